This design comes from an exercise in tuning for small area, a short achievable clock period and few clock cycles on the open sky130 flow, not from production work.
Function was checked by simulation only, so behaviour that the tests miss may differ from the original.
Runs are listed by start time; runs that overlapped did not see each other's results, and the first one shown may already differ from the original design.
Not every run is shown, and edits may drop behaviour that the tests do not exercise.
No activity file was given, so power comes from the tool's default toggle rates.

[flow/config.mk]
export PLATFORM = sky130hd
export DESIGN_NAME = scrb_line
export DESIGN_NICKNAME = scrb_line
export VERILOG_FILES = /design/flow/design.v
export SDC_FILE = /design/flow/constraint.sdc
export NUM_CORES = 4
export LEC_CHECK = 0
export CAP_MARGIN = 20
export CORE_MARGIN = 2
export CORE_UTILIZATION = 40
export PLACE_DENSITY = 0.6
export SLEW_MARGIN = 20
[flow/constraint.sdc]
create_clock -name core_clock -period 11.0 [get_ports {clk}]
set_input_delay 2.2000 -clock core_clock [delete_from_list [all_inputs] [get_ports {clk}]]
set_output_delay 2.2000 -clock core_clock [all_outputs]
set_load 0.01 [all_outputs]
[flow/design.v]
module scrb_line (
    input  wire        clk,
    input  wire        rst,         
    input  wire        cmd_valid,
    output wire        cmd_ready,
    input  wire [15:0] cmd_x1,      
    input  wire [15:0] cmd_y1,      
    input  wire [15:0] cmd_x2,      
    input  wire [15:0] cmd_y2,      
    input  wire [7:0]  cmd_width,   
    input  wire [10:0] cmd_w,       
    input  wire [10:0] cmd_h,       
    output wire        px_valid,
    input  wire        px_ready,
    output wire [9:0]  px_x,
    output wire [9:0]  px_y,
    output wire        done
);
    localparam [2:0] S_IDLE  = 3'd0,
                     S_CHECK = 3'd1,
                     S_CELL  = 3'd2,
                     S_TRACE = 3'd3,
                     S_DONE  = 3'd4;
    reg [2:0] state;
    reg signed [15:0] x1, y1, x2, y2;
    reg        [7:0]  width;
    reg        [10:0] bw, bh;
    reg        [6:0]  r;        
    reg        [7:0]  dlast;    
    reg               dot;
    reg        [16:0] dx, dy;   
    reg               sx, sy;   
    reg        [7:0]  ci, cj;
    reg signed [17:0] tx, ty;   
    reg signed [17:0] tbx, tby;  
    reg signed [19:0] err;
    wire signed [17:0] sx1 = x1, sy1 = y1, sx2 = x2, sy2 = y2;
    wire signed [17:0] swd = {10'd0, width};
    wire signed [17:0] xmin = (sx1 < sx2) ? sx1 : sx2;
    wire signed [17:0] xmax = (sx1 < sx2) ? sx2 : sx1;
    wire signed [17:0] ymin = (sy1 < sy2) ? sy1 : sy2;
    wire signed [17:0] ymax = (sy1 < sy2) ? sy2 : sy1;
    wire signed [17:0] sbw = {7'd0, bw};
    wire signed [17:0] sbh = {7'd0, bh};
    wire box_empty = (xmax + swd < 0) || (xmin - swd > sbw - 1) ||
                     (ymax + swd < 0) || (ymin - swd > sbh - 1);
    wire signed [17:0] ddx = sx2 - sx1;
    wire signed [17:0] ddy = sy2 - sy1;
    wire signed [8:0]  oi = $signed({1'b0, ci}) - $signed({2'b0, r});
    wire signed [8:0]  oj = $signed({1'b0, cj}) - $signed({2'b0, r});
    wire        [16:0] d2 = oi * oi + oj * oj;
    wire        [16:0] rsq = r * r;
    wire        [6:0]  rm2 = r - 7'd2;
    wire        [16:0] rm2sq = rm2 * rm2;
    wire cell_outside  = d2 > rsq;
    wire cell_interior = (r >= 7'd3) && (d2 < rm2sq);
    wire cell_sel = !cell_outside && (!cell_interior || dot);
    wire cells_last = (ci == dlast) && (cj == dlast);
    wire in_bounds = (tx >= 0) && (tx < sbw) && (ty >= 0) && (ty < sbh);
    wire at_end    = (tx == tbx) && (ty == tby);
    wire signed [19:0] e2  = err <<< 1;
    wire signed [19:0] sdx = {3'd0, dx};
    wire signed [19:0] sdy = {3'd0, dy};
    wire step_x = e2 > -sdy;
    wire step_y = e2 < sdx;
    wire advance = !in_bounds || px_ready;
    assign cmd_ready = (state == S_IDLE);
    assign px_valid  = (state == S_TRACE) && in_bounds;
    assign px_x      = tx[9:0];
    assign px_y      = ty[9:0];
    assign done      = (state == S_DONE);
    always @(posedge clk) begin
        if (rst) begin
            state <= S_IDLE;
        end else begin
            case (state)
                S_IDLE: begin
                    if (cmd_valid) begin
                        x1    <= cmd_x1;
                        y1    <= cmd_y1;
                        x2    <= cmd_x2;
                        y2    <= cmd_y2;
                        width <= cmd_width;
                        bw    <= cmd_w;
                        bh    <= cmd_h;
                        state <= S_CHECK;
                    end
                end
                S_CHECK: begin
                    r     <= width[7:1];
                    dlast <= (width[7:1] == 7'd0) ? 8'd0 : {width[7:1], 1'b0} - 8'd1;
                    dot   <= (x1 == x2) && (y1 == y2);
                    dx    <= ddx[17] ? -ddx[16:0] : ddx[16:0];
                    dy    <= ddy[17] ? -ddy[16:0] : ddy[16:0];
                    sx    <= sx1 < sx2;
                    sy    <= sy1 < sy2;
                    ci    <= 8'd0;
                    cj    <= 8'd0;
                    if (width == 8'd0 || box_empty)
                        state <= S_DONE;
                    else
                        state <= S_CELL;
                end
                S_CELL: begin
                    if (cell_sel) begin
                        tx    <= sx1 + oi;
                        ty    <= sy1 + oj;
                        tbx   <= sx2 + oi;
                        tby   <= sy2 + oj;
                        err   <= sdx - sdy;
                        state <= S_TRACE;
                    end else if (cells_last) begin
                        state <= S_DONE;
                    end else begin
                        if (ci == dlast) begin
                            ci <= 8'd0;
                            cj <= cj + 8'd1;
                        end else begin
                            ci <= ci + 8'd1;
                        end
                    end
                end
                S_TRACE: begin
                    if (advance) begin
                        if (at_end) begin
                            if (cells_last) begin
                                state <= S_DONE;
                            end else begin
                                if (ci == dlast) begin
                                    ci <= 8'd0;
                                    cj <= cj + 8'd1;
                                end else begin
                                    ci <= ci + 8'd1;
                                end
                                state <= S_CELL;
                            end
                        end else begin
                            if (step_x) tx <= sx ? tx + 18'sd1 : tx - 18'sd1;
                            if (step_y) ty <= sy ? ty + 18'sd1 : ty - 18'sd1;
                            err <= err - (step_x ? sdy : 20'sd0) + (step_y ? sdx : 20'sd0);
                        end
                    end
                end
                S_DONE: begin
                    state <= S_IDLE;
                end
                default: state <= S_IDLE;
            endcase
        end
    end
endmodule
[flow/run.sh]
#!/bin/bash
# synth_recipe.tcl (not shown) runs the flow's synth.tcl, then flattens the netlist and writes it again
# the make line also repeats each setting of config.mk as NAME=value (left out here)
make -C /OpenROAD-flow-scripts/flow DESIGN_CONFIG=/design/flow/config.mk WORK_HOME=/design/flow/orfs CLKGATE_MAP_FILE= SYNTH_SCRIPT=/design/flow/synth_recipe.tcl finish
==> impl_metrics.tcl, run 1 <==
set metrics [dict create \
    status "finished clean" \
    fin_nets 4226 \
    r2r_setup_slack_ps 670 \
    maxCapViolCount 0 \
    grt_pass1_wl_um 139000 \
    start_util 0.404 \
    ys.flop_type "edfxtp_1" \
    tritoncts "built" \
    post-route-period-util 0.939 \
    wire_per_inst_um 19.8 \
    synth_seq_area_share 0.243 \
    netlist_area_mm2 0.0312 \
    synth-edff-count 251 \
    drt_iter0_drc 1888 \
    area_growth_pct 11.6 \
    yosysTopAreaCell "edfxtp_1" \
    ys_top_cells_by_count "ha_1, inv_1, nor2_1" \
    routed_wirelength_um 89900 \
    setup_viol 0 \
    cp-start-kind "flop" \
    crit_slowest_cell "fa_1" \
    viasPerCell 5.42 \
    routabilityCongestion 0.928 \
    critPathTopFamily "adder cells" \
    hold_viol_final 0 \
    detail-route-antenna-nets 0 \
    port_buffers 120 \
    yosysMostFrequentCell "ha_1" \
    pre_cts_slack_ps 200 \
    cts_buffers 34 \
    slew_headroom 0.270 \
    grt_max_degree 71 \
    r2r_cells 35 \
    grt_remaining_overflow 0 \
    clockBufferDepth 3 \
    cp.required_ps 11250 \
    core_mm2 0.0773 \
    synth_top_area_share 0.241 \
    slew_violations 0 \
    skew_ps 24.9 \
    worst-path-buf-inv 4 \
    critical_path_depth 35 \
    vias 24664 \
    diodes 0 \
    rsz0062_at_grt "false" \
    dr.pass1.iters 5 \
    fmax_mhz 96.8 \
    dieArea_mm2 0.0803 \
    critPathCaptureType "flop" \
    worst_pin_slew_ps 1100 \
    placed_cells 4489 \
    antenna_found_initial 0 \
    cp_max_fo 15 \
    fin_hold_ws_ps 658 \
    ys_ff_latch 254 \
    htree_levels 2 \
    cp-startpoint "cj[0]" \
    cts-root-buf "clkbuf_16" \
    criticalPathCategory "reg2reg" \
    grt_usage 0.222 \
    die_width_um 283 \
    synth_area_per_cell_um2 9.30 \
    ctsHoldBuffers 0 \
    ys_top_cells_by_area "edfxtp_1, ha_1, fa_1" \
    r2r_end "tx[15]" \
    drc 0 \
    num_rows 102 \
    endpoint "tx[15]" \
    hold_path_depth 1 \
    ios 121 \
    hold_path.class "reg2reg" \
    hpwl_um 73500 \
    period_needed_ps 10330 \
    die_h_um 283 \
    worst_slack_ps 673 \
    clk_pin_slew_worst_paths_ps 60 \
    syn_nets 4098 \
    layoutNonFillerInstCount 4552 \
    grt_pass1_vias 24035 \
    cts_sinks 254 \
    crit_path_frequent_cell "fa_1" \
    async_reset_ff_frac 0 \
    yosysWarningCount 1 \
    syn_inst 3360 \
    clock_latency_ps 560 \
    synth_cell_types 89 \
    cpPeakStageDelay_ps 580 \
    drive_gt1_frac 0.0424 \
    cp.arrival_ps 10570 \
    utilization 0.451 \
    rr_startpoint "cj[0]" \
]
## cell families (layout without fill, tap and decap cells)
family | after synthesis | count (layout) | share of synthesized area
AOI/OAI and AO/OA | 646 | 648 | 0.135
xor gates and xnor gates | 351 | 351 | 0.0989
adders and majority gates | 640 | 640 | 0.302
buffers and inverters | 493 | 643 | 0.0620
DFF | 254 | 254 | 0.243
muxes | 39 | 39 | 0.0131
and+or+nand+nor | 937 | 937 | 0.146
## what timing repair did
action / 4_1_cts / 5_1_grt
endpoints found under the setup margin: 0 / 89
gates resized for setup: 0 / 8
setup buffers: 0 / 1
## flip-flops by register name (all words and copies together), names as in the netlist, 17 cells and up
signal,cells
err,19
tx,18
ty,18
dx,17
dy,17
tbx,17
tby,17
## layer usage
metal / up-vias / part of all wire / GRT usage
met3: 106 / 0.074 / 0.0407
met2: 697 / 0.42 / 0.335
met5: - / 0 / 0
met1: 11861 / 0.48 / 0.328
li1: 12000 / - / -
met4: 0 / 0.024 / 0.0534
## how the worst min path moves through the flow
stage | from | to | slack (ps)
after global placement | state[2] | state[0] | 620
after CTS | state[2] | state[0] | 650
final | width[7] | r[6] | 660
after global routing | width[7] | r[6] | 670
after floorplan | width[5] | r[4] | 490
after detailed placement | state[2] | state[0] | 640
## layout make-up
cell class	count	area, um^2
fill	7612	42500
multi-input combinational	2615	21800
sequential	254	7600
inverter	430	1620
timing repair buffer	153	1450
tap	1040	1300
clock buffer	39	870
clock inverter	21	229
## cells in the final DEF (no fill, tap or decap), types with 33 or more instances in the layout
cell type,count
fa_1,189
nor3_1,86
nand3_1,72
nor2b_1,46
a21o_1,88
xor2_1,109
clkbuf_16,34
inv_1,424
o21ai_0,128
buf_4,33
nand4_1,56
xnor2_1,241
edfxtp_1,251
a21oi_1,198
nand2_1,196
and2_1,42
nand2b_1,38
clkdlybuf4s50_1,120
nor2_1,273
ha_1,451
and3_1,33
## per-stage QoR
| step | area [um^2] | setup TNS, ps |
|---|---|---|
| after CTS | 34800 | 0 |
| final | 34900 | 0 |
| after global routing | 34900 | 0 |
| after floorplan | 31300 | -2800 |
| after detailed placement | 33700 | 0 |
| after global placement | 33700 | 0 |
Testbench counts, summed over its fixed seeds: cycles 1,284,536.
Power of run 1 is not shown: the default activity estimate is doubtful for this run.
==> run 2: changes to the inputs <==
==> flow/design.v (replaced) <==
module scrb_line (
    input  wire        clk,
    input  wire        rst,         
    input  wire        cmd_valid,
    output wire        cmd_ready,
    input  wire [15:0] cmd_x1,      
    input  wire [15:0] cmd_y1,      
    input  wire [15:0] cmd_x2,      
    input  wire [15:0] cmd_y2,      
    input  wire [7:0]  cmd_width,   
    input  wire [10:0] cmd_w,       
    input  wire [10:0] cmd_h,       
    output wire        px_valid,
    input  wire        px_ready,
    output wire [9:0]  px_x,
    output wire [9:0]  px_y,
    output wire        done
);
    function [6:0] isqrt14;
        input [13:0] v;
        reg   [9:0]  rem;
        reg   [9:0]  trial;
        reg   [6:0]  root;
        integer      i;
        begin
            rem  = 10'd0;
            root = 7'd0;
            for (i = 6; i >= 0; i = i - 1) begin
                rem   = {rem[7:0], v[2*i+1], v[2*i]};
                trial = {1'b0, root, 2'b01};
                if (rem >= trial) begin
                    rem  = rem - trial;
                    root = {root[5:0], 1'b1};
                end else begin
                    root = {root[5:0], 1'b0};
                end
            end
            isqrt14 = root;
        end
    endfunction
    localparam [1:0] S_IDLE = 2'd0, S_SET1 = 2'd1, S_SET2 = 2'd2, S_RUN = 2'd3;
    reg [1:0] state;
    reg signed [15:0] x1, y1, x2, y2;
    reg        [7:0]  width;
    reg        [10:0] bw, bh;
    reg        [16:0] dx, dy;
    reg               sx, sy;      
    reg        [6:0]  r, rh;       
    reg               noinner;
    reg        [13:0] r2;          
    reg signed [14:0] u0;          
    reg               wact;        
    reg signed [17:0] wpx;         
    reg signed [18:0] werr;
    reg signed [8:0]  woj;         
    reg        [16:0] wn;          
    reg               cap;         
    reg signed [17:0] spx;
    reg signed [18:0] serr;
    reg signed [8:0]  soj;
    reg        [16:0] sn;
    reg signed [16:0] rowy;        
    reg               rowvis;
    reg               p1_pv, p1_eor, p1_z;
    reg signed [11:0] p1_px;
    reg        [13:0] p1_osq;
    reg               p2_pv, p2_eor, p2_z, p2_bv;
    reg signed [11:0] p2_px;
    reg        [6:0]  p2_a, p2_b;
    reg               p3_pv, p3_eor, p3_bv;
    reg signed [11:0] p3_l, p3_h, p3_hl, p3_hh;
    reg               ac_have, ac_hole;
    reg signed [11:0] ac_lo, ac_hi, ac_hlo, ac_hhi;
    reg        [9:0]  ac_y;
    reg               f_v, f_have, f_hole;
    reg signed [11:0] f_lo, f_hi, f_hlo, f_hhi;
    reg        [9:0]  f_y;
    reg               rb_v, rb_v2;
    reg        [9:0]  rb_s1, rb_e1, rb_s2, rb_e2, rb_y;
    reg               e_v, e2_v;
    reg        [9:0]  e_x, e_end, e_y, e2_s, e2_e;
    wire signed [16:0] ddx = {x2[15], x2} - {x1[15], x1};
    wire signed [16:0] ddy = {y2[15], y2} - {y1[15], y1};
    wire        [6:0]  wr  = width[7:1];
    wire signed [16:0] y0_dn = {y1[15], y1} - {10'd0, wr};                        
    wire signed [16:0] y0_up = {y1[15], y1} + {10'd0, (wr == 7'd0) ? 7'd0 : wr - 7'd1};  
    wire signed [16:0] y0    = (y2 > y1) ? y0_dn : y0_up;
    wire signed [16:0] sbh   = {6'd0, bh};
    wire        [6:0]  wm2   = wr - 7'd2;
    wire        [13:0] wm2sq = wm2 * wm2;
    wire y0_past = (y2 > y1) ? (y0 >= sbh) : y0[16];
    wire stall;
    wire signed [8:0]  snr  = -$signed({2'b0, r});
    wire signed [8:0]  srh  = $signed({2'b0, rh});
    wire rel    = (woj >= snr) && (woj <= srh);
    wire capc   = sy ? (woj < srh) : (woj > snr);
    wire cap_now = capc && !cap;
    wire last_pt = (wn == 17'd0);
    wire rowend = !rel || last_pt || (!rowvis && capc);
    wire signed [19:0] e2p = {werr, 1'b0} + $signed({3'd0, dy});
    wire signed [19:0] e2m = {werr, 1'b0} - $signed({3'd0, dx});
    wire stepx = !e2p[19] && (e2p != 20'sd0);
    wire stepy = e2m[19];
    wire signed [18:0] nerr = werr - (stepx ? $signed({2'd0, dy}) : 19'sd0)
                                   + (stepy ? $signed({2'd0, dx}) : 19'sd0);
    wire signed [8:0]  ojadj = sy ? woj + 9'sd1 : woj - 9'sd1;
    wire signed [16:0] nrowy = sy ? rowy + 17'sd1 : rowy - 17'sd1;
    wire nrow_past = sy ? (nrowy >= sbh) : nrowy[16];
    wire nrow_vis  = !nrowy[16] && (nrowy < sbh);
    wire signed [11:0] px_sat = (wpx < -18'sd256)  ? -12'sd256 :
                                (wpx >  18'sd1280) ?  12'sd1280 : wpx[11:0];
    wire [7:0] ojmag = woj[8] ? -woj[7:0] : woj[7:0];
    wire        [13:0] t2 = r2 - p1_osq;
    wire signed [15:0] u2 = $signed({u0[14], u0}) - $signed({2'b0, p1_osq});
    wire        [6:0]  a2 = isqrt14(t2);
    wire        [6:0]  b2 = isqrt14(u2[13:0]);
    wire        [6:0]  ar = p2_z ? rh : p2_a;
    wire signed [11:0] c_lo  = (ac_have && ac_lo  < p3_l)  ? ac_lo  : p3_l;
    wire signed [11:0] c_hi  = (ac_have && ac_hi  > p3_h)  ? ac_hi  : p3_h;
    wire signed [11:0] c_hlo = (ac_have && ac_hlo > p3_hl) ? ac_hlo : p3_hl;
    wire signed [11:0] c_hhi = (ac_have && ac_hhi < p3_hh) ? ac_hhi : p3_hh;
    wire               c_hole = (ac_have ? ac_hole : 1'b1) && p3_bv;
    wire sel_lo = !p3_pv;    
    wire signed [11:0] n_lo  = sel_lo ? ac_lo  : c_lo;
    wire signed [11:0] n_hi  = sel_lo ? ac_hi  : c_hi;
    wire signed [11:0] n_hlo = sel_lo ? ac_hlo : c_hlo;
    wire signed [11:0] n_hhi = sel_lo ? ac_hhi : c_hhi;
    wire               n_hole = sel_lo ? ac_hole : c_hole;
    wire               n_have = ac_have || p3_pv;
    wire signed [11:0] sbw1 = {1'b0, bw} - 12'sd1;
    wire signed [11:0] cs   = f_lo[11] ? 12'sd0 : f_lo;
    wire signed [11:0] ce   = (f_hi > sbw1) ? sbw1 : f_hi;
    wire               hole = f_hole && (f_hlo <= f_hhi);
    wire signed [11:0] s1e  = (hole && (f_hlo - 12'sd1 < ce)) ? f_hlo - 12'sd1 : ce;
    wire signed [11:0] s2s  = (hole && (f_hhi + 12'sd1 > cs)) ? f_hhi + 12'sd1 : cs;
    wire               v1   = f_have && (cs <= s1e);
    wire               v2   = f_have && hole && (s2s <= ce);
    assign stall = f_v && rb_v;
    wire fire     = e_v && px_ready;
    wire seg_over = !e_v || (fire && (e_x == e_end));
    wire take_rb  = seg_over && !e2_v && rb_v;
    wire all_empty = !wact && !p1_pv && !p1_eor && !p2_pv && !p2_eor &&
                     !p3_pv && !p3_eor && !f_v && !rb_v && !e_v && !e2_v;
    wire fin = (state == S_RUN) && all_empty;
    assign cmd_ready = (state == S_IDLE) || fin;
    assign done      = fin;
    assign px_valid  = e_v;
    assign px_x      = e_x;
    assign px_y      = e_y;
    always @(posedge clk) begin
        if (cmd_ready) begin
            x1    <= cmd_x1;
            y1    <= cmd_y1;
            x2    <= cmd_x2;
            y2    <= cmd_y2;
            width <= cmd_width;
            bw    <= cmd_w;
            bh    <= cmd_h;
        end
        if (state == S_SET1) begin
            dx      <= ddx[16] ? -ddx : ddx;
            dy      <= ddy[16] ? -ddy : ddy;
            sx      <= x2 > x1;
            sy      <= y2 > y1;
            r       <= wr;
            rh      <= (wr == 7'd0) ? 7'd0 : wr - 7'd1;
            noinner <= ((x1 == x2) && (y1 == y2)) || (wr < 7'd3);
            r2      <= wr * wr;
            u0      <= $signed({1'b0, wm2sq}) - 15'sd1;
            rowy    <= y0;
            rowvis  <= !y0[16] && (y0 < sbh);
            ac_y    <= (y2 > y1) ? (y0[16] ? 10'd0 : y0[9:0])
                                 : ((y0 >= sbh) ? bh[9:0] - 10'd1 : y0[9:0]);
        end
        if (state == S_SET1) begin
            wpx  <= {{2{x1[15]}}, x1};
            woj  <= (y2 > y1) ? -$signed({2'b0, wr}) : $signed({2'b0, ((wr == 7'd0) ? 7'd0 : wr - 7'd1)});
            cap  <= 1'b0;
        end
        if (state == S_SET2) begin
            werr <= $signed({2'b0, dx}) - $signed({2'b0, dy});
            wn   <= (dx > dy) ? dx : dy;
        end
        if (state == S_RUN && wact && !stall) begin
            if (cap_now) begin
                spx  <= wpx;
                serr <= werr;
                soj  <= ojadj;
                sn   <= wn;
            end
            if (rowend) begin
                cap    <= 1'b0;
                rowy   <= nrowy;
                rowvis <= nrow_vis;
                if (cap_now) begin
                    woj  <= ojadj;
                end else begin
                    wpx  <= spx;
                    werr <= serr;
                    woj  <= soj;
                    wn   <= sn;
                end
            end else begin
                if (cap_now) cap <= 1'b1;
                if (stepx) wpx <= sx ? wpx + 18'sd1 : wpx - 18'sd1;
                if (stepy) woj <= sy ? woj - 9'sd1 : woj + 9'sd1;
                werr <= nerr;
                wn   <= wn - 17'd1;
            end
        end
        if (!stall) begin
            p1_px  <= px_sat;
            p1_osq <= ojmag[6:0] * ojmag[6:0];
            p1_z   <= (woj == 9'sd0);
            p2_px  <= p1_px;
            p2_z   <= p1_z;
            p2_a   <= a2;
            p2_b   <= b2;
            p2_bv  <= !noinner && !u2[15];
            p3_l   <= p2_px - $signed({5'd0, p2_a});
            p3_h   <= p2_px + $signed({5'd0, ar});
            p3_hl  <= p2_px - $signed({5'd0, p2_b});
            p3_hh  <= p2_px + $signed({5'd0, p2_b});
            p3_bv  <= p2_bv;
            if (p3_eor) begin
                f_lo   <= n_lo;
                f_hi   <= n_hi;
                f_hlo  <= n_hlo;
                f_hhi  <= n_hhi;
                f_hole <= n_hole;
                f_have <= n_have;
                f_y    <= ac_y;
                ac_y   <= sy ? ac_y + 10'd1 : ac_y - 10'd1;
            end else begin
                ac_lo   <= n_lo;
                ac_hi   <= n_hi;
                ac_hlo  <= n_hlo;
                ac_hhi  <= n_hhi;
                ac_hole <= n_hole;
            end
        end
        if (f_v && !rb_v) begin
            rb_s1 <= v1 ? cs[9:0] : s2s[9:0];
            rb_e1 <= v1 ? s1e[9:0] : ce[9:0];
            rb_s2 <= s2s[9:0];
            rb_e2 <= ce[9:0];
            rb_y  <= f_y;
        end
        if (seg_over) begin
            if (e2_v) begin
                e_x   <= e2_s;
                e_end <= e2_e;
            end else begin
                e_x   <= rb_s1;
                e_end <= rb_e1;
                e_y   <= rb_y;
                e2_s  <= rb_s2;
                e2_e  <= rb_e2;
            end
        end else if (fire) begin
            e_x <= e_x + 10'd1;
        end
        if (rst) begin
            state   <= S_IDLE;
            wact    <= 1'b0;
            p1_pv   <= 1'b0; p1_eor <= 1'b0;
            p2_pv   <= 1'b0; p2_eor <= 1'b0;
            p3_pv   <= 1'b0; p3_eor <= 1'b0;
            ac_have <= 1'b0;
            f_v     <= 1'b0;
            rb_v    <= 1'b0; rb_v2 <= 1'b0;
            e_v     <= 1'b0; e2_v  <= 1'b0;
        end else begin
            case (state)
                S_IDLE: if (cmd_valid) state <= S_SET1;
                S_SET1: state <= S_SET2;
                S_SET2: begin
                    state <= S_RUN;
                    wact  <= (width != 8'd0) && !y0_past_r;
                end
                S_RUN: begin
                    if (all_empty) state <= cmd_valid ? S_SET1 : S_IDLE;
                    if (wact && !stall && rowend && (!(cap || cap_now) || nrow_past))
                        wact <= 1'b0;
                end
                default: state <= S_IDLE;
            endcase
            if (!stall) begin
                p1_pv   <= (state == S_RUN) && wact && rel && rowvis;
                p1_eor  <= (state == S_RUN) && wact && rowend && rowvis;
                p2_pv   <= p1_pv;  p2_eor <= p1_eor;
                p3_pv   <= p2_pv;  p3_eor <= p2_eor;
                ac_have <= p3_eor ? 1'b0 : n_have;
            end
            f_v <= stall || p3_eor;
            if (f_v && !rb_v) begin
                rb_v  <= v1 || v2;
                rb_v2 <= v1 && v2;
            end
            if (seg_over) begin
                if (e2_v) begin
                    e_v  <= 1'b1;
                    e2_v <= 1'b0;
                end else if (rb_v) begin
                    e_v  <= 1'b1;
                    e2_v <= rb_v2;
                    rb_v <= 1'b0;
                end else begin
                    e_v  <= 1'b0;
                end
            end
        end
    end
    reg y0_past_r;
    always @(posedge clk) if (state == S_SET1) y0_past_r <= y0_past;
endmodule
==> run 2 against run 1 <==
Net effect:
- hold slack got worse by 250 ps
- sequential share of layout area rose by 13 points
- critical path depth rose by 16
- critical endpoint is now p2_a[0]
- critical path type unchanged
- non-clock buffer count rose by 66
- via count rose by 41%
==> impl_metrics.tcl, run 2 <==
set metrics [dict create \
    vias 34846 \
    worst-path-buf-inv 5 \
    synth_area_per_cell_um2 9.94 \
    hold_end "p2_z" \
    skew_ps 39.7 \
    critPathCaptureType "flop" \
    crit_slowest_cell "or3_1" \
    detail-route-antenna-nets 0 \
    yosysMostFrequentCell "edfxtp_1" \
    start_util 0.404 \
    netlist_area_mm2 0.0470 \
    cp-startpoint "r[0]" \
    cpPeakStageDelay_ps 400 \
    status "finished clean" \
    slew_violations 0 \
    drive_gt1_frac 0.0891 \
    synth_top_area_share 0.348 \
    fmax_mhz 95.1 \
    clockBufferDepth 3 \
    criticalPathCategory "reg2reg" \
    synth_compound_gate_area_share 0.150 \
    crit_path_frequent_cell "ha_1" \
    synth_comb_area_leader "adder cells" \
    dieArea_mm2 0.120 \
    dr.pass1.iters 6 \
    layoutNonFillerInstCount 6489 \
    num_rows 125 \
    wire_per_inst_um 18.7 \
    routed_wirelength_um 121000 \
    cts-root-buf "clkbuf_16" \
    hpwl_um 91400 \
    grt_pass1_vias 33863 \
    r2r_cells 51 \
    cp.required_ps 11390 \
    placed_cells 6328 \
    multi_input_area_mm2 0.0265 \
    ios 121 \
    setup_viol 0 \
    area_growth_pct 13.6 \
    final_cell_mix "edfxtp_1, ha_1, inv_1" \
    reg_top3 "serr (19), werr (19)" \
    r2r_end "p2_a[0]" \
    yosysWarningCount 1 \
    die_h_um 347 \
    cp-start-kind "flop" \
    post-route-period-util 0.956 \
    syn_inst 4735 \
    r2r_setup_slack_ps 490 \
    period_needed_ps 10510 \
    worst_pin_slew_ps 1150 \
    grt_pass1_wl_um 190000 \
    grt_remaining_overflow 0 \
    synth_cell_types 115 \
    synth_seq_area_share 0.393 \
    hold_path_depth 0 \
    ys_top_cells_by_area "edfxtp_1, ha_1, dfxtp_1" \
    final_common_cell "edfxtp_1" \
    hold_path.class "reg2reg" \
    htree_levels 3 \
    drt_iter0_drc 2444 \
    grt_max_degree 72 \
    clk_pin_slew_worst_paths_ps 70 \
    cts_buffers 78 \
    ys_top_cells_by_count "edfxtp_1, ha_1, inv_1" \
    ys_ff_latch 652 \
    ys.flop_type "edfxtp_1" \
    cp.arrival_ps 10900 \
    rr_startpoint "r[0]" \
    min_from "p1_z" \
    antenna_found_initial 1 \
    maxCapViolCount 0 \
    slew_headroom 0.232 \
    num-fill-cells 10988 \
    synthAdderAreaFrac 0.172 \
    synth-edff-count 545 \
    syn_nets 5434 \
    cts_sinks 652 \
    die_width_um 347 \
    async_reset_ff_frac 0 \
    critPathTopFamily "compound AO/OA/AOI/OAI gates" \
    yosysTopAreaCell "edfxtp_1" \
    core_mm2 0.116 \
    yosys-mux-area-fraction 0.0399 \
    cp_max_fo 7 \
    tritoncts "built" \
    synth_xor_area_frac 0.0641 \
    hold_viol_final 0 \
    synthSimpleGateAreaFrac 0.127 \
    drc 0 \
    grt_usage 0.197 \
    routabilityCongestion 0.902 \
    fin_nets 5599 \
    viasPerCell 5.37 \
    regArea_mm2 0.0185 \
    port_buffers 120 \
    clock_latency_ps 670 \
]
## run 2: cell types whose count changed after synthesis, sizes merged, moves of 69 or more
| cell | previous run | this run |
|---|---|---|
| inv | 426 | 509 |
| edfxtp | 251 | 545 |
| dfxtp | 3 | 107 |
| nand2 | 196 | 334 |
| ha | 451 | 522 |
| fa | 189 | 79 |
| o21ai | 134 | 268 |
| clkbuf | 34 | 108 |
| mux2i | 25 | 94 |
## run 2: logic make-up (layout without fill, tap and decap cells)
| family | after synthesis | after routing |
|---|---|---|
| muxes | 176 | 176 |
| DFF | 652 | 652 |
| adders and majority gates | 601 | 601 |
| buffers and inverters | 646 | 874 |
| xor gates and xnor gates | 341 | 341 |
| and+or+nand+nor | 1234 | 1234 |
| other | 1 | 3 |
| AOI/OAI and AO/OA | 1084 | 1084 |
## run 2: per-layer routing
metal  share of wire  GRT usage  wire length, um
met1            0.47      0.275            57000
met2            0.46      0.325            56000
met3           0.041     0.0219             5020
met4           0.025     0.0549             2990
met5        0.000099          0               12
## run 2: how the worst max path moves through the flow
stage / slack (ps) / to / cells after the start
finish: 490 / p2_a[0] / 51
global route: -120 / p2_b[0] / 56
CTS: 8 / p2_a[0] / 52
detailed placement: -200 / p2_b[0] / 55
global placement: 10 / p2_a[0] / 52
floorplan: 60 / p2_a[0] / 55
## run 2: per-stage QoR
step	util	hold WS [ps]	setup TNS, ps	instance area [um^2]	worst slack, ps
after floorplan	-	400	0	47100	57.3
after detailed placement	0.432	405	-387	50300	-197
final	0.459	408	0	53400	489
after CTS	0.456	411	0	53000	8.07
after global placement	0.432	400	0	50300	11.3
after global routing	0.459	413	-152	53400	-121
## run 2: worst register-to-register path, delay by kind of cell (launching register included)
family	cells	cell delay, ps
AO/OA/AOI/OAI	18	3540
AND/OR/NAND/NOR	15	2440
adder cells (fa/ha/maj)	8	2150
multiplexers	5	1160
buffers and inverters	5	580
flip-flops	1	380
## run 2: timing repair
| action | CTS | global route |
|---|---|---|
| endpoints found under the setup margin | 2 | 2 |
| hold buffers | 0 | 0 |
| setup buffers | 1 | 15 |
| pin swaps | 2 | 21 |
| resized for setup | 9 | 65 |
| gates cloned | 0 | 0 |
## run 2: area by class of cell
cell class	count	area share
Antenna cell	2	0.0000937
Clock buffer	96	0.0386
Clock inverter	47	0.0110
Inverter	512	0.0361
Multi-Input combinational cell	3437	0.495
Sequential cell	652	0.346
Tap cell	1524	0.0357
Timing Repair Buffer	219	0.0368
Testbench counts for the RTL of run 2, summed over its fixed seeds: cycles 386,125.
Power of run 2 is left out: the tool's default activity adds up to more than one toggle a clock period on the data nets, which glitch-free logic cannot reach.
==> run 3: changes to the inputs <==
==> flow/design.v (replaced) <==
module scrb_line (
    input  wire        clk,
    input  wire        rst,         
    input  wire        cmd_valid,
    output wire        cmd_ready,
    input  wire [15:0] cmd_x1,      
    input  wire [15:0] cmd_y1,      
    input  wire [15:0] cmd_x2,      
    input  wire [15:0] cmd_y2,      
    input  wire [7:0]  cmd_width,   
    input  wire [10:0] cmd_w,       
    input  wire [10:0] cmd_h,       
    output wire        px_valid,
    input  wire        px_ready,
    output wire [9:0]  px_x,
    output wire [9:0]  px_y,
    output wire        done
);
    function [6:0] isqrt14;
        input [13:0] v;
        reg   [9:0]  rem;
        reg   [9:0]  trial;
        reg   [6:0]  root;
        integer      i;
        begin
            rem  = 10'd0;
            root = 7'd0;
            for (i = 6; i >= 0; i = i - 1) begin
                rem   = {rem[7:0], v[2*i+1], v[2*i]};
                trial = {1'b0, root, 2'b01};
                if (rem >= trial) begin
                    rem  = rem - trial;
                    root = {root[5:0], 1'b1};
                end else begin
                    root = {root[5:0], 1'b0};
                end
            end
            isqrt14 = root;
        end
    endfunction
    localparam [1:0] S_IDLE = 2'd0, S_SET1 = 2'd1, S_SET2 = 2'd2, S_RUN = 2'd3;
    reg [1:0] state;
    reg        [7:0]  width;
    reg        [9:0]  bw1, bh1;    
    reg        [16:0] dx, dy;      
    reg               sx, sy;      
    reg               noinner;
    wire       [6:0]  r = width[7:1];
    reg               wact;        
    reg signed [17:0] wpx;         
    reg signed [18:0] werr;
    reg signed [8:0]  woj;         
    reg signed [14:0] wt;          
    reg        [16:0] wn;          
    reg               cap;         
    reg signed [17:0] spx;
    reg signed [18:0] serr;
    reg signed [8:0]  soj;
    reg signed [14:0] st;
    reg        [16:0] sn;
    reg signed [16:0] rowy;
    reg               rowvis;
    reg               p_pv, p_eor, p_z, p_bv;
    reg signed [11:0] p_px;
    reg        [6:0]  p_a, p_b;
    reg               ac_have, ac_bv;
    reg signed [11:0] ac_lo, ac_hi, ac_hl, ac_hh;    
    reg               rb_v, rb_have, rb_bv;
    reg signed [11:0] rb_lo, rb_hi, rb_hl, rb_hh;
    reg               e_v, e2_v;
    reg        [9:0]  e_x, e_end, e_y, e2_s, e2_e;
    wire signed [16:0] ddx = $signed(dx) - $signed(wpx[16:0]);
    wire signed [16:0] ddy = $signed(dy) - rowy;
    wire        [6:0]  rh  = (r == 7'd0) ? 7'd0 : r - 7'd1;
    wire signed [16:0] y0  = sy ? rowy - $signed({10'd0, r}) : rowy + $signed({10'd0, rh});
    wire signed [16:0] sbh1 = $signed({7'd0, bh1});
    wire y0_lo = y0[16];
    wire y0_hi = y0 > sbh1;
    wire signed [8:0]  snr   = -$signed({2'b0, r});
    wire signed [8:0]  sr    = $signed({2'b0, r});
    wire rel    = (woj >= snr) && ((woj < sr) || (woj == 9'sd0));
    wire capc   = sy ? ((woj + 9'sd1 < sr) || woj[8]) : (woj > snr);
    wire cap_now = capc && !cap;
    wire last_pt = (wn == 17'd0);
    wire rowend = !rel || last_pt || (!rowvis && capc);
    wire wstall = rowend && rowvis && (rb_v || p_eor);
    wire wgo    = (state == S_RUN) && wact && !wstall;
    wire signed [19:0] e2p = {werr, 1'b0} + $signed({3'd0, dy});
    wire signed [19:0] e2m = {werr, 1'b0} - $signed({3'd0, dx});
    wire stepx = !e2p[19] && (e2p != 20'sd0);
    wire stepy = e2m[19];
    wire signed [18:0] nerr = werr - (stepx ? $signed({2'd0, dy}) : 19'sd0)
                                   + (stepy ? $signed({2'd0, dx}) : 19'sd0);
    wire signed [14:0] oj2  = {{5{woj[8]}}, woj, 1'b0};
    wire signed [14:0] tp   = wt - oj2 - 15'sd1;         
    wire signed [14:0] tm   = wt + oj2 - 15'sd1;         
    wire signed [8:0]  ojadj = sy ? woj + 9'sd1 : woj - 9'sd1;
    wire signed [14:0] tadj  = sy ? tp : tm;
    wire signed [16:0] nrowy = sy ? rowy + 17'sd1 : rowy - 17'sd1;
    wire nrow_past = sy ? (nrowy > sbh1) : nrowy[16];
    wire nrow_vis  = !nrowy[16] && !(nrowy > sbh1);
    wire signed [11:0] px_sat = (wpx < -18'sd256)  ? -12'sd256 :
                                (wpx >  18'sd1280) ?  12'sd1280 : wpx[11:0];
    wire signed [14:0] kin  = $signed({6'd0, r, 2'b00}) - 15'sd3;    
    wire signed [14:0] wu   = wt - kin;                              
    wire        [6:0]  ar  = (p_z && p_a != 7'd0) ? p_a - 7'd1 : p_a;
    wire signed [11:0] q_l  = p_px - $signed({5'd0, p_a});
    wire signed [11:0] q_h  = p_px + $signed({5'd0, ar});
    wire signed [11:0] q_hl = p_px + $signed({5'b11111, ~p_b});      
    wire signed [11:0] q_hh = p_px + $signed({5'd0, p_b}) + 12'sd1;
    wire signed [11:0] n_lo = !p_pv ? ac_lo : (ac_have && ac_lo < q_l)  ? ac_lo : q_l;
    wire signed [11:0] n_hi = !p_pv ? ac_hi : (ac_have && ac_hi > q_h)  ? ac_hi : q_h;
    wire signed [11:0] n_hl = !p_pv ? ac_hl : (ac_have && ac_hl > q_hl) ? ac_hl : q_hl;
    wire signed [11:0] n_hh = !p_pv ? ac_hh : (ac_have && ac_hh < q_hh) ? ac_hh : q_hh;
    wire               n_bv = !p_pv ? ac_bv : (ac_have ? ac_bv : 1'b1) && p_bv;
    wire               n_have = ac_have || p_pv;
    wire signed [11:0] sbw1 = $signed({2'd0, bw1});
    wire signed [11:0] cs   = rb_lo[11] ? 12'sd0 : rb_lo;
    wire signed [11:0] ce   = (rb_hi > sbw1) ? sbw1 : rb_hi;
    wire               hole = rb_bv && (rb_hl + 12'sd2 <= rb_hh);
    wire signed [11:0] s1e  = (hole && (rb_hl < ce)) ? rb_hl : ce;
    wire signed [11:0] s2s  = (hole && (rb_hh > cs)) ? rb_hh : cs;
    wire               v1   = rb_have && (cs <= s1e);
    wire               v2   = rb_have && hole && (s2s <= ce);
    wire fire     = e_v && px_ready;
    wire seg_over = !e_v || (fire && (e_x == e_end));
    wire take_rb  = seg_over && !e2_v && rb_v;
    wire all_empty = !wact && !p_pv && !p_eor && !rb_v && !e_v && !e2_v;
    wire fin = (state == S_RUN) && all_empty;
    assign cmd_ready = (state == S_IDLE) || fin;
    assign done      = fin;
    assign px_valid  = e_v;
    assign px_x      = e_x;
    assign px_y      = e_y;
    always @(posedge clk) begin
        if (cmd_ready) begin
            wpx   <= {{2{cmd_x1[15]}}, cmd_x1};
            rowy  <= {cmd_y1[15], cmd_y1};
            dx    <= {cmd_x2[15], cmd_x2};
            dy    <= {cmd_y2[15], cmd_y2};
            width <= cmd_width;
            bw1   <= cmd_w[9:0] - 10'd1;
            bh1   <= cmd_h[9:0] - 10'd1;
        end
        if (state == S_SET1) begin
            dx      <= ddx[16] ? -ddx : ddx;
            dy      <= ddy[16] ? -ddy : ddy;
            sx      <= !ddx[16] && (ddx != 17'sd0);
            sy      <= !ddy[16] && (ddy != 17'sd0);
            noinner <= ((ddx == 17'sd0) && (ddy == 17'sd0)) || (r < 7'd3);
        end
        if (state == S_SET2) begin
            rowy   <= y0;
            rowvis <= !y0_lo && !y0_hi;
            e_y    <= sy ? (y0_lo ? 10'h3ff : y0[9:0] - 10'd1)
                         : (y0_hi ? bh1 + 10'd1 : y0[9:0] + 10'd1);
            woj    <= sy ? snr : $signed({2'b0, rh});
            wt     <= (sy || r == 7'd0) ? 15'sd0 : $signed({7'd0, r, 1'b0}) - 15'sd1;
            werr   <= $signed({2'b0, dx}) - $signed({2'b0, dy});
            wn     <= (dx > dy) ? dx : dy;
            cap    <= 1'b0;
        end
        if (wgo) begin
            if (cap_now) begin
                spx  <= wpx;
                serr <= werr;
                soj  <= ojadj;
                st   <= tadj;
                sn   <= wn;
            end
            if (rowend) begin
                cap    <= 1'b0;
                rowy   <= nrowy;
                rowvis <= nrow_vis;
                if (cap_now) begin
                    woj <= ojadj;
                    wt  <= tadj;
                end else begin
                    wpx  <= spx;
                    werr <= serr;
                    woj  <= soj;
                    wt   <= st;
                    wn   <= sn;
                end
            end else begin
                if (cap_now) cap <= 1'b1;
                if (stepx) wpx <= sx ? wpx + 18'sd1 : wpx - 18'sd1;
                if (stepy) begin
                    woj <= sy ? woj - 9'sd1 : woj + 9'sd1;
                    wt  <= sy ? tm : tp;
                end
                werr <= nerr;
                wn   <= wn - 17'd1;
            end
        end
        p_px <= px_sat;
        p_a  <= isqrt14(wt[13:0]);
        p_b  <= isqrt14(wu[13:0]);
        p_bv <= !noinner && !wu[14];
        p_z  <= (woj == 9'sd0);
        if (p_eor) begin
            rb_lo   <= n_lo;
            rb_hi   <= n_hi;
            rb_hl   <= n_hl;
            rb_hh   <= n_hh;
            rb_bv   <= n_bv;
            rb_have <= n_have;
        end else begin
            ac_lo <= n_lo;
            ac_hi <= n_hi;
            ac_hl <= n_hl;
            ac_hh <= n_hh;
            ac_bv <= n_bv;
        end
        if (seg_over) begin
            if (e2_v) begin
                e_x   <= e2_s;
                e_end <= e2_e;
            end else begin
                e_x   <= v1 ? cs[9:0]  : s2s[9:0];
                e_end <= v1 ? s1e[9:0] : ce[9:0];
                e2_s  <= s2s[9:0];
                e2_e  <= ce[9:0];
            end
        end else if (fire) begin
            e_x <= e_x + 10'd1;
        end
        if (take_rb) e_y <= sy ? e_y + 10'd1 : e_y - 10'd1;
        if (rst) begin
            state   <= S_IDLE;
            wact    <= 1'b0;
            p_pv    <= 1'b0;
            p_eor   <= 1'b0;
            ac_have <= 1'b0;
            rb_v    <= 1'b0;
            e_v     <= 1'b0;
            e2_v    <= 1'b0;
        end else begin
            case (state)
                S_IDLE: if (cmd_valid) state <= S_SET1;
                S_SET1: state <= S_SET2;
                S_SET2: begin
                    state <= S_RUN;
                    wact  <= (width != 8'd0) && !(sy ? y0_hi : y0_lo);
                end
                S_RUN: begin
                    if (all_empty) state <= cmd_valid ? S_SET1 : S_IDLE;
                    if (wgo && rowend && (!(cap || cap_now) || nrow_past))
                        wact <= 1'b0;
                end
                default: state <= S_IDLE;
            endcase
            p_pv    <= wgo && rel && rowvis;
            p_eor   <= wgo && rowend && rowvis;
            ac_have <= p_eor ? 1'b0 : n_have;
            if (p_eor) rb_v <= 1'b1;
            else if (take_rb) rb_v <= 1'b0;
            if (seg_over) begin
                if (e2_v) begin
                    e_v  <= 1'b1;
                    e2_v <= 1'b0;
                end else begin
                    e_v  <= rb_v && (v1 || v2);
                    e2_v <= rb_v && v1 && v2;
                end
            end
        end
    end
endmodule
==> run 3 against run 2 <==
Net effect:
- non-clock buffer count increased by 3
- maximum frequency decreased by 0.15%
- cell count decreased by 12%
- area after synthesis decreased by 20%
- synthesized cell count decreased by 9.3%
- critical path type unchanged
- hold slack improved by 51 ps
- register-to-register slack got worse by 20 ps
==> impl_metrics.tcl, run 3 <==
set metrics [dict create \
    status "finished clean" \
    syn_inst 4293 \
    fin_nets 5037 \
    ys.flop_type "edfxtp_1" \
    die_width_um 310 \
    maxCapViolCount 0 \
    synth_cell_types 100 \
    cts_sinks 426 \
    reg_top3 "serr (19), werr (19)" \
    vias 31015 \
    skew_ps 36.7 \
    num-fill-cells 9124 \
    detail-route-antenna-nets 0 \
    synth_area_per_cell_um2 8.72 \
    crit_path_frequent_cell "ha_1" \
    antenna_found_initial 4 \
    final_cell_mix "ha_1, inv_1, nand2_1" \
    ys_ff_latch 426 \
    viasPerCell 5.41 \
    post-route-period-util 0.957 \
    yosysTopAreaCell "edfxtp_1" \
    grt_max_degree 76 \
    clockBufferDepth 3 \
    grt_pass1_vias 29974 \
    port_buffers 118 \
    final_cell_area_mm2 0.0425 \
    cts_buffers 52 \
    crit_slowest_cell "o311ai_4" \
    drc 0 \
    tritoncts "built" \
    worst_pin_slew_ps 1060 \
    period_needed_ps 10530 \
    utilization 0.456 \
    drt_iter0_drc 1883 \
    yosysMostFrequentCell "ha_1" \
    cp.required_ps 11480 \
    criticalPathCategory "reg2reg" \
    wire_per_inst_um 18.2 \
    routed_wirelength_um 105000 \
    routabilityCongestion 0.913 \
    die_h_um 310 \
    postPlaceCellArea_mm2 0.0405 \
    critPathCaptureType "flop" \
    synth_top_area_share 0.234 \
    cp-start-kind "flop" \
    grt_pass1_wl_um 164000 \
    cts-root-buf "clkbuf_16" \
    clock_latency_ps 640 \
    netlist_area_mm2 0.0374 \
    syn_nets 4891 \
    hpwl_um 80000 \
    core_mm2 0.0930 \
    cpPeakStageDelay_ps 420 \
    dieArea_mm2 0.0961 \
    synth_seq_area_share 0.306 \
    cp_max_fo 7 \
    drive_gt1_frac 0.0721 \
    ys_top_cells_by_area "edfxtp_1, ha_1, dfxtp_1" \
    slew_headroom 0.293 \
    hold_viol_final 0 \
    cp.arrival_ps 11010 \
    start_util 0.402 \
    area_growth_pct 13.4 \
    setup_viol 0 \
    grt_remaining_overflow 0 \
    htree_levels 2 \
    ios 121 \
    yosysWarningCount 1 \
    fin_hold_ws_ps 459 \
    fin_setup_tns_ps 0 \
    grt_usage 0.215 \
    async_reset_ff_frac 0 \
    hold_path.class "reg2reg" \
    ys_top_cells_by_count "ha_1, inv_1, nand2_1" \
    synth-edff-count 292 \
    num_rows 112 \
    dr.pass1.iters 7 \
    clk_pin_slew_worst_paths_ps 60 \
    slew_violations 0 \
    final_common_cell "ha_1" \
    fmax_mhz 95.0 \
]
## run 3: path summary, 6_finish.rpt
check / endpoint / cells after the start / start / slack (ps)
worst max-delay path: p_b[0] / 50 / width[4] / 470
worst min-delay path: wpx[16] / 2 / spx[16] / 460
worst max register to register: p_b[0] / 50 / width[4] / 470
worst min register to register: wpx[16] / 2 / spx[16] / 460
## run 3: stage by stage
stage	instances	worst slack (ps)
floorplan	4293	15.3
global placement	5627	-66.1
detailed placement	5627	-223
CTS	5726	33.7
global route	5736	-111
finish	5737	474
## run 3: cells by family after synthesis
logic type	count (synthesis)	share of synthesized area
compound gates	1136	0.191
buf+inv	577	0.0582
flops	426	0.306
other cells	1	0.000100
xor+xnor	348	0.0820
mux	144	0.0398
fa+ha+maj	501	0.174
simple gates	1160	0.149
## run 3: timing repair
action                     4_1_cts  5_1_grt
setup endpoints to repair        1        2
setup buffers                    2       10
hold buffers                     0        0
gates resized for setup          6       48
pin swaps                        1       19
## run 3: area by class of cell
cell class	count	area, um^2	share of cell area
Sequential cell	426	11500	0.270
Inverter	447	1680	0.0396
Multi-Input combinational cell	3290	24200	0.569
Tap cell	1254	1570	0.0369
Clock buffer	62	1360	0.0320
Antenna cell	1	2.50	0.0000589
Clock inverter	35	294	0.00692
Timing Repair Buffer	222	1960	0.0462
## run 3: routing by layer
layer / track usage / part of all wire
met3: 0.0212 / 0.041
met5: 0 / 0
met1: 0.288 / 0.46
met2: 0.367 / 0.48
met4: 0.0592 / 0.025
## run 3: critical path, delay by kind of cell (launching register included)
| family | cells | cell delay, ps |
|---|---|---|
| fa+ha+maj | 6 | 1830 |
| buf+inv | 6 | 780 |
| flops | 1 | 380 |
| xor+xnor | 1 | 220 |
| simple gates | 10 | 1810 |
| compound gates | 24 | 4480 |
| mux | 3 | 840 |
Testbench counts for the RTL of run 3, summed over its fixed seeds: cycles 383,509.
Power of run 3 is left out for the same reason.
==> run 4: changes to the inputs <==
==> flow/design.v (replaced) <==
module scrb_line (
    input  wire        clk,
    input  wire        rst,         
    input  wire        cmd_valid,
    output wire        cmd_ready,
    input  wire [15:0] cmd_x1,      
    input  wire [15:0] cmd_y1,      
    input  wire [15:0] cmd_x2,      
    input  wire [15:0] cmd_y2,      
    input  wire [7:0]  cmd_width,   
    input  wire [10:0] cmd_w,       
    input  wire [10:0] cmd_h,       
    output wire        px_valid,
    input  wire        px_ready,
    output wire [9:0]  px_x,
    output wire [9:0]  px_y,
    output wire        done
);
    function [8:0] isqrt_hi;
        input [7:0] v;
        reg [1:0] x0;  reg       g0;  reg [1:0] m0;
        reg [3:0] x1;  reg [2:0] t1;  reg [2:0] m1;
        reg [4:0] x2;  reg [3:0] t2;  reg [3:0] m2;
        reg [5:0] x3;  reg [4:0] t3;  reg [4:0] m3;
        reg [3:0] rt;
        begin
            x0 = v[7:6];
            g0 = (x0 != 2'd0);
            m0 = x0 - {1'b0, g0};
            rt = {3'd0, g0};
            x1 = {m0, v[5:4]};
            t1 = {rt[0], 2'b01};
            if (x1 >= {1'b0, t1}) begin m1 = x1 - {1'b0, t1}; rt = {rt[2:0], 1'b1}; end
            else                  begin m1 = x1[2:0];          rt = {rt[2:0], 1'b0}; end
            x2 = {m1, v[3:2]};
            t2 = {rt[1:0], 2'b01};
            if (x2 >= {1'b0, t2}) begin m2 = x2 - {1'b0, t2}; rt = {rt[2:0], 1'b1}; end
            else                  begin m2 = x2[3:0];          rt = {rt[2:0], 1'b0}; end
            x3 = {m2, v[1:0]};
            t3 = {rt[2:0], 2'b01};
            if (x3 >= {1'b0, t3}) begin m3 = x3 - {1'b0, t3}; rt = {rt[2:0], 1'b1}; end
            else                  begin m3 = x3[4:0];          rt = {rt[2:0], 1'b0}; end
            isqrt_hi = {m3, rt};
        end
    endfunction
    function [6:0] isqrt_lo;
        input [8:0] s;
        input [5:0] v;
        reg [6:0] x4;  reg [5:0] t4;  reg [5:0] m4;
        reg [7:0] x5;  reg [6:0] t5;  reg [6:0] m5;
        reg [8:0] x6;  reg [7:0] t6;
        reg [6:0] rt;
        begin
            rt = {3'd0, s[3:0]};
            x4 = {s[8:4], v[5:4]};
            t4 = {rt[3:0], 2'b01};
            if (x4 >= {1'b0, t4}) begin m4 = x4 - {1'b0, t4}; rt = {rt[5:0], 1'b1}; end
            else                  begin m4 = x4[5:0];          rt = {rt[5:0], 1'b0}; end
            x5 = {m4, v[3:2]};
            t5 = {rt[4:0], 2'b01};
            if (x5 >= {1'b0, t5}) begin m5 = x5 - {1'b0, t5}; rt = {rt[5:0], 1'b1}; end
            else                  begin m5 = x5[6:0];          rt = {rt[5:0], 1'b0}; end
            x6 = {m5, v[1:0]};
            t6 = {rt[5:0], 2'b01};
            rt = {rt[5:0], (x6 >= {1'b0, t6})};
            isqrt_lo = rt;
        end
    endfunction
    reg       setup;               
    reg [2:0] step;
    reg       run;
    reg        [7:0]  width;
    reg        [9:0]  bw1, bh1;    
    reg        [16:0] dx;
    reg        [17:0] dy;
    reg               sx, sy;      
    reg               noinner;
    reg               xmaj;        
    reg signed [8:0]  snr;         
    reg        [6:0]  rh;          
    reg        [8:0]  kin;         
    wire       [6:0]  r = width[7:1];
    reg               wact;        
    reg signed [17:0] wpx;         
    reg signed [19:0] wd;          
    reg signed [8:0]  woj;         
    reg signed [14:0] wt;          
    reg        [16:0] wn;          
    reg               cap;         
    reg signed [17:0] spx;
    reg signed [19:0] sd;
    reg signed [8:0]  soj;
    reg signed [14:0] st;
    reg        [16:0] sn;
    reg signed [16:0] rowy;
    reg               rowvis;
    reg               pa_pv, pa_eor, pa_z, pa_bv;
    reg signed [11:0] pa_px;
    reg        [8:0]  pa_sa, pa_sb;
    reg        [5:0]  pa_va, pa_vb;
    reg               pb_pv, pb_eor, pb_z, pb_bv;
    reg signed [11:0] pb_px;
    reg        [6:0]  pb_a, pb_b;
    reg               pc_pv, pc_eor;
    reg signed [11:0] pc_l, pc_h, pc_hl, pc_hh;
    reg signed [11:0] ac_lo, ac_hi, ac_hl, ac_hh;    
    reg               rb_v;
    reg signed [11:0] rb_lo, rb_hi, rb_hl, rb_hh;
    reg               e_v, e2_v, e_first;
    reg        [9:0]  e_x, e_end, e_y, e2_s, e2_e;
    reg        [19:0] sa, sb;
    reg               sc;
    always @* begin
        sa = 20'd0;
        sb = 20'd0;
        sc = 1'b0;
        case (step)
            3'd0: begin sa = {{3{dx[16]}}, dx}; sb = ~{{3{wpx[16]}}, wpx[16:0]}; sc = 1'b1; end
            3'd1: begin sa = {{3{dy[16]}}, dy[16:0]}; sb = ~{{3{rowy[16]}}, rowy}; sc = 1'b1; end
            3'd2: begin sa = {{3{dx[16]}}, dx} ^ {20{dx[16]}}; sc = dx[16]; end
            3'd3: begin sa = {{3{dy[16]}}, dy[16:0]} ^ {20{dy[16]}}; sc = dy[16]; end
            3'd4: begin sa = {3'd0, dx}; sb = ~{3'd0, dy[16:0]}; sc = 1'b1; end
            3'd5: begin sa = wd; sb = xmaj ? ~{3'd0, dy[16:0]} : {3'd0, dx}; sc = xmaj; end
            3'd6: begin sa = {{3{rowy[16]}}, rowy}; sb = sy ? {{11{snr[8]}}, snr} : {13'd0, rh}; end
            default: begin sa = {10'd0, bh1}; sb = ~{{3{rowy[16]}}, rowy}; sc = 1'b1; end
        endcase
    end
    wire        [19:0] su   = sa + sb + {19'd0, sc};
    wire               su_pos = !su[19] && (su != 20'd0);
    wire y0_lo = rowy[16];
    wire y0_hi = su[19];
    wire signed [8:0]  srh  = $signed({2'b0, rh});
    wire rel    = (woj >= snr) && (woj <= srh);
    wire capc   = sy ? (woj < srh) : (woj > snr);
    wire cap_now = capc && !cap;
    wire last_pt = (wn == 17'd0);
    wire rowend = !rel || last_pt || (!rowvis && capc);
    wire eor_busy = pa_eor || pb_eor || pc_eor || rb_v;
    wire wstall = rowend && rowvis && eor_busy;
    wire wgo    = run && wact && !wstall;
    wire dec   = xmaj ? wd[19] : (!wd[19] && (wd != 20'sd0));
    wire stepx = xmaj || dec;
    wire stepy = !xmaj || dec;
    wire               kinv = xmaj && !dec;
    wire        [19:0] k0   = {2'd0, dx, 1'b0};
    wire        [19:0] k1   = {dy[17], dy, 1'b0};
    wire        [19:0] kop  = (dec ? k1 : k0) ^ {20{kinv}};
    wire signed [19:0] nd   = wd + $signed(kop) + $signed({19'd0, kinv});
    wire signed [8:0]  ojp  = woj + 9'sd1;
    wire signed [8:0]  ojm  = woj - 9'sd1;
    wire signed [14:0] tp   = wt + $signed({{5{~woj[8]}}, ~woj, 1'b1});    
    wire signed [14:0] tm   = wt + $signed({{5{ojm[8]}}, ojm, 1'b1});      
    wire signed [8:0]  ojadj = sy ? ojp : ojm;
    wire signed [14:0] tadj  = sy ? tp : tm;
    wire signed [16:0] nrowy = rowy + $signed({{16{!sy}}, 1'b1});
    wire nrow_past = rowvis && (sy ? (rowy == $signed({7'd0, bh1})) : (rowy == 17'sd0));
    wire nrow_vis  = rowvis ? !nrow_past : (sy ? (nrowy == 17'sd0) : (nrowy == $signed({7'd0, bh1})));
    wire px_low  = wpx[17] && !(&wpx[16:9]);
    wire px_high = !wpx[17] && ((|wpx[16:11]) || (&wpx[10:9]));
    wire signed [11:0] px_sat = px_low ? -12'sd512 : px_high ? 12'sd1535 : wpx[11:0];
    wire signed [14:0] wu   = wt - $signed({6'd0, kin});                              
    wire        [6:0]  a_pb = isqrt_lo(pa_sa, pa_va);
    wire        [6:0]  b_pb = isqrt_lo(pa_sb, pa_vb);
    wire        [6:0]  ar   = (pb_z && pb_a != 7'd0) ? pb_a - 7'd1 : pb_a;
    wire signed [11:0] sbw1 = $signed({2'd0, bw1});
    wire signed [11:0] q_l  = pb_px - $signed({5'd0, pb_a});
    wire signed [11:0] q_h  = pb_px + $signed({5'd0, ar});
    wire signed [11:0] q_hl = pb_px + $signed({5'b11111, ~pb_b});     
    wire signed [11:0] q_hh = pb_px + $signed({5'd0, pb_b}) + 12'sd1;
    wire signed [11:0] n_lo = (ac_lo < pc_l)  ? ac_lo : pc_l;
    wire signed [11:0] n_hi = (ac_hi > pc_h)  ? ac_hi : pc_h;
    wire signed [11:0] n_hl = (ac_hl > pc_hl) ? ac_hl : pc_hl;
    wire signed [11:0] n_hh = (ac_hh < pc_hh) ? ac_hh : pc_hh;
    wire hole  = rb_hl + 12'sd2 <= rb_hh;
    wire o_hl  = rb_hl > sbw1;
    wire o_hi  = rb_hi > sbw1;
    wire i_lo  = rb_lo <= sbw1;
    wire i_hh  = rb_hh <= sbw1;
    wire [9:0] s1s = rb_lo[11] ? 10'd0 : rb_lo[9:0];
    wire [9:0] s1e = hole ? (o_hl ? bw1 : rb_hl[9:0]) : (o_hi ? bw1 : rb_hi[9:0]);
    wire [9:0] s2s = rb_hh[11] ? 10'd0 : rb_hh[9:0];
    wire [9:0] s2e = o_hi ? bw1 : rb_hi[9:0];
    wire v1    = i_lo && !(hole ? rb_hl[11] : rb_hi[11]);
    wire v2    = hole && i_hh && !rb_hi[11];
    wire fire     = e_v && px_ready;
    wire seg_over = !e_v || (fire && (e_x == e_end));
    wire take_rb  = seg_over && !e2_v && rb_v;
    wire all_empty = !wact && !pa_pv && !pa_eor && !pb_pv && !pb_eor && !pc_pv && !pc_eor &&
                     !rb_v && !e_v && !e2_v;
    wire fin = run && all_empty;
    assign cmd_ready = (!setup && !run) || fin;
    assign done      = fin;
    assign px_valid  = e_v;
    assign px_x      = e_x;
    assign px_y      = e_y;
    always @(posedge clk) begin
        if (cmd_ready) begin
            wpx   <= {{2{cmd_x1[15]}}, cmd_x1};
            rowy  <= {cmd_y1[15], cmd_y1};
            dx    <= {cmd_x2[15], cmd_x2};
            dy    <= {{2{cmd_y2[15]}}, cmd_y2};
            width <= cmd_width;
            bw1   <= cmd_w[9:0] - 10'd1;
            bh1   <= cmd_h[9:0] - 10'd1;
        end
        if (setup) begin
            snr <= -$signed({2'b0, r});
            rh  <= (r == 7'd0) ? 7'd0 : r - 7'd1;
            kin <= {r, 2'b00} - 9'd3;
            case (step)
                3'd0: begin dx <= su[16:0]; sx <= su_pos; end
                3'd1: begin dy <= su[17:0]; sy <= su_pos; end
                3'd2: dx <= su[16:0];
                3'd3: begin
                    dy      <= {1'b0, su[16:0]};
                    noinner <= ((dx == 17'd0) && (dy[16:0] == 17'd0)) || (r < 7'd3);
                end
                3'd4: begin wd <= su; xmaj <= !su[19]; end
                3'd5: begin
                    wd <= su;
                    dy <= wd[17:0];
                    dx <= xmaj ? dy[16:0] : dx;
                    wn <= xmaj ? dx : dy[16:0];
                end
                3'd6: rowy <= su[16:0];
                default: ;
            endcase
        end
        if (setup && step == 3'd7) begin
            rowvis  <= !y0_lo && !y0_hi;
            e_y     <= sy ? (y0_lo ? 10'd0 : rowy[9:0]) : (y0_hi ? bh1 : rowy[9:0]);
            e_first <= 1'b1;
            woj     <= sy ? snr : $signed({2'b0, rh});
            wt      <= (sy || r == 7'd0) ? 15'sd0 : $signed({7'd0, r, 1'b0}) - 15'sd1;
            cap     <= 1'b0;
        end
        if (wgo) begin
            if (cap_now) begin
                spx <= wpx;
                sd  <= wd;
                soj <= ojadj;
                st  <= tadj;
                sn  <= wn;
            end
            if (rowend) begin
                cap    <= 1'b0;
                rowy   <= nrowy;
                rowvis <= nrow_vis;
                if (cap_now) begin
                    woj <= ojadj;
                    wt  <= tadj;
                end else begin
                    wpx <= spx;
                    wd  <= sd;
                    woj <= soj;
                    wt  <= st;
                    wn  <= sn;
                end
            end else begin
                if (cap_now) cap <= 1'b1;
                if (stepx) wpx <= wpx + $signed({{17{!sx}}, 1'b1});
                if (stepy) begin
                    woj <= sy ? ojm : ojp;
                    wt  <= sy ? tm : tp;
                end
                wd <= nd;
                wn <= wn - 17'd1;
            end
        end
        pa_px <= px_sat;
        pa_sa <= isqrt_hi(wt[13:6]);
        pa_va <= wt[5:0];
        pa_sb <= isqrt_hi(wu[13:6]);
        pa_vb <= wu[5:0];
        pa_bv <= !noinner && !wu[14];
        pa_z  <= (woj == 9'sd0);
        pb_px <= pa_px;
        pb_a  <= a_pb;
        pb_b  <= b_pb;
        pb_bv <= pa_bv;
        pb_z  <= pa_z;
        pc_l  <= (!pb_pv || rst) ?  12'sd2047 : q_l;
        pc_h  <= (!pb_pv || rst) ? -12'sd2048 : q_h;
        pc_hl <= (!pb_pv || rst) ? -12'sd2048 : pb_bv ? q_hl :  12'sd2047;
        pc_hh <= (!pb_pv || rst) ?  12'sd2047 : pb_bv ? q_hh : -12'sd2048;
        if (pc_eor) begin
            rb_lo   <= n_lo;
            rb_hi   <= n_hi;
            rb_hl   <= n_hl;
            rb_hh   <= n_hh;
        end
        ac_lo <= (pc_eor || rst) ?  12'sd2047 : n_lo;
        ac_hi <= (pc_eor || rst) ? -12'sd2048 : n_hi;
        ac_hl <= (pc_eor || rst) ? -12'sd2048 : n_hl;
        ac_hh <= (pc_eor || rst) ?  12'sd2047 : n_hh;
        if (seg_over) begin
            if (e2_v) begin
                e_x   <= e2_s;
                e_end <= e2_e;
            end else begin
                e_x   <= v1 ? s1s : s2s;
                e_end <= v1 ? s1e : s2e;
                e2_s  <= s2s;
                e2_e  <= s2e;
            end
        end else if (fire) begin
            e_x <= e_x + 10'd1;
        end
        if (take_rb) begin
            e_first <= 1'b0;
            if (!e_first) e_y <= e_y + {{9{!sy}}, 1'b1};
        end
        if (rst) begin
            setup   <= 1'b0;
            step    <= 3'd0;
            run     <= 1'b0;
            wact    <= 1'b0;
            pa_pv   <= 1'b0;
            pa_eor  <= 1'b0;
            pb_pv   <= 1'b0;
            pb_eor  <= 1'b0;
            pc_pv   <= 1'b0;
            pc_eor  <= 1'b0;
            rb_v    <= 1'b0;
            e_v     <= 1'b0;
            e2_v    <= 1'b0;
        end else begin
            if (cmd_valid && cmd_ready) setup <= 1'b1;
            if (setup) step <= step + 3'd1;
            if (setup && step == 3'd7) begin
                setup <= 1'b0;
                run  <= 1'b1;
                wact <= (width != 8'd0) && !(sy ? y0_hi : y0_lo);
            end else if (fin) begin
                run  <= 1'b0;
            end
            if (wgo && rowend && (!(cap || cap_now) || nrow_past))
                wact <= 1'b0;
            pa_pv   <= wgo && rel && rowvis;
            pa_eor  <= wgo && rowend && rowvis;
            pb_pv   <= pa_pv;  pb_eor <= pa_eor;
            pc_pv   <= pb_pv;  pc_eor <= pb_eor;
            if (pc_eor) rb_v <= 1'b1;
            else if (take_rb) rb_v <= 1'b0;
            if (seg_over) begin
                if (e2_v) begin
                    e_v  <= 1'b1;
                    e2_v <= 1'b0;
                end else begin
                    e_v  <= rb_v && (v1 || v2);
                    e2_v <= rb_v && v1 && v2;
                end
            end
        end
    end
endmodule
==> run 4 against run 3 <==
Net effect:
- via count is 2.0% higher
- wire length is 10% higher
- highest routed layer unchanged
- sequential cell count is 123 higher
- cell area is 1.3% lower
- critical path type unchanged
- maximum frequency is 58% higher
- synthesized cell count is 1.7% lower
- global-route usage is 2.2 points higher
- non-clock buffer count is 54 lower
- still clean on timing, DRC and antenna
- sequential share of layout area is 5.0 points higher
==> impl_metrics.tcl, run 4 <==
set metrics [dict create \
    status "finished clean" \
    leakage_nw 17.2 \
    cp_max_fo 36 \
    async_reset_ff_frac 0 \
    grt_usage 0.236 \
    reg_top3 "sd (20), wd (20)" \
    grt_pass1_wl_um 177000 \
    cpPeakStageDelay_ps 690 \
    drive_gt1_frac 0.0694 \
    cp.arrival_ps 7000 \
    rsz0062_at_grt "false" \
    grt_max_degree 53 \
    grt_pass1_vias 29955 \
    crit_slowest_cell "dfxtp_1" \
    synth_top_area_share 0.193 \
    viasPerCell 5.72 \
    port_buffers 118 \
    fmax_mhz 150 \
    rr_startpoint "step[2]" \
    vias 31624 \
    maxCapViolCount 0 \
    ys_ff_latch 549 \
    ios 121 \
    clockBufferDepth 3 \
    r2r_setup_slack_ps 4330 \
    clk_pin_slew_worst_paths_ps 60 \
    cts_resized 0 \
    ys_top_cells_by_count "nand2_1, nor2_1, ha_1" \
    detail-route-antenna-nets 0 \
    grt_remaining_overflow 0 \
    wire_per_inst_um 20.8 \
    cts_sinks 549 \
    clock_latency_ps 620 \
    placed_cells 5410 \
    skew_ps 36.7 \
    dieArea_mm2 0.0958 \
    antenna_found_initial 3 \
    drt_iter0_drc 2675 \
    syn_nets 4667 \
    yosysMostFrequentCell "nand2_1" \
    tritoncts "built" \
    worst-path-buf-inv 2 \
    min_from "pa_px[8]" \
    hold_end "pb_px[8]" \
    cts_buffers 68 \
    num_rows 112 \
    hold_path_depth 0 \
    worst_pin_slew_ps 1130 \
    cp-start-kind "flop" \
    synth_area_per_cell_um2 8.85 \
    p_per_area_mw_per_mm2 212 \
    pre_cts_slack_ps 4550 \
    post-route-period-util 0.606 \
    hold_path.class "reg2reg" \
    die_h_um 309 \
    area_growth_pct 12.3 \
    hpwl_um 84300 \
    routabilityCongestion 0.950 \
    crit_chain "inv_1 -> ha_1 -> nor4_4 -> buf_4 -> nand2_1 -> o2111ai_1 -> o21ai_0 -> fa_1 -> fa_1 -> nor2b_1 -> o2111ai_1 -> nand2_1 -> nor2_1 -> xnor2_1 -> nor4_1 -> nand3_1 -> or3_1 -> or4_1 -> o41a_1" \
    ctsHoldBuffers 0 \
    diodes 0 \
    final_cell_mix "nand2_1, nor2_1, ha_1" \
    cp-startpoint "step[2]" \
    htree_levels 3 \
    critPathCaptureType "flop" \
    core_mm2 0.0929 \
    peakVddDrop_mv 0.130 \
    final_common_cell "nand2_1" \
    r2r_end "sx" \
    routed_wirelength_um 115000 \
    slew_headroom 0.240 \
    ys.flop_type "dfxtp_1" \
    criticalPathCategory "reg2reg" \
    slew_violations 0 \
    die_width_um 309 \
    r2r_cells 19 \
    ys_top_cells_by_area "edfxtp_1, dfxtp_1, ha_1" \
    setup_viol 0 \
    hold_viol_final 0 \
    period_needed_ps 6670 \
    yosysWarningCount 1 \
    dr.pass1.iters 6 \
    yosysTopAreaCell "edfxtp_1" \
    worst_slack_ps 4330 \
    cts-root-buf "clkbuf_16" \
    synth-edff-count 240 \
    drc 0 \
    cp.required_ps 11330 \
    total_power_w 0.00887 \
    layoutNonFillerInstCount 5532 \
    critPathTopFamily "simple AND/OR/NAND/NOR gates" \
    start_util 0.402 \
    netlist_area_mm2 0.0373 \
    cts_setup_buffers 0 \
    synth_cell_types 95 \
    fin_nets 4675 \
    syn_inst 4218 \
    synth_seq_area_share 0.359 \
    fin_setup_tns_ps 0 \
]
[run 4: worst max path at each step]
stage	end	slack [ps]	cells after the start
final	sx	4330	19
after global routing	sx	4000	19
after CTS	sx	4480	21
after detailed placement	sx	4550	19
after global placement	sx	4640	19
after floorplan	cmd_ready	5510	7
[run 4: kinds of logic after synthesis]
| kind of cell | Yosys count | synth area share |
|---|---|---|
| AOI/OAI and AO/OA | 1152 | 0.198 |
| and+or+nand+nor | 1181 | 0.145 |
| adders and majority gates | 351 | 0.120 |
| buffers and inverters | 483 | 0.0489 |
| muxes | 218 | 0.0615 |
| DFF | 549 | 0.359 |
| xor gates and xnor gates | 284 | 0.0674 |
[run 4: worst reg2reg max path: stages, from the launching register on]
cell and delay [ps]:
dfxtp_1 690, inv_1 190, ha_1 340, nor4_4 230, buf_4 380, nand2_1 520, o2111ai_1 240, o21ai_0 190
fa_1 500, fa_1 450, nor2b_1 180, o2111ai_1 160, nand2_1 110, nor2_1 50, xnor2_1 280, nor4_1 420
nand3_1 110, or3_1 330, or4_1 570, o41a_1 470
[run 4: final cells by class]
class                   instances  area (um^2)
repair buffers                168         1560
flip-flops and latches        549        13400
well taps                    1254         1570
inverters                     253          952
multi-input cells            3186        22200
clock buffers                  95         2000
clock inverters                27          243
fillers                      9025        51000
[run 4: report_power, final]
group	total (W)	switching, W	leakage [nW]	internal (W)
registers	0.00277	0.000366	4.82	0.00240
clock network	0.00225	0.000924	1.10	0.00132
logic	0.00386	0.00226	11.2	0.00160
[run 4: stage by stage]
step	utilization	hold slack, ps	area (um^2)
4_1_cts	0.451	325	41900
3_3_place_gp	0.427	313	39700
3_5_place_dp	0.427	312	39700
2_1_floorplan	-	310	37300
6_report	0.451	325	41900
5_1_grt	0.451	332	41900
[run 4: layer usage]
metal,GRT usage,vias up,part of all wire
met5,0,-,0
met4,0.0901,0,0.038
met3,0.0361,222,0.065
met2,0.383,1089,0.46
met1,0.316,14965,0.44
li1,-,15348,-
Testbench counts for the RTL of run 4, summed over its fixed seeds: cycles 393,043.
==> run 5: changes to the inputs <==
--- a/flow/config.mk
+++ b/flow/config.mk
@@ -8,5 +8,5 @@
 export CAP_MARGIN = 20
 export CORE_MARGIN = 2
 export CORE_UTILIZATION = 40
-export PLACE_DENSITY = 0.6
+export PLACE_DENSITY = 0.5
 export SLEW_MARGIN = 20
==> run 5 against run 4 <==
Net effect:
- cell area increased by 0.21%
- area after synthesis unchanged
- maximum frequency down 0.31%
- die area did not move
- power up 2.1%
- largest cell class unchanged
- sequential power hardly changed
- cell count about the same
- via count down 1.5%
- critical endpoint is now sy
- hold slack about the same
- largest power group unchanged
- first-iteration DRC count decreased by 9.6%
==> impl_metrics.tcl, run 5 <==
set metrics [dict create \
    viasPerCell 5.62 \
    grt_usage 0.250 \
    syn_nets 4667 \
    leakage_nw 17.2 \
    grt_max_degree 54 \
    detail-route-antenna-nets 0 \
    cts_sinks 549 \
    criticalPathCategory "reg2reg" \
    wire_per_inst_um 21.9 \
    final_cell_area_mm2 0.0420 \
    antenna_found_initial 0 \
    grt_remaining_overflow 0 \
    worst_pin_slew_ps 1160 \
    cp_max_fo 36 \
    peakVddDrop_mv 0.155 \
    cp.arrival_ps 7060 \
    htree_levels 3 \
    ys_top_cells_by_count "nand2_1, nor2_1, ha_1" \
    final_common_cell "nand2_1" \
    die_h_um 309 \
    cp-start-kind "flop" \
    rsz0062_at_grt "false" \
    core_mm2 0.0929 \
    die_width_um 309 \
    port_buffers 118 \
    vias 31135 \
    pre_cts_slack_ps 4510 \
    area_growth_pct 12.6 \
    drt_iter0_drc 2419 \
    cts-root-buf "clkbuf_16" \
    synth-edff-count 240 \
    dr.pass1.iters 6 \
    reg_top3 "sd (20), wd (20)" \
    ios 121 \
    synth_cell_types 95 \
    hold_viol_final 0 \
    cp.required_ps 11370 \
    clk_pin_slew_worst_paths_ps 60 \
    total_power_w 0.00906 \
    num-fill-cells 9152 \
    async_reset_ff_frac 0 \
    yosysTopAreaCell "edfxtp_1" \
    post-route-period-util 0.608 \
    dieArea_mm2 0.0958 \
    status "finished clean" \
    fin_setup_tns_ps 0 \
    slew_violations 0 \
    p_per_area_mw_per_mm2 216 \
    fmax_mhz 149 \
    final_cell_mix "nand2_1, nor2_1, ha_1" \
    routabilityCongestion 0.915 \
    yosysMostFrequentCell "nand2_1" \
    fin_nets 4675 \
    critPathCaptureType "flop" \
    cts_resized 0 \
    cts_setup_buffers 0 \
    postPlaceCellArea_mm2 0.0397 \
    period_needed_ps 6690 \
    syn_inst 4218 \
    hold_path.class "reg2reg" \
    start_util 0.402 \
    grt_pass1_vias 29716 \
    synth_seq_area_share 0.359 \
    netlist_area_mm2 0.0373 \
    worst_slack_ps 4310 \
    synth_area_per_cell_um2 8.85 \
    layoutNonFillerInstCount 5536 \
    ctsHoldBuffers 0 \
    clock_latency_ps 650 \
    tritoncts "built" \
    routed_wirelength_um 121000 \
    ys_ff_latch 549 \
    cts_buffers 68 \
    ys_top_cells_by_area "edfxtp_1, dfxtp_1, ha_1" \
    synth_top_area_share 0.193 \
    skew_ps 31.5 \
    drc 0 \
    slew_headroom 0.219 \
    ys.flop_type "dfxtp_1" \
    clockBufferDepth 3 \
    grt_pass1_wl_um 183000 \
    hpwl_um 88900 \
    yosysWarningCount 1 \
    num_rows 112 \
    drive_gt1_frac 0.0691 \
    maxCapViolCount 0 \
    setup_viol 0 \
    placed_cells 5410 \
]
## run 5: cell counts after synthesis
No cell type changed its count.
## run 5: kinds of logic (layout without fill, tap and decap cells)
group	Yosys count	in the layout	share of synthesized area
buffers and inverters	483	546	0.0489
AOI/OAI and AO/OA	1152	1152	0.198
adders and majority gates	351	351	0.120
and+or+nand+nor	1181	1181	0.145
DFF	549	549	0.359
xor gates and xnor gates	284	284	0.0674
muxes	218	218	0.0615
other	0	1	0
## run 5: final timing paths
check             slack, ps  depth (start not counted)      from        to
setup / recovery       4310                         19   step[2]        sy
hold / removal          320                          0  pa_px[1]  pb_px[1]
setup reg to reg       4310                         19   step[2]        sy
hold reg to reg         320                          0  pa_px[1]  pb_px[1]
## run 5: cell type report
class | instances | area, um^2 | share of cell area
repair buffers | 168 | 1560 | 0.0370
clock inverters | 33 | 377 | 0.00896
diodes | 1 | 2.50 | 0.0000596
inverters | 253 | 952 | 0.0227
clock buffers | 92 | 1940 | 0.0462
well taps | 1254 | 1570 | 0.0373
multi-input cells | 3186 | 22200 | 0.529
flip-flops and latches | 549 | 13400 | 0.319
## run 5: report_power, final
| part | total [W] | leakage, nW | internal [W] | switching [W] |
|---|---|---|---|---|
| combinational | 0.00392 | 11.2 | 0.00163 | 0.00229 |
| sequential | 0.00280 | 4.82 | 0.00240 | 0.000395 |
| clock | 0.00234 | 1.13 | 0.00137 | 0.000968 |
| total | 0.00906 | 17.2 | 0.00540 | 0.00365 |
## run 5: critical path, stage by stage, from the launching register on
cell	delay (ps)
dfxtp_1	670
inv_1	190
ha_1	330
nor4_4	220
buf_4	390
nand2_1	480
o2111ai_1	220
o21ai_0	180
fa_1	500
fa_1	460
nor2b_1	200
o2111ai_1	170
nand2_1	110
nor2_1	50
xnor2_1	140
nor4_1	660
nand3_1	140
or3_1	310
or4_1	530
o41a_1	460
## run 5: stage by stage
step | hold slack (ps) | util
2_1_floorplan | 310 | -
5_1_grt | 332 | 0.452
4_1_cts | 325 | 0.452
3_5_place_dp | 312 | 0.427
6_report | 325 | 0.452
3_3_place_gp | 312 | 0.427
## run 5: routing by layer
metal | track usage | wire length [um] | vias to the layer above
met1 | 0.339 | 55800 | 14834
met2 | 0.413 | 56500 | 762
li1 | - | - | 15358
met5 | 0 | 0 | -
met4 | 0.0797 | 3680 | 0
met3 | 0.0296 | 5390 | 181
==> run 6: changes to the inputs <==
--- a/flow/design.v
+++ b/flow/design.v
@@ -66,6 +66,41 @@
             isqrt_lo = rt;
         end
     endfunction
+    function [6:0] isqrt_hi3;
+        input [5:0] v;
+        reg [1:0] x0;  reg       g0;  reg [1:0] m0;
+        reg [3:0] x1;  reg [2:0] t1;  reg [2:0] m1;
+        reg [4:0] x2;  reg [3:0] t2;  reg [3:0] m2;
+        reg [2:0] rt;
+        begin
+            x0 = v[5:4];
+            g0 = (x0 != 2'd0);
+            m0 = x0 - {1'b0, g0};
+            rt = {2'd0, g0};
+            x1 = {m0, v[3:2]};
+            t1 = {rt[0], 2'b01};
+            if (x1 >= {1'b0, t1}) begin m1 = x1 - {1'b0, t1}; rt = {rt[1:0], 1'b1}; end
+            else                  begin m1 = x1[2:0];          rt = {rt[1:0], 1'b0}; end
+            x2 = {m1, v[1:0]};
+            t2 = {rt[1:0], 2'b01};
+            if (x2 >= {1'b0, t2}) begin m2 = x2 - {1'b0, t2}; rt = {rt[1:0], 1'b1}; end
+            else                  begin m2 = x2[3:0];          rt = {rt[1:0], 1'b0}; end
+            isqrt_hi3 = {m2, rt};
+        end
+    endfunction
+    function [6:0] isqrt_lo4;
+        input [6:0] s;
+        input [7:0] v;
+        reg [5:0] x3;  reg [4:0] t3;  reg [4:0] m3;
+        reg [3:0] rt;
+        begin
+            x3 = {s[6:3], v[7:6]};
+            t3 = {s[2:0], 2'b01};
+            if (x3 >= {1'b0, t3}) begin m3 = x3 - {1'b0, t3}; rt = {s[2:0], 1'b1}; end
+            else                  begin m3 = x3[4:0];          rt = {s[2:0], 1'b0}; end
+            isqrt_lo4 = isqrt_lo({m3, rt}, v[5:0]);
+        end
+    endfunction
     reg       setup;               
     reg [2:0] step;
     reg       run;
@@ -96,8 +131,10 @@
     reg               rowvis;
     reg               pa_pv, pa_eor, pa_z, pa_bv;
     reg signed [11:0] pa_px;
-    reg        [8:0]  pa_sa, pa_sb;
-    reg        [5:0]  pa_va, pa_vb;
+    reg        [8:0]  pa_sa;
+    reg        [5:0]  pa_va;
+    reg        [6:0]  pa_sb;
+    reg        [7:0]  pa_vb;
     reg               pb_pv, pb_eor, pb_z, pb_bv;
     reg signed [11:0] pb_px;
     reg        [6:0]  pb_a, pb_b;
@@ -126,7 +163,6 @@
         endcase
     end
     wire        [19:0] su   = sa + sb + {19'd0, sc};
-    wire               su_pos = !su[19] && (su != 20'd0);
     wire y0_lo = rowy[16];
     wire y0_hi = su[19];
     wire signed [8:0]  srh  = $signed({2'b0, rh});
@@ -160,7 +196,7 @@
     wire signed [11:0] px_sat = px_low ? -12'sd512 : px_high ? 12'sd1535 : wpx[11:0];
     wire signed [14:0] wu   = wt - $signed({6'd0, kin});                              
     wire        [6:0]  a_pb = isqrt_lo(pa_sa, pa_va);
-    wire        [6:0]  b_pb = isqrt_lo(pa_sb, pa_vb);
+    wire        [6:0]  b_pb = isqrt_lo4(pa_sb, pa_vb);
     wire        [6:0]  ar   = (pb_z && pb_a != 7'd0) ? pb_a - 7'd1 : pb_a;
     wire signed [11:0] sbw1 = $signed({2'd0, bw1});
     wire signed [11:0] q_l  = pb_px - $signed({5'd0, pb_a});
@@ -208,9 +244,9 @@
             rh  <= (r == 7'd0) ? 7'd0 : r - 7'd1;
             kin <= {r, 2'b00} - 9'd3;
             case (step)
-                3'd0: begin dx <= su[16:0]; sx <= su_pos; end
-                3'd1: begin dy <= su[17:0]; sy <= su_pos; end
-                3'd2: dx <= su[16:0];
+                3'd0: dx <= su[16:0];
+                3'd1: dy <= su[17:0];
+                3'd2: begin dx <= su[16:0]; sx <= !dx[16] && (dx != 17'd0); sy <= !dy[16] && (dy[16:0] != 17'd0); end
                 3'd3: begin
                     dy      <= {1'b0, su[16:0]};
                     noinner <= ((dx == 17'd0) && (dy[16:0] == 17'd0)) || (r < 7'd3);
@@ -270,8 +306,8 @@
         pa_px <= px_sat;
         pa_sa <= isqrt_hi(wt[13:6]);
         pa_va <= wt[5:0];
-        pa_sb <= isqrt_hi(wu[13:6]);
-        pa_vb <= wu[5:0];
+        pa_sb <= isqrt_hi3(wu[13:8]);
+        pa_vb <= wu[7:0];
         pa_bv <= !noinner && !wu[14];
         pa_z  <= (woj == 9'sd0);
         pb_px <= pa_px;
--- a/flow/config.mk
+++ b/flow/config.mk
@@ -8,5 +8,5 @@
 export CAP_MARGIN = 20
 export CORE_MARGIN = 2
 export CORE_UTILIZATION = 40
-export PLACE_DENSITY = 0.5
+export PLACE_DENSITY = 0.6
 export SLEW_MARGIN = 20
==> run 6 against run 5 <==
Net effect:
- global-route usage shrank 1.8 points
- highest routed layer unchanged
- non-clock buffer count down 13
- cell area is 2.3% lower
- still clean
- clock skew is 1.2 ps higher
==> impl_metrics.tcl, run 6 <==
set metrics [dict create \
    reg_top3 "sd (20), wd (20)" \
    cts_resized 0 \
    port_buffers 118 \
    start_util 0.402 \
    worst_slack_ps 4880 \
    cts-root-buf "clkbuf_16" \
    synth_top_area_share 0.197 \
    tritoncts "built" \
    power.share.switching 0.406 \
    ys_ff_latch 549 \
    syn_nets 4548 \
    skew_ps 32.7 \
    core_mm2 0.0912 \
    cp_max_fo 10 \
    yosysTopAreaCell "edfxtp_1" \
    slew_violations 0 \
    clock_latency_ps 630 \
    dieArea_mm2 0.0940 \
    rsz0062_at_grt "false" \
    dr.pass1.iters 6 \
    period_needed_ps 6120 \
    async_reset_ff_frac 0 \
    cpPeakStageDelay_ps 520 \
    grt_usage 0.232 \
    pre_cts_slack_ps 4540 \
    grt_pass1_vias 29017 \
    yosysWarningCount 1 \
    critPathCaptureType "flop" \
    multi_input_area_mm2 0.0215 \
    cp.arrival_ps 6620 \
    routabilityCongestion 0.953 \
    num_rows 111 \
    status "finished clean" \
    regArea_mm2 0.0134 \
    die_h_um 307 \
    diodes 0 \
    fin_hold_ws_ps 319 \
    layoutNonFillerInstCount 5351 \
    hold_viol_final 0 \
    die_width_um 307 \
    comb_power_share 0.461 \
    peakVddDrop_mv 0.183 \
    antenna_found_initial 0 \
    yosysMostFrequentCell "nand2_1" \
    synth_seq_area_share 0.366 \
    fin_setup_tns_ps 0 \
    vias 30734 \
    final_cell_mix "nand2_1, ha_1, dfxtp_1" \
    clockBufferDepth 3 \
    drt_iter0_drc 2654 \
    rr_startpoint "pa_sb[0]" \
    grt_pass1_wl_um 171000 \
    cts_setup_buffers 0 \
    ys_top_cells_by_area "edfxtp_1, dfxtp_1, ha_1" \
    routed_wirelength_um 111000 \
    setup_viol 0 \
    cts_sinks 549 \
    ys_top_cells_by_count "nand2_1, ha_1, dfxtp_1" \
    pwr-share-seq 0.300 \
    utilization 0.450 \
    p_per_area_mw_per_mm2 227 \
    htree_levels 3 \
    slew_headroom 0.196 \
    crit_path_frequent_cell "ha_1" \
    ctsHoldBuffers 0 \
    fmax_mhz 163 \
    synth-edff-count 240 \
    netlist_area_mm2 0.0366 \
    cp.required_ps 11500 \
    grt_remaining_overflow 0 \
    clk_pin_slew_worst_paths_ps 60 \
    cts_buffers 68 \
    cp-start-kind "flop" \
    hold_path.class "reg2reg" \
    viasPerCell 5.74 \
    final_common_cell "nand2_1" \
    post-route-period-util 0.556 \
    cp-startpoint "pa_sb[0]" \
    ys.flop_type "dfxtp_1" \
    area_growth_pct 12.0 \
    maxCapViolCount 0 \
    placed_cells 5227 \
    detail-route-antenna-nets 0 \
    fin_nets 4561 \
    internal_power_w 0.00553 \
    synth_cell_types 99 \
    wire_per_inst_um 20.8 \
    drive_gt1_frac 0.0591 \
    ios 121 \
    num-fill-cells 8730 \
    hpwl_um 81200 \
    grt_max_degree 63 \
    min_from "pa_px[4]" \
    drc 0 \
    criticalPathCategory "reg2reg" \
    worst_pin_slew_ps 1200 \
    p_clk_frac 0.239 \
    syn_inst 4099 \
    power_switching_w 0.00378 \
    synth_area_per_cell_um2 8.94 \
    crit_slowest_cell "o41ai_1" \
    leakage_nw 16.8 \
]
[run 6: critical path: cells and delay by family, from the launching register on]
kind / cells / cell delay [ps]
buffers and inverters: 3 / 350
AOI/OAI and AO/OA: 14 / 3190
xor gates and xnor gates: 1 / 150
adders and majority gates: 4 / 1300
DFF: 1 / 300
and+or+nand+nor: 6 / 710
[run 6: layout make-up]
type                            count  area share
Clock inverter                     17     0.00482
Inverter                          260      0.0238
Timing Repair Buffer              155      0.0358
Sequential cell                   549       0.326
Clock buffer                      106      0.0487
Tap cell                         1186      0.0362
Multi-Input combinational cell   3078       0.524
[run 6: logic make-up (layout without fill, tap and decap cells)]
group	after synthesis	in the layout	synth area share
AND/OR/NAND/NOR	1161	1161	0.149
AO/OA/AOI/OAI	1131	1131	0.203
flip-flops	549	549	0.366
buffers and inverters	472	538	0.0493
adder cells (fa/ha/maj)	351	351	0.122
XOR/XNOR	281	281	0.0678
multiplexers	154	154	0.0438
[run 6: stage by stage]
step                      total power (W)  cell area (um^2)
final                             0.00932             41000
after global routing              0.00995             41000
after CTS                         0.00931             41000
after detailed placement          0.00705             38800
after global placement            0.00703             38800
after floorplan                   0.00592             36600
[run 6: worst paths after layout]
kind | slack, ps | endpoint | cells past startpoint
worst min-delay path | 320 | pb_px[4] | 0
worst max register to register | 4880 | pb_b[0] | 28
worst min register to register | 320 | pb_px[4] | 0
worst max-delay path | 4880 | pb_b[0] | 28
[run 6: per-layer routing]
metal  track usage  vias to the layer above  wire length [um]
met3        0.0326                      214              6200
li1              -                    14939                 -
met2         0.380                     1016             51200
met5             0                        -                 0
met1         0.311                    14565             49700
met4        0.0860                        0              4370
[run 6: power groups by stage]
stage               logic [W]  registers (W)  clock network, W
detailed placement    0.00424        0.00281                 0
global placement      0.00422        0.00281                 0
CTS                   0.00427        0.00277           0.00227
global route          0.00480        0.00281           0.00234
floorplan             0.00335        0.00257                 0
finish                0.00429        0.00279           0.00223
Testbench counts for the RTL of run 6, summed over its fixed seeds: cycles 393,043.
==> run 7: changes to the inputs <==
--- a/flow/config.mk
+++ b/flow/config.mk
@@ -5,8 +5,10 @@
 export SDC_FILE = /design/flow/constraint.sdc
 export NUM_CORES = 4
 export LEC_CHECK = 0
+export ABC_CLOCK_PERIOD_IN_PS = 4000
 export CAP_MARGIN = 20
 export CORE_MARGIN = 2
 export CORE_UTILIZATION = 40
 export PLACE_DENSITY = 0.6
+export SETUP_SLACK_MARGIN = 5
 export SLEW_MARGIN = 20
==> run 7 against run 6 <==
Net effect:
- sequential share of layout area fell by 0.088 points
- register-to-register slack improved by 330 ps
- setup slack improved by 330 ps
- first-iteration DRC count fell by 3.0%
- clock skew barely moved
==> impl_metrics.tcl, run 7 <==
set metrics [dict create \
    fmax_mhz 173 \
    ctsHoldBuffers 0 \
    yosysTopAreaCell "edfxtp_1" \
    die_h_um 307 \
    leakage_nw 16.8 \
    syn_inst 4099 \
    status "finished clean" \
    r2r_end "pb_b[0]" \
    port_buffers 118 \
    total_power_w 0.00941 \
    yosysWarningCount 1 \
    placed_cells 5227 \
    cp.required_ps 11500 \
    async_reset_ff_frac 0 \
    routed_wirelength_um 112000 \
    cp-start-kind "flop" \
    routabilityCongestion 0.953 \
    num-fill-cells 8721 \
    cp-startpoint "pa_sb[0]" \
    drive_gt1_frac 0.0631 \
    cts-root-buf "clkbuf_16" \
    synth_cell_types 99 \
    skew_ps 32.7 \
    final_cell_mix "nand2_1, ha_1, dfxtp_1" \
    post-route-period-util 0.526 \
    hold_viol_final 0 \
    die_width_um 307 \
    yosysMostFrequentCell "nand2_1" \
    setup_viol 0 \
    dieArea_mm2 0.0940 \
    peakVddDrop_mv 0.185 \
    drc 0 \
    netlist_area_mm2 0.0366 \
    cts_sinks 549 \
    htree_levels 3 \
    core_mm2 0.0912 \
    ios 121 \
    antenna_found_initial 0 \
    endpoint "pb_b[0]" \
    r2r_setup_slack_ps 5210 \
    cts_buffers 68 \
    synth_area_per_cell_um2 8.94 \
    synth-edff-count 240 \
    grt_pass1_vias 29025 \
    clock_latency_ps 630 \
    ys_top_cells_by_count "nand2_1, ha_1, dfxtp_1" \
    area_growth_pct 12.3 \
    vias 30738 \
    start_util 0.402 \
    rr_startpoint "pa_sb[0]" \
    grt_pass1_wl_um 172000 \
    worst_pin_slew_ps 1180 \
    hpwl_um 81200 \
    clockBufferDepth 3 \
    final_cell_area_mm2 0.0412 \
    clk_pin_slew_worst_paths_ps 60 \
    wire_per_inst_um 20.8 \
    cp.arrival_ps 6290 \
    grt_max_degree 63 \
    p_per_area_mw_per_mm2 229 \
    fin_nets 4567 \
    syn_nets 4548 \
    dr.pass1.iters 6 \
    cp_max_fo 9 \
    synth_top_area_share 0.197 \
    final_common_cell "nand2_1" \
    postPlaceCellArea_mm2 0.0388 \
    hold_path.class "reg2reg" \
    synth_seq_area_share 0.366 \
    reg_top3 "sd (20), wd (20)" \
    ys_ff_latch 549 \
    r2r_cells 27 \
    tritoncts "built" \
    detail-route-antenna-nets 0 \
    ys_top_cells_by_area "edfxtp_1, dfxtp_1, ha_1" \
    viasPerCell 5.74 \
    criticalPathCategory "reg2reg" \
    num_rows 111 \
    rsz0062_at_grt "true" \
    ys.flop_type "dfxtp_1" \
    slew_violations 0 \
    drt_iter0_drc 2575 \
    fin_setup_tns_ps 0 \
    grt_usage 0.232 \
    critPathCaptureType "flop" \
    slew_headroom 0.213 \
    period_needed_ps 5790 \
    maxCapViolCount 0 \
    grt_remaining_overflow 0 \
    layoutNonFillerInstCount 5359 \
]
[run 7: through the flow]
| step | hold slack [ps] | utilization | setup WS (ps) |
|---|---|---|---|
| global route | 331 | 0.451 | 4870 |
| detailed placement | 312 | 0.425 | 4540 |
| floorplan | 310 | - | 5200 |
| CTS | 321 | 0.450 | 5010 |
| global placement | 311 | 0.425 | 4650 |
| finish | 319 | 0.451 | 5210 |
[run 7: power breakdown]
group | leakage [nW] | total (W) | switching, W | internal (W)
logic | 10.9 | 0.00439 | 0.00252 | 0.00187
clock network | 1.07 | 0.00223 | 0.000901 | 0.00132
registers | 4.85 | 0.00280 | 0.000405 | 0.00239
[run 7: layout make-up]
class	count	area, um^2	share of cell area
Clock buffer	106	2000	0.0485
Tap cell	1186	1480	0.0361
Timing Repair Buffer	160	1510	0.0367
Antenna cell	2	5.00	0.000122
Multi-Input combinational cell	3079	21600	0.525
Inverter	260	978	0.0238
Clock inverter	17	198	0.00480
Sequential cell	549	13400	0.325
[run 7: cells by family after synthesis]
kind of cell	after synthesis	synth area share
AND/OR/NAND/NOR	1161	0.149
flip-flops	549	0.366
XOR/XNOR	281	0.0678
multiplexers	154	0.0438
adder cells (fa/ha/maj)	351	0.122
buffers and inverters	472	0.0493
AO/OA/AOI/OAI	1131	0.203
[run 7: worst min-delay path by stage]
stage,start,to,depth (start not counted)
final,pa_px[4],pb_px[4],0
after global routing,pa_px[11],pb_px[11],0
after CTS,pa_px[4],pb_px[4],0
after detailed placement,pa_px[10],pb_px[10],0
after global placement,pa_px[7],pb_px[7],0
after floorplan,pa_bv,pb_bv,0
[run 7: critical path, cell delays in order (launching register included)]
cell and delay [ps]:
dfxtp_1 330, inv_2 80, ha_1 330, nor2b_1 150
o21a_1 200, o31a_4 330, a21oi_1 220, ha_1 300
a21o_1 200, buf_4 150, o31ai_4 310, o211ai_2 200
a21oi_1 250, ha_1 330, nand4_1 160, nor3_1 60
or4_1 410, o41ai_2 90, o21a_1 230, inv_2 90
nor2_1 90, a21oi_1 50, ha_1 290, o211ai_1 90
a21boi_0 110, o2111ai_1 270, o2111ai_1 160, o22a_1 210
[run 7: what timing repair did]
item                                    CTS  global route
gates cloned                              0             1
gates resized for setup                   3            10
pin swaps                                 1             4
endpoints found under the setup margin    1             8
setup buffers                             2             3
[run 7: per-layer routing]
layer | GRT usage | vias to the layer above | routed length [um]
met5 | 0 | - | 0
met4 | 0.0860 | 0 | 4170
met3 | 0.0326 | 198 | 6470
met2 | 0.381 | 1025 | 51500
met1 | 0.311 | 14553 | 49600
li1 | - | 14962 | -
==> run 8: changes to the inputs <==
--- a/flow/config.mk
+++ b/flow/config.mk
@@ -5,7 +5,7 @@
 export SDC_FILE = /design/flow/constraint.sdc
 export NUM_CORES = 4
 export LEC_CHECK = 0
-export ABC_CLOCK_PERIOD_IN_PS = 4000
+export ABC_CLOCK_PERIOD_IN_PS = 2500
 export CAP_MARGIN = 20
 export CORE_MARGIN = 2
 export CORE_UTILIZATION = 40
==> run 8 against run 7 <==
Net effect:
- register-to-register slack is essentially flat
- area after synthesis is the same
- sequential power is essentially flat
- utilization is the same
- clock power is essentially flat
- via count is the same
- critical path depth is the same
- power is the same
- hold slack is the same
- non-clock buffer count is the same
- critical endpoint unchanged
==> impl_metrics.tcl, run 8 <==
set metrics [dict create \
    skew_ps 32.7 \
    slew_headroom 0.213 \
    clk_pin_slew_worst_paths_ps 60 \
    setup_viol 0 \
    synth_cell_types 99 \
    fin_nets 4567 \
    fin_setup_tns_ps 0 \
    post-route-period-util 0.526 \
    drive_gt1_frac 0.0631 \
    r2r_cells 27 \
    maxCapViolCount 0 \
    peakVddDrop_mv 0.185 \
    rsz0062_at_grt "true" \
    synth_area_per_cell_um2 8.94 \
    routabilityCongestion 0.953 \
    leakage_nw 16.8 \
    start_util 0.402 \
    hold_path_depth 0 \
    antenna_found_initial 0 \
    clock_latency_ps 630 \
    detail-route-antenna-nets 0 \
    netlist_area_mm2 0.0366 \
    cp_max_fo 9 \
    rr_startpoint "pa_sb[0]" \
    p_per_area_mw_per_mm2 229 \
    area_growth_pct 12.3 \
    grt_max_degree 63 \
    synth_seq_area_share 0.366 \
    critPathCaptureType "flop" \
    syn_nets 4548 \
    hold_viol_final 0 \
    cts_buffers 68 \
    ios 121 \
    die_h_um 307 \
    worst_pin_slew_ps 1180 \
    synth-edff-count 240 \
    port_buffers 118 \
    hpwl_um 81200 \
    async_reset_ff_frac 0 \
    ys_ff_latch 549 \
    dr.pass1.iters 6 \
    tritoncts "built" \
    grt_pass1_wl_um 172000 \
    dieArea_mm2 0.0940 \
    cts-root-buf "clkbuf_16" \
    grt_remaining_overflow 0 \
    wire_per_inst_um 20.8 \
    core_mm2 0.0912 \
    yosysWarningCount 1 \
    cp.required_ps 11500 \
    cts_sinks 549 \
    criticalPathCategory "reg2reg" \
    final_common_cell "nand2_1" \
    total_power_w 0.00941 \
    num_rows 111 \
    syn_inst 4099 \
    ys_top_cells_by_area "edfxtp_1, dfxtp_1, ha_1" \
    vias 30738 \
    yosysTopAreaCell "edfxtp_1" \
    cp-start-kind "flop" \
    r2r_setup_slack_ps 5210 \
    cp-startpoint "pa_sb[0]" \
    ctsHoldBuffers 0 \
    ys.flop_type "dfxtp_1" \
    die_width_um 307 \
    num-fill-cells 8721 \
    drt_iter0_drc 2575 \
    status "finished clean" \
    period_needed_ps 5790 \
    synth_top_area_share 0.197 \
    slew_violations 0 \
    min_from "pa_px[4]" \
    grt_pass1_vias 29025 \
    hold_path.class "reg2reg" \
    fmax_mhz 173 \
    cp.arrival_ps 6290 \
    yosysMostFrequentCell "nand2_1" \
    grt_usage 0.232 \
    viasPerCell 5.74 \
    clockBufferDepth 3 \
    routed_wirelength_um 112000 \
    ys_top_cells_by_count "nand2_1, ha_1, dfxtp_1" \
    htree_levels 3 \
    reg_top3 "sd (20), wd (20)" \
    drc 0 \
    final_cell_mix "nand2_1, ha_1, dfxtp_1" \
]
==> run 8: cell counts in the layout (fill, tap and decap cells not counted) <==
Identical to the previous run, type by type.
==> run 8: critical path, cell delays in order (launching register included) <==
cell       delay, ps
dfxtp_1          330
inv_2             80
ha_1             330
nor2b_1          150
o21a_1           200
o31a_4           330
a21oi_1          220
ha_1             300
a21o_1           200
buf_4            150
o31ai_4          310
o211ai_2         200
a21oi_1          250
ha_1             330
nand4_1          160
nor3_1            60
or4_1            410
o41ai_2           90
o21a_1           230
inv_2             90
nor2_1            90
a21oi_1           50
ha_1             290
o211ai_1          90
a21boi_0         110
o2111ai_1        270
o2111ai_1        160
o22a_1           210
==> run 8: final timing paths <==
path               to
min reg2reg  pb_px[4]
max reg2reg   pb_b[0]
max           pb_b[0]
min          pb_px[4]
==> run 8: cells by family after synthesis <==
family / Yosys count / synth area share
buf+inv: 472 / 0.0493
xor+xnor: 281 / 0.0678
flops: 549 / 0.366
compound gates: 1131 / 0.203
mux: 154 / 0.0438
simple gates: 1161 / 0.149
fa+ha+maj: 351 / 0.122
==> run 8: power by group <==
group / switching, W / internal (W) / total (W)
Sequential: 0.000405 / 0.00239 / 0.00280
Combinational: 0.00252 / 0.00187 / 0.00439
Clock: 0.000901 / 0.00132 / 0.00223
Total: 0.00383 / 0.00558 / 0.00941
==> run 8: final cells by class <==
type,count,area [um^2],area share
clock inverters,17,198,0.00480
well taps,1186,1480,0.0361
repair buffers,160,1510,0.0367
flip-flops and latches,549,13400,0.325
multi-input cells,3079,21600,0.525
inverters,260,978,0.0238
diodes,2,5.00,0.000122
clock buffers,106,2000,0.0485
==> run 8: through the flow <==
| step | setup WS (ps) | cell area, um^2 | hold WS, ps | instances | utilization |
|---|---|---|---|---|---|
| CTS | 5010 | 41000 | 321 | 5352 | 0.450 |
| floorplan | 5200 | 36600 | 310 | 4099 | - |
| detailed placement | 4540 | 38800 | 312 | 5227 | 0.425 |
| global placement | 4650 | 38800 | 311 | 5227 | 0.425 |
| finish | 5210 | 41200 | 319 | 5359 | 0.451 |
| global route | 4870 | 41200 | 331 | 5357 | 0.451 |
==> run 8: layer usage <==
layer,GRT usage,share of wire,vias to the layer above
met3,0.0326,0.058,198
met1,0.311,0.44,14553
li1,-,-,14962
met4,0.0860,0.037,0
met5,0,0,-
met2,0.381,0.46,1025
==> run 8: timing repair <==
item | CTS | global route
endpoints found under the setup margin | 1 | 8
pin swaps | 1 | 4
setup buffers | 2 | 3
gates cloned | 0 | 1
resized for setup | 3 | 10
==> run 9: changes to the inputs <==
--- a/flow/config.mk
+++ b/flow/config.mk
@@ -5,10 +5,12 @@
 export SDC_FILE = /design/flow/constraint.sdc
 export NUM_CORES = 4
 export LEC_CHECK = 0
-export ABC_CLOCK_PERIOD_IN_PS = 2500
+export ABC_CLOCK_PERIOD_IN_PS = 4000
 export CAP_MARGIN = 20
 export CORE_MARGIN = 2
 export CORE_UTILIZATION = 40
+export GPL_TIMING_DRIVEN = 1
 export PLACE_DENSITY = 0.6
 export SETUP_SLACK_MARGIN = 5
 export SLEW_MARGIN = 20
+export TNS_END_PERCENT = 100
==> run 9 against run 8 <==
Net effect:
- area after synthesis did not move
- synthesized cell count did not move
- wire length unchanged
- sequential power about the same
- cell area unchanged
- register-to-register slack is essentially flat
- via count stayed put
- utilization did not move
- clock skew unchanged
- clock power barely moved
- count of clock-buffer cells in the layout stayed put
- largest cell class unchanged
==> impl_metrics.tcl, run 9 <==
set metrics [dict create \
    status "finished clean" \
    yosysMostFrequentCell "nand2_1" \
    setup_viol 0 \
    port_buffers 118 \
    drt_iter0_drc 2575 \
    hold_path.class "reg2reg" \
    pwr-share-seq 0.297 \
    r2r_setup_slack_ps 5210 \
    power_switching_w 0.00383 \
    ctsHoldBuffers 0 \
    cp-start-kind "flop" \
    clock_latency_ps 630 \
    internal_power_w 0.00558 \
    reg_top3 "sd (20), wd (20)" \
    peakVddDrop_mv 0.185 \
    p_clk_frac 0.236 \
    skew_ps 32.7 \
    ys_top_cells_by_area "edfxtp_1, dfxtp_1, ha_1" \
    synth_seq_area_share 0.366 \
    comb_power_share 0.467 \
    crit_path_frequent_cell "ha_1" \
    worst_pin_slew_ps 1180 \
    min_from "pa_px[4]" \
    dr.pass1.iters 6 \
    cts-root-buf "clkbuf_16" \
    cts_sinks 549 \
    critPathTopFamily "compound AO/OA/AOI/OAI gates" \
    cts_buffers 68 \
    layoutNonFillerInstCount 5359 \
    syn_nets 4548 \
    grt_pass1_wl_um 172000 \
    detail-route-antenna-nets 0 \
    ios 121 \
    cp.required_ps 11500 \
    netlist_area_mm2 0.0366 \
    ys_ff_latch 549 \
    routabilityCongestion 0.953 \
    fin_nets 4567 \
    htree_levels 3 \
    core_mm2 0.0912 \
    synth_top_area_share 0.197 \
    yosysTopAreaCell "edfxtp_1" \
    routed_wirelength_um 112000 \
    hold_end "pb_px[4]" \
    cpPeakStageDelay_ps 410 \
    syn_inst 4099 \
    hold_path_depth 0 \
    area_growth_pct 12.3 \
    antenna_found_initial 0 \
    worst-path-buf-inv 3 \
    clk_pin_slew_worst_paths_ps 60 \
    drc 0 \
    p_per_area_mw_per_mm2 229 \
    period_needed_ps 5790 \
    ys_top_cells_by_count "nand2_1, ha_1, dfxtp_1" \
    grt_remaining_overflow 0 \
    criticalPathCategory "reg2reg" \
    vias 30738 \
    ys.flop_type "dfxtp_1" \
    num_rows 111 \
    placed_cells 5227 \
    cp_max_fo 9 \
    hpwl_um 81200 \
    start_util 0.402 \
    grt_usage 0.232 \
    final_cell_mix "nand2_1, ha_1, dfxtp_1" \
    cp.arrival_ps 6290 \
    hold_viol_final 0 \
    post-route-period-util 0.526 \
    tritoncts "built" \
    die_h_um 307 \
    maxCapViolCount 0 \
    viasPerCell 5.74 \
    die_width_um 307 \
    fin_setup_tns_ps 0 \
    synth_cell_types 99 \
    clockBufferDepth 3 \
    slew_violations 0 \
    async_reset_ff_frac 0 \
    r2r_cells 27 \
    dieArea_mm2 0.0940 \
    power.share.switching 0.407 \
    crit_slowest_cell "or4_1" \
    critPathCaptureType "flop" \
    yosysWarningCount 1 \
    fmax_mhz 173 \
    r2r_end "pb_b[0]" \
    synth-edff-count 240 \
    slew_headroom 0.213 \
    wire_per_inst_um 20.8 \
    synth_area_per_cell_um2 8.94 \
    grt_max_degree 63 \
    drive_gt1_frac 0.0631 \
    leakage_nw 16.8 \
    grt_pass1_vias 29025 \
    rr_startpoint "pa_sb[0]" \
    rsz0062_at_grt "true" \
    final_common_cell "nand2_1" \
]
## run 9: cell counts after synthesis
Identical to the previous run, type by type.
## run 9: layout make-up
class                      count  area (um^2)
clock buffer                 106         2000
multi-input combinational   3079        21600
sequential                   549        13400
tap                         1186         1480
inverter                     260          978
timing repair buffer         160         1510
antenna                        2         5.00
fill                        8721        50100
clock inverter                17          198
## run 9: layer usage
metal  global-route usage  vias up  wire length, um
met3               0.0326      198             6470
met2                0.381     1025            51500
met4               0.0860        0             4170
met5                    0        -                0
li1                     -    14962                -
met1                0.311    14553            49600
## run 9: logic make-up (layout without fill, tap and decap cells)
kind of cell / count (synthesis) / in the layout / synth area share
mux: 154 / 154 / 0.0438
other cells: 0 / 2 / 0
flops: 549 / 549 / 0.366
xor+xnor: 281 / 281 / 0.0678
fa+ha+maj: 351 / 351 / 0.122
compound gates: 1131 / 1132 / 0.203
simple gates: 1161 / 1161 / 0.149
buf+inv: 472 / 543 / 0.0493
## run 9: stage by stage
stage	total power, W	worst slack (ps)	utilization	cell area [um^2]	hold WS, ps
final	0.00941	5210	0.451	41200	319
after global routing	0.0100	4870	0.451	41200	331
after CTS	0.00934	5010	0.450	41000	321
after detailed placement	0.00705	4540	0.425	38800	312
after global placement	0.00703	4650	0.425	38800	311
after floorplan	0.00592	5200	-	36600	310
## run 9: worst reg2reg max path: stages, from the launching register on
cell and delay, ps:
dfxtp_1 330, inv_2 80, ha_1 330, nor2b_1 150, o21a_1 200, o31a_4 330
a21oi_1 220, ha_1 300, a21o_1 200, buf_4 150, o31ai_4 310, o211ai_2 200
a21oi_1 250, ha_1 330, nand4_1 160, nor3_1 60, or4_1 410, o41ai_2 90
o21a_1 230, inv_2 90, nor2_1 100, a21oi_1 50, ha_1 290, o211ai_1 90
a21boi_0 110, o2111ai_1 270, o2111ai_1 160, o22a_1 210
## run 9: worst max path at each step
| stage | start | endpoint | slack, ps | cells after the start |
|---|---|---|---|---|
| 3_5_place_dp | px_ready | e_y[5] | 4540 | 11 |
| 6_report | pa_sb[0] | pb_b[0] | 5210 | 27 |
| 5_1_grt | pa_sb[0] | pb_b[0] | 4870 | 28 |
| 3_3_place_gp | px_ready | e_y[5] | 4650 | 11 |
| 4_1_cts | pa_sb[0] | pb_b[0] | 5010 | 30 |
| 2_1_floorplan | pc_eor | cmd_ready | 5200 | 8 |
## run 9: repair_timing
| action | 4_1_cts | 5_1_grt |
|---|---|---|
| setup buffers | 2 | 3 |
| endpoints found under the hold margin | 0 | 0 |
| resized for setup | 3 | 10 |
| endpoints found under the setup margin | 1 | 8 |
| pin swaps | 1 | 4 |
| cloned | 0 | 1 |
## run 9: power groups by stage
stage          clock (W)  sequential (W)  combinational [W]
6_report         0.00223         0.00280            0.00439
5_1_grt          0.00234         0.00281            0.00489
4_1_cts          0.00227         0.00277            0.00430
3_5_place_dp           0         0.00281            0.00424
3_3_place_gp           0         0.00281            0.00422
2_1_floorplan          0         0.00257            0.00335
==> run 10: changes to the inputs <==
--- a/flow/design.v
+++ b/flow/design.v
@@ -138,8 +138,6 @@
     reg               pb_pv, pb_eor, pb_z, pb_bv;
     reg signed [11:0] pb_px;
     reg        [6:0]  pb_a, pb_b;
-    reg               pc_pv, pc_eor;
-    reg signed [11:0] pc_l, pc_h, pc_hl, pc_hh;
     reg signed [11:0] ac_lo, ac_hi, ac_hl, ac_hh;    
     reg               rb_v;
     reg signed [11:0] rb_lo, rb_hi, rb_hl, rb_hh;
@@ -171,7 +169,7 @@
     wire cap_now = capc && !cap;
     wire last_pt = (wn == 17'd0);
     wire rowend = !rel || last_pt || (!rowvis && capc);
-    wire eor_busy = pa_eor || pb_eor || pc_eor || rb_v;
+    wire eor_busy = pa_eor || pb_eor || rb_v;
     wire wstall = rowend && rowvis && eor_busy;
     wire wgo    = run && wact && !wstall;
     wire dec   = xmaj ? wd[19] : (!wd[19] && (wd != 20'sd0));
@@ -203,6 +201,10 @@
     wire signed [11:0] q_h  = pb_px + $signed({5'd0, ar});
     wire signed [11:0] q_hl = pb_px + $signed({5'b11111, ~pb_b});     
     wire signed [11:0] q_hh = pb_px + $signed({5'd0, pb_b}) + 12'sd1;
+    wire signed [11:0] pc_l  = !pb_pv ?  12'sd2047 : q_l;
+    wire signed [11:0] pc_h  = !pb_pv ? -12'sd2048 : q_h;
+    wire signed [11:0] pc_hl = !pb_pv ? -12'sd2048 : pb_bv ? q_hl :  12'sd2047;
+    wire signed [11:0] pc_hh = !pb_pv ?  12'sd2047 : pb_bv ? q_hh : -12'sd2048;
     wire signed [11:0] n_lo = (ac_lo < pc_l)  ? ac_lo : pc_l;
     wire signed [11:0] n_hi = (ac_hi > pc_h)  ? ac_hi : pc_h;
     wire signed [11:0] n_hl = (ac_hl > pc_hl) ? ac_hl : pc_hl;
@@ -221,7 +223,7 @@
     wire fire     = e_v && px_ready;
     wire seg_over = !e_v || (fire && (e_x == e_end));
     wire take_rb  = seg_over && !e2_v && rb_v;
-    wire all_empty = !wact && !pa_pv && !pa_eor && !pb_pv && !pb_eor && !pc_pv && !pc_eor &&
+    wire all_empty = !wact && !pa_pv && !pa_eor && !pb_pv && !pb_eor &&
                      !rb_v && !e_v && !e2_v;
     wire fin = run && all_empty;
     assign cmd_ready = (!setup && !run) || fin;
@@ -315,20 +317,16 @@
         pb_b  <= b_pb;
         pb_bv <= pa_bv;
         pb_z  <= pa_z;
-        pc_l  <= (!pb_pv || rst) ?  12'sd2047 : q_l;
-        pc_h  <= (!pb_pv || rst) ? -12'sd2048 : q_h;
-        pc_hl <= (!pb_pv || rst) ? -12'sd2048 : pb_bv ? q_hl :  12'sd2047;
-        pc_hh <= (!pb_pv || rst) ?  12'sd2047 : pb_bv ? q_hh : -12'sd2048;
-        if (pc_eor) begin
+        if (pb_eor) begin
             rb_lo   <= n_lo;
             rb_hi   <= n_hi;
             rb_hl   <= n_hl;
             rb_hh   <= n_hh;
         end
-        ac_lo <= (pc_eor || rst) ?  12'sd2047 : n_lo;
-        ac_hi <= (pc_eor || rst) ? -12'sd2048 : n_hi;
-        ac_hl <= (pc_eor || rst) ? -12'sd2048 : n_hl;
-        ac_hh <= (pc_eor || rst) ?  12'sd2047 : n_hh;
+        ac_lo <= (pb_eor || rst) ?  12'sd2047 : n_lo;
+        ac_hi <= (pb_eor || rst) ? -12'sd2048 : n_hi;
+        ac_hl <= (pb_eor || rst) ? -12'sd2048 : n_hl;
+        ac_hh <= (pb_eor || rst) ?  12'sd2047 : n_hh;
         if (seg_over) begin
             if (e2_v) begin
                 e_x   <= e2_s;
@@ -355,8 +353,6 @@
             pa_eor  <= 1'b0;
             pb_pv   <= 1'b0;
             pb_eor  <= 1'b0;
-            pc_pv   <= 1'b0;
-            pc_eor  <= 1'b0;
             rb_v    <= 1'b0;
             e_v     <= 1'b0;
             e2_v    <= 1'b0;
@@ -375,8 +371,7 @@
             pa_pv   <= wgo && rel && rowvis;
             pa_eor  <= wgo && rowend && rowvis;
             pb_pv   <= pa_pv;  pb_eor <= pa_eor;
-            pc_pv   <= pb_pv;  pc_eor <= pb_eor;
-            if (pc_eor) rb_v <= 1'b1;
+            if (pb_eor) rb_v <= 1'b1;
             else if (take_rb) rb_v <= 1'b0;
             if (seg_over) begin
                 if (e2_v) begin
==> flow/config.mk (replaced) <==
export PLATFORM = sky130hd
export DESIGN_NAME = scrb_line
export DESIGN_NICKNAME = scrb_line
export VERILOG_FILES = /design/flow/design.v
export SDC_FILE = /design/flow/constraint.sdc
export NUM_CORES = 4
export LEC_CHECK = 0
export CAP_MARGIN = 20
export CORE_MARGIN = 2
export CORE_UTILIZATION = 40
export PLACE_DENSITY = 0.6
export SETUP_SLACK_MARGIN = 5
export SLEW_MARGIN = 20
==> run 10 against run 9 <==
Net effect:
- combinational power fell by 4%
- utilization rose by 0.55 points
- cell count fell by 0.52%
- first-iteration DRC count fell by 8.6%
- clock power fell by 6%
- non-clock buffer count rose by 7
- maximum frequency fell by 1.5%
- area after synthesis fell by 2.0%
- power fell by 6.1%
- count of clock-buffer cells in the layout fell by 37
- sequential share of layout area fell by 1.9 points
- largest power group unchanged
- highest routed layer is now met5
==> impl_metrics.tcl, run 10 <==
set metrics [dict create \
    status "finished clean" \
    diodes 0 \
    num_rows 109 \
    crit_slowest_cell "dfxtp_2" \
    synth-edff-count 240 \
    drc 0 \
    grt_pass1_wl_um 173000 \
    cp-start-kind "flop" \
    grt_remaining_overflow 0 \
    port_buffers 118 \
    routabilityCongestion 0.945 \
    die_width_um 304 \
    fin_hold_ws_ps 301 \
    critPathTopFamily "compound AO/OA/AOI/OAI gates" \
    cpPeakStageDelay_ps 390 \
    fin_setup_tns_ps 0 \
    critPathCaptureType "flop" \
    cts_buffers 58 \
    num-fill-cells 8665 \
    core_mm2 0.0886 \
    period_needed_ps 5880 \
    rsz0062_at_grt "true" \
    antenna_found_initial 2 \
    crit_path_frequent_cell "a21oi_2" \
    synth_cell_types 95 \
    wire_per_inst_um 20.9 \
    yosysWarningCount 1 \
    skew_ps 52.7 \
    fmax_mhz 170 \
    cp.arrival_ps 6360 \
    maxCapViolCount 0 \
    synth_area_per_cell_um2 8.74 \
    syn_nets 4557 \
    peakVddDrop_mv 0.187 \
    ios 121 \
    reg_top3 "sd (20), wd (20)" \
    detail-route-antenna-nets 0 \
    dieArea_mm2 0.0922 \
    yosysTopAreaCell "edfxtp_1" \
    clk_pin_slew_worst_paths_ps 70 \
    grt_pass1_vias 29836 \
    grt_busiest_layer "met2" \
    ys_top_cells_by_count "nand2_1, ha_1, a21oi_1" \
    netlist_area_mm2 0.0359 \
    grt_usage 0.236 \
    routed_wirelength_um 112000 \
    criticalPathCategory "reg2reg" \
    worst_pin_slew_ps 1070 \
    cts-root-buf "clkbuf_16" \
    dr.pass1.iters 5 \
    synth_top_area_share 0.201 \
    final_cell_mix "nand2_1, ha_1, nor2_1" \
    worst-path-buf-inv 3 \
    slew_violations 0 \
    tritoncts "built" \
    vias 31241 \
    hold_viol_final 0 \
    cts_sinks 499 \
    total_power_w 0.00884 \
    cp_max_fo 7 \
    area_growth_pct 12.7 \
    leakage_nw 16.3 \
    ys_top_cells_by_area "edfxtp_1, dfxtp_1, ha_1" \
    grt_max_degree 59 \
    die_h_um 304 \
    clockBufferDepth 3 \
    fin_nets 4565 \
    syn_inst 4108 \
    ys_ff_latch 499 \
    grt_util_met3 0.0263 \
    async_reset_ff_frac 0 \
    setup_viol 0 \
    viasPerCell 5.86 \
    drive_gt1_frac 0.0742 \
    ys.flop_type "dfxtp_1" \
    use_met1 0.314 \
    cp.required_ps 11480 \
    hold_path.class "reg2reg" \
    synth_seq_area_share 0.345 \
    drt_iter0_drc 2354 \
    htree_levels 2 \
    yosysMostFrequentCell "nand2_1" \
    p_per_area_mw_per_mm2 218 \
    clock_latency_ps 650 \
    final_common_cell "nand2_1" \
    slew_headroom 0.281 \
    post-route-period-util 0.535 \
    gr-usage-met2 0.393 \
    start_util 0.405 \
    hpwl_um 82600 \
]
-- run 10: changes by cell type after synthesis, moves of 11 or more --
cell	delta
nor3_1	+12
a221o_1	+20
and3_1	+11
dfxtp_1	-50
mux2i_1	-28
clkbuf_1	+12
mux2_2	+18
a311oi_1	+16
a21oi_1	+25
a222oi_1	-11
o31ai_1	+14
inv_1	-23
o21ai_0	+16
o221ai_1	-15
-- run 10: layout make-up --
type / instances / area (um^2) / share of cell area
multi-input cells: 3154 / 22000 / 0.545
flip-flops and latches: 499 / 12400 / 0.306
clock buffers: 69 / 1580 / 0.0389
repair buffers: 167 / 1560 / 0.0385
well taps: 1165 / 1460 / 0.0360
inverters: 236 / 920 / 0.0227
clock inverters: 41 / 520 / 0.0129
-- run 10: per-layer routing --
metal | up-vias | routed length (um)
li1 | 15100 | -
met1 | 14906 | 49200
met2 | 1005 | 51900
met3 | 226 | 6290
met4 | 4 | 4300
met5 | - | 20
-- run 10: logic make-up (layout without fill, tap and decap cells) --
logic type | Yosys count | after routing | share of synthesized area
AO/OA/AOI/OAI | 1189 | 1189 | 0.215
flip-flops | 499 | 499 | 0.345
buffers and inverters | 455 | 513 | 0.0484
multiplexers | 141 | 141 | 0.0415
adder cells (fa/ha/maj) | 351 | 351 | 0.125
AND/OR/NAND/NOR | 1195 | 1195 | 0.157
XOR/XNOR | 278 | 278 | 0.0685
-- run 10: worst paths after layout --
check | depth (start not counted) | slack, ps | to | from
hold / removal | 0 | 300 | pb_bv | pa_bv
setup / recovery | 28 | 5120 | pb_b[0] | pa_vb[6]
setup reg to reg | 28 | 5120 | pb_b[0] | pa_vb[6]
hold reg to reg | 0 | 300 | pb_bv | pa_bv
-- run 10: report_power, final --
group	switching (W)	internal [W]
Combinational	0.00242	0.00181
Sequential	0.000351	0.00216
Clock	0.000865	0.00123
Total	0.00363	0.00520
-- run 10: timing repair --
item	CTS	global route
gates resized for setup	30	26
hold buffers	0	0
setup buffers	7	5
hold endpoints to repair	0	0
pin swaps	4	7
setup endpoints to repair	3	12
-- run 10: metrics by stage --
| stage | utilization | setup WS [ps] | area [um^2] | instances |
|---|---|---|---|---|
| floorplan | - | 5040 | 35900 | 4108 |
| global placement | 0.429 | 3890 | 38000 | 5208 |
| finish | 0.457 | 5120 | 40500 | 5331 |
| global route | 0.457 | 4800 | 40500 | 5331 |
| detailed placement | 0.429 | 3840 | 38000 | 5208 |
| CTS | 0.455 | 4950 | 40300 | 5325 |
Testbench counts for the RTL of run 10, summed over its fixed seeds: cycles 391,041.
==> run 11: changes to the inputs <==
--- a/flow/config.mk
+++ b/flow/config.mk
@@ -7,7 +7,7 @@
 export LEC_CHECK = 0
 export CAP_MARGIN = 20
 export CORE_MARGIN = 2
-export CORE_UTILIZATION = 40
-export PLACE_DENSITY = 0.6
+export CORE_UTILIZATION = 65
+export PLACE_DENSITY = 0.75
 export SETUP_SLACK_MARGIN = 5
 export SLEW_MARGIN = 20
==> run 11 against run 10 <==
Net effect:
- still clean on timing, DRC and antenna
- area after synthesis is the same
- hold slack better by 20 ps
- first-iteration DRC count is 28% higher
- cell area decreased by 2.3%
- maximum frequency decreased by 1.1%
- highest routed layer is now met4
==> impl_metrics.tcl, run 11 <==
set metrics [dict create \
    clockBufferDepth 3 \
    grt_pass1_wl_um 162000 \
    criticalPathCategory "reg2reg" \
    peakVddDrop_mv 0.261 \
    post-route-period-util 0.540 \
    cpPeakStageDelay_ps 380 \
    antenna_found_initial 1 \
    grt_max_degree 68 \
    slew_violations 0 \
    dieArea_mm2 0.0572 \
    htree_levels 2 \
    num-fill-cells 4356 \
    synth-edff-count 240 \
    hold_viol_final 0 \
    slew_headroom 0.231 \
    crit_slowest_cell "dfxtp_4" \
    area_growth_pct 10.1 \
    yosysWarningCount 1 \
    synth_top_area_share 0.201 \
    die_h_um 239 \
    num_rows 86 \
    core_mm2 0.0549 \
    multi_input_area_mm2 0.0220 \
    syn_inst 4108 \
    p_per_area_mw_per_mm2 219 \
    detail-route-antenna-nets 0 \
    cts_buffers 53 \
    reg_top3 "sd (20), wd (20)" \
    crit_path_frequent_cell "a21oi_2" \
    ys_ff_latch 499 \
    grt_remaining_overflow 0 \
    cts_sinks 499 \
    viasPerCell 6.49 \
    routed_wirelength_um 104000 \
    leakage_nw 16.2 \
    routabilityCongestion 1.01 \
    drt_iter0_drc 3012 \
    final_common_cell "nand2_1" \
    cp-start-kind "flop" \
    clk_pin_slew_worst_paths_ps 60 \
    setup_viol 0 \
    cp.arrival_ps 6430 \
    ys.flop_type "dfxtp_1" \
    netlist_area_mm2 0.0359 \
    internal_power_w 0.00505 \
    hpwl_um 76300 \
    p_clk_frac 0.214 \
    drc 0 \
    fin_nets 4557 \
    maxCapViolCount 0 \
    comb_power_share 0.495 \
    cts-root-buf "clkbuf_16" \
    grt_pass1_vias 29541 \
    yosysMostFrequentCell "nand2_1" \
    die_width_um 239 \
    power.share.switching 0.417 \
    fmax_mhz 168 \
    tritoncts "built" \
    clock_latency_ps 640 \
    syn_nets 4557 \
    regArea_mm2 0.0124 \
    power_switching_w 0.00361 \
    ios 121 \
    wire_per_inst_um 21.4 \
    synth_cell_types 95 \
    period_needed_ps 5940 \
    worst_pin_slew_ps 1150 \
    skew_ps 30.3 \
    pwr-share-seq 0.291 \
    cp.required_ps 11490 \
    drive_gt1_frac 0.0718 \
    ys_top_cells_by_count "nand2_1, ha_1, a21oi_1" \
    status "finished clean" \
    worst_slack_ps 5060 \
    grt_usage 0.358 \
    diodes 0 \
    async_reset_ff_frac 0 \
    rsz0062_at_grt "true" \
    final_cell_mix "nand2_1, ha_1, nor2_1" \
    port_buffers 118 \
    start_util 0.655 \
    vias 31521 \
    hold_path.class "reg2reg" \
    synth_seq_area_share 0.345 \
    fin_setup_tns_ps 0 \
    critPathCaptureType "flop" \
    synth_area_per_cell_um2 8.74 \
    cp_max_fo 10 \
    pre_cts_slack_ps 4080 \
    ys_top_cells_by_area "edfxtp_1, dfxtp_1, ha_1" \
    dr.pass1.iters 6 \
    yosysTopAreaCell "edfxtp_1" \
]
==> run 11: cell counts after synthesis <==
No cell type changed its count.
==> run 11: area by class of cell <==
type	instances	share of cell area
Clock buffer	68	0.0386
Clock inverter	32	0.00744
Inverter	236	0.0227
Multi-Input combinational cell	3154	0.557
Sequential cell	499	0.314
Tap cell	704	0.0223
Timing Repair Buffer	164	0.0386
==> run 11: final timing paths <==
check / depth (start not counted) / from / slack (ps) / end
worst max-delay path: 30 / pa_vb[6] / 5060 / pb_b[0]
worst min-delay path: 0 / pa_bv / 320 / pb_bv
worst max register to register: 30 / pa_vb[6] / 5060 / pb_b[0]
worst min register to register: 0 / pa_bv / 320 / pb_bv
==> run 11: power groups by stage <==
stage          Combinational, W  Clock (W)  Sequential [W]
5_1_grt                 0.00469    0.00194         0.00253
2_1_floorplan           0.00303          0         0.00232
3_3_place_gp            0.00379          0         0.00253
4_1_cts                 0.00396    0.00187         0.00250
6_report                0.00428    0.00185         0.00252
3_5_place_dp            0.00383          0         0.00253
==> run 11: kinds of logic (layout without fill, tap and decap cells) <==
group | count (synthesis) | in the layout | synth area share
AOI/OAI and AO/OA | 1189 | 1189 | 0.215
adders and majority gates | 351 | 351 | 0.125
xor gates and xnor gates | 278 | 278 | 0.0685
buffers and inverters | 455 | 500 | 0.0484
muxes | 141 | 141 | 0.0415
DFF | 499 | 499 | 0.345
and+or+nand+nor | 1195 | 1195 | 0.157
==> run 11: worst max-delay path, delay by kind of cell, from the launching register on <==
family          cells  cell delay (ps)
simple gates       12             2000
compound gates     11             1710
fa+ha+maj           4             1200
flops               1              380
mux                 1              380
buf+inv             2              150
==> run 11: metal layers <==
layer | share of wire | track usage | vias up
met1 | 0.41 | 0.467 | 14755
li1 | - | - | 15080
met2 | 0.46 | 0.585 | 1398
met4 | 0.052 | 0.176 | 0
met3 | 0.074 | 0.0484 | 288
met5 | 0 | 0 | -
==> run 11: what timing repair did <==
item | in CTS | in global routing
pin swaps | 4 | 10
gates resized for setup | 22 | 25
setup endpoints to repair | 2 | 17
hold buffers | 0 | 0
setup buffers | 3 | 9
==> run 11: metrics by stage <==
step	power [W]	instances	area, um^2	utilization	hold slack, ps
6_report	0.00865	4857	39500	0.720	321
5_1_grt	0.00916	4857	39500	0.720	332
4_1_cts	0.00833	4848	39400	0.718	326
3_5_place_dp	0.00637	4745	37500	0.683	312
3_3_place_gp	0.00632	4745	37500	0.683	311
2_1_floorplan	0.00535	4108	35900	-	310
==> run 12: changes to the inputs <==
==> flow/design.v (replaced) <==
module scrb_line (
    input  wire        clk,
    input  wire        rst,         
    input  wire        cmd_valid,
    output wire        cmd_ready,
    input  wire [15:0] cmd_x1,      
    input  wire [15:0] cmd_y1,      
    input  wire [15:0] cmd_x2,      
    input  wire [15:0] cmd_y2,      
    input  wire [7:0]  cmd_width,   
    input  wire [10:0] cmd_w,       
    input  wire [10:0] cmd_h,       
    output wire        px_valid,
    input  wire        px_ready,
    output wire [9:0]  px_x,
    output wire [9:0]  px_y,
    output wire        done
);
    function [15:0] sqit;
        input [8:0] rem;
        input [6:0] root;
        input [1:0] pr;
        reg   [10:0] x;
        reg   [8:0]  t;
        begin
            x = {rem, pr};
            t = {root, 2'b01};
            if (x >= {2'b0, t}) sqit = {x[8:0] - t, root[5:0], 1'b1};
            else                sqit = {x[8:0], root[5:0], 1'b0};
        end
    endfunction
    reg       setup;               
    reg [2:0] step;
    reg       run;
    reg        [7:0]  width;
    reg        [9:0]  bw1, bh1;    
    reg        [16:0] dx;
    reg        [17:0] dy;
    reg               sx, sy;      
    reg               noinner;
    reg               xmaj;        
    reg signed [8:0]  snr;         
    reg        [6:0]  rh;          
    reg        [8:0]  kin;         
    wire       [6:0]  r = width[7:1];
    reg               wact;        
    reg signed [17:0] wpx;         
    reg signed [19:0] wd;          
    reg signed [8:0]  woj;         
    reg signed [14:0] wt;          
    reg        [16:0] wn;          
    reg               cap;         
    reg signed [17:0] spx;
    reg signed [19:0] sd;
    reg signed [8:0]  soj;
    reg signed [14:0] st;
    reg        [16:0] sn;
    reg signed [16:0] rowy;
    reg               rowvis;
    reg               pa_pv, pa_eor, pa_z, pa_bv;
    reg signed [11:0] pa_px;
    reg        [3:0]  pa_ra;       
    reg        [2:0]  pa_qa;       
    reg        [7:0]  pa_va;
    reg        [2:0]  pa_rb;
    reg        [1:0]  pa_qb;
    reg        [9:0]  pa_vb;
    reg               pb_pv, pb_eor, pb_z, pb_bv;
    reg signed [11:0] pb_px;
    reg        [6:0]  pb_ra;
    reg        [5:0]  pb_qa;
    reg        [1:0]  pb_va;
    reg        [5:0]  pb_rb;
    reg        [4:0]  pb_qb;
    reg        [3:0]  pb_vb;
    reg               pc_eor;
    reg signed [11:0] pc_l, pc_h, pc_hl, pc_hh;
    reg signed [11:0] ac_lo, ac_hi, ac_hl, ac_hh;    
    reg               rb_v;
    reg signed [11:0] rb_lo, rb_hi, rb_hl, rb_hh;
    reg               e_v, e2_v, e_first;
    reg        [9:0]  e_x, e_end, e_y, e2_s, e2_e;
    reg        [19:0] sa, sb;      
    reg               sc;
    reg        [19:0] na, nb;      
    reg               nc;
    wire              sgy  = dy[16];                        
    wire              pdy  = !dy[16] && (dy[16:0] != 17'd0);
    wire              wmaj = !wd[19];                       
    always @* begin
        na = 20'd0;
        nb = 20'd0;
        nc = 1'b0;
        case (step)
            3'd0: begin na = {{3{dy[16]}}, dy[16:0]}; nb = ~{{3{rowy[16]}}, rowy}; nc = 1'b1; end
            3'd1: begin na = {{3{dx[16]}}, dx} ^ {20{dx[16]}}; nc = dx[16]; end
            3'd2: begin na = {{3{dy[16]}}, dy[16:0]} ^ {20{sgy}}; nc = sgy; end
            3'd3: begin na = {{3{rowy[16]}}, rowy}; nb = pdy ? {{11{snr[8]}}, snr} : {13'd0, rh}; end
            3'd4: begin na = {3'd0, dx}; nb = ~{3'd0, dy[16:0]}; nc = 1'b1; end
            3'd5: begin na = {10'd0, bh1}; nb = ~{{3{rowy[16]}}, rowy}; nc = 1'b1; end
            3'd6: begin na = wd; nb = wmaj ? ~{3'd0, dy[16:0]} : {3'd0, dx}; nc = wmaj; end
            default: ;
        endcase
    end
    wire        [19:0] su   = sa + sb + {19'd0, sc};
    reg               y0hi;
    wire y0_lo = rowy[16];
    wire y0_hi = y0hi;
    wire signed [8:0]  srh  = $signed({2'b0, rh});
    wire rel    = (woj >= snr) && (woj <= srh);
    wire capc   = sy ? (woj < srh) : (woj > snr);
    wire cap_now = capc && !cap;
    wire last_pt = (wn == 17'd0);
    wire rowend = !rel || last_pt || (!rowvis && capc);
    wire eor_busy = pa_eor || pb_eor || pc_eor || rb_v;
    wire wstall = rowend && rowvis && eor_busy;
    wire wgo    = run && wact && !wstall;
    wire dec   = xmaj ? wd[19] : (!wd[19] && (wd != 20'sd0));
    wire stepx = xmaj || dec;
    wire stepy = !xmaj || dec;
    wire        [19:0] k0   = {2'd0, dx, 1'b0};
    wire        [19:0] k1   = {dy[17], dy, 1'b0};
    wire signed [19:0] nd0  = wd + $signed(k0 ^ {20{xmaj}}) + $signed({19'd0, xmaj});
    wire signed [19:0] nd1  = wd + $signed(k1);
    wire signed [19:0] nd   = dec ? nd1 : nd0;
    wire signed [8:0]  ojp  = woj + 9'sd1;
    wire signed [8:0]  ojm  = woj - 9'sd1;
    wire signed [14:0] tp   = wt + $signed({{5{~woj[8]}}, ~woj, 1'b1});    
    wire signed [14:0] tm   = wt + $signed({{5{ojm[8]}}, ojm, 1'b1});      
    wire signed [8:0]  ojadj = sy ? ojp : ojm;
    wire signed [14:0] tadj  = sy ? tp : tm;
    wire signed [16:0] nrowy = rowy + $signed({{16{!sy}}, 1'b1});
    wire nrow_past = rowvis && (sy ? (rowy == $signed({7'd0, bh1})) : (rowy == 17'sd0));
    wire nrow_vis  = rowvis ? !nrow_past : (sy ? (nrowy == 17'sd0) : (nrowy == $signed({7'd0, bh1})));
    wire px_low  = wpx[17] && !(&wpx[16:9]);
    wire px_high = !wpx[17] && ((|wpx[16:11]) || (&wpx[10:9]));
    wire signed [11:0] px_sat = px_low ? -12'sd512 : px_high ? 12'sd1535 : wpx[11:0];
    wire signed [14:0] wu   = wt - $signed({6'd0, kin});                              
    wire [15:0] sa0 = sqit(9'd0, 7'd0, wt[13:12]);
    wire [15:0] sa1 = sqit(sa0[15:7], sa0[6:0], wt[11:10]);
    wire [15:0] sa2 = sqit(sa1[15:7], sa1[6:0], wt[9:8]);
    wire [15:0] sb0 = sqit(9'd0, 7'd0, wu[13:12]);
    wire [15:0] sb1 = sqit(sb0[15:7], sb0[6:0], wu[11:10]);
    wire [15:0] sa3 = sqit({5'd0, pa_ra}, {4'd0, pa_qa}, pa_va[7:6]);
    wire [15:0] sa4 = sqit(sa3[15:7], sa3[6:0], pa_va[5:4]);
    wire [15:0] sb2 = sqit({6'd0, pa_rb}, {5'd0, pa_qb}, pa_vb[9:8]);
    wire [15:0] sb3 = sqit(sb2[15:7], sb2[6:0], pa_vb[7:6]);
    wire [15:0] sb4 = sqit(sb3[15:7], sb3[6:0], pa_vb[5:4]);
    wire [15:0] sa5 = sqit(sa4[15:7], sa4[6:0], pa_va[3:2]);
    wire [15:0] sa6 = sqit({2'd0, pb_ra}, {1'd0, pb_qa}, pb_va);
    wire [15:0] sb5 = sqit({3'd0, pb_rb}, {2'd0, pb_qb}, pb_vb[3:2]);
    wire [15:0] sb6 = sqit(sb5[15:7], sb5[6:0], pb_vb[1:0]);
    wire        [6:0]  pb_a = sa6[6:0];
    wire        [6:0]  pb_b = sb6[6:0];
    wire        [6:0]  ar   = pb_z ? rh : pb_a;      
    wire signed [11:0] sbw1 = $signed({2'd0, bw1});
    wire signed [11:0] q_l  = pb_px - $signed({5'd0, pb_a});
    wire signed [11:0] q_h  = pb_px + $signed({5'd0, ar});
    wire signed [11:0] q_hl = pb_px + $signed({5'b11111, ~pb_b});     
    wire signed [11:0] q_hh = pb_px + $signed({5'd0, pb_b}) + 12'sd1;
    wire signed [11:0] n_lo = (ac_lo < pc_l)  ? ac_lo : pc_l;
    wire signed [11:0] n_hi = (ac_hi > pc_h)  ? ac_hi : pc_h;
    wire signed [11:0] n_hl = (ac_hl > pc_hl) ? ac_hl : pc_hl;
    wire signed [11:0] n_hh = (ac_hh < pc_hh) ? ac_hh : pc_hh;
    wire hole  = rb_hl + 12'sd2 <= rb_hh;
    wire o_hl  = rb_hl > sbw1;
    wire o_hi  = rb_hi > sbw1;
    wire i_lo  = rb_lo <= sbw1;
    wire i_hh  = rb_hh <= sbw1;
    wire [9:0] s1s = rb_lo[11] ? 10'd0 : rb_lo[9:0];
    wire [9:0] s1e = hole ? (o_hl ? bw1 : rb_hl[9:0]) : (o_hi ? bw1 : rb_hi[9:0]);
    wire [9:0] s2s = rb_hh[11] ? 10'd0 : rb_hh[9:0];
    wire [9:0] s2e = o_hi ? bw1 : rb_hi[9:0];
    wire v1    = i_lo && !(hole ? rb_hl[11] : rb_hi[11]);
    wire v2    = hole && i_hh && !rb_hi[11];
    wire fire     = e_v && px_ready;
    wire seg_over = !e_v || (fire && (e_x == e_end));
    wire take_rb  = seg_over && !e2_v && rb_v;
    wire all_empty = !wact && !pa_pv && !pa_eor && !pb_pv && !pb_eor && !pc_eor &&
                     !rb_v && !e_v && !e2_v;
    reg  emp_r;                     
    wire fin = run && emp_r;
    assign cmd_ready = (!setup && !run) || fin;
    assign done      = fin;
    assign px_valid  = e_v;
    assign px_x      = e_x;
    assign px_y      = e_y;
    always @(posedge clk) begin
        if (cmd_ready) begin
            wpx   <= {{2{cmd_x1[15]}}, cmd_x1};
            rowy  <= {cmd_y1[15], cmd_y1};
            dx    <= {cmd_x2[15], cmd_x2};
            dy    <= {{2{cmd_y2[15]}}, cmd_y2};
            width <= cmd_width;
            bw1   <= cmd_w[9:0] - 10'd1;
            bh1   <= cmd_h[9:0] - 10'd1;
            sa    <= {{4{cmd_x2[15]}}, cmd_x2};
            sb    <= ~{{4{cmd_x1[15]}}, cmd_x1};
            sc    <= 1'b1;
        end else begin
            sa    <= na;
            sb    <= nb;
            sc    <= nc;
        end
        if (setup) begin
            snr <= -$signed({2'b0, r});
            rh  <= (r == 7'd0) ? 7'd0 : r - 7'd1;
            kin <= {r, 2'b00} - 9'd3;
            case (step)
                3'd0: dx <= su[16:0];
                3'd1: dy <= su[17:0];
                3'd2: begin dx <= su[16:0]; sx <= !dx[16] && (dx != 17'd0); end
                3'd3: begin dy <= {1'b0, su[16:0]}; sy <= pdy; end
                3'd4: begin
                    rowy    <= su[16:0];
                    noinner <= ((dx == 17'd0) && (dy[16:0] == 17'd0)) || (r < 7'd3);
                end
                3'd5: wd <= su;
                3'd6: begin y0hi <= su[19]; xmaj <= wmaj; end
                default: begin
                    wd <= su;
                    dy <= wd[17:0];
                    dx <= xmaj ? dy[16:0] : dx;
                    wn <= xmaj ? dx : dy[16:0];
                end
            endcase
        end
        if (setup && step == 3'd7) begin
            rowvis  <= !y0_lo && !y0_hi;
            e_y     <= sy ? (y0_lo ? 10'd0 : rowy[9:0]) : (y0_hi ? bh1 : rowy[9:0]);
            e_first <= 1'b1;
            woj     <= sy ? snr : $signed({2'b0, rh});
            wt      <= (sy || r == 7'd0) ? 15'sd0 : $signed({7'd0, r, 1'b0}) - 15'sd1;
            cap     <= 1'b0;
        end
        if (wgo) begin
            if (cap_now) begin
                spx <= wpx;
                sd  <= wd;
                soj <= ojadj;
                st  <= tadj;
                sn  <= wn;
            end
            if (rowend) begin
                cap    <= 1'b0;
                rowy   <= nrowy;
                rowvis <= nrow_vis;
                if (cap_now) begin
                    woj <= ojadj;
                    wt  <= tadj;
                end else begin
                    wpx <= spx;
                    wd  <= sd;
                    woj <= soj;
                    wt  <= st;
                    wn  <= sn;
                end
            end else begin
                if (cap_now) cap <= 1'b1;
                if (stepx) wpx <= wpx + $signed({{17{!sx}}, 1'b1});
                if (stepy) begin
                    woj <= sy ? ojm : ojp;
                    wt  <= sy ? tm : tp;
                end
                wd <= nd;
                wn <= wn - 17'd1;
            end
        end
        pa_px <= px_sat;
        pa_ra <= sa2[10:7];
        pa_qa <= sa2[2:0];
        pa_va <= wt[7:0];
        pa_rb <= sb1[9:7];
        pa_qb <= sb1[1:0];
        pa_vb <= wu[9:0];
        pa_bv <= !noinner && !wu[14];
        pa_z  <= (woj == 9'sd0);
        pb_px <= pa_px;
        pb_ra <= sa5[13:7];
        pb_qa <= sa5[5:0];
        pb_va <= pa_va[1:0];
        pb_rb <= sb4[12:7];
        pb_qb <= sb4[4:0];
        pb_vb <= pa_vb[3:0];
        pc_l  <= (!pb_pv || rst) ?  12'sd2047 : q_l;
        pc_h  <= (!pb_pv || rst) ? -12'sd2048 : q_h;
        pc_hl <= (!pb_pv || rst) ? -12'sd2048 : pb_bv ? q_hl :  12'sd2047;
        pc_hh <= (!pb_pv || rst) ?  12'sd2047 : pb_bv ? q_hh : -12'sd2048;
        pb_bv <= pa_bv;
        pb_z  <= pa_z;
        if (pc_eor) begin
            rb_lo   <= n_lo;
            rb_hi   <= n_hi;
            rb_hl   <= n_hl;
            rb_hh   <= n_hh;
        end
        ac_lo <= (pc_eor || rst) ?  12'sd2047 : n_lo;
        ac_hi <= (pc_eor || rst) ? -12'sd2048 : n_hi;
        ac_hl <= (pc_eor || rst) ? -12'sd2048 : n_hl;
        ac_hh <= (pc_eor || rst) ?  12'sd2047 : n_hh;
        if (seg_over) begin
            if (e2_v) begin
                e_x   <= e2_s;
                e_end <= e2_e;
            end else begin
                e_x   <= v1 ? s1s : s2s;
                e_end <= v1 ? s1e : s2e;
                e2_s  <= s2s;
                e2_e  <= s2e;
            end
        end else if (fire) begin
            e_x <= e_x + 10'd1;
        end
        emp_r <= all_empty && !(setup && step == 3'd7);
        if (take_rb) begin
            e_first <= 1'b0;
            if (!e_first) e_y <= e_y + {{9{!sy}}, 1'b1};
        end
        if (rst) begin
            setup   <= 1'b0;
            step    <= 3'd0;
            run     <= 1'b0;
            wact    <= 1'b0;
            pa_pv   <= 1'b0;
            pa_eor  <= 1'b0;
            pb_pv   <= 1'b0;
            pb_eor  <= 1'b0;
            pc_eor  <= 1'b0;
            rb_v    <= 1'b0;
            e_v     <= 1'b0;
            e2_v    <= 1'b0;
        end else begin
            if (cmd_valid && cmd_ready) setup <= 1'b1;
            if (setup) step <= step + 3'd1;
            if (setup && step == 3'd7) begin
                setup <= 1'b0;
                run  <= 1'b1;
                wact <= (width != 8'd0) && !(sy ? y0_hi : y0_lo);
            end else if (fin) begin
                run  <= 1'b0;
            end
            if (wgo && rowend && (!(cap || cap_now) || nrow_past))
                wact <= 1'b0;
            pa_pv   <= wgo && rel && rowvis;
            pa_eor  <= wgo && rowend && rowvis;
            pb_pv   <= pa_pv;  pb_eor <= pa_eor;
            pc_eor  <= pb_eor;
            if (pc_eor) rb_v <= 1'b1;
            else if (take_rb) rb_v <= 1'b0;
            if (seg_over) begin
                if (e2_v) begin
                    e_v  <= 1'b1;
                    e2_v <= 1'b0;
                end else begin
                    e_v  <= rb_v && (v1 || v2);
                    e2_v <= rb_v && v1 && v2;
                end
            end
        end
    end
endmodule
--- a/flow/config.mk
+++ b/flow/config.mk
@@ -7,7 +7,7 @@
 export LEC_CHECK = 0
 export CAP_MARGIN = 20
 export CORE_MARGIN = 2
-export CORE_UTILIZATION = 65
-export PLACE_DENSITY = 0.75
+export CORE_UTILIZATION = 40
+export PLACE_DENSITY = 0.6
 export SETUP_SLACK_MARGIN = 5
 export SLEW_MARGIN = 20
==> run 12 against run 11 <==
Net effect:
- sequential cell count is 106 higher
- hold slack better by 4.4 ps
- power is 21% higher
- first-iteration DRC count is 8.1% higher
- synthesized cell count is 4.5% higher
- count of clock-buffer cells in the layout is 30 higher
- cell area is 11% higher
- largest cell class unchanged
- largest power group unchanged
- highest routed layer unchanged
==> impl_metrics.tcl, run 12 <==
set metrics [dict create \
    status "finished clean" \
    vias 32949 \
    clockBufferDepth 3 \
    hold_path.class "reg2reg" \
    peakVddDrop_mv 0.150 \
    slew_headroom 0.258 \
    reg_top3 "sa (20), sd (20), wd (20)" \
    final_cell_mix "dfxtp_1, ha_1, nand2_1" \
    layoutNonFillerInstCount 5661 \
    cp-start-kind "flop" \
    final_common_cell "dfxtp_1" \
    rsz0062_at_grt "false" \
    cts_resized 0 \
    core_mm2 0.0966 \
    cp_max_fo 60 \
    ys_top_cells_by_area "dfxtp_1, edfxtp_1, ha_1" \
    ctsHoldBuffers 0 \
    cts_buffers 72 \
    port_buffers 118 \
    cp.required_ps 8800 \
    slew_violations 0 \
    post-route-period-util 0.510 \
    pre_cts_slack_ps 5310 \
    cp.arrival_ps 3410 \
    p_per_area_mw_per_mm2 239 \
    cpPeakStageDelay_ps 710 \
    worst_slack_ps 5390 \
    hpwl_um 92000 \
    area_growth_pct 12.6 \
    ios 121 \
    dr.pass1.iters 7 \
    antenna_found_initial 2 \
    drc 0 \
    ys_ff_latch 605 \
    drt_iter0_drc 3255 \
    critPathCaptureType "primary output" \
    cts_sinks 605 \
    utilization 0.455 \
    fmax_mhz 178 \
    fin_setup_tns_ps 0 \
    grt_max_degree 61 \
    worst_pin_slew_ps 1100 \
    detail-route-antenna-nets 0 \
    clock_latency_ps 650 \
    syn_inst 4291 \
    synth_cell_types 111 \
    crit_chain "nor2_1 -> nor2_4 -> buf_4 -> inv_4 -> clkdlybuf4s50_1" \
    synth_seq_area_share 0.373 \
    wire_per_inst_um 21.9 \
    hold_viol_final 0 \
    die_h_um 316 \
    criticalPathCategory "reg2out" \
    grt_usage 0.243 \
    drive_gt1_frac 0.0682 \
    yosysMostFrequentCell "dfxtp_1" \
    crit_slowest_cell "dfxtp_4" \
    grt_pass1_vias 31308 \
    yosysTopAreaCell "dfxtp_1" \
    ys_top_cells_by_count "dfxtp_1, ha_1, nand2_1" \
    viasPerCell 5.82 \
    htree_levels 3 \
    num_rows 114 \
    syn_nets 4761 \
    grt_remaining_overflow 0 \
    routed_wirelength_um 124000 \
    r2r_setup_slack_ps 5550 \
    synth-edff-count 241 \
    leakage_nw 17.9 \
    cts_setup_buffers 0 \
    ys.flop_type "dfxtp_1" \
    synth_area_per_cell_um2 9.08 \
    die_width_um 316 \
    skew_ps 34.1 \
    postPlaceCellArea_mm2 0.0414 \
    grt_pass1_wl_um 188000 \
    final_cell_area_mm2 0.0439 \
    period_needed_ps 5610 \
    clk_pin_slew_worst_paths_ps 60 \
    fin_nets 4795 \
    yosysWarningCount 1 \
    routabilityCongestion 0.938 \
    maxCapViolCount 0 \
    netlist_area_mm2 0.0390 \
    dieArea_mm2 0.0999 \
    async_reset_ff_frac 0 \
    setup_viol 0 \
    synth_top_area_share 0.187 \
    cts-root-buf "clkbuf_16" \
    tritoncts "built" \
    placed_cells 5527 \
    start_util 0.404 \
]
[run 12: cell count changes in the layout (fill, tap and decap cells not counted), moves of 30 or more]
cell,change
a221o_1,-32
o211ai_1,+35
mux2i_1,+30
o22ai_1,+58
dfxtp_1,+106
nand2_1,-36
[run 12: final timing paths]
| check | from | to | cells past startpoint |
|---|---|---|---|
| max | setup | cmd_ready | 5 |
| min | pa_vb[3] | pb_vb[3] | 0 |
| max reg2reg | pb_qb[0] | pc_hl[10] | 28 |
| min reg2reg | pa_vb[3] | pb_vb[3] | 0 |
[run 12: stage by stage]
step	hold slack (ps)	total power, W
6_report	326	0.0105
5_1_grt	333	0.0112
4_1_cts	325	0.0105
3_5_place_dp	312	0.00789
3_3_place_gp	312	0.00787
2_1_floorplan	310	0.00667
[run 12: final cells by class]
type	count	area (um^2)
clock buffers	98	2070
inverters	262	1000
diodes	2	5.00
clock inverters	34	447
fillers	9227	52700
flip-flops and latches	605	14500
well taps	1276	1600
multi-input cells	3217	22700
repair buffers	167	1550
[run 12: critical path, delay by kind of cell (launching register included)]
kind          cells  cell delay, ps
flops             1             710
simple gates      2             320
buf+inv           3            1700
[run 12: cells by family (layout without fill, tap and decap cells)]
family          Yosys count  after routing  synth area share
buf+inv                 469            561            0.0473
compound gates         1247           1247             0.209
simple gates           1134           1134             0.138
other cells               0              2                 0
mux                     164            164            0.0441
xor+xnor                300            300            0.0674
fa+ha+maj               372            372             0.122
flops                   605            605             0.373
[run 12: metal layers]
metal | part of all wire | vias to the layer above | global-route usage | wire (um)
li1 | - | 15772 | - | -
met1 | 0.44 | 15749 | 0.325 | 54300
met2 | 0.45 | 1171 | 0.392 | 55900
met3 | 0.070 | 257 | 0.0402 | 8700
met4 | 0.041 | 0 | 0.0964 | 5070
met5 | 0 | - | 0 | 0
[run 12: where the power goes]
group	internal [W]	switching [W]
logic	0.00201	0.00275
registers	0.00270	0.000487
clock network	0.00150	0.00104
Testbench counts for the RTL of run 12, summed over its fixed seeds: cycles 394,003.
==> run 13: changes to the inputs <==
--- a/flow/design.v
+++ b/flow/design.v
@@ -62,17 +62,17 @@
     reg        [3:0]  pa_ra;       
     reg        [2:0]  pa_qa;       
     reg        [7:0]  pa_va;
-    reg        [2:0]  pa_rb;
-    reg        [1:0]  pa_qb;
-    reg        [9:0]  pa_vb;
+    reg        [3:0]  pa_rb;
+    reg        [2:0]  pa_qb;
+    reg        [7:0]  pa_vb;
     reg               pb_pv, pb_eor, pb_z, pb_bv;
     reg signed [11:0] pb_px;
     reg        [6:0]  pb_ra;
     reg        [5:0]  pb_qa;
     reg        [1:0]  pb_va;
-    reg        [5:0]  pb_rb;
-    reg        [4:0]  pb_qb;
-    reg        [3:0]  pb_vb;
+    reg        [6:0]  pb_rb;
+    reg        [5:0]  pb_qb;
+    reg        [1:0]  pb_vb;
     reg               pc_eor;
     reg signed [11:0] pc_l, pc_h, pc_hl, pc_hh;
     reg signed [11:0] ac_lo, ac_hi, ac_hl, ac_hh;    
@@ -143,13 +143,13 @@
     wire [15:0] sb1 = sqit(sb0[15:7], sb0[6:0], wu[11:10]);
     wire [15:0] sa3 = sqit({5'd0, pa_ra}, {4'd0, pa_qa}, pa_va[7:6]);
     wire [15:0] sa4 = sqit(sa3[15:7], sa3[6:0], pa_va[5:4]);
-    wire [15:0] sb2 = sqit({6'd0, pa_rb}, {5'd0, pa_qb}, pa_vb[9:8]);
-    wire [15:0] sb3 = sqit(sb2[15:7], sb2[6:0], pa_vb[7:6]);
+    wire [15:0] sb2 = sqit(sb1[15:7], sb1[6:0], wu[9:8]);
+    wire [15:0] sb3 = sqit({5'd0, pa_rb}, {4'd0, pa_qb}, pa_vb[7:6]);
     wire [15:0] sb4 = sqit(sb3[15:7], sb3[6:0], pa_vb[5:4]);
+    wire [15:0] sb5 = sqit(sb4[15:7], sb4[6:0], pa_vb[3:2]);
     wire [15:0] sa5 = sqit(sa4[15:7], sa4[6:0], pa_va[3:2]);
     wire [15:0] sa6 = sqit({2'd0, pb_ra}, {1'd0, pb_qa}, pb_va);
-    wire [15:0] sb5 = sqit({3'd0, pb_rb}, {2'd0, pb_qb}, pb_vb[3:2]);
-    wire [15:0] sb6 = sqit(sb5[15:7], sb5[6:0], pb_vb[1:0]);
+    wire [15:0] sb6 = sqit({2'd0, pb_rb}, {1'd0, pb_qb}, pb_vb);
     wire        [6:0]  pb_a = sa6[6:0];
     wire        [6:0]  pb_b = sb6[6:0];
     wire        [6:0]  ar   = pb_z ? rh : pb_a;      
@@ -179,8 +179,13 @@
     wire all_empty = !wact && !pa_pv && !pa_eor && !pb_pv && !pb_eor && !pc_eor &&
                      !rb_v && !e_v && !e2_v;
     reg  emp_r;                     
-    wire fin = run && emp_r;
-    assign cmd_ready = (!setup && !run) || fin;
+    reg  cr, dn;                    
+    wire fin = dn;
+    wire last_step = setup && (step == 3'd7);
+    wire setup_n = (cmd_valid && cr) || (setup && !last_step);
+    wire run_n   = last_step || (run && !fin);
+    wire emp_n   = all_empty && !last_step;
+    assign cmd_ready = cr;
     assign done      = fin;
     assign px_valid  = e_v;
     assign px_x      = e_x;
@@ -270,18 +275,18 @@
         pa_ra <= sa2[10:7];
         pa_qa <= sa2[2:0];
         pa_va <= wt[7:0];
-        pa_rb <= sb1[9:7];
-        pa_qb <= sb1[1:0];
-        pa_vb <= wu[9:0];
+        pa_rb <= sb2[10:7];
+        pa_qb <= sb2[2:0];
+        pa_vb <= wu[7:0];
         pa_bv <= !noinner && !wu[14];
         pa_z  <= (woj == 9'sd0);
         pb_px <= pa_px;
         pb_ra <= sa5[13:7];
         pb_qa <= sa5[5:0];
         pb_va <= pa_va[1:0];
-        pb_rb <= sb4[12:7];
-        pb_qb <= sb4[4:0];
-        pb_vb <= pa_vb[3:0];
+        pb_rb <= sb5[13:7];
+        pb_qb <= sb5[5:0];
+        pb_vb <= pa_vb[1:0];
         pc_l  <= (!pb_pv || rst) ?  12'sd2047 : q_l;
         pc_h  <= (!pb_pv || rst) ? -12'sd2048 : q_h;
         pc_hl <= (!pb_pv || rst) ? -12'sd2048 : pb_bv ? q_hl :  12'sd2047;
@@ -311,7 +316,7 @@
         end else if (fire) begin
             e_x <= e_x + 10'd1;
         end
-        emp_r <= all_empty && !(setup && step == 3'd7);
+        emp_r <= emp_n;
         if (take_rb) begin
             e_first <= 1'b0;
             if (!e_first) e_y <= e_y + {{9{!sy}}, 1'b1};
@@ -319,6 +324,8 @@
         if (rst) begin
             setup   <= 1'b0;
             step    <= 3'd0;
+            cr      <= 1'b1;
+            dn      <= 1'b0;
             run     <= 1'b0;
             wact    <= 1'b0;
             pa_pv   <= 1'b0;
@@ -330,6 +337,8 @@
             e_v     <= 1'b0;
             e2_v    <= 1'b0;
         end else begin
+            cr <= (!setup_n && !run_n) || (run_n && emp_n);
+            dn <= run_n && emp_n;
             if (cmd_valid && cmd_ready) setup <= 1'b1;
             if (setup) step <= step + 3'd1;
             if (setup && step == 3'd7) begin
==> run 13 against run 12 <==
Net effect:
- count of clock-buffer cells in the layout decreased by 4
- clock skew shrank 8.8 ps
- synthesized cell count decreased by 1.7%
- die area fell by 0.21%
- utilization decreased by 0.089 points
- critical endpoint is now pb_rb[2]
- largest power group unchanged
==> impl_metrics.tcl, run 13 <==
set metrics [dict create \
    peakVddDrop_mv 0.141 \
    vias 32129 \
    final_cell_mix "dfxtp_1, ha_1, nand2_1" \
    grt_pass1_vias 30481 \
    skew_ps 25.3 \
    period_needed_ps 5580 \
    die_h_um 316 \
    fin_hold_ws_ps 321 \
    ys_ff_latch 606 \
    fmax_mhz 179 \
    cts_sinks 606 \
    fin_nets 4717 \
    core_mm2 0.0966 \
    dieArea_mm2 0.0997 \
    tritoncts "built" \
    grt_remaining_overflow 0 \
    num-fill-cells 9179 \
    r2r_end "pb_rb[2]" \
    r2r_cells 23 \
    grt_pass1_wl_um 181000 \
    syn_nets 4687 \
    cp.required_ps 11560 \
    grt_max_degree 65 \
    synth_seq_area_share 0.374 \
    cp.arrival_ps 6140 \
    fin_setup_tns_ps 0 \
    slew_headroom 0.260 \
    drc 0 \
    rsz0062_at_grt "false" \
    clockBufferDepth 3 \
    num_rows 114 \
    critPathCaptureType "flop" \
    area_growth_pct 12.7 \
    dr.pass1.iters 6 \
    slew_violations 0 \
    multi_input_area_mm2 0.0227 \
    synth_top_area_share 0.188 \
    worst_pin_slew_ps 1100 \
    ys.flop_type "dfxtp_1" \
    yosysWarningCount 1 \
    viasPerCell 5.76 \
    ys_top_cells_by_count "dfxtp_1, ha_1, nand2_1" \
    async_reset_ff_frac 0 \
    r2r_setup_slack_ps 5420 \
    post-route-period-util 0.507 \
    wire_per_inst_um 21.2 \
    utilization 0.454 \
    clk_pin_slew_worst_paths_ps 60 \
    cts-root-buf "clkbuf_16" \
    netlist_area_mm2 0.0389 \
    endpoint "pb_rb[2]" \
    hpwl_um 87100 \
    ys_top_cells_by_area "dfxtp_1, edfxtp_1, ha_1" \
    diodes 0 \
    start_util 0.403 \
    rr_startpoint "pa_qb[0]" \
    layoutNonFillerInstCount 5581 \
    p_per_area_mw_per_mm2 197 \
    syn_inst 4217 \
    drt_iter0_drc 2678 \
    final_common_cell "dfxtp_1" \
    hold_path.class "reg2reg" \
    criticalPathCategory "reg2reg" \
    hold_viol_final 0 \
    reg_top3 "sa (20), sd (20), wd (20)" \
    yosysTopAreaCell "dfxtp_1" \
    antenna_found_initial 0 \
    status "finished clean" \
    synth-edff-count 241 \
    regArea_mm2 0.0146 \
    ios 121 \
    drive_gt1_frac 0.0711 \
    cp-start-kind "flop" \
    cp_max_fo 14 \
    cp-startpoint "pa_qb[0]" \
    htree_levels 3 \
    port_buffers 118 \
    die_width_um 316 \
    maxCapViolCount 0 \
    clock_latency_ps 650 \
    synth_cell_types 89 \
    synth_area_per_cell_um2 9.22 \
    yosysMostFrequentCell "dfxtp_1" \
    routabilityCongestion 0.899 \
    grt_usage 0.234 \
    placed_cells 5445 \
    routed_wirelength_um 118000 \
    postPlaceCellArea_mm2 0.0413 \
    final_cell_area_mm2 0.0438 \
    leakage_nw 17.9 \
    detail-route-antenna-nets 0 \
    setup_viol 0 \
    cts_buffers 71 \
]
[run 13: changes by cell type after synthesis, moves of 25 or more]
cell / delta
o22ai_1: -51
mux2_2: +34
nor2_1: -31
nand3_1: -27
a22oi_1: +25
nand2_1: -25
[run 13: cells by family (layout without fill, tap and decap cells)]
| logic type | after synthesis | count (layout) | share of synthesized area |
|---|---|---|---|
| multiplexers | 209 | 209 | 0.0568 |
| AO/OA/AOI/OAI | 1193 | 1193 | 0.200 |
| AND/OR/NAND/NOR | 1069 | 1069 | 0.132 |
| adder cells (fa/ha/maj) | 372 | 372 | 0.122 |
| flip-flops | 606 | 606 | 0.374 |
| XOR/XNOR | 312 | 312 | 0.0703 |
| buffers and inverters | 456 | 544 | 0.0447 |
[run 13: layout make-up]
class	count	area share
Multi-Input combinational cell	3155	0.519
Clock buffer	94	0.0456
Sequential cell	606	0.332
Timing Repair Buffer	167	0.0360
Clock inverter	37	0.00943
Inverter	246	0.0211
Tap cell	1276	0.0364
[run 13: how the worst min path moves through the flow]
| stage | endpoint | cells after the start | slack, ps | start |
|---|---|---|---|---|
| after global routing | pb_px[2] | 0 | 330 | pa_px[2] |
| after detailed placement | pb_px[0] | 0 | 310 | pa_px[0] |
| after floorplan | pb_bv | 0 | 310 | pa_bv |
| after CTS | pb_va[0] | 0 | 320 | pa_va[0] |
| after global placement | pb_px[5] | 0 | 310 | pa_px[5] |
| final | pb_va[0] | 0 | 320 | pa_va[0] |
[run 13: through the flow]
step           total power, W  worst slack [ps]
3_5_place_dp          0.00611              4900
2_1_floorplan         0.00530              5530
6_report              0.00865              5420
3_3_place_gp          0.00609              4960
5_1_grt               0.00917              5000
4_1_cts               0.00859              5040
[run 13: metal layers]
layer	wire length [um]	global-route usage	vias up	part of all wire
li1	-	-	15498	-
met1	52200	0.314	15287	0.44
met2	53800	0.379	1104	0.45
met3	7850	0.0375	240	0.066
met4	4580	0.0889	0	0.039
met5	0	0	-	0
[run 13: power breakdown]
group | internal [W] | switching (W) | total, W
sequential | 0.00260 | 0.000378 | 0.00298
clock | 0.00144 | 0.00102 | 0.00246
combinational | 0.00142 | 0.00178 | 0.00321
total | 0.00547 | 0.00318 | 0.00865
[run 13: timing repair]
item	CTS	global route
hold buffers	0	0
pin swaps	0	2
resized for setup	1	9
setup buffers	0	3
endpoints found under the setup margin	2	16
[run 13: worst max-delay path: stages, from the launching register on]
cell and delay [ps]:
dfxtp_1 330, inv_1 80, ha_1 390, o211ai_1 140, o21ai_0 230, buf_4 220
nor2_1 50, a21oi_1 190, ha_1 330, and3_1 190, a221o_1 340, and2_4 190
or4b_4 620, nand2_1 120, xor2_1 220, ha_1 330, a21o_1 200, a21o_1 170
a221o_1 290, a211oi_1 260, o211ai_2 180, buf_4 200, nand3_1 80, xor2_1 140
Testbench counts for the RTL of run 13, summed over its fixed seeds: cycles 394,003.
==> run 14: changes to the inputs <==
--- a/flow/design.v
+++ b/flow/design.v
@@ -59,20 +59,19 @@
     reg               rowvis;
     reg               pa_pv, pa_eor, pa_z, pa_bv;
     reg signed [11:0] pa_px;
-    reg        [3:0]  pa_ra;       
-    reg        [2:0]  pa_qa;       
-    reg        [7:0]  pa_va;
-    reg        [3:0]  pa_rb;
-    reg        [2:0]  pa_qb;
-    reg        [7:0]  pa_vb;
+    reg        [2:0]  pa_ra, pa_rb;    
+    reg        [1:0]  pa_qa, pa_qb;    
+    reg        [9:0]  pa_va, pa_vb;    
     reg               pb_pv, pb_eor, pb_z, pb_bv;
     reg signed [11:0] pb_px;
-    reg        [6:0]  pb_ra;
-    reg        [5:0]  pb_qa;
-    reg        [1:0]  pb_va;
-    reg        [6:0]  pb_rb;
-    reg        [5:0]  pb_qb;
-    reg        [1:0]  pb_vb;
+    reg        [4:0]  pb_ra, pb_rb;
+    reg        [3:0]  pb_qa, pb_qb;
+    reg        [5:0]  pb_va, pb_vb;
+    reg               pe_pv, pe_eor, pe_z, pe_bv;
+    reg signed [11:0] pe_px;
+    reg        [6:0]  pe_ra, pe_rb;
+    reg        [5:0]  pe_qa, pe_qb;
+    reg        [1:0]  pe_va, pe_vb;
     reg               pc_eor;
     reg signed [11:0] pc_l, pc_h, pc_hl, pc_hh;
     reg signed [11:0] ac_lo, ac_hi, ac_hl, ac_hh;    
@@ -112,7 +111,7 @@
     wire cap_now = capc && !cap;
     wire last_pt = (wn == 17'd0);
     wire rowend = !rel || last_pt || (!rowvis && capc);
-    wire eor_busy = pa_eor || pb_eor || pc_eor || rb_v;
+    wire eor_busy = pa_eor || pb_eor || pe_eor || pc_eor || rb_v;
     wire wstall = rowend && rowvis && eor_busy;
     wire wgo    = run && wact && !wstall;
     wire dec   = xmaj ? wd[19] : (!wd[19] && (wd != 20'sd0));
@@ -138,26 +137,26 @@
     wire signed [14:0] wu   = wt - $signed({6'd0, kin});                              
     wire [15:0] sa0 = sqit(9'd0, 7'd0, wt[13:12]);
     wire [15:0] sa1 = sqit(sa0[15:7], sa0[6:0], wt[11:10]);
-    wire [15:0] sa2 = sqit(sa1[15:7], sa1[6:0], wt[9:8]);
     wire [15:0] sb0 = sqit(9'd0, 7'd0, wu[13:12]);
     wire [15:0] sb1 = sqit(sb0[15:7], sb0[6:0], wu[11:10]);
-    wire [15:0] sa3 = sqit({5'd0, pa_ra}, {4'd0, pa_qa}, pa_va[7:6]);
-    wire [15:0] sa4 = sqit(sa3[15:7], sa3[6:0], pa_va[5:4]);
-    wire [15:0] sb2 = sqit(sb1[15:7], sb1[6:0], wu[9:8]);
-    wire [15:0] sb3 = sqit({5'd0, pa_rb}, {4'd0, pa_qb}, pa_vb[7:6]);
-    wire [15:0] sb4 = sqit(sb3[15:7], sb3[6:0], pa_vb[5:4]);
-    wire [15:0] sb5 = sqit(sb4[15:7], sb4[6:0], pa_vb[3:2]);
-    wire [15:0] sa5 = sqit(sa4[15:7], sa4[6:0], pa_va[3:2]);
-    wire [15:0] sa6 = sqit({2'd0, pb_ra}, {1'd0, pb_qa}, pb_va);
-    wire [15:0] sb6 = sqit({2'd0, pb_rb}, {1'd0, pb_qb}, pb_vb);
-    wire        [6:0]  pb_a = sa6[6:0];
-    wire        [6:0]  pb_b = sb6[6:0];
-    wire        [6:0]  ar   = pb_z ? rh : pb_a;      
+    wire [15:0] sa2 = sqit({6'd0, pa_ra}, {5'd0, pa_qa}, pa_va[9:8]);
+    wire [15:0] sa3 = sqit(sa2[15:7], sa2[6:0], pa_va[7:6]);
+    wire [15:0] sb2 = sqit({6'd0, pa_rb}, {5'd0, pa_qb}, pa_vb[9:8]);
+    wire [15:0] sb3 = sqit(sb2[15:7], sb2[6:0], pa_vb[7:6]);
+    wire [15:0] sa4 = sqit({4'd0, pb_ra}, {3'd0, pb_qa}, pb_va[5:4]);
+    wire [15:0] sa5 = sqit(sa4[15:7], sa4[6:0], pb_va[3:2]);
+    wire [15:0] sb4 = sqit({4'd0, pb_rb}, {3'd0, pb_qb}, pb_vb[5:4]);
+    wire [15:0] sb5 = sqit(sb4[15:7], sb4[6:0], pb_vb[3:2]);
+    wire [15:0] sa6 = sqit({2'd0, pe_ra}, {1'd0, pe_qa}, pe_va);
+    wire [15:0] sb6 = sqit({2'd0, pe_rb}, {1'd0, pe_qb}, pe_vb);
+    wire        [6:0]  pe_a = sa6[6:0];
+    wire        [6:0]  pe_b = sb6[6:0];
+    wire        [6:0]  ar   = pe_z ? rh : pe_a;      
     wire signed [11:0] sbw1 = $signed({2'd0, bw1});
-    wire signed [11:0] q_l  = pb_px - $signed({5'd0, pb_a});
-    wire signed [11:0] q_h  = pb_px + $signed({5'd0, ar});
-    wire signed [11:0] q_hl = pb_px + $signed({5'b11111, ~pb_b});     
-    wire signed [11:0] q_hh = pb_px + $signed({5'd0, pb_b}) + 12'sd1;
+    wire signed [11:0] q_l  = pe_px - $signed({5'd0, pe_a});
+    wire signed [11:0] q_h  = pe_px + $signed({5'd0, ar});
+    wire signed [11:0] q_hl = pe_px + $signed({5'b11111, ~pe_b});     
+    wire signed [11:0] q_hh = pe_px + $signed({5'd0, pe_b}) + 12'sd1;
     wire signed [11:0] n_lo = (ac_lo < pc_l)  ? ac_lo : pc_l;
     wire signed [11:0] n_hi = (ac_hi > pc_h)  ? ac_hi : pc_h;
     wire signed [11:0] n_hl = (ac_hl > pc_hl) ? ac_hl : pc_hl;
@@ -176,7 +175,7 @@
     wire fire     = e_v && px_ready;
     wire seg_over = !e_v || (fire && (e_x == e_end));
     wire take_rb  = seg_over && !e2_v && rb_v;
-    wire all_empty = !wact && !pa_pv && !pa_eor && !pb_pv && !pb_eor && !pc_eor &&
+    wire all_empty = !wact && !pa_pv && !pa_eor && !pb_pv && !pb_eor && !pe_pv && !pe_eor && !pc_eor &&
                      !rb_v && !e_v && !e2_v;
     reg  emp_r;                     
     reg  cr, dn;                    
@@ -272,27 +271,36 @@
             end
         end
         pa_px <= px_sat;
-        pa_ra <= sa2[10:7];
-        pa_qa <= sa2[2:0];
-        pa_va <= wt[7:0];
-        pa_rb <= sb2[10:7];
-        pa_qb <= sb2[2:0];
-        pa_vb <= wu[7:0];
+        pa_ra <= sa1[9:7];
+        pa_qa <= sa1[1:0];
+        pa_va <= wt[9:0];
+        pa_rb <= sb1[9:7];
+        pa_qb <= sb1[1:0];
+        pa_vb <= wu[9:0];
         pa_bv <= !noinner && !wu[14];
         pa_z  <= (woj == 9'sd0);
         pb_px <= pa_px;
-        pb_ra <= sa5[13:7];
-        pb_qa <= sa5[5:0];
-        pb_va <= pa_va[1:0];
-        pb_rb <= sb5[13:7];
-        pb_qb <= sb5[5:0];
-        pb_vb <= pa_vb[1:0];
-        pc_l  <= (!pb_pv || rst) ?  12'sd2047 : q_l;
-        pc_h  <= (!pb_pv || rst) ? -12'sd2048 : q_h;
-        pc_hl <= (!pb_pv || rst) ? -12'sd2048 : pb_bv ? q_hl :  12'sd2047;
-        pc_hh <= (!pb_pv || rst) ?  12'sd2047 : pb_bv ? q_hh : -12'sd2048;
+        pb_ra <= sa3[11:7];
+        pb_qa <= sa3[3:0];
+        pb_va <= pa_va[5:0];
+        pb_rb <= sb3[11:7];
+        pb_qb <= sb3[3:0];
+        pb_vb <= pa_vb[5:0];
         pb_bv <= pa_bv;
         pb_z  <= pa_z;
+        pe_px <= pb_px;
+        pe_ra <= sa5[13:7];
+        pe_qa <= sa5[5:0];
+        pe_va <= pb_va[1:0];
+        pe_rb <= sb5[13:7];
+        pe_qb <= sb5[5:0];
+        pe_vb <= pb_vb[1:0];
+        pe_bv <= pb_bv;
+        pe_z  <= pb_z;
+        pc_l  <= (!pe_pv || rst) ?  12'sd2047 : q_l;
+        pc_h  <= (!pe_pv || rst) ? -12'sd2048 : q_h;
+        pc_hl <= (!pe_pv || rst) ? -12'sd2048 : pe_bv ? q_hl :  12'sd2047;
+        pc_hh <= (!pe_pv || rst) ?  12'sd2047 : pe_bv ? q_hh : -12'sd2048;
         if (pc_eor) begin
             rb_lo   <= n_lo;
             rb_hi   <= n_hi;
@@ -332,6 +340,8 @@
             pa_eor  <= 1'b0;
             pb_pv   <= 1'b0;
             pb_eor  <= 1'b0;
+            pe_pv   <= 1'b0;
+            pe_eor  <= 1'b0;
             pc_eor  <= 1'b0;
             rb_v    <= 1'b0;
             e_v     <= 1'b0;
@@ -353,7 +363,8 @@
             pa_pv   <= wgo && rel && rowvis;
             pa_eor  <= wgo && rowend && rowvis;
             pb_pv   <= pa_pv;  pb_eor <= pa_eor;
-            pc_eor  <= pb_eor;
+            pe_pv   <= pb_pv;  pe_eor <= pb_eor;
+            pc_eor  <= pe_eor;
             if (pc_eor) rb_v <= 1'b1;
             else if (take_rb) rb_v <= 1'b0;
             if (seg_over) begin
==> run 14 against run 13 <==
Net effect:
- critical path type unchanged
- clock power rose by 8.5%
- highest routed layer is now met5
- critical path depth fell by 10
- maximum frequency rose by 19%
- synthesized cell count rose by 0.57%
- non-clock buffer count fell by 3
- cell area rose by 1.8%
==> impl_metrics.tcl, run 14 <==
set metrics [dict create \
    grt_pass1_vias 31054 \
    wire_per_inst_um 21.6 \
    status "finished clean" \
    tritoncts "built" \
    worst_pin_slew_ps 1120 \
    crit_chain "ha_1 -> a2111oi_0 -> nand2b_1 -> o21ai_0 -> o32a_1 -> nand3_1 -> nor2_1 -> buf_4 -> o21a_1 -> buf_4 -> or3_1 -> o2111ai_1 -> a21oi_1" \
    synth_compound_gate_area_share 0.188 \
    clock_latency_ps 650 \
    cts-root-buf "clkbuf_16" \
    area_growth_pct 13.0 \
    cp_max_fo 21 \
    fmax_mhz 213 \
    routed_wirelength_um 122000 \
    cpPeakStageDelay_ps 730 \
    synth-edff-count 241 \
    dieArea_mm2 0.101 \
    cp.arrival_ps 5250 \
    skew_ps 28.8 \
    cts_sinks 652 \
    cts_setup_buffers 0 \
    cts_buffers 75 \
    hold_viol_final 0 \
    drt_iter0_drc 2791 \
    antenna_found_initial 2 \
    hold_path_depth 0 \
    slew_headroom 0.255 \
    ctsHoldBuffers 0 \
    leakage_nw 18.7 \
    period_needed_ps 4690 \
    synthAdderAreaFrac 0.121 \
    grt_max_degree 73 \
    reg_top3 "sa (20), sd (20), wd (20)" \
    num_rows 115 \
    synthSimpleGateAreaFrac 0.130 \
    port_buffers 118 \
    hpwl_um 89000 \
    p_per_area_mw_per_mm2 221 \
    fin_nets 4758 \
    dr.pass1.iters 6 \
    pre_cts_slack_ps 5690 \
    drc 0 \
    die_width_um 318 \
    worst_slack_ps 6310 \
    post-route-period-util 0.426 \
    rsz0062_at_grt "false" \
    slew_violations 0 \
    ys_top_cells_by_area "dfxtp_1, edfxtp_1, ha_1" \
    detail-route-antenna-nets 0 \
    syn_nets 4714 \
    yosysWarningCount 1 \
    hold_path.class "reg2reg" \
    yosysTopAreaCell "dfxtp_1" \
    start_util 0.402 \
    r2r_cells 13 \
    synth_comb_area_leader "compound AO/OA/AOI/OAI gates" \
    final_common_cell "dfxtp_1" \
    synth_xor_area_frac 0.0681 \
    peakVddDrop_mv 0.164 \
    ys_top_cells_by_count "dfxtp_1, ha_1, nand2_1" \
    syn_inst 4241 \
    viasPerCell 5.70 \
    core_mm2 0.0981 \
    die_h_um 318 \
    yosysMostFrequentCell "dfxtp_1" \
    netlist_area_mm2 0.0395 \
    drive_gt1_frac 0.0660 \
    grt_remaining_overflow 0 \
    htree_levels 3 \
    synth_cell_types 81 \
    grt_usage 0.236 \
    synth_seq_area_share 0.392 \
    cp.required_ps 11560 \
    routabilityCongestion 0.947 \
    final_cell_mix "dfxtp_1, ha_1, nand2_1" \
    cp-start-kind "flop" \
    ys_ff_latch 652 \
    crit_slowest_cell "nor2_1" \
    yosys-mux-area-fraction 0.0556 \
    grt_pass1_wl_um 187000 \
    clockBufferDepth 3 \
    ios 121 \
    vias 32101 \
    cts_resized 0 \
    synth_area_per_cell_um2 9.31 \
    setup_viol 0 \
    fin_setup_tns_ps 0 \
    synth_top_area_share 0.208 \
    async_reset_ff_frac 0 \
    critPathCaptureType "flop" \
    crit_path_frequent_cell "buf_4" \
    criticalPathCategory "reg2reg" \
    ys.flop_type "dfxtp_1" \
    clk_pin_slew_worst_paths_ps 60 \
    maxCapViolCount 0 \
]
run 14: per-layer routing:
layer / track usage / share of wire / wire [um]
met2: 0.380 / 0.45 / 54800
met5: 0 / 0.00014 / 17
met1: 0.319 / 0.44 / 54000
met4: 0.0910 / 0.040 / 4870
met3: 0.0378 / 0.065 / 7890
run 14: path summary, 6_finish.rpt:
path	endpoint	start	slack, ps
worst max-delay path	wd[19]	woj[6]	6310
worst min-delay path	pe_vb[1]	pb_vb[1]	310
worst max register to register	wd[19]	woj[6]	6310
worst min register to register	pe_vb[1]	pb_vb[1]	310
run 14: cell type report:
| cell class | instances | area, um^2 |
|---|---|---|
| timing repair buffer | 164 | 1530 |
| antenna | 1 | 2.50 |
| clock inverter | 34 | 447 |
| multi-input combinational | 3122 | 22300 |
| sequential | 652 | 15500 |
| fill | 9457 | 53500 |
| tap | 1287 | 1610 |
| inverter | 270 | 1020 |
| clock buffer | 104 | 2180 |
run 14: cell families (layout without fill, tap and decap cells):
family                   count (synthesis)  after routing
AO/OA/AOI/OAI                         1156           1156
AND/OR/NAND/NOR                       1073           1073
adder cells (fa/ha/maj)                375            375
XOR/XNOR                               307            307
other                                    0              1
flip-flops                             652            652
buffers and inverters                  467            572
multiplexers                           211            211
run 14: where the power goes:
group	switching, W	internal (W)
logic	0.00216	0.00170
registers	0.000457	0.00286
clock network	0.00107	0.00160
total	0.00368	0.00616
run 14: worst max-delay path: cells and delay by family, from the launching register on:
| family | cells | cell delay, ps |
|---|---|---|
| buffers and inverters | 2 | 660 |
| AO/OA/AOI/OAI | 6 | 1860 |
| AND/OR/NAND/NOR | 4 | 1160 |
| adder cells (fa/ha/maj) | 1 | 340 |
| flip-flops | 1 | 580 |
run 14: through the flow:
| step | utilization | instances | power, W | area (um^2) | hold slack, ps |
|---|---|---|---|---|---|
| 2_1_floorplan | - | 4241 | 0.00611 | 39500 | 310 |
| 3_3_place_gp | 0.427 | 5494 | 0.00708 | 41900 | 311 |
| 3_5_place_dp | 0.427 | 5494 | 0.00712 | 41900 | 312 |
| 4_1_cts | 0.454 | 5632 | 0.00983 | 44600 | 305 |
| 5_1_grt | 0.454 | 5633 | 0.0105 | 44600 | 317 |
| 6_report | 0.454 | 5634 | 0.00984 | 44600 | 311 |
Testbench counts for the RTL of run 14, summed over its fixed seeds: cycles 396,579.
==> run 15: changes to the inputs <==
--- a/flow/design.v
+++ b/flow/design.v
@@ -41,6 +41,8 @@
     reg               xmaj;        
     reg signed [8:0]  snr;         
     reg        [6:0]  rh;          
+    reg signed [8:0]  ojx;         
+    reg signed [8:0]  ojc;         
     reg        [8:0]  kin;         
     wire       [6:0]  r = width[7:1];
     reg               wact;        
@@ -106,8 +108,8 @@
     wire y0_lo = rowy[16];
     wire y0_hi = y0hi;
     wire signed [8:0]  srh  = $signed({2'b0, rh});
-    wire rel    = (woj >= snr) && (woj <= srh);
-    wire capc   = sy ? (woj < srh) : (woj > snr);
+    wire rel    = (woj != ojx);
+    wire capc   = (woj != ojc);
     wire cap_now = capc && !cap;
     wire last_pt = (wn == 17'd0);
     wire rowend = !rel || last_pt || (!rowvis && capc);
@@ -234,6 +236,8 @@
             e_y     <= sy ? (y0_lo ? 10'd0 : rowy[9:0]) : (y0_hi ? bh1 : rowy[9:0]);
             e_first <= 1'b1;
             woj     <= sy ? snr : $signed({2'b0, rh});
+            ojx     <= sy ? snr - 9'sd1 : $signed({2'b0, rh}) + 9'sd1;
+            ojc     <= sy ? $signed({2'b0, rh}) : snr;
             wt      <= (sy || r == 7'd0) ? 15'sd0 : $signed({7'd0, r, 1'b0}) - 15'sd1;
             cap     <= 1'b0;
         end
==> run 15 against run 14 <==
Net effect:
- hold slack gained 3.1 ps
- power shrank 10%
- combinational power shrank 24%
- utilization shrank 0.11 points
- sequential share of layout area is essentially flat
- wire length grew 0.80%
- clock skew shrank 6.3 ps
- sequential power shrank 4%
- cell count grew 3.6%
- largest cell class unchanged
==> impl_metrics.tcl, run 15 <==
set metrics [dict create \
    fin_hold_ws_ps 314 \
    clockBufferDepth 3 \
    rsz0062_at_grt "false" \
    worst_slack_ps 6000 \
    async_reset_ff_frac 0 \
    ys_top_cells_by_count "dfxtp_1, nand2_1, ha_1" \
    clock_latency_ps 650 \
    synthSimpleGateAreaFrac 0.137 \
    reg_top3 "sa (20), sd (20), wd (20)" \
    synthAdderAreaFrac 0.112 \
    grt_usage 0.230 \
    viasPerCell 5.66 \
    synth_comb_area_leader "compound AO/OA/AOI/OAI gates" \
    syn_inst 4374 \
    hold_path.class "reg2reg" \
    synth_compound_gate_area_share 0.182 \
    cts-root-buf "clkbuf_16" \
    ys_top_cells_by_area "dfxtp_1, edfxtp_1, ha_1" \
    clk_pin_slew_worst_paths_ps 50 \
    critPathCaptureType "flop" \
    num_rows 117 \
    cp_max_fo 32 \
    post-route-period-util 0.455 \
    skew_ps 22.5 \
    syn_nets 4833 \
    hold_viol_final 0 \
    synth-edff-count 259 \
    p_per_area_mw_per_mm2 191 \
    drc 0 \
    cp.arrival_ps 5580 \
    period_needed_ps 5000 \
    core_mm2 0.102 \
    synth_seq_area_share 0.391 \
    cts_buffers 79 \
    area_growth_pct 12.6 \
    yosysMostFrequentCell "dfxtp_1" \
    peakVddDrop_mv 0.115 \
    maxCapViolCount 0 \
    die_h_um 324 \
    start_util 0.403 \
    grt_remaining_overflow 0 \
    ys.flop_type "dfxtp_1" \
    critPathTopFamily "simple AND/OR/NAND/NOR gates" \
    detail-route-antenna-nets 0 \
    netlist_area_mm2 0.0410 \
    cp.required_ps 11580 \
    worst-path-buf-inv 3 \
    fin_setup_tns_ps 0 \
    cp-start-kind "input port" \
    wire_per_inst_um 21.0 \
    slew_violations 0 \
    routabilityCongestion 0.952 \
    ctsHoldBuffers 0 \
    grt_pass1_wl_um 186000 \
    yosysWarningCount 1 \
    fin_nets 4863 \
    grt_max_degree 56 \
    dr.pass1.iters 8 \
    grt_pass1_vias 31729 \
    vias 33019 \
    final_common_cell "dfxtp_1" \
    hpwl_um 90300 \
    ys_ff_latch 670 \
    utilization 0.453 \
    status "finished clean" \
    tritoncts "built" \
    die_width_um 324 \
    criticalPathCategory "in2reg" \
    setup_viol 0 \
    dieArea_mm2 0.105 \
    synth_cell_types 93 \
    htree_levels 3 \
    leakage_nw 18.8 \
    synth_area_per_cell_um2 9.37 \
    worst_pin_slew_ps 1140 \
    cts_resized 0 \
    port_buffers 118 \
    drive_gt1_frac 0.0738 \
    ios 121 \
    routed_wirelength_um 123000 \
    cpPeakStageDelay_ps 720 \
    synth_top_area_share 0.201 \
    drt_iter0_drc 3005 \
    final_cell_mix "dfxtp_1, nand2_1, ha_1" \
    crit_slowest_cell "inv_1" \
    yosys-mux-area-fraction 0.0622 \
    yosysTopAreaCell "dfxtp_1" \
    crit_chain "clkdlybuf4s50_1 -> nand4_1 -> o21ai_2 -> buf_4 -> nand2b_1 -> inv_1 -> nand2_1 -> or2_1 -> nor4_1 -> or3b_1" \
    cts_sinks 670 \
    antenna_found_initial 0 \
    cts_setup_buffers 0 \
    synth_xor_area_frac 0.0723 \
    slew_headroom 0.236 \
    pre_cts_slack_ps 5320 \
    fmax_mhz 200 \
]
==> run 15: cell types whose count changed after synthesis, moves of 18 or more <==
cell	before	now
nand2_1	311	355
mux2_2	65	101
a211oi_1	58	36
inv_1	265	232
o22ai_1	73	32
o21ai_0	291	271
xnor2_1	194	213
nor2_1	280	305
nor3_1	61	87
edfxtp_1	241	259
o221ai_1	26	48
==> run 15: through the flow <==
| step | total power [W] | instance area [um^2] | std cells |
|---|---|---|---|
| final | 0.00883 | 46100 | 5838 |
| after global routing | 0.00931 | 46100 | 5837 |
| after CTS | 0.00883 | 46100 | 5837 |
| after detailed placement | 0.00610 | 43400 | 5691 |
| after global placement | 0.00606 | 43400 | 5689 |
| after floorplan | 0.00531 | 41000 | 4374 |
==> run 15: power by group <==
part / total (W) / switching [W] / leakage [nW] / internal (W)
Combinational: 0.00291 / 0.00163 / 11.6 / 0.00128
Clock: 0.00272 / 0.00110 / 1.31 / 0.00162
Sequential: 0.00320 / 0.000366 / 5.87 / 0.00284
==> run 15: worst reg2reg max path, delay by kind of cell, from the launching register on <==
| family | cells | cell delay (ps) |
|---|---|---|
| and+or+nand+nor | 2 | 470 |
| adders and majority gates | 1 | 410 |
| DFF | 1 | 320 |
| buffers and inverters | 4 | 1620 |
| AOI/OAI and AO/OA | 6 | 1370 |
==> run 15: final timing paths <==
check	cells after the start	slack [ps]	to	from
setup / recovery	10	6000	e_y[9]	px_ready
hold / removal	0	310	pb_vb[2]	pa_vb[2]
setup reg to reg	13	6670	e_y[9]	sy
hold reg to reg	0	310	pb_vb[2]	pa_vb[2]
==> run 15: kinds of logic (layout without fill, tap and decap cells) <==
logic type	Yosys count	after routing
simple gates	1180	1180
compound gates	1133	1133
flops	670	670
buf+inv	453	548
fa+ha+maj	361	361
xor+xnor	335	335
mux	242	242
other cells	0	1
==> run 15: layer usage <==
| layer | routed length (um) | part of all wire | GRT usage |
|---|---|---|---|
| met1 | 52400 | 0.43 | 0.300 |
| met2 | 56300 | 0.46 | 0.374 |
| met3 | 8770 | 0.072 | 0.0418 |
| met4 | 5140 | 0.042 | 0.0933 |
| met5 | 0 | 0 | 0 |
==> run 15: cell type report <==
class | instances | area [um^2]
repair buffers | 163 | 1540
flip-flops and latches | 670 | 16000
clock buffers | 108 | 2230
clock inverters | 38 | 447
diodes | 1 | 2.50
multi-input cells | 3251 | 23300
fillers | 9692 | 55600
inverters | 239 | 898
well taps | 1368 | 1710
Testbench counts for the RTL of run 15, summed over its fixed seeds: cycles 396,579.
==> run 16: changes to the inputs <==
--- a/flow/design.v
+++ b/flow/design.v
@@ -41,8 +41,6 @@
     reg               xmaj;        
     reg signed [8:0]  snr;         
     reg        [6:0]  rh;          
-    reg signed [8:0]  ojx;         
-    reg signed [8:0]  ojc;         
     reg        [8:0]  kin;         
     wire       [6:0]  r = width[7:1];
     reg               wact;        
@@ -108,8 +106,8 @@
     wire y0_lo = rowy[16];
     wire y0_hi = y0hi;
     wire signed [8:0]  srh  = $signed({2'b0, rh});
-    wire rel    = (woj != ojx);
-    wire capc   = (woj != ojc);
+    wire rel    = (woj >= snr) && (woj <= srh);
+    wire capc   = sy ? (woj < srh) : (woj > snr);
     wire cap_now = capc && !cap;
     wire last_pt = (wn == 17'd0);
     wire rowend = !rel || last_pt || (!rowvis && capc);
@@ -236,8 +234,6 @@
             e_y     <= sy ? (y0_lo ? 10'd0 : rowy[9:0]) : (y0_hi ? bh1 : rowy[9:0]);
             e_first <= 1'b1;
             woj     <= sy ? snr : $signed({2'b0, rh});
-            ojx     <= sy ? snr - 9'sd1 : $signed({2'b0, rh}) + 9'sd1;
-            ojc     <= sy ? $signed({2'b0, rh}) : snr;
             wt      <= (sy || r == 7'd0) ? 15'sd0 : $signed({7'd0, r, 1'b0}) - 15'sd1;
             cap     <= 1'b0;
         end
--- a/flow/config.mk
+++ b/flow/config.mk
@@ -5,9 +5,9 @@
 export SDC_FILE = /design/flow/constraint.sdc
 export NUM_CORES = 4
 export LEC_CHECK = 0
-export CAP_MARGIN = 20
+export CAP_MARGIN = 0
 export CORE_MARGIN = 2
 export CORE_UTILIZATION = 40
 export PLACE_DENSITY = 0.6
 export SETUP_SLACK_MARGIN = 5
-export SLEW_MARGIN = 20
+export SLEW_MARGIN = 0
==> run 16 against run 15 <==
Net effect:
- still clean on timing, DRC and antenna
- first-iteration DRC count is 4.0% lower
- cell area is 3.4% lower
- sequential share of layout area hardly changed
- critical endpoint is now wd[19]
- largest power group is now combinational cells
- highest routed layer is now met5
==> impl_metrics.tcl, run 16 <==
set metrics [dict create \
    ios 121 \
    maxCapViolCount 0 \
    yosysTopAreaCell "dfxtp_1" \
    netlist_area_mm2 0.0395 \
    hpwl_um 89000 \
    wire_per_inst_um 21.5 \
    skew_ps 30.5 \
    postPlaceCellArea_mm2 0.0419 \
    antenna_found_initial 2 \
    routabilityCongestion 0.947 \
    tritoncts "built" \
    yosysWarningCount 1 \
    drc 0 \
    dr.pass1.iters 6 \
    clk_pin_slew_worst_paths_ps 60 \
    vias 31994 \
    hold_viol_final 0 \
    hold_end "pe_vb[1]" \
    synthSimpleGateAreaFrac 0.130 \
    die_width_um 318 \
    worst_pin_slew_ps 1180 \
    die_h_um 318 \
    synth_compound_gate_area_share 0.188 \
    drive_gt1_frac 0.0654 \
    ys_top_cells_by_count "dfxtp_1, ha_1, nand2_1" \
    min_from "pb_vb[1]" \
    synth_top_area_share 0.208 \
    start_util 0.402 \
    grt_remaining_overflow 0 \
    clockBufferDepth 3 \
    routed_wirelength_um 121000 \
    peakVddDrop_mv 0.164 \
    synth_area_per_cell_um2 9.31 \
    r2r_setup_slack_ps 6290 \
    viasPerCell 5.68 \
    final_cell_mix "dfxtp_1, ha_1, nand2_1" \
    cts_resized 0 \
    cts_setup_buffers 0 \
    period_needed_ps 4710 \
    detail-route-antenna-nets 0 \
    grt_pass1_vias 31054 \
    grt_max_degree 73 \
    num_rows 115 \
    critPathCaptureType "flop" \
    syn_inst 4241 \
    yosys-mux-area-fraction 0.0556 \
    area_growth_pct 12.9 \
    cp.required_ps 11560 \
    final_cell_area_mm2 0.0446 \
    core_mm2 0.0981 \
    cp.arrival_ps 5270 \
    reg_top3 "sa (20), sd (20), wd (20)" \
    leakage_nw 18.7 \
    synth_cell_types 81 \
    cp_max_fo 21 \
    dieArea_mm2 0.101 \
    final_common_cell "dfxtp_1" \
    synth_xor_area_frac 0.0681 \
    r2r_cells 13 \
    cts-root-buf "clkbuf_16" \
    post-route-period-util 0.428 \
    synthAdderAreaFrac 0.121 \
    rsz0062_at_grt "false" \
    slew_headroom 0.215 \
    yosysMostFrequentCell "dfxtp_1" \
    hold_path.class "reg2reg" \
    fin_nets 4757 \
    setup_viol 0 \
    grt_usage 0.236 \
    ctsHoldBuffers 0 \
    drt_iter0_drc 2886 \
    grt_pass1_wl_um 187000 \
    synth_seq_area_share 0.392 \
    p_per_area_mw_per_mm2 220 \
    hold_path_depth 0 \
    ys_top_cells_by_area "dfxtp_1, edfxtp_1, ha_1" \
    clock_latency_ps 650 \
    fin_setup_tns_ps 0 \
    async_reset_ff_frac 0 \
    num-fill-cells 9457 \
    slew_violations 0 \
    ys_ff_latch 652 \
    rr_startpoint "woj[6]" \
    criticalPathCategory "reg2reg" \
    synth-edff-count 241 \
    port_buffers 118 \
    cp-start-kind "flop" \
    cts_sinks 652 \
    synth_comb_area_leader "compound AO/OA/AOI/OAI gates" \
    ys.flop_type "dfxtp_1" \
    fmax_mhz 212 \
    syn_nets 4714 \
    r2r_end "wd[19]" \
    status "finished clean" \
    cts_buffers 75 \
    htree_levels 3 \
]
## run 16: cell types whose count changed after synthesis, sizes merged, moves of 18 or more
cell / change
nand2: -44
o22ai: +41
mux2: -36
inv: +32
nor3: -26
nor2: -25
buf: -22
o221ai: -22
a211oi: +21
xnor2: -19
edfxtp: -18
## run 16: metal layers
metal / up-vias / routed length (um) / track usage
li1: 15443 / - / -
met1: 15204 / 53300 / 0.319
met2: 1096 / 54600 / 0.380
met3: 249 / 8550 / 0.0378
met4: 2 / 4800 / 0.0910
met5: - / 17 / 0
## run 16: power breakdown
group          switching, W  leakage [nW]  internal, W
Combinational       0.00214          11.6      0.00169
Clock               0.00107          1.28      0.00160
Sequential         0.000457          5.81      0.00286
## run 16: metrics by stage
stage	instances	setup slack (ps)	util	hold slack, ps	power (W)
final	5633	6290	0.454	309	0.00982
after global routing	5632	5960	0.454	317	0.0105
after CTS	5632	6350	0.454	305	0.00983
after detailed placement	5494	5690	0.427	312	0.00712
after global placement	5494	5700	0.427	311	0.00708
after floorplan	4241	5910	-	310	0.00611
## run 16: worst max path at each step
stage	slack, ps	cells after the start	startpoint	to
CTS	6350	11	px_ready	e_y[9]
floorplan	5910	11	rh[6]	sd[0]
detailed placement	5690	11	px_ready	e_y[9]
finish	6290	13	woj[6]	wd[19]
global route	5960	13	woj[6]	wd[17]
global placement	5700	11	px_ready	e_y[9]
## run 16: logic make-up after synthesis
kind of cell	Yosys count
AO/OA/AOI/OAI	1156
buffers and inverters	467
AND/OR/NAND/NOR	1073
XOR/XNOR	307
flip-flops	652
adder cells (fa/ha/maj)	375
multiplexers	211
## run 16: layout make-up
type,count,area [um^2],share of cell area
clock inverter,34,447,0.0100
tap,1287,1610,0.0361
clock buffer,104,2180,0.0489
multi-input combinational,3122,22300,0.501
sequential,652,15500,0.347
timing repair buffer,163,1520,0.0341
inverter,270,1020,0.0228
antenna,1,2.50,0.0000562
## run 16: critical path, cell delays in order, from the launching register on
cell and delay (ps):
dfxtp_1 590, ha_1 340, a2111oi_0 590, nand2b_1 100
o21ai_0 360, o32a_1 300, nand3_1 170, nor2_1 740
buf_4 300, o21a_1 380, buf_4 360, or3_1 160
o2111ai_1 110, a21oi_1 120
Testbench counts for the RTL of run 16, summed over its fixed seeds: cycles 396,579.
==> run 17: changes to the inputs <==
==> flow/config.mk (replaced) <==
export PLATFORM = sky130hd
export DESIGN_NAME = scrb_line
export DESIGN_NICKNAME = scrb_line
export VERILOG_FILES = /design/flow/design.v
export SDC_FILE = /design/flow/constraint.sdc
export NUM_CORES = 4
export LEC_CHECK = 0
export CAP_MARGIN = 20
export CORE_MARGIN = 2
export CORE_UTILIZATION = 65
export PLACE_DENSITY = 0.75
export SETUP_SLACK_MARGIN = 5
export SLEW_MARGIN = 20
==> run 17 against run 16 <==
Net effect:
- synthesized cell count stayed put
- still clean on timing, DRC and antenna
- cell area is 2.0% lower
- critical path type unchanged
- area after synthesis stayed put
- via count is 1.8% higher
- non-clock buffer count is 3 lower
- sequential share of layout area is 0.70 points higher
- register-to-register slack worse by 280 ps
- count of clock-buffer cells in the layout is 10 lower
- sequential power hardly changed
- clock power is 9.0% lower
- die area is 38% lower
==> impl_metrics.tcl, run 17 <==
set metrics [dict create \
    netlist_area_mm2 0.0395 \
    comb_power_share 0.400 \
    synth_cell_types 81 \
    hold_path.class "reg2reg" \
    viasPerCell 6.36 \
    routabilityCongestion 0.985 \
    dieArea_mm2 0.0627 \
    vias 32574 \
    die_width_um 250 \
    die_h_um 250 \
    detail-route-antenna-nets 0 \
    synth-edff-count 241 \
    ys_top_cells_by_count "dfxtp_1, ha_1, nand2_1" \
    antenna_found_initial 0 \
    slew_violations 0 \
    grt_max_degree 74 \
    cts_resized 0 \
    status "finished clean" \
    peakVddDrop_mv 0.219 \
    syn_nets 4714 \
    grt_usage 0.353 \
    criticalPathCategory "reg2reg" \
    p_clk_frac 0.254 \
    fmax_mhz 201 \
    power_switching_w 0.00362 \
    drc 0 \
    setup_viol 0 \
    synth_seq_area_share 0.392 \
    internal_power_w 0.00596 \
    grt_remaining_overflow 0 \
    clock_latency_ps 620 \
    port_buffers 118 \
    skew_ps 20.7 \
    yosysWarningCount 1 \
    wire_per_inst_um 21.9 \
    final_common_cell "dfxtp_1" \
    routed_wirelength_um 112000 \
    worst_pin_slew_ps 1160 \
    fin_setup_tns_ps 0 \
    cp.arrival_ps 5530 \
    synth_area_per_cell_um2 9.31 \
    diodes 0 \
    core_mm2 0.0602 \
    ys_ff_latch 652 \
    cts_sinks 652 \
    critPathCaptureType "flop" \
    clockBufferDepth 3 \
    syn_inst 4241 \
    dr.pass1.iters 8 \
    hold_viol_final 0 \
    synth_top_area_share 0.208 \
    area_growth_pct 10.7 \
    cts_setup_buffers 0 \
    hpwl_um 82500 \
    grt_pass1_vias 30898 \
    yosysTopAreaCell "dfxtp_1" \
    drive_gt1_frac 0.0652 \
    tritoncts "built" \
    power.share.switching 0.378 \
    ios 121 \
    cts-root-buf "clkbuf_16" \
    reg_top3 "sa (20), sd (20), wd (20)" \
    clk_pin_slew_worst_paths_ps 60 \
    rsz0062_at_grt "false" \
    maxCapViolCount 0 \
    grt_pass1_wl_um 174000 \
    ys_top_cells_by_area "dfxtp_1, edfxtp_1, ha_1" \
    post-route-period-util 0.453 \
    cts_buffers 74 \
    fin_hold_ws_ps 324 \
    cp-start-kind "flop" \
    htree_levels 3 \
    num_rows 90 \
    start_util 0.655 \
    slew_headroom 0.214 \
    cp.required_ps 11540 \
    ys.flop_type "dfxtp_1" \
    final_cell_mix "dfxtp_1, ha_1, nand2_1" \
    num-fill-cells 4587 \
    p_per_area_mw_per_mm2 219 \
    yosysMostFrequentCell "dfxtp_1" \
    drt_iter0_drc 3406 \
    pwr-share-seq 0.346 \
    cp_max_fo 35 \
    period_needed_ps 4990 \
    ctsHoldBuffers 0 \
    async_reset_ff_frac 0 \
    leakage_nw 18.6 \
    fin_nets 4753 \
]
## run 17: cell types whose count changed in the layout (fill, tap and decap cells not counted), sizes merged
cell and delta:
inv +6, clkinv +10, clkbuf -10, buf -3, diode -1, bufinv -6
## run 17: metal layers
layer	global-route usage	up-vias	wire, um
met3	0.0575	326	9850
met1	0.457	15337	45400
met2	0.569	1469	50600
li1	-	15442	-
met5	0	-	0
met4	0.189	0	6450
## run 17: path summary, 6_finish.rpt
kind | to | startpoint | cells after the start | slack [ps]
worst max register to register | wpx[9] | wn[0] | 14 | 6010
worst min register to register | pe_px[7] | pb_px[7] | 0 | 320
worst min-delay path | pe_px[7] | pb_px[7] | 0 | 320
worst max-delay path | wpx[9] | wn[0] | 14 | 6010
## run 17: cell type report
type                       instances  area [um^2]  area share
clock buffer                      94         2040      0.0468
clock inverter                    44          364     0.00834
inverter                         270         1020      0.0233
multi-input combinational       3122        22300       0.511
sequential                       652        15500       0.354
tap                              782          978      0.0224
timing repair buffer             160         1500      0.0343
## run 17: cells by family (layout without fill, tap and decap cells)
kind of cell	count (synthesis)	count (layout)	share of synthesized area
compound gates	1156	1156	0.188
xor+xnor	307	307	0.0681
fa+ha+maj	375	375	0.121
buf+inv	467	568	0.0451
flops	652	652	0.392
mux	211	211	0.0556
simple gates	1073	1073	0.130
## run 17: per-stage QoR
| stage | setup slack, ps | cell area (um^2) | util | power (W) | instances |
|---|---|---|---|---|---|
| after floorplan | 5910 | 39500 | - | 0.00611 | 4241 |
| after global placement | 6120 | 41300 | 0.685 | 0.00698 | 4986 |
| after detailed placement | 6090 | 41300 | 0.685 | 0.00707 | 4986 |
| after CTS | 6120 | 43700 | 0.725 | 0.00952 | 5124 |
| after global routing | 5750 | 43700 | 0.725 | 0.0102 | 5124 |
| final | 6010 | 43700 | 0.725 | 0.00957 | 5124 |
## run 17: power groups by stage
stage	logic, W	registers [W]	clock network [W]
global route	0.00427	0.00333	0.00256
global placement	0.00366	0.00332	0
detailed placement	0.00374	0.00333	0
finish	0.00383	0.00331	0.00243
floorplan	0.00300	0.00311	0
CTS	0.00377	0.00328	0.00246
## run 17: critical path, cell delays in order, from the launching register on
cell and delay (ps):
dfxtp_1 330, inv_1 90, ha_1 210, or4b_4 520, or3_4 440, or4_1 520
or2_1 300, nand3_1 170, or2_2 500, buf_4 510, nand2_1 90, buf_4 320
nor2_1 580, a22oi_1 180, o21ai_0 100
==> run 18: changes to the inputs <==
--- a/flow/design.v
+++ b/flow/design.v
@@ -175,15 +175,13 @@
     wire fire     = e_v && px_ready;
     wire seg_over = !e_v || (fire && (e_x == e_end));
     wire take_rb  = seg_over && !e2_v && rb_v;
-    wire all_empty = !wact && !pa_pv && !pa_eor && !pb_pv && !pb_eor && !pe_pv && !pe_eor && !pc_eor &&
-                     !rb_v && !e_v && !e2_v;
-    reg  emp_r;                     
     reg  cr, dn;                    
     wire fin = dn;
     wire last_step = setup && (step == 3'd7);
     wire setup_n = (cmd_valid && cr) || (setup && !last_step);
     wire run_n   = last_step || (run && !fin);
-    wire emp_n   = all_empty && !last_step;
+    wire emp_n   = !wact && !pa_pv && !pa_eor && !pb_pv && !pb_eor && !pe_pv && !pe_eor &&
+                   !pc_eor && !rb_v && !e2_v && (!e_v || (fire && (e_x == e_end))) && !last_step;
     assign cmd_ready = cr;
     assign done      = fin;
     assign px_valid  = e_v;
@@ -324,7 +322,6 @@
         end else if (fire) begin
             e_x <= e_x + 10'd1;
         end
-        emp_r <= emp_n;
         if (take_rb) begin
             e_first <= 1'b0;
             if (!e_first) e_y <= e_y + {{9{!sy}}, 1'b1};
--- a/flow/config.mk
+++ b/flow/config.mk
@@ -7,7 +7,7 @@
 export LEC_CHECK = 0
 export CAP_MARGIN = 20
 export CORE_MARGIN = 2
-export CORE_UTILIZATION = 65
-export PLACE_DENSITY = 0.75
+export CORE_UTILIZATION = 40
+export PLACE_DENSITY = 0.6
 export SETUP_SLACK_MARGIN = 5
 export SLEW_MARGIN = 20
==> run 18 against run 17 <==
Net effect:
- still clean
- sequential power down 2%
- non-clock buffer count up 11
- maximum frequency up 1.8%
- cell count up 11%
- wire length up 9.5%
- area after synthesis up 1.7%
- die area up 64%
- via count up 0.57%
- critical path type is now in2reg
- critical endpoint is now e_y[9]
- largest power group unchanged
- highest routed layer unchanged
==> impl_metrics.tcl, run 18 <==
set metrics [dict create \
    period_needed_ps 4900 \
    skew_ps 38.3 \
    die_width_um 321 \
    antenna_found_initial 2 \
    grt_remaining_overflow 0 \
    fin_nets 4818 \
    synth_area_per_cell_um2 9.30 \
    num-fill-cells 9521 \
    ys_ff_latch 652 \
    cts_setup_buffers 0 \
    setup_viol 0 \
    hold_path.class "reg2reg" \
    maxCapViolCount 0 \
    vias 32759 \
    grt_usage 0.235 \
    clockBufferDepth 3 \
    clock_latency_ps 670 \
    cp_max_fo 24 \
    cp.arrival_ps 5490 \
    routed_wirelength_um 123000 \
    worst_slack_ps 6100 \
    status "finished clean" \
    cts-root-buf "clkbuf_16" \
    hold_viol_final 0 \
    fin_setup_tns_ps 0 \
    dieArea_mm2 0.103 \
    ios 121 \
    pre_cts_slack_ps 5440 \
    area_growth_pct 12.4 \
    slew_violations 0 \
    critPathCaptureType "flop" \
    postPlaceCellArea_mm2 0.0425 \
    yosysTopAreaCell "dfxtp_1" \
    drt_iter0_drc 2953 \
    cp.required_ps 11590 \
    drive_gt1_frac 0.0681 \
    dr.pass1.iters 9 \
    cts_sinks 652 \
    fin_hold_ws_ps 324 \
    rsz0062_at_grt "false" \
    cts_buffers 75 \
    ctsHoldBuffers 0 \
    fmax_mhz 204 \
    tritoncts "built" \
    syn_nets 4788 \
    die_h_um 321 \
    post-route-period-util 0.445 \
    detail-route-antenna-nets 0 \
    peakVddDrop_mv 0.157 \
    htree_levels 3 \
    ys_top_cells_by_count "dfxtp_1, ha_1, nand2_1" \
    routabilityCongestion 0.926 \
    netlist_area_mm2 0.0401 \
    ys_top_cells_by_area "dfxtp_1, edfxtp_1, ha_1" \
    drc 0 \
    num_rows 116 \
    slew_headroom 0.293 \
    leakage_nw 18.8 \
    hpwl_um 90100 \
    worst_pin_slew_ps 1050 \
    ys.flop_type "dfxtp_1" \
    wire_per_inst_um 21.5 \
    synth_seq_area_share 0.385 \
    grt_pass1_vias 31134 \
    synth_cell_types 90 \
    yosysWarningCount 1 \
    final_cell_mix "dfxtp_1, ha_1, nand2_1" \
    final_cell_area_mm2 0.0451 \
    criticalPathCategory "in2reg" \
    clk_pin_slew_worst_paths_ps 60 \
    async_reset_ff_frac 0 \
    cp-start-kind "input port" \
    grt_pass1_wl_um 188000 \
    synth-edff-count 241 \
    viasPerCell 5.74 \
    syn_inst 4315 \
    start_util 0.402 \
    final_common_cell "dfxtp_1" \
    utilization 0.453 \
    cts_resized 0 \
    reg_top3 "sa (20), sd (20), wd (20)" \
    core_mm2 0.0997 \
    p_per_area_mw_per_mm2 207 \
    yosysMostFrequentCell "dfxtp_1" \
    port_buffers 118 \
    grt_max_degree 75 \
    synth_top_area_share 0.205 \
]
## run 18: cell count changes after synthesis, sizes merged, moves of 17 or more
cell	before	now
a22o	36	4
a22oi	31	62
o221ai	26	49
nor2	281	264
xnor2	194	211
xor2	113	96
## run 18: final cells by class
type / instances / area, um^2 / area share
flip-flops and latches: 652 / 15500 / 0.343
well taps: 1298 / 1620 / 0.0360
repair buffers: 171 / 1580 / 0.0350
inverters: 282 / 1060 / 0.0235
multi-input cells: 3163 / 22800 / 0.505
diodes: 1 / 2.50 / 0.0000555
clock inverters: 37 / 353 / 0.00782
clock buffers: 102 / 2230 / 0.0494
## run 18: routing by layer
| metal | routed length [um] | share of wire | vias up | track usage |
|---|---|---|---|---|
| li1 | - | - | 15794 | - |
| met2 | 56100 | 0.46 | 1168 | 0.381 |
| met5 | 0 | 0 | - | 0 |
| met3 | 7790 | 0.063 | 239 | 0.0361 |
| met4 | 5390 | 0.044 | 0 | 0.0999 |
| met1 | 53700 | 0.44 | 15558 | 0.311 |
## run 18: stage by stage
stage / total power (W) / cells
6_report: 0.00932 / 5706
5_1_grt: 0.00990 / 5705
4_1_cts: 0.00934 / 5705
3_5_place_dp: 0.00674 / 5566
3_3_place_gp: 0.00669 / 5566
2_1_floorplan: 0.00579 / 4315
## run 18: critical path, stage by stage
cell and delay (ps):
clkdlybuf4s50_1 470, nand4_1 80, o31a_1 570, nor2_2 540
buf_4 420, nand2_1 140, or2_2 440, or4_1 540
nand3_1 70
## run 18: worst paths after layout
kind / end / depth (start not counted) / slack, ps / from
max: e_y[9] / 9 / 6100 / px_ready
min: pb_va[0] / 0 / 320 / pa_va[0]
max reg2reg: wt[14] / 15 / 6380 / woj[0]
min reg2reg: pb_va[0] / 0 / 320 / pa_va[0]
## run 18: power breakdown
part | internal (W) | switching, W
Clock | 0.00146 | 0.00111
Combinational | 0.00153 | 0.00198
Sequential | 0.00282 | 0.000423
## run 18: logic make-up after synthesis
logic type               after synthesis  synth area share
XOR/XNOR                             307            0.0670
multiplexers                         215            0.0557
AND/OR/NAND/NOR                     1059             0.129
AO/OA/AOI/OAI                       1207             0.195
buffers and inverters                500            0.0484
flip-flops                           652             0.385
adder cells (fa/ha/maj)              375             0.119
Testbench counts for the RTL of run 18, summed over its fixed seeds: cycles 395,644.
==> run 19: changes to the inputs <==
--- a/flow/design.v
+++ b/flow/design.v
@@ -172,16 +172,33 @@
     wire [9:0] s2e = o_hi ? bw1 : rb_hi[9:0];
     wire v1    = i_lo && !(hole ? rb_hl[11] : rb_hi[11]);
     wire v2    = hole && i_hh && !rb_hi[11];
-    wire fire     = e_v && px_ready;
-    wire seg_over = !e_v || (fire && (e_x == e_end));
-    wire take_rb  = seg_over && !e2_v && rb_v;
+    wire e_last = (e_x == e_end);
+    wire ov_a   = !e_v || e_last;          
+    wire ov_b   = !e_v;
+    wire [9:0] ld_x   = e2_v ? e2_s : (v1 ? s1s : s2s);
+    wire [9:0] ld_end = e2_v ? e2_e : (v1 ? s1e : s2e);
+    wire       ld_v   = e2_v || (rb_v && (v1 || v2));
+    wire       ld_v2  = !e2_v && rb_v && v1 && v2;
+    wire       tk     = !e2_v && rb_v;     
+    wire [9:0] ey_inc = e_first ? e_y : e_y + {{9{!sy}}, 1'b1};
+    wire [9:0] ex_a   = ov_a ? ld_x : e_x + 10'd1;
+    wire [9:0] ex_b   = ov_b ? ld_x : e_x;
+    wire [9:0] een_a  = ov_a ? ld_end : e_end;
+    wire [9:0] een_b  = ov_b ? ld_end : e_end;
+    wire       ev_a   = ov_a ? ld_v : e_v;
+    wire       ev_b   = ov_b ? ld_v : e_v;
+    wire       ev2_a  = ov_a ? ld_v2 : e2_v;
+    wire       ev2_b  = ov_b ? ld_v2 : e2_v;
+    wire       tk_a   = ov_a && tk;
+    wire       tk_b   = ov_b && tk;
+    wire       take_rb = px_ready ? tk_a : tk_b;
     reg  cr, dn;                    
     wire fin = dn;
     wire last_step = setup && (step == 3'd7);
     wire setup_n = (cmd_valid && cr) || (setup && !last_step);
     wire run_n   = last_step || (run && !fin);
     wire emp_n   = !wact && !pa_pv && !pa_eor && !pb_pv && !pb_eor && !pe_pv && !pe_eor &&
-                   !pc_eor && !rb_v && !e2_v && (!e_v || (fire && (e_x == e_end))) && !last_step;
+                   !pc_eor && !rb_v && !e2_v && (!e_v || (px_ready && e_last)) && !last_step;
     assign cmd_ready = cr;
     assign done      = fin;
     assign px_valid  = e_v;
@@ -309,22 +326,13 @@
         ac_hi <= (pc_eor || rst) ? -12'sd2048 : n_hi;
         ac_hl <= (pc_eor || rst) ? -12'sd2048 : n_hl;
         ac_hh <= (pc_eor || rst) ?  12'sd2047 : n_hh;
-        if (seg_over) begin
-            if (e2_v) begin
-                e_x   <= e2_s;
-                e_end <= e2_e;
-            end else begin
-                e_x   <= v1 ? s1s : s2s;
-                e_end <= v1 ? s1e : s2e;
-                e2_s  <= s2s;
-                e2_e  <= s2e;
-            end
-        end else if (fire) begin
-            e_x <= e_x + 10'd1;
-        end
+        e_x   <= px_ready ? ex_a : ex_b;
+        e_end <= px_ready ? een_a : een_b;
         if (take_rb) begin
+            e2_s    <= s2s;
+            e2_e    <= s2e;
             e_first <= 1'b0;
-            if (!e_first) e_y <= e_y + {{9{!sy}}, 1'b1};
+            e_y     <= ey_inc;
         end
         if (rst) begin
             setup   <= 1'b0;
@@ -364,15 +372,8 @@
             pc_eor  <= pe_eor;
             if (pc_eor) rb_v <= 1'b1;
             else if (take_rb) rb_v <= 1'b0;
-            if (seg_over) begin
-                if (e2_v) begin
-                    e_v  <= 1'b1;
-                    e2_v <= 1'b0;
-                end else begin
-                    e_v  <= rb_v && (v1 || v2);
-                    e2_v <= rb_v && v1 && v2;
-                end
-            end
+            e_v  <= px_ready ? ev_a : ev_b;
+            e2_v <= px_ready ? ev2_a : ev2_b;
         end
     end
 endmodule
==> run 19 against run 18 <==
Net effect:
- still clean on timing, DRC and antenna
- critical path depth fell by 2
- setup slack improved by 320 ps
- maximum frequency increased by 7.0%
- power decreased by 5.3%
- cell count grew 0.60%
- synthesized cell count rose by 0.70%
- area after synthesis rose by 0.63%
- clock skew fell by 21 ps
- first-iteration DRC count rose by 0.34%
- sequential cell count is the same
- count of clock-buffer cells in the layout up 10
- cell area up 0.30%
- critical path type unchanged
==> impl_metrics.tcl, run 19 <==
set metrics [dict create \
    num_rows 116 \
    port_buffers 118 \
    clk_pin_slew_worst_paths_ps 60 \
    syn_nets 4817 \
    final_common_cell "dfxtp_1" \
    viasPerCell 5.73 \
    peakVddDrop_mv 0.116 \
    drive_gt1_frac 0.0655 \
    setup_viol 0 \
    cts_sinks 652 \
    yosysTopAreaCell "dfxtp_1" \
    maxCapViolCount 0 \
    grt_pass1_wl_um 186000 \
    leakage_nw 18.8 \
    r2r_setup_slack_ps 6510 \
    hold_end "pb_vb[4]" \
    r2r_end "wt[14]" \
    drt_iter0_drc 2963 \
    skew_ps 17.6 \
    fmax_mhz 218 \
    clock_latency_ps 640 \
    criticalPathCategory "in2reg" \
    cts_setup_buffers 0 \
    worst_pin_slew_ps 1060 \
    ios 121 \
    clockBufferDepth 3 \
    core_mm2 0.100 \
    grt_pass1_vias 31344 \
    cp.required_ps 11300 \
    min_from "pa_vb[4]" \
    hold_path_depth 0 \
    reg_top3 "sa (20), sd (20), wd (20)" \
    dr.pass1.iters 8 \
    ys_ff_latch 652 \
    r2r_cells 13 \
    die_width_um 322 \
    tritoncts "built" \
    period_needed_ps 4580 \
    cts-root-buf "clkbuf_16" \
    wire_per_inst_um 21.2 \
    ctsHoldBuffers 0 \
    yosysMostFrequentCell "dfxtp_1" \
    area_growth_pct 12.1 \
    yosysWarningCount 1 \
    critPathCaptureType "flop" \
    cts_buffers 73 \
    ys_top_cells_by_area "dfxtp_1, edfxtp_1, ha_1" \
    cts_resized 0 \
    vias 32883 \
    hold_path.class "reg2reg" \
    cp_max_fo 21 \
    fin_setup_tns_ps 0 \
    fin_nets 4856 \
    antenna_found_initial 0 \
    hold_viol_final 0 \
    grt_max_degree 65 \
    status "finished clean" \
    rsz0062_at_grt "false" \
    htree_levels 3 \
    routabilityCongestion 0.919 \
    syn_inst 4345 \
    routed_wirelength_um 121000 \
    die_h_um 322 \
    start_util 0.403 \
    synth-edff-count 251 \
    slew_headroom 0.287 \
    final_cell_mix "dfxtp_1, ha_1, nand2_1" \
    async_reset_ff_frac 0 \
    synth_cell_types 101 \
    rr_startpoint "woj[0]" \
    grt_usage 0.231 \
    diodes 0 \
    cp.arrival_ps 4880 \
    utilization 0.452 \
    synth_top_area_share 0.199 \
    cp-start-kind "input port" \
    synth_area_per_cell_um2 9.29 \
    hpwl_um 89300 \
    synth_seq_area_share 0.385 \
    dieArea_mm2 0.104 \
    post-route-period-util 0.416 \
    drc 0 \
    detail-route-antenna-nets 0 \
    p_per_area_mw_per_mm2 195 \
    grt_remaining_overflow 0 \
    netlist_area_mm2 0.0404 \
    ys_top_cells_by_count "dfxtp_1, ha_1, nand2_1" \
    slew_violations 0 \
    ys.flop_type "dfxtp_1" \
]
[run 19: cell types whose count changed after synthesis, moves of 11 or more]
cell and change:
a22o_1 +30, a22oi_1 -37, nand2_1 +39, nor2_1 +25, nor3b_1 -14, o21ai_0 +21
o221ai_1 -11, o22ai_1 -34, xnor2_1 -16
[run 19: final cells by class]
cell class | instances | area, um^2
clock inverter | 21 | 251
inverter | 287 | 1080
fill | 9557 | 54900
timing repair buffer | 164 | 1530
tap | 1298 | 1620
sequential | 652 | 15600
multi-input combinational | 3206 | 23000
clock buffer | 112 | 2180
[run 19: how the worst max path moves through the flow]
stage                     startpoint      end  slack, ps  cells past startpoint
after global routing        px_ready     e2_v       6220                      9
after global placement      px_ready  e2_e[2]       5840                      7
after floorplan               woj[6]    sd[0]       6120                      9
after CTS                   px_ready   e_y[7]       6480                      6
after detailed placement    px_ready   e_y[7]       5810                      6
final                       px_ready  e2_s[6]       6420                      7
[run 19: worst max-delay path: stages]
cell and delay [ps]:
clkdlybuf4s50_1 520, nand2b_1 460, nand2b_1 270, nor2_1 250, nand2_1 210, inv_1 510
buf_4 450
[run 19: cells by family (layout without fill, tap and decap cells)]
logic type,count (synthesis),after routing,synth area share
compound gates,1178,1178,0.189
simple gates,1126,1126,0.136
flops,652,652,0.385
buf+inv,487,584,0.0464
fa+ha+maj,374,374,0.118
xor+xnor,303,303,0.0670
mux,225,225,0.0581
[run 19: metrics by stage]
step	instance area [um^2]	setup slack, ps	power (W)	hold WS (ps)	instances
2_1_floorplan	40400	6120	0.00548	310	4345
3_3_place_gp	42800	5840	0.00631	310	5607
3_5_place_dp	42800	5810	0.00634	312	5607
4_1_cts	45200	6480	0.00884	324	5740
5_1_grt	45300	6220	0.00935	330	5740
6_report	45300	6420	0.00883	320	5740
[run 19: power breakdown]
group | total, W | internal (W) | switching [W]
Combinational | 0.00316 | 0.00140 | 0.00177
Sequential | 0.00320 | 0.00280 | 0.000397
Clock | 0.00247 | 0.00143 | 0.00104
[run 19: metal layers]
layer  up-vias  part of all wire  GRT usage
met5         -                 0          0
met4         0             0.040     0.0895
met3       244             0.060     0.0297
met2      1157              0.46      0.378
met1     15652              0.44      0.310
li1      15830                 -          -
Testbench counts for the RTL of run 19, summed over its fixed seeds: cycles 395,644.
==> run 20: changes to the inputs <==
--- a/flow/design.v
+++ b/flow/design.v
@@ -41,6 +41,8 @@
     reg               xmaj;        
     reg signed [8:0]  snr;         
     reg        [6:0]  rh;          
+    reg signed [8:0]  ojx;         
+    reg signed [8:0]  ojc;         
     reg        [8:0]  kin;         
     wire       [6:0]  r = width[7:1];
     reg               wact;        
@@ -106,10 +108,12 @@
     wire y0_lo = rowy[16];
     wire y0_hi = y0hi;
     wire signed [8:0]  srh  = $signed({2'b0, rh});
-    wire rel    = (woj >= snr) && (woj <= srh);
-    wire capc   = sy ? (woj < srh) : (woj > snr);
+    reg  rel_r, capc_r, last_r;
+    reg  s_rel, s_capc, s_last;    
+    wire rel     = rel_r;
+    wire capc    = capc_r;
+    wire last_pt = last_r;
     wire cap_now = capc && !cap;
-    wire last_pt = (wn == 17'd0);
     wire rowend = !rel || last_pt || (!rowvis && capc);
     wire eor_busy = pa_eor || pb_eor || pe_eor || pc_eor || rb_v;
     wire wstall = rowend && rowvis && eor_busy;
@@ -127,6 +131,7 @@
     wire signed [14:0] tp   = wt + $signed({{5{~woj[8]}}, ~woj, 1'b1});    
     wire signed [14:0] tm   = wt + $signed({{5{ojm[8]}}, ojm, 1'b1});      
     wire signed [8:0]  ojadj = sy ? ojp : ojm;
+    wire signed [8:0]  ojstp = sy ? ojm : ojp;
     wire signed [14:0] tadj  = sy ? tp : tm;
     wire signed [16:0] nrowy = rowy + $signed({{16{!sy}}, 1'b1});
     wire nrow_past = rowvis && (sy ? (rowy == $signed({7'd0, bh1})) : (rowy == 17'sd0));
@@ -249,40 +254,56 @@
             e_y     <= sy ? (y0_lo ? 10'd0 : rowy[9:0]) : (y0_hi ? bh1 : rowy[9:0]);
             e_first <= 1'b1;
             woj     <= sy ? snr : $signed({2'b0, rh});
+            ojx     <= sy ? snr - 9'sd1 : $signed({2'b0, rh}) + 9'sd1;
+            ojc     <= sy ? $signed({2'b0, rh}) : snr;
+            rel_r   <= 1'b1;
+            capc_r  <= (r != 7'd0);
+            last_r  <= ((xmaj ? dx : dy[16:0]) == 17'd0);
             wt      <= (sy || r == 7'd0) ? 15'sd0 : $signed({7'd0, r, 1'b0}) - 15'sd1;
             cap     <= 1'b0;
         end
         if (wgo) begin
             if (cap_now) begin
-                spx <= wpx;
-                sd  <= wd;
-                soj <= ojadj;
-                st  <= tadj;
-                sn  <= wn;
+                spx    <= wpx;
+                sd     <= wd;
+                soj    <= ojadj;
+                st     <= tadj;
+                sn     <= wn;
+                s_rel  <= (ojadj != ojx);
+                s_capc <= (ojadj != ojc);
+                s_last <= last_r;
             end
             if (rowend) begin
                 cap    <= 1'b0;
                 rowy   <= nrowy;
                 rowvis <= nrow_vis;
                 if (cap_now) begin
-                    woj <= ojadj;
-                    wt  <= tadj;
+                    woj    <= ojadj;
+                    wt     <= tadj;
+                    rel_r  <= (ojadj != ojx);
+                    capc_r <= (ojadj != ojc);
                 end else begin
-                    wpx <= spx;
-                    wd  <= sd;
-                    woj <= soj;
-                    wt  <= st;
-                    wn  <= sn;
+                    wpx    <= spx;
+                    wd     <= sd;
+                    woj    <= soj;
+                    wt     <= st;
+                    wn     <= sn;
+                    rel_r  <= s_rel;
+                    capc_r <= s_capc;
+                    last_r <= s_last;
                 end
             end else begin
                 if (cap_now) cap <= 1'b1;
                 if (stepx) wpx <= wpx + $signed({{17{!sx}}, 1'b1});
                 if (stepy) begin
-                    woj <= sy ? ojm : ojp;
-                    wt  <= sy ? tm : tp;
+                    woj    <= ojstp;
+                    wt     <= sy ? tm : tp;
+                    rel_r  <= (ojstp != ojx);
+                    capc_r <= (ojstp != ojc);
                 end
-                wd <= nd;
-                wn <= wn - 17'd1;
+                wd     <= nd;
+                wn     <= wn - 17'd1;
+                last_r <= (wn == 17'd1);
             end
         end
         pa_px <= px_sat;
==> run 20 against run 19 <==
Net effect:
- highest routed layer unchanged
- wire length is 0.77% lower
- synthesized cell count is 1.1% lower
- clock power is 8% higher
- area after synthesis is 1.1% higher
- critical path type is now reg2out
- still clean
==> impl_metrics.tcl, run 20 <==
set metrics [dict create \
    hold_path.class "reg2reg" \
    die_h_um 324 \
    slew_headroom 0.273 \
    tritoncts "built" \
    viasPerCell 5.67 \
    grt_max_degree 63 \
    syn_nets 4756 \
    grt_usage 0.226 \
    fin_nets 4806 \
    maxCapViolCount 0 \
    slew_violations 0 \
    worst_pin_slew_ps 1090 \
    cp-startpoint "cr" \
    die_width_um 324 \
    yosys-mux-area-fraction 0.0577 \
    port_buffers 118 \
    routed_wirelength_um 121000 \
    synthSimpleGateAreaFrac 0.121 \
    ctsHoldBuffers 0 \
    reg_top3 "sa (20), sd (20), wd (20)" \
    cts-root-buf "clkbuf_16" \
    critPathTopFamily "flip-flops" \
    htree_levels 3 \
    rsz0062_at_grt "false" \
    yosysWarningCount 1 \
    num_rows 117 \
    grt_pass1_wl_um 183000 \
    status "finished clean" \
    dr.pass1.iters 7 \
    cp.required_ps 8800 \
    clock_latency_ps 650 \
    synth_area_per_cell_um2 9.50 \
    antenna_found_initial 0 \
    cts_setup_buffers 0 \
    start_util 0.402 \
    postPlaceCellArea_mm2 0.0434 \
    diodes 0 \
    fin_hold_ws_ps 325 \
    worst-path-buf-inv 1 \
    ys_ff_latch 676 \
    routabilityCongestion 0.926 \
    hpwl_um 88600 \
    final_cell_mix "dfxtp_1, ha_1, a21oi_1" \
    p_per_area_mw_per_mm2 203 \
    setup_viol 0 \
    fmax_mhz 222 \
    synthAdderAreaFrac 0.113 \
    synth_top_area_share 0.200 \
    min_from "pb_va[0]" \
    drive_gt1_frac 0.0685 \
    critPathCaptureType "primary output" \
    post-route-period-util 0.409 \
    crit_slowest_cell "dfxtp_4" \
    skew_ps 37.4 \
    peakVddDrop_mv 0.154 \
    yosysTopAreaCell "edfxtp_1" \
    cts_resized 0 \
    dieArea_mm2 0.105 \
    cp.arrival_ps 2300 \
    ys_top_cells_by_area "edfxtp_1, dfxtp_1, ha_1" \
    leakage_nw 19.0 \
    clk_pin_slew_worst_paths_ps 60 \
    drt_iter0_drc 3207 \
    total_power_w 0.00936 \
    final_common_cell "dfxtp_1" \
    cp-start-kind "flop" \
    hold_viol_final 0 \
    cts_buffers 77 \
    yosysMostFrequentCell "dfxtp_1" \
    clockBufferDepth 3 \
    drc 0 \
    criticalPathCategory "reg2out" \
    synth_xor_area_frac 0.0751 \
    async_reset_ff_frac 0 \
    grt_pass1_vias 31427 \
    cpPeakStageDelay_ps 910 \
    fin_setup_tns_ps 0 \
    grt_remaining_overflow 0 \
    netlist_area_mm2 0.0408 \
    area_growth_pct 12.7 \
    period_needed_ps 4500 \
    syn_inst 4297 \
    core_mm2 0.101 \
    synth_seq_area_share 0.398 \
    wire_per_inst_um 20.9 \
    rr_startpoint "pe_qb[0]" \
    utilization 0.454 \
    synth-edff-count 272 \
    r2r_setup_slack_ps 6850 \
    vias 32734 \
    ios 121 \
    ys_top_cells_by_count "dfxtp_1, ha_1, a21oi_1" \
    synth_cell_types 101 \
    synth_compound_gate_area_share 0.190 \
    cts_sinks 676 \
    final_cell_area_mm2 0.0460 \
    detail-route-antenna-nets 0 \
    crit_chain "clkdlybuf4s50_1" \
    cp_max_fo 61 \
    ys.flop_type "dfxtp_1" \
    synth_comb_area_leader "compound AO/OA/AOI/OAI gates" \
]
## run 20: cell type report
cell class,count,area [um^2]
flip-flops and latches,676,16300
inverters,289,1080
multi-input cells,3137,22800
clock buffers,108,2300
fillers,9760,55400
repair buffers,166,1550
clock inverters,33,328
well taps,1368,1710
## run 20: routing by layer
layer | share of wire | routed length (um) | vias to the layer above | track usage
met1 | 0.44 | 52800 | 15564 | 0.303
met5 | 0 | 0 | - | 0
li1 | - | - | 15751 | -
met2 | 0.45 | 54000 | 1148 | 0.361
met4 | 0.043 | 5150 | 0 | 0.0918
met3 | 0.071 | 8530 | 271 | 0.0370
## run 20: kinds of logic after synthesis
logic type,after synthesis
flip-flops,676
multiplexers,226
buffers and inverters,484
XOR/XNOR,344
AO/OA/AOI/OAI,1198
adder cells (fa/ha/maj),361
AND/OR/NAND/NOR,1008
## run 20: final timing paths
kind,endpoint,cells after the start
max,cmd_ready,1
min,pe_va[0],0
max reg2reg,pc_hh[10],22
min reg2reg,pe_va[0],0
## run 20: where the power goes
part           switching [W]  total, W  leakage [nW]  internal [W]
registers           0.000465   0.00339          5.97       0.00293
clock network        0.00110   0.00266          1.30       0.00157
logic                0.00187   0.00331          11.7       0.00144
## run 20: stage by stage
step | instances | setup WS [ps]
2_1_floorplan | 4297 | 6380
3_3_place_gp | 5634 | 6230
3_5_place_dp | 5634 | 6190
4_1_cts | 5775 | 6520
5_1_grt | 5777 | 6430
6_report | 5777 | 6500
Testbench counts for the RTL of run 20, summed over its fixed seeds: cycles 395,644.
==> run 21: changes to the inputs <==
--- a/flow/design.v
+++ b/flow/design.v
@@ -210,7 +210,7 @@
     assign px_x      = e_x;
     assign px_y      = e_y;
     always @(posedge clk) begin
-        if (cmd_ready) begin
+        if ((!setup && !run) || dn) begin      
             wpx   <= {{2{cmd_x1[15]}}, cmd_x1};
             rowy  <= {cmd_y1[15], cmd_y1};
             dx    <= {cmd_x2[15], cmd_x2};
==> run 21 against run 20 <==
Net effect:
- cell count rose by 1.8%
- area after synthesis rose by 0.27%
- via count rose by 2.7%
- highest routed layer unchanged
- non-clock buffer count rose by 10
- count of clock-buffer cells in the layout rose by 8
- largest cell class unchanged
- sequential share of layout area fell by 0.25 points
- sequential cell count did not move
- register-to-register slack got worse by 80 ps
- synthesized cell count rose by 2.3%
- die area rose by 0.26%
- sequential power barely moved
- critical path depth rose by 6
==> impl_metrics.tcl, run 21 <==
set metrics [dict create \
    final_common_cell "dfxtp_1" \
    grt_pass1_vias 32091 \
    critPathCaptureType "flop" \
    routabilityCongestion 0.957 \
    syn_nets 4853 \
    synth-edff-count 272 \
    ys_ff_latch 676 \
    rsz0062_at_grt "false" \
    cp.required_ps 11260 \
    ctsHoldBuffers 0 \
    dieArea_mm2 0.105 \
    vias 33608 \
    ys_top_cells_by_area "edfxtp_1, dfxtp_1, ha_1" \
    skew_ps 23.3 \
    total_power_w 0.00990 \
    setup_viol 0 \
    ys_top_cells_by_count "dfxtp_1, ha_1, nand2_1" \
    grt_usage 0.238 \
    cts_buffers 80 \
    criticalPathCategory "in2reg" \
    area_growth_pct 13.2 \
    routed_wirelength_um 127000 \
    rr_startpoint "pe_qb[0]" \
    tritoncts "built" \
    clockBufferDepth 3 \
    post-route-period-util 0.414 \
    p_per_area_mw_per_mm2 214 \
    netlist_area_mm2 0.0409 \
    diodes 0 \
    synth_cell_types 93 \
    htree_levels 3 \
    detail-route-antenna-nets 0 \
    die_h_um 324 \
    synth_top_area_share 0.199 \
    maxCapViolCount 0 \
    period_needed_ps 4550 \
    hold_path.class "reg2reg" \
    cts_sinks 676 \
    final_cell_area_mm2 0.0463 \
    core_mm2 0.102 \
    hold_viol_final 0 \
    synth_area_per_cell_um2 9.32 \
    cts_setup_buffers 0 \
    cts-root-buf "clkbuf_16" \
    placed_cells 5731 \
    cp-start-kind "input port" \
    drc 0 \
    grt_max_degree 58 \
    cp-startpoint "px_ready" \
    hpwl_um 94500 \
    yosysMostFrequentCell "dfxtp_1" \
    grt_remaining_overflow 0 \
    ios 121 \
    yosysWarningCount 1 \
    min_from "pa_vb[1]" \
    dr.pass1.iters 6 \
    drive_gt1_frac 0.0683 \
    start_util 0.403 \
    viasPerCell 5.72 \
    clock_latency_ps 650 \
    worst_pin_slew_ps 1200 \
    postPlaceCellArea_mm2 0.0435 \
    fin_setup_tns_ps 0 \
    fin_nets 4904 \
    synth_seq_area_share 0.397 \
    num_rows 117 \
    status "finished clean" \
    port_buffers 118 \
    final_cell_mix "dfxtp_1, ha_1, nand2_1" \
    reg_top3 "sa (20), sd (20), wd (20)" \
    cp.arrival_ps 4810 \
    clk_pin_slew_worst_paths_ps 60 \
    drt_iter0_drc 3419 \
    leakage_nw 18.7 \
    syn_inst 4394 \
    cp_max_fo 11 \
    cts_resized 0 \
    die_width_um 324 \
    async_reset_ff_frac 0 \
    peakVddDrop_mv 0.123 \
    antenna_found_initial 3 \
    num-fill-cells 9808 \
    layoutNonFillerInstCount 5880 \
    wire_per_inst_um 21.6 \
    fmax_mhz 220 \
    slew_headroom 0.196 \
    ys.flop_type "dfxtp_1" \
    grt_pass1_wl_um 192000 \
    slew_violations 0 \
    yosysTopAreaCell "edfxtp_1" \
]
[run 21: changes by cell type after synthesis, sizes merged, moves of 16 or more]
cell / before / now
a211oi: 55 / 39
nor2: 269 / 286
clkbuf: 150 / 170
nand2: 269 / 340
mux2i: 152 / 125
[run 21: power breakdown]
| part | switching, W | total [W] | internal, W |
|---|---|---|---|
| clock network | 0.00111 | 0.00281 | 0.00170 |
| logic | 0.00209 | 0.00366 | 0.00158 |
| registers | 0.000451 | 0.00342 | 0.00297 |
| total | 0.00365 | 0.00990 | 0.00625 |
[run 21: layout make-up]
cell class                 count  area, um^2  share of cell area
multi-input combinational   3227       22900               0.494
sequential                   676       16300               0.351
clock buffer                 116        2460              0.0531
tap                         1368        1710              0.0369
timing repair buffer         176        1620              0.0349
inverter                     284        1070              0.0231
clock inverter                33         345             0.00745
[run 21: logic make-up after synthesis]
family | synth area share
XOR/XNOR | 0.0746
AO/OA/AOI/OAI | 0.190
adder cells (fa/ha/maj) | 0.113
buffers and inverters | 0.0459
AND/OR/NAND/NOR | 0.133
flip-flops | 0.397
multiplexers | 0.0468
[run 21: metrics by stage]
| stage | worst slack [ps] | hold WS [ps] | util |
|---|---|---|---|
| global route | 6140 | 325 | 0.456 |
| floorplan | 6210 | 310 | - |
| CTS | 6470 | 319 | 0.456 |
| detailed placement | 5810 | 312 | 0.429 |
| global placement | 5860 | 310 | 0.429 |
| finish | 6450 | 318 | 0.456 |
[run 21: routing by layer]
| layer | vias up | track usage | share of wire |
|---|---|---|---|
| li1 | 16068 | - | - |
| met2 | 1337 | 0.383 | 0.45 |
| met4 | 0 | 0.0977 | 0.044 |
| met1 | 15954 | 0.318 | 0.43 |
| met3 | 249 | 0.0380 | 0.079 |
| met5 | - | 0 | 0 |
[run 21: worst max-delay path: stages]
cell and delay (ps):
clkdlybuf4s50_1 520, nand2b_1 460, nand2b_1 220, nor2_1 140, buf_4 180, and2_2 200, mux2i_1 870
[run 21: worst paths after layout]
check         endpoint  slack, ps  cells after the start
max             e_y[5]       6450                      7
min           pb_vb[1]        320                      0
max reg2reg  pc_hh[10]       6770                     22
min reg2reg   pb_vb[1]        320                      0
Testbench counts for the RTL of run 21, summed over its fixed seeds: cycles 395,644.

==> port drivers added, routing unchanged <==
The results above use ideal ports. As a check the final layouts listed here were re-extracted and re-timed, cells and wires unchanged.
Step 1 assumes that a clkbuf_16 drives the clock port and a buf_2 every other input.
Step 2, shift: input delay + t, output delay - t, t = (earliest + latest rising clock arrival at the registers) / 2. This alone moves slack from input paths to output paths.
Three values: ideal ports, drivers, drivers and shift; two values: the first two.
| run | t, ns | setup slack, ns | clock arrival spread, ns | slew at the worst register clock pin (ns) | pins driven straight from the clock port |
|---|---|---|---|---|---|
| run 1 | 0.611 | 0.673 / 0.673 / 0.673 | 0.025 / 0.025 | 0.06 / 0.06 | 1 |
| run 2 | 0.726 | 0.489 / 0.489 / 0.489 | 0.041 / 0.041 | 0.07 / 0.07 | 1 |
| run 3 | 0.689 | 0.474 / 0.474 / 0.474 | 0.037 / 0.037 | 0.07 / 0.07 | 1 |
| run 4 | 0.675 | 4.329 / 4.329 / 4.329 | 0.039 / 0.039 | 0.07 / 0.07 | 1 |
| run 5 | 0.705 | 4.308 / 4.308 / 4.308 | 0.038 / 0.038 | 0.07 / 0.07 | 1 |
| run 6 | 0.680 | 4.882 / 4.882 / 4.882 | 0.037 / 0.037 | 0.07 / 0.07 | 1 |
| run 7 | 0.680 | 5.210 / 5.210 / 4.853 | 0.036 / 0.037 | 0.07 / 0.07 | 1 |
| run 8 | 0.680 | 5.210 / 5.210 / 4.853 | 0.036 / 0.037 | 0.07 / 0.07 | 1 |
| run 9 | 0.680 | 5.210 / 5.210 / 4.853 | 0.036 / 0.037 | 0.07 / 0.07 | 1 |
| run 10 | 0.692 | 5.119 / 5.119 / 5.119 | 0.053 / 0.054 | 0.07 / 0.07 | 1 |
| run 11 | 0.684 | 5.056 / 5.056 / 5.049 | 0.036 / 0.036 | 0.07 / 0.07 | 1 |
| run 12 | 0.711 | 5.394 / 5.320 / 5.552 | 0.036 / 0.036 | 0.06 / 0.06 | 1 |
| run 13 | 0.698 | 5.424 / 5.424 / 5.424 | 0.025 / 0.026 | 0.07 / 0.07 | 1 |
| run 14 | 0.700 | 6.309 / 6.309 / 5.698 | 0.030 / 0.030 | 0.07 / 0.07 | 1 |
| run 15 | 0.709 | 5.998 / 6.037 / 5.328 | 0.025 / 0.024 | 0.06 / 0.06 | 1 |
| run 16 | 0.701 | 6.290 / 6.290 / 5.684 | 0.032 / 0.031 | 0.07 / 0.07 | 1 |
| run 17 | 0.677 | 6.014 / 6.014 / 6.014 | 0.021 / 0.021 | 0.07 / 0.07 | 1 |
| run 18 | 0.722 | 6.100 / 6.142 / 5.420 | 0.041 / 0.040 | 0.07 / 0.07 | 1 |
| run 19 | 0.702 | 6.420 / 6.461 / 5.759 | 0.018 / 0.018 | 0.07 / 0.07 | 1 |
| run 20 | 0.708 | 6.504 / 6.426 / 6.127 | 0.039 / 0.040 | 0.07 / 0.07 | 1 |
| run 21 | 0.722 | 6.451 / 6.505 / 5.783 | 0.024 / 0.024 | 0.07 / 0.07 | 1 |
After both steps every run listed still meets setup and hold. The setup slack of run 18, which loses most, moves by +0.042 ns with the drivers and by -0.680 ns with both steps.
